This design comes from an exercise in tuning for small area, a short achievable clock period and few clock cycles on the open sky130 flow, not from production work. RTL that was checked went through simulation tests only; none was proved equivalent to the original. The runs stand in the order in which they began. Some may have run side by side, so a run need not build on the results above it, and the first need not be the original design. The series may have gaps, and a smaller design here may also do less where the tests do not look. Only the layout flow was run in runs 3 to 9 and 16; the RTL was not checked for function there. Power is estimated from default activity; no workload was simulated. The flow treats the clock pin as an ideal source, which a real chip does not have.

**flow/run.sh**
```bash
#!/bin/bash
# synth_recipe.tcl (not shown) runs the flow's synth.tcl, then flattens the netlist and writes it again
# the make line also repeats each setting of config.mk as NAME=value (left out here)
make -C /OpenROAD-flow-scripts/flow DESIGN_CONFIG=/design/flow/config.mk WORK_HOME=/design/flow/orfs CLKGATE_MAP_FILE= SYNTH_SCRIPT=/design/flow/synth_recipe.tcl finish
```
**flow/config.mk**
```make
export PLATFORM = sky130hd
export DESIGN_NAME = kiri_tx_encoder
export DESIGN_NICKNAME = kiri_tx_encoder
export VERILOG_FILES = /design/flow/design.v
export SDC_FILE = /design/flow/constraint.sdc
export NUM_CORES = 4
export LEC_CHECK = 0
export CAP_MARGIN = 20
export CORE_MARGIN = 2
export CORE_UTILIZATION = 40
export PLACE_DENSITY = 0.6
export SLEW_MARGIN = 20
```
**flow/constraint.sdc**
```tcl
create_clock -name core_clock -period 12.0 [get_ports {clk}]
set_input_delay 2.4000 -clock core_clock [delete_from_list [all_inputs] [get_ports {clk}]]
set_output_delay 2.4000 -clock core_clock [all_outputs]
set_load 0.01 [all_outputs]
```
**flow/design.v**
```verilog
module kiri_tx_encoder (
    input  wire       clk,
    input  wire       rst,           
    input  wire       start,
    output wire       start_ready,
    input  wire [7:0] dst,
    input  wire [7:0] src,
    input  wire [8:0] len,           
    input  wire       in_valid,
    output wire       in_ready,
    input  wire [7:0] in_data,
    output wire       out_valid,
    input  wire       out_ready,
    output wire [7:0] out_data
);
    localparam [2:0] S_IDLE  = 3'd0,
                     S_LOAD  = 3'd1,
                     S_SCAN  = 3'd2,
                     S_CODE  = 3'd3,
                     S_DATA  = 3'd4,
                     S_DELIM = 3'd5;
    function [15:0] crc16_byte;
        input [15:0] crc_in;
        input [7:0]  b;
        reg   [15:0] c;
        integer      i;
        begin
            c = crc_in ^ {b, 8'h00};
            for (i = 0; i < 8; i = i + 1)
                c = c[15] ? ((c << 1) ^ 16'h1021) : (c << 1);
            crc16_byte = c;
        end
    endfunction
    reg [2:0]  state;
    reg [7:0]  dst_r;
    reg [7:0]  src_r;
    reg [8:0]  len_r;
    reg [15:0] crc;
    reg [8:0]  wr_ptr;       
    reg [9:0]  blk_start;    
    reg [7:0]  blk_len;      
    reg [7:0]  data_cnt;     
    reg [7:0]  payload [0:255];
    wire [9:0] raw_len = {1'b0, len_r} + 10'd4;
    function [7:0] raw_byte;
        input [9:0] idx;
        reg   [9:0] pidx;
        begin
            pidx = idx - 10'd2;
            if (idx == 10'd0)
                raw_byte = dst_r;
            else if (idx == 10'd1)
                raw_byte = src_r;
            else if (idx < {1'b0, len_r} + 10'd2)
                raw_byte = payload[pidx[7:0]];
            else if (idx == {1'b0, len_r} + 10'd2)
                raw_byte = crc[15:8];
            else
                raw_byte = crc[7:0];
        end
    endfunction
    wire [9:0] scan_idx  = blk_start + {2'b00, blk_len};
    wire       scan_end  = (scan_idx == raw_len);
    wire       scan_stop = scan_end || (blk_len == 8'd254) || (raw_byte(scan_idx) == 8'h00);
    wire [9:0] data_idx  = blk_start + {2'b00, data_cnt};
    wire       blk_full  = (blk_len == 8'd254);
    wire       blk_last  = !blk_full && scan_end;
    assign start_ready = (state == S_IDLE);
    assign in_ready    = (state == S_LOAD);
    assign out_valid   = (state == S_CODE) || (state == S_DATA) || (state == S_DELIM);
    assign out_data    = (state == S_CODE)  ? (blk_full ? 8'hFF : blk_len + 8'd1) :
                         (state == S_DATA)  ? raw_byte(data_idx) :
                         8'h00;
    always @(posedge clk) begin
        if (state == S_LOAD && in_valid)
            payload[wr_ptr[7:0]] <= in_data;
    end
    always @(posedge clk) begin
        if (rst) begin
            state     <= S_IDLE;
            dst_r     <= 8'h00;
            src_r     <= 8'h00;
            len_r     <= 9'd0;
            crc       <= 16'hFFFF;
            wr_ptr    <= 9'd0;
            blk_start <= 10'd0;
            blk_len   <= 8'd0;
            data_cnt  <= 8'd0;
        end else begin
            case (state)
                S_IDLE: begin
                    if (start) begin
                        dst_r     <= dst;
                        src_r     <= src;
                        len_r     <= len;
                        crc       <= crc16_byte(crc16_byte(16'hFFFF, dst), src);
                        wr_ptr    <= 9'd0;
                        blk_start <= 10'd0;
                        blk_len   <= 8'd0;
                        state     <= (len == 9'd0) ? S_SCAN : S_LOAD;
                    end
                end
                S_LOAD: begin
                    if (in_valid) begin
                        crc    <= crc16_byte(crc, in_data);
                        wr_ptr <= wr_ptr + 9'd1;
                        if (wr_ptr + 9'd1 == len_r)
                            state <= S_SCAN;
                    end
                end
                S_SCAN: begin
                    if (scan_stop)
                        state <= S_CODE;
                    else
                        blk_len <= blk_len + 8'd1;
                end
                S_CODE: begin
                    if (out_ready) begin
                        data_cnt <= 8'd0;
                        if (blk_len != 8'd0)
                            state <= S_DATA;
                        else if (blk_last)
                            state <= S_DELIM;
                        else begin
                            blk_start <= blk_start + 10'd1;
                            state     <= S_SCAN;
                        end
                    end
                end
                S_DATA: begin
                    if (out_ready) begin
                        data_cnt <= data_cnt + 8'd1;
                        if (data_cnt + 8'd1 == blk_len) begin
                            if (blk_full) begin
                                blk_start <= blk_start + 10'd254;
                                blk_len   <= 8'd0;
                                state     <= S_SCAN;
                            end else if (blk_last) begin
                                state <= S_DELIM;
                            end else begin
                                blk_start <= blk_start + {2'b00, blk_len} + 10'd1;
                                blk_len   <= 8'd0;
                                state     <= S_SCAN;
                            end
                        end
                    end
                end
                S_DELIM: begin
                    if (out_ready)
                        state <= S_IDLE;
                end
                default: state <= S_IDLE;
            endcase
        end
    end
endmodule
```
==> results.cfg, run 1 <==
[worst_setup_path]
crit_required_ps = 9600
path_class = flop to primary output
end_kind = primary output
critPathArrivalTime_ps = 7860
cp-start-kind = flop
cp_max_fo = 30
reg2reg_depth = 19

[layout]
final_common_cell = edfxtp_1
area_growth_pct = 11.68
layout.cells.non_filler = 9551
final_net_count = 6114
layout_common_cells = edfxtp_1 (2048), mux4_2 (863), nor2_1 (565), nor3_1 (296), a21oi_1 (272)
drive_gt1_share_pct = 23.51
finish.utilization_pct = 44.93

[detailed_routing]
routedWlPerCell_um = 33.47
wirelength_mm = 319.7
vias = 61799
first_iter_violations = 9358
drc_errors = 0
viasPerCell = 6.470
first_pass_iters = 6
final_antenna_net_count = 0

[power_and_ir_drop]
p_clk_share_pct = 26.9
p_sw_mw = 10.12
p_seq_share_pct = 31.8
power.internal_mw = 15.89
power_switching_share_pct = 38.91
ir_drop_mv = 0.3531
power_density_nw_per_um2 = 232.8
p_leak_nw = 33.31
comb_power_share_pct = 41.3

[clock_tree]
cts_hold_buf = 0
cts_root_buffer = clkbuf_16
post-cts-setup-buffer-count = 0
clkLatencyLatePin_ps = 900
cts_tree = built
htreeDepth = 4
clk_pin_slew_worst_paths_ps = 70
post_cts_resized = 0
cts_buffer_depth = 3
cts.sinks = 2127
cts_made_buffers = 221

[yosys]
ys.flop_type = edfxtp_1
synth-seq-area-share_pct = 63.06
yosysUniqueCellTypes = 94
async_reset_ff_share_pct = 0
ys_ff_latch = 2127
synth_edf_count = 2048
post_synth_inst_count = 6053
syn-num-nets = 6148
synth.cell_area_um2 = 100000
yosysWarnings = 1
avgSynthCellArea_um2 = 16.53

[sta]
finClkSkew_ps = 71.86
hold_viol_final = 0
tns_ps = 0
fmax_mhz = 97.42
whs_ps = 481.2
worst_slew_pin_slew_ps = 1218
finalCritPeriodShare_pct = 85.54
setup_violations = 0
slew_headroom_pct = 17.74
rsz0062_at_grt = false
fin_ws_ps = 1735
fin_crit_ps = 10260
finalMaxSlewViolations = 0

[flow_run]
cap_violations = 0

[global_route]
grt_pass1_wl_mm = 452.1
grt_antenna_before_repair = 22
grt_max_degree = 169
grt-ovfl-total = 0
grt_pass1_vias = 60478
grt_use_total_pct = 24.63

[placed_design]
dp_cells = 9123
gp_congestion = 0.8933
dp_hpwl_mm = 201.5
portBuffers = 48
place_ws_ps = 2898

[floorplan]
dieArea_um2 = 254100
fp.dieW_um = 504.1
coreArea_um2 = 248700
rows = 183
initial_core_util_pct = 40.23
die_h_um = 504.1
ios = 49

[min_path]
hold_depth = 2
hp-class = flop to flop

[status]
status = timing/DRC/antenna clean
[worst paths after layout]
kind                 end         start  slack, ps
min reg2reg     dst_r[6]      dst_r[6]        480
max          out_data[7]  blk_start[0]       1740
max reg2reg   blk_len[4]    blk_len[0]       3910
min             dst_r[6]      dst_r[6]        480
[per-layer routing]
metal	share of wire (%)	up-vias	routed length, µm	track usage (%)
li1	-	24920	-	-
met1	39	32322	123700	33.46
met2	46	3900	146700	37.73
met3	11	651	34690	6.181
met4	4.5	6	14510	10.54
met5	0.011	-	34	0
[worst max-delay path, stage by stage, from the launching register on]
cell             delay [ps]
dfxtp_1                 430
ha_4                    230
fa_4                   1140
inv_1                   170
ha_4                    230
xor2_4                  250
buf_4                   610
mux4_2                  340
nor2b_1                 320
a211oi_1                110
a211oi_1                840
a21oi_1                 150
a221oi_1                910
nor3_1                  130
o31ai_1                 380
clkdlybuf4s50_1         610
[cells by family (layout without fill, tap and decap cells)]
logic type                 Yosys count  in the layout  synth area share [%]
DFF                               2127           2127                 63.06
buffers and inverters              481            638                 2.028
adders and majority gates           57             57                0.7279
and+or+nand+nor                   1437           1437                 6.539
xor gates and xnor gates           143            143                 1.321
other                                0             11                     0
AOI/OAI and AO/OA                  800            800                 5.412
muxes                             1008           1008                 20.91
[Yosys cell counts (39+ instances only)]
| cell | count | area share (%) |
|---|---|---|
| nor2_1 | 572 | 2.1 |
| buf_1 | 74 | 0.28 |
| dfxtp_1 | 79 | 1.6 |
| or3_1 | 67 | 0.42 |
| buf_2 | 97 | 0.49 |
| o311ai_0 | 54 | 0.47 |
| a21oi_1 | 273 | 1.4 |
| nand2_1 | 254 | 0.95 |
| edfxtp_1 | 2048 | 61 |
| nor4_1 | 47 | 0.29 |
| xor2_1 | 39 | 0.34 |
| nor3_1 | 299 | 1.5 |
| a211oi_1 | 147 | 1.1 |
| o21ai_0 | 78 | 0.39 |
| xnor2_1 | 98 | 0.86 |
| ha_1 | 55 | 0.69 |
| mux4_2 | 863 | 19 |
| nand3_1 | 70 | 0.35 |
| mux2i_1 | 121 | 1.2 |
| inv_1 | 39 | 0.15 |
| clkbuf_1 | 247 | 0.93 |
[state kept, by name (all words and copies together), names as in the netlist]
signal     count
len_r          9
wr_ptr         9
src_r          8
blk_start     10
data_cnt       8
payload     2048
state          3
dst_r          8
crc           16
blk_len        8
[power groups by stage]
stage / combinational [mW] / clock, mW / sequential (mW)
floorplan: 6.16 / 0 / 8.39
global placement: 10.5 / 0 / 8.44
detailed placement: 10.5 / 0 / 8.44
CTS: 10.5 / 7.04 / 8.28
global route: 11.0 / 7.34 / 8.29
finish: 10.7 / 6.99 / 8.28
[metrics by stage]
step           cell area, µm²  total power [mW]
6_report               111700             26.01
5_1_grt                111700             26.61
4_1_cts                111600             25.84
3_5_place_dp           104300             18.92
3_3_place_gp           104300             18.89
2_1_floorplan          100000             14.55
[cell type report]
cell class                      count  area, µm²
Sequential cell                  2127      63080
Timing Repair Buffer              181       1733
Clock buffer                      261       5808
Antenna cell                       11      27.53
Multi-Input combinational cell   3445      35220
Inverter                           43      163.9
Clock inverter                    153       1523
Fill cell                       21439     136900
Tap cell                         3330       4167
Testbench counts, summed over its fixed seeds: cycles 67,635.
==> inputs of run 2 (changes only) <==
==> flow/design.v (replaced) <==
module kiri_tx_encoder (
    input  wire       clk,
    input  wire       rst,           
    input  wire       start,
    output wire       start_ready,
    input  wire [7:0] dst,
    input  wire [7:0] src,
    input  wire [8:0] len,           
    input  wire       in_valid,
    output wire       in_ready,
    input  wire [7:0] in_data,
    output wire       out_valid,
    input  wire       out_ready,
    output wire [7:0] out_data
);
    localparam [2:0] Q_IDLE  = 3'd0,    
                     Q_DST   = 3'd1,
                     Q_SRC   = 3'd2,
                     Q_PAY   = 3'd3,
                     Q_CRCH  = 3'd4,
                     Q_CRCL  = 3'd5,
                     Q_DELIM = 3'd6;
    function [15:0] crc16_byte;
        input [15:0] crc_in;
        input [7:0]  b;
        reg   [15:0] c;
        integer      i;
        begin
            c = crc_in ^ {b, 8'h00};
            for (i = 0; i < 8; i = i + 1)
                c = c[15] ? ((c << 1) ^ 16'h1021) : (c << 1);
            crc16_byte = c;
        end
    endfunction
    reg  [9*256-1:0] ring;           
    wire [8:0]       s0 = ring[8:0];
    reg  [7:0] hoff;                 
    reg  [7:0] toff;                 
    reg  [7:0] ooff;                 
    reg        open;                 
    reg  [8:0] cnt;                  
    wire [255:0] zv;
    genvar g;
    generate
        for (g = 0; g < 256; g = g + 1) begin : zbits
            if (g >= 1 && g <= 254)
                assign zv[g] = ring[9*g + 8];
            else if (g == 255)
                assign zv[g] = 1'b1;     
            else
                assign zv[g] = 1'b0;
        end
    endgenerate
    function [8:0] first_one;        
        input [255:0] v;
        reg   [255:0] f;             
        reg   [127:0] a1; reg [127:0] i1;
        reg   [63:0]  a2; reg [127:0] i2;
        reg   [31:0]  a3; reg [95:0]  i3;
        reg   [15:0]  a4; reg [63:0]  i4;
        reg   [7:0]   a5; reg [39:0]  i5;
        reg   [3:0]   a6; reg [23:0]  i6;
        reg   [1:0]   a7; reg [13:0]  i7;
        reg           a8; reg [7:0]   i8;
        integer n;
        begin
            for (n = 0; n < 128; n = n + 1) begin
                a1[n] = v[2*n] | v[2*n+1];
                i1[n] = ~v[2*n];
            end
            for (n = 0; n < 64; n = n + 1) begin
                a2[n] = a1[2*n] | a1[2*n+1];
                i2[2*n +: 2] = a1[2*n] ? {1'b0, i1[2*n]} : {1'b1, i1[2*n+1]};
            end
            for (n = 0; n < 32; n = n + 1) begin
                a3[n] = a2[2*n] | a2[2*n+1];
                i3[3*n +: 3] = a2[2*n] ? {1'b0, i2[4*n +: 2]} : {1'b1, i2[4*n+2 +: 2]};
            end
            for (n = 0; n < 16; n = n + 1) begin
                a4[n] = a3[2*n] | a3[2*n+1];
                i4[4*n +: 4] = a3[2*n] ? {1'b0, i3[6*n +: 3]} : {1'b1, i3[6*n+3 +: 3]};
            end
            for (n = 0; n < 8; n = n + 1) begin
                a5[n] = a4[2*n] | a4[2*n+1];
                i5[5*n +: 5] = a4[2*n] ? {1'b0, i4[8*n +: 4]} : {1'b1, i4[8*n+4 +: 4]};
            end
            for (n = 0; n < 4; n = n + 1) begin
                a6[n] = a5[2*n] | a5[2*n+1];
                i6[6*n +: 6] = a5[2*n] ? {1'b0, i5[10*n +: 5]} : {1'b1, i5[10*n+5 +: 5]};
            end
            for (n = 0; n < 2; n = n + 1) begin
                a7[n] = a6[2*n] | a6[2*n+1];
                i7[7*n +: 7] = a6[2*n] ? {1'b0, i6[12*n +: 6]} : {1'b1, i6[12*n+6 +: 6]};
            end
            a8 = a7[0] | a7[1];
            i8 = a7[0] ? {1'b0, i7[6:0]} : {1'b1, i7[13:7]};
            first_one = {a8, i8};
        end
    endfunction
    wire [8:0] fo   = first_one(zv);
    wire [7:0] code = fo[7:0];
    reg        ov;                   
    reg  [7:0] od;                   
    reg        sv;                   
    reg  [7:0] sd;
    wire at_head  = (hoff == 8'd0) && (cnt != 9'd0);
    wire s0_open  = open && (ooff == 8'd0);
    wire rd       = at_head && !sv && !(s0[8] && !s0[0] && s0_open);
    wire [7:0] rd_byte = !s0[8] ? s0[7:0] : (s0[0] ? 8'h00 : code);
    assign out_valid = ov;
    assign out_data  = od;
    reg  [2:0] q;                    
    reg        pend;                 
    reg  [7:0] dst_r;
    reg  [7:0] src_r;
    reg  [8:0] len_r;
    reg  [8:0] owe;                  
    reg  [8:0] rem;                  
    reg  [15:0] crc;
    reg  [7:0] run;                  
    reg  [1:0] hc;                   
    reg  [7:0] h0, h1;
    reg        in_rdy;
    assign start_ready = !pend;
    assign in_ready    = in_rdy;
    wire split = (run == 8'd254);
    reg        have;                 
    reg  [7:0] raw;                  
    always @* begin
        have = 1'b1;
        raw  = 8'h00;
        case (q)
            Q_IDLE:  have = pend;
            Q_DST:   raw  = dst_r;
            Q_SRC:   raw  = src_r;
            Q_PAY:   begin have = (hc != 2'd0); raw = h0; end
            Q_CRCH:  raw  = crc[15:8];
            Q_CRCL:  raw  = crc[7:0];
            default: raw  = 8'h00;
        endcase
        if (split) have = 1'b1;
    end
    wire tail_here = (toff == 8'd0) && (!cnt[8] || rd);
    wire ins       = tail_here && have;
    wire is_raw    = !split && (q == Q_DST || q == Q_SRC || q == Q_PAY ||
                                q == Q_CRCH || q == Q_CRCL);
    wire raw_zero  = (raw == 8'h00);
    wire       n_bound = !(is_raw && !raw_zero);            
    wire       n_delim = !split && (q == Q_DELIM);
    wire       n_open  = n_bound && !n_delim;               
    wire [8:0] n_slot  = n_bound ? {1'b1, 7'd0, n_delim} : {1'b0, raw};
    wire pop = ins && !split && (q == Q_PAY);
    wire push = in_valid && in_rdy;
    wire [1:0] hc_n = hc + {1'b0, push} - {1'b0, pop};
    wire [8:0] owe_n = push ? owe - 9'd1 : ((start && !pend) ? len : owe);
    always @(posedge clk) begin
        ring <= {ins ? n_slot : s0, ring[9*256-1:9]};
    end
    always @(posedge clk) begin
        if (pop) begin
            h0 <= (hc == 2'd2) ? h1 : in_data;
            if (hc == 2'd2) h1 <= in_data;
        end else if (push) begin
            if (hc == 2'd0) h0 <= in_data;
            else            h1 <= in_data;
        end
        if (start && !pend) begin
            dst_r <= dst;
            src_r <= src;
            len_r <= len;
        end
        if (ins) begin
            if (q == Q_PAY && !split) crc <= crc16_byte(crc, h0);
            else if (q == Q_DST && !split) crc <= crc16_byte(16'hFFFF, dst_r);
            else if (q == Q_SRC && !split) crc <= crc16_byte(crc, src_r);
        end
        if (rd && !(ov && !out_ready)) od <= rd_byte;
        else if (!ov || out_ready) od <= sd;
        if (rd && ov && !out_ready) sd <= rd_byte;
    end
    always @(posedge clk) begin
        if (rst) begin
            hoff   <= 8'd0;
            toff   <= 8'd0;
            ooff   <= 8'd0;
            open   <= 1'b0;
            cnt    <= 9'd0;
            ov     <= 1'b0;
            sv     <= 1'b0;
            q      <= Q_IDLE;
            pend   <= 1'b0;
            owe    <= 9'd0;
            rem    <= 9'd0;
            run    <= 8'd0;
            hc     <= 2'd0;
            in_rdy <= 1'b0;
        end else begin
            hoff <= (cnt == 9'd0) ? (ins ? 8'd255 : 8'd0) :
                    rd ? 8'd0 : hoff - 8'd1;
            toff <= (ins || (cnt == 9'd0)) ? 8'd0 : toff - 8'd1;
            ooff <= (ins && n_open) ? 8'd255 : ooff - 8'd1;
            if (ins && n_bound) open <= n_open;
            cnt  <= cnt + {8'd0, ins} - {8'd0, rd};
            if (!ov || out_ready) begin
                ov <= sv || rd;
                sv <= 1'b0;
            end else if (rd) begin
                sv <= 1'b1;
            end
            if (start && !pend) pend <= 1'b1;
            owe    <= owe_n;
            hc     <= hc_n;
            in_rdy <= (owe_n != 9'd0) && (hc_n != 2'd2);
            if (ins) begin
                run <= (n_bound || split) ? 8'd0 : run + 8'd1;
                if (!split) begin
                    case (q)
                        Q_IDLE:  begin q <= Q_DST; rem <= len_r; end
                        Q_DST:   q <= Q_SRC;
                        Q_SRC:   begin
                                     q    <= (rem == 9'd0) ? Q_CRCH : Q_PAY;
                                     pend <= 1'b0;
                                 end
                        Q_PAY:   begin
                                     rem <= rem - 9'd1;
                                     if (rem == 9'd1) q <= Q_CRCH;
                                 end
                        Q_CRCH:  q <= Q_CRCL;
                        Q_CRCL:  q <= Q_DELIM;
                        default: q <= Q_IDLE;
                    endcase
                end
            end
        end
    end
endmodule
==> run 2 against run 1 <==
Against the previous run:
- count of clock-buffer cells in the layout up 27
- via count down 61%
- synthesized cell count down 41%
- critical path type is now flop to flop
- worst setup slack better by 5700 ps
- power down 38%
- die area down 43%
- highest routed layer is now met4
- hold slack worse by 180 ps
- combinational power down 93%
- register-to-register slack better by 3600 ps
- non-clock buffer count down 126
- clock power down 2%
- first-iteration DRC count down 87%
==> results.cfg, run 2 <==
[detailed_routing]
final_antenna_net_count = 0
viasPerCell = 4.142
first_pass_iters = 5
routedWlPerCell_um = 12.79
drc_errors = 0
vias = 24137
first_iter_violations = 1218
wirelength_mm = 74.52

[layout]
drive_gt1_share_pct = 9.873
largest_reg_flops = 2304
area_growth_pct = 17.76
final_common_cell = dfxtp_1
nFillCells = 11803
layout.cells.non_filler = 5827
final_net_count = 3845
final_area_um2 = 66420
layout_common_cells = dfxtp_1 (2373), clkbuf_16 (213), nor2_1 (166), a21oi_1 (99), o21ai_0 (81)

[sta]
fin_crit_ps = 4532
fin_ws_ps = 7468
hold_viol_final = 0
rsz0062_at_grt = false
finClkSkew_ps = 25.00
worst_slew_pin_slew_ps = 866.3
finalMaxSlewViolations = 0
tns_ps = 0
finalCritPeriodShare_pct = 37.77
setup_violations = 0
fmax_mhz = 220.7
slew_headroom_pct = 41.72

[flow_run]
cap_violations = 0

[floorplan]
fp.dieW_um = 379.5
die_h_um = 379.5
rows = 137
ios = 49
dieArea_um2 = 144000
initial_core_util_pct = 40.37
coreArea_um2 = 139700

[yosys]
avgSynthCellArea_um2 = 15.92
ys_top_cells_by_area = dfxtp_1 (84%), edfxtp_1 (3.9%), nor2_1 (1.1%)
post_synth_inst_count = 3544
syn-num-nets = 3609
synth-seq-area-share_pct = 88.11
yosysUniqueCellTypes = 82
ys.flop_type = dfxtp_1
synth.cell_area_um2 = 56400
yosysWarnings = 1
post-synth-top-count-cell = dfxtp_1
async_reset_ff_share_pct = 0
ys_top_cells_by_count = dfxtp_1 (2373), nor2_1 (166), a21oi_1 (99)
synth_edf_count = 73
ys_ff_latch = 2446
yosys.area.top_type = dfxtp_1
synth_top_area_share_pct = 84.23

[worst_setup_path]
crit_required_ps = 12650
path_class = flop to flop
ff2ff_setup_slack_ps = 7470
critPathArrivalTime_ps = 5190
end_kind = flop
cp-start-kind = flop
cp_max_fo = 21

[global_route]
use_met3_pct = 2.801
grt-ovfl-total = 0
grt_pass1_wl_mm = 123.4
grtUsageMet2_pct = 14.06
grt_max_degree = 56
grt_antenna_before_repair = 9
grt_pass1_vias = 23716
grt_use_total_pct = 10.48
met1_usage_pct = 15.51
grt_busiest_layer = met1

[placed_design]
dp_hpwl_mm = 42.01
portBuffers = 48
place_ws_ps = 7403
dp_cells = 5445
post_dp_cell_area_um2 = 59160
gp_congestion = 0.8433

[clock_tree]
cts_made_buffers = 209
cts_tree = built
cts_root_buffer = clkbuf_16
cts.sinks = 2446
cts_buffer_depth = 3
clk_pin_slew_worst_paths_ps = 60
cts_hold_buf = 0
htreeDepth = 4
post-cts-setup-buffer-count = 0
clkLatencyLatePin_ps = 800
post_cts_resized = 0

[power_and_ir_drop]
power_density_nw_per_um2 = 244.1
p_leak_nw = 25.75
finalPower_mw = 16.21
ir_drop_mv = 0.1548

[status]
status = timing/DRC/antenna clean

[min_path]
hp-class = flop to flop
## run 2: metrics by stage
step / hold slack, ps / utilization, %
after CTS: 302.4 / 47.54
after global placement: 309.6 / 42.34
final: 304.8 / 47.54
after global routing: 301.1 / 47.54
after detailed placement: 312.1 / 42.34
after floorplan: 309.6 / -
## run 2: cell type report
cell class | count | area [µm²] | area share [%]
clock buffer | 288 | 6022 | 9.067
sequential | 2446 | 49700 | 74.82
timing repair buffer | 55 | 528.0 | 0.7950
inverter | 76 | 285.3 | 0.4295
tap | 1876 | 2347 | 3.534
antenna | 1 | 2.502 | 0.003768
clock inverter | 93 | 1239 | 1.865
multi-input combinational | 992 | 6297 | 9.481
## run 2: kinds of logic (layout without fill, tap and decap cells)
kind of cell             after synthesis  after routing  share of synthesized area [%]
other                                  0              1                              0
AO/OA/AOI/OAI                        358            358                          4.170
adder cells (fa/ha/maj)               27             27                         0.6123
AND/OR/NAND/NOR                      500            500                          4.621
multiplexers                          24             24                         0.4614
buffers and inverters                106            512                         0.7343
flip-flops                          2446           2446                          88.11
XOR/XNOR                              83             83                          1.289
## run 2: where the power goes
| part | total [mW] | switching (mW) | internal (mW) |
|---|---|---|---|
| combinational | 0.789 | 0.440 | 0.349 |
| sequential | 8.54 | 0.126 | 8.42 |
| clock | 6.88 | 2.85 | 4.02 |
## run 2: routing by layer
metal | wire length, µm | part of all wire [%]
met4 | 2344 | 3.1
met5 | 0 | 0
met3 | 3792 | 5.1
met1 | 39880 | 54
met2 | 28500 | 38
## run 2: critical path, cell delays in order, from the launching register on
cell      delay, ps
dfxtp_1         340
or4_1           560
or4_1           550
nand4_1         330
a211oi_2        140
inv_1           530
ha_1            250
inv_1            40
ha_1            200
fa_1            430
a21oi_1         170
o21bai_1        110
a21oi_1         150
o21bai_1        100
a31o_2          260
xnor2_1         160
nor2_1           50
## run 2: final timing paths
| check | start | to | depth (start not counted) |
|---|---|---|---|
| setup reg to reg | ooff[2] | cnt[8] | 16 |
| hold / removal | ring[319] | ring[310] | 0 |
| hold reg to reg | ring[319] | ring[310] | 0 |
| setup / recovery | ooff[2] | cnt[8] | 16 |
Testbench counts for the RTL of run 2, summed over its fixed seeds: cycles 24,994.
==> inputs of run 3 (changes only) <==
--- a/flow/design.v
+++ b/flow/design.v
@@ -39,5 +39,9 @@
     reg  [7:0] ooff;                 
     reg        open;                 
-    reg  [8:0] cnt;                  
+    reg        emp;                  
+    reg        full;                 
+    reg        h_at0;                
+    reg        t_at0;                
+    reg        o_at0;                
     wire [255:0] zv;
     genvar g;
@@ -104,17 +108,13 @@
     reg        sv;                   
     reg  [7:0] sd;
-    wire at_head  = (hoff == 8'd0) && (cnt != 9'd0);
-    wire s0_open  = open && (ooff == 8'd0);
-    wire rd       = at_head && !sv && !(s0[8] && !s0[0] && s0_open);
+    wire rd       = h_at0 && !emp && !sv && !(s0[8] && !s0[0] && o_at0);
     wire [7:0] rd_byte = !s0[8] ? s0[7:0] : (s0[0] ? 8'h00 : code);
     assign out_valid = ov;
     assign out_data  = od;
     reg  [2:0] q;                    
-    reg        pend;                 
+    reg        pend_n;               
     reg  [7:0] dst_r;
     reg  [7:0] src_r;
-    reg  [8:0] len_r;
     reg  [8:0] owe;                  
-    reg  [8:0] rem;                  
     reg  [15:0] crc;
     reg  [7:0] run;                  
@@ -122,7 +122,8 @@
     reg  [7:0] h0, h1;
     reg        in_rdy;
-    assign start_ready = !pend;
+    reg        srdy;
+    assign start_ready = srdy;
     assign in_ready    = in_rdy;
-    wire split = (run == 8'd254);
+    reg  split;                      
     reg        have;                 
     reg  [7:0] raw;                  
@@ -131,5 +132,5 @@
         raw  = 8'h00;
         case (q)
-            Q_IDLE:  have = pend;
+            Q_IDLE:  have = !pend_n;
             Q_DST:   raw  = dst_r;
             Q_SRC:   raw  = src_r;
@@ -141,5 +142,5 @@
         if (split) have = 1'b1;
     end
-    wire tail_here = (toff == 8'd0) && (!cnt[8] || rd);
+    wire tail_here = t_at0 && (!full || rd);
     wire ins       = tail_here && have;
     wire is_raw    = !split && (q == Q_DST || q == Q_SRC || q == Q_PAY ||
@@ -151,7 +152,27 @@
     wire [8:0] n_slot  = n_bound ? {1'b1, 7'd0, n_delim} : {1'b0, raw};
     wire pop = ins && !split && (q == Q_PAY);
+    reg  [2:0] q_n;
+    reg        pend_n_n;
+    always @* begin
+        q_n      = q;
+        pend_n_n = pend_n && !(start && srdy);
+        if (ins && !split) begin
+            case (q)
+                Q_IDLE:  q_n = Q_DST;
+                Q_DST:   q_n = Q_SRC;
+                Q_SRC:   begin
+                             q_n      = (owe == 9'd0 && hc == 2'd0) ? Q_CRCH : Q_PAY;
+                             pend_n_n = 1'b1;
+                         end
+                Q_PAY:   if (owe == 9'd0 && hc == 2'd1) q_n = Q_CRCH;
+                Q_CRCH:  q_n = Q_CRCL;
+                Q_CRCL:  q_n = Q_DELIM;
+                default: q_n = Q_IDLE;
+            endcase
+        end
+    end
     wire push = in_valid && in_rdy;
     wire [1:0] hc_n = hc + {1'b0, push} - {1'b0, pop};
-    wire [8:0] owe_n = push ? owe - 9'd1 : ((start && !pend) ? len : owe);
+    wire [8:0] owe_n = push ? owe - 9'd1 : ((start && srdy) ? len : owe);
     always @(posedge clk) begin
         ring <= {ins ? n_slot : s0, ring[9*256-1:9]};
@@ -165,8 +186,7 @@
             else            h1 <= in_data;
         end
-        if (start && !pend) begin
+        if (start && srdy) begin
             dst_r <= dst;
             src_r <= src;
-            len_r <= len;
         end
         if (ins) begin
@@ -185,21 +205,36 @@
             ooff   <= 8'd0;
             open   <= 1'b0;
-            cnt    <= 9'd0;
+            emp    <= 1'b1;
+            full   <= 1'b0;
+            h_at0  <= 1'b1;
+            t_at0  <= 1'b1;
+            o_at0  <= 1'b0;
+            split  <= 1'b0;
             ov     <= 1'b0;
             sv     <= 1'b0;
             q      <= Q_IDLE;
-            pend   <= 1'b0;
+            pend_n <= 1'b1;
             owe    <= 9'd0;
-            rem    <= 9'd0;
+            srdy   <= 1'b1;
             run    <= 8'd0;
             hc     <= 2'd0;
             in_rdy <= 1'b0;
         end else begin
-            hoff <= (cnt == 9'd0) ? (ins ? 8'd255 : 8'd0) :
-                    rd ? 8'd0 : hoff - 8'd1;
-            toff <= (ins || (cnt == 9'd0)) ? 8'd0 : toff - 8'd1;
-            ooff <= (ins && n_open) ? 8'd255 : ooff - 8'd1;
+            hoff  <= emp ? (ins ? 8'd255 : 8'd0) :
+                     rd ? 8'd0 : hoff - 8'd1;
+            h_at0 <= emp ? !ins : (rd || hoff == 8'd1);
+            toff  <= (ins || emp) ? 8'd0 : toff - 8'd1;
+            t_at0 <= ins || emp || (toff == 8'd1);
+            ooff  <= (ins && n_open) ? 8'd255 : ooff - 8'd1;
+            o_at0 <= (ins && n_bound) ? 1'b0 : (open && ooff == 8'd1);
             if (ins && n_bound) open <= n_open;
-            cnt  <= cnt + {8'd0, ins} - {8'd0, rd};
+            if (ins && !rd) begin
+                emp  <= 1'b0;
+                full <= !emp && (hoff == 8'd1);
+            end else if (rd && !ins) begin
+                emp  <= (toff == 8'd1);
+                full <= 1'b0;
+            end
+            if (ins) split <= !n_bound && !split && (run == 8'd253);
             if (!ov || out_ready) begin
                 ov <= sv || rd;
@@ -208,21 +243,21 @@
                 sv <= 1'b1;
             end
-            if (start && !pend) pend <= 1'b1;
+            if (start && srdy) pend_n <= 1'b0;
             owe    <= owe_n;
             hc     <= hc_n;
             in_rdy <= (owe_n != 9'd0) && (hc_n != 2'd2);
+            srdy <= pend_n_n && (q_n != Q_PAY);
             if (ins) begin
                 run <= (n_bound || split) ? 8'd0 : run + 8'd1;
                 if (!split) begin
                     case (q)
-                        Q_IDLE:  begin q <= Q_DST; rem <= len_r; end
+                        Q_IDLE:  q <= Q_DST;
                         Q_DST:   q <= Q_SRC;
                         Q_SRC:   begin
-                                     q    <= (rem == 9'd0) ? Q_CRCH : Q_PAY;
-                                     pend <= 1'b0;
+                                     q    <= (owe == 9'd0 && hc == 2'd0) ? Q_CRCH : Q_PAY;
+                                     pend_n <= 1'b1;
                                  end
                         Q_PAY:   begin
-                                     rem <= rem - 9'd1;
-                                     if (rem == 9'd1) q <= Q_CRCH;
+                                     if (owe == 9'd0 && hc == 2'd1) q <= Q_CRCH;
                                  end
                         Q_CRCH:  q <= Q_CRCL;
--- a/flow/config.mk
+++ b/flow/config.mk
@@ -8,5 +8,8 @@
 export CAP_MARGIN = 20
 export CORE_MARGIN = 2
-export CORE_UTILIZATION = 40
-export PLACE_DENSITY = 0.6
+export CORE_UTILIZATION = 60
+export CTS_BUF_LIST = sky130_fd_sc_hd__clkbuf_16
+export CTS_CLUSTER_DIAMETER = 50
+export CTS_CLUSTER_SIZE = 22
+export PLACE_DENSITY = 0.7
 export SLEW_MARGIN = 20
==> run 3 against run 2 <==
Against the previous run:
- clock skew down 6.7 ps
- sequential cell count shrank 20
- global-route usage rose by 3.9 points
- non-clock buffer count is 5 lower
- wire length shrank 10%
==> results.cfg, run 3 <==
[placed_design]
dp_hpwl_mm = 37.69
post_dp_cell_area_um2 = 57040
portBuffers = 48
gp_congestion = 0.8781

[power_and_ir_drop]
power_switching_share_pct = 22.15
finalPower_mw = 14.76
p_seq_share_pct = 61.8
ir_drop_mv = 0.1836
p_leak_nw = 23.85
comb_power_share_pct = 5.7
power.internal_mw = 11.49
power_density_nw_per_um2 = 240.7
p_sw_mw = 3.269
p_clk_share_pct = 32.5

[detailed_routing]
wirelength_mm = 66.93
first_pass_iters = 6
vias = 22467
drc_errors = 0
first_iter_violations = 1210
routedWlPerCell_um = 13.88
final_antenna_net_count = 0
viasPerCell = 4.659

[clock_tree]
cts_buffer_depth = 3
cts_root_buffer = clkbuf_16
clk_pin_slew_worst_paths_ps = 80
htreeDepth = 4
cts.sinks = 2426
clkLatencyLatePin_ps = 740
cts_tree = built
cts_made_buffers = 141
post_cts_resized = 0
post-cts-setup-buffer-count = 0
cts_hold_buf = 0

[yosys]
yosysWarnings = 1
synth_edf_count = 64
ys_top_cells_by_area = dfxtp_1 (86%), edfxtp_1 (3.5%), nor2_1 (1.0%)
post-synth-top-count-cell = dfxtp_1
post_synth_inst_count = 3403
synth.cell_area_um2 = 55160
yosysUniqueCellTypes = 86
async_reset_ff_share_pct = 0
syn-num-nets = 3452
synth_top_area_share_pct = 85.73
ys_ff_latch = 2426
yosys.area.top_type = dfxtp_1
synth-seq-area-share_pct = 89.21
ys.flop_type = dfxtp_1
avgSynthCellArea_um2 = 16.21
ys_top_cells_by_count = dfxtp_1 (2362), nor2_1 (154), a21oi_1 (103)

[worst_setup_path]
cp_max_fo = 26
cp_top_family = simple AND/OR/NAND/NOR gates
critPathArrivalTime_ps = 4910
slowest_stage = dfxtp_1
cp_num_buf_inv = 1
crit_required_ps = 12480
slowest_delay_ps = 910
crit_chain = nor2_1 -> a21oi_1 -> nand2b_1 -> nand3_1 -> inv_1 -> nand2_1 -> nor3b_2 -> mux2_2
end_kind = flop
cp-start-kind = flop
path_class = flop to flop

[floorplan]
rows = 111
fp.dieW_um = 307.2
coreArea_um2 = 91390
ios = 49
die_h_um = 307.2
initial_core_util_pct = 60.36
dieArea_um2 = 94370

[global_route]
met1_usage_pct = 22.44
use_met3_pct = 3.069
grt_antenna_before_repair = 2
grt_pass1_vias = 21702
grt_busiest_layer = met1
grt_use_total_pct = 14.42
grtUsageMet2_pct = 19.32
grt-ovfl-total = 0
grt_pass1_wl_mm = 110.2
grt_max_degree = 43

[sta]
worst_slew_pin_slew_ps = 897.2
fmax_mhz = 225.5
whs_ps = 312.6
finClkSkew_ps = 18.28
fin_crit_ps = 4434
slew_headroom_pct = 40.10
rsz0062_at_grt = false
tns_ps = 0
setup_violations = 0
finalCritPeriodShare_pct = 36.95
hold_viol_final = 0
finalMaxSlewViolations = 0

[layout]
final_common_cell = dfxtp_1
final_area_um2 = 61310
area_growth_pct = 11.15
largest_reg_flops = 2304
final_net_count = 3622
layout_common_cells = dfxtp_1 (2362), nor2_1 (154), clkbuf_16 (145), a21oi_1 (103), nand2_1 (73)
drive_gt1_share_pct = 6.848
nFillCells = 6279
insertedDiodeCount = 0

[status]
status = timing/DRC/antenna clean

[min_path]
hp-class = flop to flop

[flow_run]
cap_violations = 0
==> run 3: cell types whose count changed after synthesis, moves of 9 or more <==
cell      delta
clkbuf_1     -9
dfxtp_1     -11
edfxtp_1     -9
ha_1        -15
inv_1       -15
mux2_2      +12
nand4_1      -9
nor2_1      -12
nor4_1      -12
o21ai_0     -16
xnor2_1     -18
==> run 3: worst register-to-register path, stage by stage, from the launching register on <==
cell      delay (ps)
dfxtp_1          910
nor2_1           200
a21oi_1          230
nand2b_1         240
nand3_1          500
inv_1            760
nand2_1          340
nor3b_2          590
mux2_2           400
==> run 3: cell families after synthesis <==
logic type,Yosys count,share of synthesized area [%]
and+or+nand+nor,457,4.407
DFF,2426,89.21
adders and majority gates,11,0.2495
xor gates and xnor gates,73,1.159
buffers and inverters,84,0.5966
muxes,30,0.5921
AOI/OAI and AO/OA,322,3.786
==> run 3: power by group through the flow <==
stage	clock network [mW]	registers [mW]	logic (mW)
floorplan	0	9.17	0.668
global placement	0	9.29	0.820
detailed placement	0	9.29	0.836
CTS	4.94	9.12	0.845
global route	5.23	9.20	0.951
finish	4.79	9.11	0.848
==> run 3: worst paths after layout <==
path,startpoint,end,slack [ps],cells after the start
worst min register to register,ring[430],ring[421],310,0
worst max register to register,q[0],h0[5],7570,8
worst min-delay path,ring[430],ring[421],310,0
worst max-delay path,q[0],h0[5],7570,8
==> run 3: cell type report <==
class / instances / area [µm²] / share of cell area (%)
Sequential cell: 2426 / 49210 / 80.26
Clock buffer: 145 / 3628 / 5.918
Timing Repair Buffer: 50 / 495.5 / 0.8082
Inverter: 61 / 229.0 / 0.3735
Clock inverter: 61 / 631.9 / 1.031
Tap cell: 1186 / 1484 / 2.420
Multi-Input combinational cell: 893 / 5633 / 9.188
==> run 3: per-layer routing <==
layer / wire length, µm / up-vias
li1: - / 11531
met1: 36450 / 10401
met2: 25550 / 379
met3: 2887 / 156
met4: 2037 / 0
met5: 0 / -
==> run 3: stage by stage <==
step / util, % / instances / worst slack, ps
6_report: 67.09 / 4822 / 7566
5_1_grt: 67.09 / 4822 / 7224
4_1_cts: 67.08 / 4822 / 7614
3_5_place_dp: 62.42 / 4616 / 7029
3_3_place_gp: 62.42 / 4616 / 7057
2_1_floorplan: - / 3403 / 8049
==> inputs of run 4 (changes only) <==
--- a/flow/config.mk
+++ b/flow/config.mk
@@ -10,6 +10,6 @@
 export CORE_UTILIZATION = 60
 export CTS_BUF_LIST = sky130_fd_sc_hd__clkbuf_16
-export CTS_CLUSTER_DIAMETER = 50
-export CTS_CLUSTER_SIZE = 22
+export CTS_CLUSTER_DIAMETER = 60
+export CTS_CLUSTER_SIZE = 28
 export PLACE_DENSITY = 0.7
 export SLEW_MARGIN = 20
==> run 4 against run 3 <==
Against the previous run:
- largest cell class unchanged
- highest routed layer unchanged
- maximum frequency up 0.27%
- largest power group unchanged
- core utilization down 0.61 points
- global-route usage down 0.31 points
- sequential share of layout area up 0.73 points
- power down 2.3%
- critical path depth unchanged
==> results.cfg, run 4 <==
[worst_setup_path]
slowest_stage = dfxtp_1
cp-start-kind = flop
crit_chain = nor2_1 -> a21oi_1 -> nand2b_1 -> nand3_1 -> inv_1 -> nand2_1 -> nor3b_2 -> mux2_2
ff2ff_setup_slack_ps = 7580
path_class = flop to flop
critPathArrivalTime_ps = 4870
crit_required_ps = 12450
slowest_delay_ps = 920
end_kind = flop
cp_max_fo = 26

[sta]
fmax_mhz = 226.2
setup_violations = 0
finClkSkew_ps = 32.17
rsz0062_at_grt = false
finalCritPeriodShare_pct = 36.85
fin_crit_ps = 4422
finalMaxSlewViolations = 0
slew_headroom_pct = 41.01
worst_slew_pin_slew_ps = 862.6
hold_viol_final = 0
tns_ps = 0

[clock_tree]
cts_tree = built
post-cts-setup-buffer-count = 0
cts_hold_buf = 0
cts.sinks = 2426
clk_pin_slew_worst_paths_ps = 100
cts_root_buffer = clkbuf_16
post_cts_resized = 0
cts_made_buffers = 110
clkLatencyLatePin_ps = 700
cts_buffer_depth = 3
htreeDepth = 3

[layout]
insertedDiodeCount = 0
largest_reg_flops = 2304
nFillCells = 6340
final_net_count = 3591
final_common_cell = dfxtp_1
area_growth_pct = 10.14
drive_gt1_share_pct = 6.238
layout_common_cells = dfxtp_1 (2362), nor2_1 (154), clkbuf_16 (111), a21oi_1 (103), nand2_1 (73)

[power_and_ir_drop]
finalPower_mw = 14.41
ir_drop_mv = 0.1930
power_density_nw_per_um2 = 237.2
p_leak_nw = 23.56

[yosys]
yosysWarnings = 1
synth-seq-area-share_pct = 89.21
synth_top_area_share_pct = 85.73
syn-num-nets = 3452
post-synth-top-count-cell = dfxtp_1
avgSynthCellArea_um2 = 16.21
ys_top_cells_by_area = dfxtp_1 (86%), edfxtp_1 (3.5%), nor2_1 (1.0%)
async_reset_ff_share_pct = 0
yosys.area.top_type = dfxtp_1
ys_top_cells_by_count = dfxtp_1 (2362), nor2_1 (154), a21oi_1 (103)
ys_ff_latch = 2426
yosysUniqueCellTypes = 86
synth_edf_count = 64
post_synth_inst_count = 3403
synth.cell_area_um2 = 55160
ys.flop_type = dfxtp_1

[floorplan]
ios = 49
initial_core_util_pct = 60.36
coreArea_um2 = 91390
dieArea_um2 = 94370
fp.dieW_um = 307.2
die_h_um = 307.2
rows = 111

[detailed_routing]
first_pass_iters = 5
viasPerCell = 4.647
routedWlPerCell_um = 13.82
first_iter_violations = 1271
drc_errors = 0
wirelength_mm = 66.25
final_antenna_net_count = 0
vias = 22275

[min_path]
hp-class = flop to flop

[placed_design]
dp_hpwl_mm = 37.69
gp_congestion = 0.8781
portBuffers = 48

[flow_run]
cap_violations = 0

[global_route]
grt_pass1_wl_mm = 109.0
grt_antenna_before_repair = 2
grt_use_total_pct = 14.11
grt-ovfl-total = 0
grt_pass1_vias = 21403
grt_max_degree = 43

[status]
status = timing/DRC/antenna clean
==> run 4: layer usage <==
layer	GRT usage (%)	up-vias	part of all wire (%)
met5	0	-	0
met4	4.515	0	2.8
met3	2.835	130	4.5
met2	19.07	370	38
met1	22.62	10307	55
li1	-	11468	-
==> run 4: critical path: cells and delay by family (launching register included) <==
family / cells / cell delay [ps]
AO/OA/AOI/OAI: 1 / 220
buffers and inverters: 1 / 760
AND/OR/NAND/NOR: 5 / 1860
flip-flops: 1 / 920
multiplexers: 1 / 410
==> run 4: stage by stage <==
stage | setup WS, ps | util [%] | cell area [µm²] | instances | hold WS [ps]
finish | 7578 | 66.48 | 60750 | 4793 | 316.8
global placement | 7057 | 62.42 | 57040 | 4616 | 310.2
floorplan | 8049 | - | 55160 | 3403 | 309.6
global route | 7225 | 66.48 | 60750 | 4793 | 321.7
CTS | 7612 | 66.48 | 60750 | 4793 | 315.1
detailed placement | 7029 | 62.42 | 57040 | 4616 | 312.1
==> run 4: final timing paths <==
| path | start | to | cells after the start |
|---|---|---|---|
| setup / recovery | q[0] | h0[6] | 8 |
| hold / removal | ring[1468] | ring[1459] | 0 |
| setup reg to reg | q[0] | h0[6] | 8 |
| hold reg to reg | ring[1468] | ring[1459] | 0 |
==> run 4: area by class of cell <==
type	count	area, µm²	area share, %
Clock buffer	111	2778	4.572
Clock inverter	66	927.1	1.526
Inverter	61	229.0	0.3769
Multi-Input combinational cell	893	5633	9.272
Sequential cell	2426	49210	81.00
Tap cell	1186	1484	2.443
Timing Repair Buffer	50	495.5	0.8156
==> run 4: cells by family (layout without fill, tap and decap cells) <==
logic type | count (synthesis) | in the layout | synth area share, %
DFF | 2426 | 2426 | 89.21
and+or+nand+nor | 457 | 457 | 4.407
AOI/OAI and AO/OA | 322 | 322 | 3.786
buffers and inverters | 84 | 288 | 0.5966
xor gates and xnor gates | 73 | 73 | 1.159
muxes | 30 | 30 | 0.5921
adders and majority gates | 11 | 11 | 0.2495
==> run 4: report_power, final <==
part / total [mW] / internal, mW / switching, mW
registers: 9.11 / 8.83 / 0.285
clock network: 4.45 / 2.02 / 2.43
logic: 0.848 / 0.367 / 0.482
==> inputs of run 5 (changes only) <==
==> flow/flow/run.sh (new file) <==
#!/bin/bash
# Own layout flow: the standard ORFS flow (standard.sh), with the standard
# synthesis run unchanged, then the layout steps run with our own port-buffer
# cell, clock-tree settings and a tighter setup target for timing repair.
# Each make run's full output goes to its own log file in the work folder.
set -euo pipefail
cd "$(dirname "$0")/.."

bash standard.sh synth > make_synth.log 2>&1

bash standard.sh \
  "BUFFER_PORTS_ARGS=-buffer_cell sky130_fd_sc_hd__buf_2" \
  "CTS_ARGS=-sink_clustering_enable -repair_clock_nets -sink_clustering_size 32 -sink_clustering_max_diameter 60 -buf_list sky130_fd_sc_hd__clkbuf_16" \
  "SETUP_SLACK_MARGIN=8.5" \
  finish > make_layout.log 2>&1
==> flow/standard.sh (new file) <==
#!/bin/bash
# synth_recipe.tcl (not shown) runs the flow's synth.tcl, then flattens the netlist and writes it again
# the make line also repeats each setting of config.mk as NAME=value (left out here)
make -C /OpenROAD-flow-scripts/flow DESIGN_CONFIG=/design/flow/config.mk WORK_HOME=/design/flow/orfs CLKGATE_MAP_FILE= SYNTH_SCRIPT=/design/flow/synth_recipe.tcl "${@:-finish}"
--- a/flow/config.mk
+++ b/flow/config.mk
@@ -9,7 +9,4 @@
 export CORE_MARGIN = 2
 export CORE_UTILIZATION = 60
-export CTS_BUF_LIST = sky130_fd_sc_hd__clkbuf_16
-export CTS_CLUSTER_DIAMETER = 60
-export CTS_CLUSTER_SIZE = 28
 export PLACE_DENSITY = 0.7
 export SLEW_MARGIN = 20
removed: flow/run.sh
==> run 5 against run 4 <==
Against the previous run:
- still clean
- synthesized cell count did not move
- cell count up 0.44%
- synthesized area stayed put
- clock skew is 4.3 ps lower
- sequential power is essentially flat
- critical path depth shrank 7
- core utilization about the same
- cell area about the same
- worst setup slack improved by 620 ps
- die area unchanged
- critical path type is now flop to primary output
- largest power group unchanged
==> results.cfg, run 5 <==
[worst_setup_path]
slowest_stage = edfxtp_1
crit_chain = buf_2
cp_top_family = flip-flops
end_kind = primary output
slowest_delay_ps = 500
path_class = flop to primary output
cp-start-kind = flop
critPathArrivalTime_ps = 1400
cp_num_buf_inv = 1
cp_max_fo = 1
crit_required_ps = 9600

[layout]
final_net_count = 3593
layout_common_cells = dfxtp_1 (2357), nor2_1 (153), clkbuf_16 (111), a21oi_1 (102), nand2_1 (73)
largest_reg_flops = 2304
insertedDiodeCount = 0
nFillCells = 6304
area_growth_pct = 10.19
drive_gt1_share_pct = 8.545
final_common_cell = dfxtp_1
final_area_um2 = 60780

[yosys]
syn-num-nets = 3452
ys_ff_latch = 2426
ys.flop_type = dfxtp_1
async_reset_ff_share_pct = 0
post-synth-top-count-cell = dfxtp_1
ys_top_cells_by_area = dfxtp_1 (86%), edfxtp_1 (3.5%), nor2_1 (1.0%)
post_synth_inst_count = 3403
synth.cell_area_um2 = 55160
yosysUniqueCellTypes = 86
yosysWarnings = 1
yosys.area.top_type = dfxtp_1
synth_top_area_share_pct = 85.73
synth_edf_count = 64
synth-seq-area-share_pct = 89.21
avgSynthCellArea_um2 = 16.21
ys_top_cells_by_count = dfxtp_1 (2362), nor2_1 (154), a21oi_1 (103)

[placed_design]
dp_hpwl_mm = 37.99
place_ws_ps = 7663
post_dp_cell_area_um2 = 56830
gp_congestion = 0.8413
portBuffers = 48

[power_and_ir_drop]
ir_drop_mv = 0.1829
power_density_nw_per_um2 = 237.7
p_leak_nw = 23.63
finalPower_mw = 14.45

[global_route]
grt_antenna_before_repair = 1
grt_use_total_pct = 14.29
grt_max_degree = 43
grt_pass1_vias = 21603
grt_pass1_wl_mm = 110.4
grt-ovfl-total = 0

[min_path]
hp-class = flop to flop

[status]
status = timing/DRC/antenna clean

[sta]
slew_headroom_pct = 41.08
worst_slew_pin_slew_ps = 883.9
fin_ws_ps = 8199
finalCritPeriodShare_pct = 31.67
finClkSkew_ps = 27.88
finalMaxSlewViolations = 0
setup_violations = 0
fin_crit_ps = 3801
tns_ps = 0
rsz0062_at_grt = true
fmax_mhz = 263.1
hold_viol_final = 0
whs_ps = 318.5

[floorplan]
ios = 49
fp.dieW_um = 307.2
initial_core_util_pct = 60.36
rows = 111
coreArea_um2 = 91390
die_h_um = 307.2
dieArea_um2 = 94370

[detailed_routing]
drc_errors = 0
routedWlPerCell_um = 13.87
wirelength_mm = 66.79
first_pass_iters = 6
viasPerCell = 4.620
final_antenna_net_count = 0
first_iter_violations = 1446
vias = 22242

[clock_tree]
cts_made_buffers = 109
cts_tree = built
clkLatencyLatePin_ps = 710
cts_buffer_depth = 3
cts_root_buffer = clkbuf_16
clk_pin_slew_worst_paths_ps = 110
cts.sinks = 2426
htreeDepth = 3

[flow_run]
cap_violations = 0
## run 5: cell counts after synthesis
Identical to the previous run, type by type.
## run 5: final cells by class
type | instances | area [µm²] | area share [%]
Sequential cell | 2426 | 49220 | 80.98
Multi-Input combinational cell | 893 | 5672 | 9.332
Clock buffer | 111 | 2778 | 4.570
Tap cell | 1186 | 1484 | 2.442
Clock inverter | 84 | 1079 | 1.775
Timing Repair Buffer | 53 | 315.3 | 0.5188
Inverter | 61 | 232.7 | 0.3829
## run 5: report_power, final
part           leakage (nW)  switching (mW)  total [mW]  internal (mW)
sequential             19.7           0.294        9.13           8.83
clock                  1.87            2.58        4.48           1.90
combinational          2.03           0.479       0.845          0.366
## run 5: path summary, 6_finish.rpt
path / from / end / slack, ps / cells past startpoint
max: od[6] / out_data[6] / 8200 / 1
min: ring[861] / ring[852] / 320 / 0
max reg2reg: q[0] / h0[6] / 8790 / 9
min reg2reg: ring[861] / ring[852] / 320 / 0
## run 5: stage by stage
stage	utilization [%]	instances
CTS	66.47	4814
floorplan	-	3403
finish	66.51	4814
global placement	62.19	4616
global route	66.51	4814
detailed placement	62.19	4616
## run 5: per-layer routing
metal  vias to the layer above  track usage (%)  routed length, µm
met5                         -                0                  0
met4                         0            5.275               2033
met3                       142            2.533               2423
met2                       327            19.27              25220
met1                     10311            22.89              37110
li1                      11462                -                  -
## run 5: kinds of logic (layout without fill, tap and decap cells)
group | after synthesis | after routing | synth area share [%]
mux | 30 | 30 | 0.5921
compound gates | 322 | 322 | 3.786
fa+ha+maj | 11 | 11 | 0.2495
xor+xnor | 73 | 73 | 1.159
flops | 2426 | 2426 | 89.21
simple gates | 457 | 457 | 4.407
buf+inv | 84 | 309 | 0.5966
## run 5: what timing repair did
action | CTS | global route
gates resized for setup | 11 | 7
setup endpoints to repair | 29 | 30
setup buffers | 3 | 0
hold buffers | 0 | 0
==> inputs of run 6 (changes only) <==
--- a/flow/design.v
+++ b/flow/design.v
@@ -106,7 +106,6 @@
     reg        ov;                   
     reg  [7:0] od;                   
-    reg        sv;                   
-    reg  [7:0] sd;
-    wire rd       = h_at0 && !emp && !sv && !(s0[8] && !s0[0] && o_at0);
+    reg  [7:0] od_n;                 
+    wire rd       = h_at0 && !emp && (!ov || out_ready) && !(s0[8] && !s0[0] && o_at0);
     wire [7:0] rd_byte = !s0[8] ? s0[7:0] : (s0[0] ? 8'h00 : code);
     assign out_valid = ov;
@@ -195,7 +194,6 @@
             else if (q == Q_SRC && !split) crc <= crc16_byte(crc, src_r);
         end
-        if (rd && !(ov && !out_ready)) od <= rd_byte;
-        else if (!ov || out_ready) od <= sd;
-        if (rd && ov && !out_ready) sd <= rd_byte;
+        od <= rd ? rd_byte : ~od_n;
+        if (rd) od_n <= ~rd_byte;
     end
     always @(posedge clk) begin
@@ -212,5 +210,4 @@
             split  <= 1'b0;
             ov     <= 1'b0;
-            sv     <= 1'b0;
             q      <= Q_IDLE;
             pend_n <= 1'b1;
@@ -237,10 +234,5 @@
             end
             if (ins) split <= !n_bound && !split && (run == 8'd253);
-            if (!ov || out_ready) begin
-                ov <= sv || rd;
-                sv <= 1'b0;
-            end else if (rd) begin
-                sv <= 1'b1;
-            end
+            ov <= rd || (ov && !out_ready);
             if (start && srdy) pend_n <= 1'b0;
             owe    <= owe_n;
==> run 6 against run 5 <==
Against the previous run:
- still clean
- synthesized cell count increased by 1.1%
- maximum frequency up 4.7%
- register-to-register slack better by 90 ps
- wire length is 2.6% higher
- synthesized area rose by 0.14%
- critical endpoint is now out_data[2]
- largest cell class unchanged
==> results.cfg, run 6 <==
[sta]
fin_ws_ps = 8369
rsz0062_at_grt = true
fin_crit_ps = 3631
setup_violations = 0
worst_slew_pin_slew_ps = 1088
finalCritPeriodShare_pct = 30.26
fmax_mhz = 275.4
slew_headroom_pct = 27.30
hold_viol_final = 0
finClkSkew_ps = 41.24
finalMaxSlewViolations = 0
tns_ps = 0
whs_ps = 310.8

[placed_design]
gp_congestion = 0.8117
dp_hpwl_mm = 38.84
portBuffers = 48
dp_cells = 4646
post_dp_cell_area_um2 = 56870
place_ws_ps = 6936

[floorplan]
ios = 49
initial_core_util_pct = 60.44
die_h_um = 307.4
rows = 111
coreArea_um2 = 91390
dieArea_um2 = 94500
fp.dieW_um = 307.4

[worst_setup_path]
slowest_delay_ps = 410
crit_chain = buf_6
end_kind = primary output
ff2ff_setup_slack_ps = 8880
cp-start-kind = flop
r2r_start = q[1]
cp_num_buf_inv = 1
reg2reg_depth = 12
critPathArrivalTime_ps = 1230
cp_top_family = flip-flops
path_class = flop to primary output
slowest_stage = dfxtp_4
crit_required_ps = 9600
r2r_end = in_rdy
cp_max_fo = 1

[status]
status = timing/DRC/antenna clean

[detailed_routing]
first_iter_violations = 1381
wirelength_mm = 68.51
first_pass_iters = 5
vias = 22643
routedWlPerCell_um = 14.10
final_antenna_net_count = 0
drc_errors = 0
viasPerCell = 4.660

[clock_tree]
htreeDepth = 3
cts_tree = built
clk_pin_slew_worst_paths_ps = 110
cts_hold_buf = 0
cts_root_buffer = clkbuf_16
cts.sinks = 2425
cts_made_buffers = 113
clkLatencyLatePin_ps = 730
cts_buffer_depth = 3

[layout]
area_growth_pct = 10.80
finish.utilization_pct = 66.97
regArea_um2 = 49130
nFillCells = 6216
largest_reg_flops = 2304
layout.cells.non_filler = 4859
final_common_cell = dfxtp_1
final_area_um2 = 61200
layout_common_cells = dfxtp_1 (2357), nor2_1 (138), clkbuf_16 (114), a21oi_1 (99), nand2_1 (93)
multi_input_area_um2 = 5812
drive_gt1_share_pct = 8.361
final_net_count = 3631

[yosys]
async_reset_ff_share_pct = 0
synth_top_area_share_pct = 85.86
syn-num-nets = 3491
yosysWarnings = 1
synth.cell_area_um2 = 55240
synth-seq-area-share_pct = 88.90
ys.flop_type = dfxtp_1
avgSynthCellArea_um2 = 16.05
post-synth-top-count-cell = dfxtp_1
synth_edf_count = 56
ys_top_cells_by_area = dfxtp_1 (86%), edfxtp_1 (3.0%), nor2_1 (0.94%)
yosysUniqueCellTypes = 77
post_synth_inst_count = 3442
ys_top_cells_by_count = dfxtp_1 (2369), nor2_1 (138), a21oi_1 (100)
yosys.area.top_type = dfxtp_1
ys_ff_latch = 2425

[min_path]
holdPathEnd = ring[1734]
holdCritStartpoint = ring[1743]
hp-class = flop to flop
hold_depth = 0

[power_and_ir_drop]
finalPower_mw = 14.35
power_switching_share_pct = 23.38
p_clk_share_pct = 32.8
comb_power_share_pct = 5.7
p_seq_share_pct = 61.5
p_sw_mw = 3.354
power_density_nw_per_um2 = 234.4
power.internal_mw = 10.99
ir_drop_mv = 0.2294
p_leak_nw = 23.84

[global_route]
grt_antenna_before_repair = 1
grt_pass1_vias = 22063
grt_use_total_pct = 14.75
grt_max_degree = 42
grt-ovfl-total = 0
grt_pass1_wl_mm = 113.7

[flow_run]
cap_violations = 0
==> run 6: cell count changes after synthesis, sizes merged, moves of 5 or more <==
cell,previous run,this run
mux2i,9,16
and4,2,7
edfxtp,64,56
xor2,35,30
mux2,21,13
nand2,75,94
nor3,26,33
o21ai,66,75
a2111oi,11,3
nor2,155,139
nor2b,24,33
o21bai,17,9
clkbuf,15,22
dfxtp,2362,2369
==> run 6: final cells by class <==
class | instances | area share [%]
Clock inverter | 91 | 2.102
Timing Repair Buffer | 57 | 0.6522
Inverter | 60 | 0.3762
Clock buffer | 114 | 4.661
Tap cell | 1186 | 2.425
Sequential cell | 2425 | 80.28
Antenna cell | 1 | 0.004089
Multi-Input combinational cell | 925 | 9.497
==> run 6: power by group through the flow <==
stage	Clock, mW	Sequential, mW	Combinational [mW]
2_1_floorplan	0	8.89	0.660
3_3_place_gp	0	8.99	0.764
3_5_place_dp	0	8.99	0.780
4_1_cts	4.85	8.82	0.820
5_1_grt	5.14	8.87	0.926
6_report	4.71	8.82	0.824
==> run 6: logic make-up (layout without fill, tap and decap cells) <==
kind of cell | Yosys count | count (layout) | share of synthesized area (%)
AO/OA/AOI/OAI | 333 | 333 | 3.935
XOR/XNOR | 72 | 72 | 1.142
adder cells (fa/ha/maj) | 11 | 11 | 0.2492
buffers and inverters | 92 | 322 | 0.6478
flip-flops | 2425 | 2425 | 88.90
multiplexers | 29 | 29 | 0.5550
other | 0 | 1 | 0
AND/OR/NAND/NOR | 480 | 480 | 4.567
==> run 6: timing repair <==
item | CTS | global route
pin swaps | 3 | 0
setup endpoints to repair | 83 | 30
gates resized for setup | 35 | 1
setup buffers | 6 | 1
==> run 6: metal layers <==
| metal | wire [µm] | track usage (%) | vias to the layer above |
|---|---|---|---|
| li1 | - | - | 11660 |
| met1 | 36750 | 23.14 | 10496 |
| met2 | 26890 | 20.28 | 351 |
| met3 | 3218 | 3.049 | 134 |
| met4 | 1636 | 5.048 | 2 |
| met5 | 17 | 0 | - |
==> run 6: how the worst max path moves through the flow <==
stage / startpoint / to / depth (start not counted)
finish: od[2] / out_data[2] / 1
global route: od[4] / out_data[4] / 1
CTS: od[4] / out_data[4] / 1
detailed placement: out_ready / in_rdy / 13
global placement: out_ready / in_rdy / 13
floorplan: out_ready / crc[0] / 7
==> inputs of run 7 (changes only) <==
--- a/flow/flow/run.sh
+++ b/flow/flow/run.sh
@@ -11,5 +11,5 @@
 bash standard.sh \
   "BUFFER_PORTS_ARGS=-buffer_cell sky130_fd_sc_hd__buf_2" \
-  "CTS_ARGS=-sink_clustering_enable -repair_clock_nets -sink_clustering_size 32 -sink_clustering_max_diameter 60 -buf_list sky130_fd_sc_hd__clkbuf_16" \
+  "CTS_ARGS=-sink_clustering_enable -repair_clock_nets -sink_clustering_size 36 -sink_clustering_max_diameter 60 -buf_list sky130_fd_sc_hd__clkbuf_16" \
   "SETUP_SLACK_MARGIN=8.5" \
   finish > make_layout.log 2>&1
--- a/flow/config.mk
+++ b/flow/config.mk
@@ -8,5 +8,5 @@
 export CAP_MARGIN = 20
 export CORE_MARGIN = 2
-export CORE_UTILIZATION = 60
-export PLACE_DENSITY = 0.7
+export CORE_UTILIZATION = 70
+export PLACE_DENSITY = 0.8
 export SLEW_MARGIN = 20
==> run 7 against run 6 <==
Against the previous run:
- clock power is 7.0% lower
- synthesized cell count stayed put
- clock skew is 4.8 ps lower
- register-to-register slack worse by 130 ps
- count of clock-buffer cells in the layout is 14 lower
- critical path depth is 12 higher
- wire length is 29% higher
- sequential cell count stayed put
- sequential share of layout area is 0.69 points higher
- largest cell class unchanged
==> results.cfg, run 7 <==
[worst_setup_path]
cp-start-kind = primary input
reg2reg_depth = 7
cp_max_fo = 4
slowest_delay_ps = 230
slowest_stage = a311oi_2
path_class = primary input to flop
end_kind = flop
crit_chain = buf_8 -> nor2b_4 -> a2111oi_4 -> buf_6 -> o211ai_4 -> clkinv_4 -> nand3_2 -> nand2_1 -> ha_2 -> xnor2_2 -> xnor2_2 -> nor2_1 -> a311oi_2
cpMostUsedCell = xnor2_2
path_depth = 13
critPathArrivalTime_ps = 4350
cp_top_family = simple AND/OR/NAND/NOR gates
crit_required_ps = 12600
cp_num_buf_inv = 3

[placed_design]
post_dp_cell_area_um2 = 56700
place_ws_ps = 6533
portBuffers = 48
gp_congestion = 0.8609
dp_hpwl_mm = 47.53
dp_cells = 4510

[clock_tree]
cts_buffer_depth = 3
cts_made_buffers = 98
htreeDepth = 3
clkLatencyLatePin_ps = 710
cts_tree = built
clk_pin_slew_worst_paths_ps = 100
cts.sinks = 2425
cts_root_buffer = clkbuf_16

[yosys]
synth.cell_area_um2 = 55240
post-synth-top-count-cell = dfxtp_1
synth_top_area_share_pct = 85.86
yosysUniqueCellTypes = 77
ys_ff_latch = 2425
ys_top_cells_by_count = dfxtp_1 (2369), nor2_1 (138), a21oi_1 (100)
yosysWarnings = 1
syn-num-nets = 3491
yosys.area.top_type = dfxtp_1
synth-seq-area-share_pct = 88.90
ys_top_cells_by_area = dfxtp_1 (86%), edfxtp_1 (3.0%), nor2_1 (0.94%)
async_reset_ff_share_pct = 0
ys.flop_type = dfxtp_1
synth_edf_count = 56
avgSynthCellArea_um2 = 16.05
post_synth_inst_count = 3442

[layout]
layout.cells.non_filler = 4701
drive_gt1_share_pct = 8.082
final_area_um2 = 60670
layout_common_cells = dfxtp_1 (2358), nor2_1 (138), clkbuf_16 (100), a21oi_1 (99), nand2_1 (92)
finish.utilization_pct = 77.18
largest_reg_flops = 2304
nFillCells = 4146
area_growth_pct = 9.845
final_net_count = 3630
final_common_cell = dfxtp_1

[detailed_routing]
first_iter_violations = 1747
routedWlPerCell_um = 18.83
drc_errors = 0
viasPerCell = 5.099
final_antenna_net_count = 0
vias = 23970
first_pass_iters = 8
wirelength_mm = 88.53

[sta]
finClkSkew_ps = 36.48
whs_ps = 312.2
worst_slew_pin_slew_ps = 1039
hold_viol_final = 0
rsz0062_at_grt = true
fin_ws_ps = 8244
finalMaxSlewViolations = 0
finalCritPeriodShare_pct = 31.30
fin_crit_ps = 3756
fmax_mhz = 266.2
slew_headroom_pct = 30.61
tns_ps = 0
setup_violations = 0

[floorplan]
die_h_um = 284.9
ios = 49
fp.dieW_um = 284.9
rows = 103
coreArea_um2 = 78610
dieArea_um2 = 81170
initial_core_util_pct = 70.26

[global_route]
grt_pass1_vias = 25142
grt_use_total_pct = 21.91
grt-ovfl-total = 0
grt_max_degree = 42
grt_pass1_wl_mm = 140.2
grt_antenna_before_repair = 7

[power_and_ir_drop]
ir_drop_mv = 0.1836
finalPower_mw = 14.25
power_density_nw_per_um2 = 234.9
p_leak_nw = 23.67

[min_path]
hp-class = flop to flop
hold_depth = 0

[flow_run]
cap_violations = 0

[status]
status = timing/DRC/antenna clean
-- run 7: changes by cell type in the layout (fill, tap and decap cells not counted), moves of 4 or more --
cell / previous run / this run
inv_6: 19 / 9
clkinv_4: 13 / 5
mux2_4: 1 / 8
clkbuf_16: 114 / 100
bufinv_16: 6 / 2
buf_4: 6 / 17
mux2_2: 12 / 5
-- run 7: repair_timing --
action	CTS	global route
setup buffers	10	10
cloned	1	0
pin swaps	9	7
resized for setup	49	9
endpoints found under the setup margin	106	72
hold buffers	0	0
-- run 7: cell type report --
type,instances,area [µm²],area share (%)
clock inverters,69,1033,1.703
repair buffers,71,534.3,0.8806
well taps,1050,1314,2.165
diodes,1,2.502,0.004124
flip-flops and latches,2425,49130,80.97
clock buffers,100,2502,4.124
inverters,60,234.0,0.3856
multi-input cells,925,5927,9.769
-- run 7: report_power, final --
part,switching (mW),leakage (nW),internal [mW]
combinational,0.583,2.32,0.415
clock,2.64,1.71,1.74
sequential,0.281,19.6,8.59
-- run 7: metal layers --
layer	GRT usage (%)	routed length, µm	vias up
met1	29.43	38930	11489
met3	3.624	4265	201
li1	-	-	11611
met5	0	27	-
met4	6.872	2366	4
met2	36.89	42950	665
-- run 7: worst paths after layout --
path / startpoint / to / slack, ps
setup / recovery: out_ready / in_rdy / 8240
hold / removal: ring[1914] / ring[1905] / 310
setup reg to reg: q[1] / o_at0 / 8750
hold reg to reg: ring[1914] / ring[1905] / 310
-- run 7: cells by family (layout without fill, tap and decap cells) --
| group | Yosys count | count (layout) | share of synthesized area [%] |
|---|---|---|---|
| compound gates | 333 | 333 | 3.935 |
| other cells | 0 | 1 | 0 |
| xor+xnor | 72 | 72 | 1.142 |
| fa+ha+maj | 11 | 11 | 0.2492 |
| mux | 29 | 29 | 0.5550 |
| flops | 2425 | 2425 | 88.90 |
| simple gates | 480 | 480 | 4.567 |
| buf+inv | 92 | 300 | 0.6478 |
==> inputs of run 8 (changes only) <==
--- a/flow/design.v
+++ b/flow/design.v
@@ -118,11 +118,12 @@
     reg  [15:0] crc;
     reg  [7:0] run;                  
-    reg  [1:0] hc;                   
-    reg  [7:0] h0, h1;
+    reg        split;                
+    reg        hv;                   
+    reg  [7:0] h0;
     reg        in_rdy;
     reg        srdy;
     assign start_ready = srdy;
     assign in_ready    = in_rdy;
-    reg  split;                      
+    wire take = in_valid && in_rdy;
     reg        have;                 
     reg  [7:0] raw;                  
@@ -134,5 +135,5 @@
             Q_DST:   raw  = dst_r;
             Q_SRC:   raw  = src_r;
-            Q_PAY:   begin have = (hc != 2'd0); raw = h0; end
+            Q_PAY:   begin have = hv || take; raw = hv ? h0 : in_data; end
             Q_CRCH:  raw  = crc[15:8];
             Q_CRCL:  raw  = crc[7:0];
@@ -150,5 +151,10 @@
     wire       n_open  = n_bound && !n_delim;               
     wire [8:0] n_slot  = n_bound ? {1'b1, 7'd0, n_delim} : {1'b0, raw};
-    wire pop = ins && !split && (q == Q_PAY);
+    wire pay_ins = ins && !split && (q == Q_PAY);
+    wire direct  = pay_ins && !hv;
+    wire store   = take && !direct;
+    wire hv_n    = hv ? !pay_ins : store;
+    wire [8:0] owe_n = take ? owe - 9'd1 : ((start && srdy) ? len : owe);
+    wire split_n = ins ? (!n_bound && !split && (run == 8'd253)) : split;
     reg  [2:0] q_n;
     reg        pend_n_n;
@@ -161,8 +167,8 @@
                 Q_DST:   q_n = Q_SRC;
                 Q_SRC:   begin
-                             q_n      = (owe == 9'd0 && hc == 2'd0) ? Q_CRCH : Q_PAY;
+                             q_n      = (owe == 9'd0) ? Q_CRCH : Q_PAY;
                              pend_n_n = 1'b1;
                          end
-                Q_PAY:   if (owe == 9'd0 && hc == 2'd1) q_n = Q_CRCH;
+                Q_PAY:   if (hv ? (owe == 9'd0) : (owe == 9'd1)) q_n = Q_CRCH;
                 Q_CRCH:  q_n = Q_CRCL;
                 Q_CRCL:  q_n = Q_DELIM;
@@ -171,26 +177,18 @@
         end
     end
-    wire push = in_valid && in_rdy;
-    wire [1:0] hc_n = hc + {1'b0, push} - {1'b0, pop};
-    wire [8:0] owe_n = push ? owe - 9'd1 : ((start && srdy) ? len : owe);
     always @(posedge clk) begin
         ring <= {ins ? n_slot : s0, ring[9*256-1:9]};
     end
     always @(posedge clk) begin
-        if (pop) begin
-            h0 <= (hc == 2'd2) ? h1 : in_data;
-            if (hc == 2'd2) h1 <= in_data;
-        end else if (push) begin
-            if (hc == 2'd0) h0 <= in_data;
-            else            h1 <= in_data;
-        end
+        if (store) h0 <= in_data;
         if (start && srdy) begin
             dst_r <= dst;
             src_r <= src;
         end
-        if (ins) begin
-            if (q == Q_PAY && !split) crc <= crc16_byte(crc, h0);
-            else if (q == Q_DST && !split) crc <= crc16_byte(16'hFFFF, dst_r);
-            else if (q == Q_SRC && !split) crc <= crc16_byte(crc, src_r);
+        if (ins && !split) begin
+            if (q == Q_DST)
+                crc <= crc16_byte(16'hFFFF, raw);
+            else if (q == Q_SRC || q == Q_PAY)
+                crc <= crc16_byte(crc, raw);
         end
         od <= rd ? rd_byte : ~od_n;
@@ -208,13 +206,13 @@
             t_at0  <= 1'b1;
             o_at0  <= 1'b0;
-            split  <= 1'b0;
             ov     <= 1'b0;
             q      <= Q_IDLE;
             pend_n <= 1'b1;
             owe    <= 9'd0;
+            run    <= 8'd0;
+            split  <= 1'b0;
+            hv     <= 1'b0;
+            in_rdy <= 1'b0;
             srdy   <= 1'b1;
-            run    <= 8'd0;
-            hc     <= 2'd0;
-            in_rdy <= 1'b0;
         end else begin
             hoff  <= emp ? (ins ? 8'd255 : 8'd0) :
@@ -233,30 +231,13 @@
                 full <= 1'b0;
             end
-            if (ins) split <= !n_bound && !split && (run == 8'd253);
             ov <= rd || (ov && !out_ready);
-            if (start && srdy) pend_n <= 1'b0;
+            pend_n <= pend_n_n;
+            q      <= q_n;
             owe    <= owe_n;
-            hc     <= hc_n;
-            in_rdy <= (owe_n != 9'd0) && (hc_n != 2'd2);
-            srdy <= pend_n_n && (q_n != Q_PAY);
-            if (ins) begin
-                run <= (n_bound || split) ? 8'd0 : run + 8'd1;
-                if (!split) begin
-                    case (q)
-                        Q_IDLE:  q <= Q_DST;
-                        Q_DST:   q <= Q_SRC;
-                        Q_SRC:   begin
-                                     q    <= (owe == 9'd0 && hc == 2'd0) ? Q_CRCH : Q_PAY;
-                                     pend_n <= 1'b1;
-                                 end
-                        Q_PAY:   begin
-                                     if (owe == 9'd0 && hc == 2'd1) q <= Q_CRCH;
-                                 end
-                        Q_CRCH:  q <= Q_CRCL;
-                        Q_CRCL:  q <= Q_DELIM;
-                        default: q <= Q_IDLE;
-                    endcase
-                end
-            end
+            hv     <= hv_n;
+            split  <= split_n;
+            if (ins) run <= (n_bound || split) ? 8'd0 : run + 8'd1;
+            in_rdy <= (q_n == Q_PAY) && (owe_n != 9'd0) && !hv_n && !split_n;
+            srdy   <= pend_n_n && (q_n != Q_PAY);
         end
     end
--- a/flow/flow/run.sh
+++ b/flow/flow/run.sh
@@ -11,5 +11,5 @@
 bash standard.sh \
   "BUFFER_PORTS_ARGS=-buffer_cell sky130_fd_sc_hd__buf_2" \
-  "CTS_ARGS=-sink_clustering_enable -repair_clock_nets -sink_clustering_size 36 -sink_clustering_max_diameter 60 -buf_list sky130_fd_sc_hd__clkbuf_16" \
+  "CTS_ARGS=-sink_clustering_enable -repair_clock_nets -sink_clustering_size 32 -sink_clustering_max_diameter 60 -buf_list sky130_fd_sc_hd__clkbuf_16" \
   "SETUP_SLACK_MARGIN=8.5" \
   finish > make_layout.log 2>&1
--- a/flow/config.mk
+++ b/flow/config.mk
@@ -8,5 +8,5 @@
 export CAP_MARGIN = 20
 export CORE_MARGIN = 2
-export CORE_UTILIZATION = 70
-export PLACE_DENSITY = 0.8
+export CORE_UTILIZATION = 60
+export PLACE_DENSITY = 0.7
 export SLEW_MARGIN = 20
==> run 8 against run 7 <==
Against the previous run:
- non-clock buffer count grew 23
- critical path depth shrank 4
- still clean on timing, DRC and antenna
- via count shrank 5.7%
- hold slack gained 3.9 ps
- largest power group unchanged
- sequential power shrank 2%
- critical endpoint is now split
- maximum frequency grew 1.7%
- sequential share of layout area shrank 0.85 points
- critical path type unchanged
- die area grew 15%
- cell count grew 2.0%
- register-to-register slack gained 90 ps
==> results.cfg, run 8 <==
[layout]
layout_common_cells = dfxtp_1 (2356), nor2_1 (128), clkbuf_16 (110), a21oi_1 (77), inv_1 (62)
finish.utilization_pct = 67.67
drive_gt1_share_pct = 10.11
area_growth_pct = 11.73
final_common_cell = dfxtp_1
largest_reg_flops = 2304
nFillCells = 5929
final_net_count = 3587
layout.cells.non_filler = 4796
final_area_um2 = 61000

[placed_design]
place_ws_ps = 6383
portBuffers = 48
dp_cells = 4558
gp_congestion = 0.8524
post_dp_cell_area_um2 = 56360
dp_hpwl_mm = 41.51

[worst_setup_path]
cp-start-kind = primary input
path_class = primary input to flop
slowest_delay_ps = 510
crit_required_ps = 12630
slowest_stage = a221o_2
critPathArrivalTime_ps = 4330
cp_max_fo = 6
end_kind = flop
crit_chain = buf_8 -> nand2b_4 -> nand4b_1 -> a221o_2 -> clkinv_4 -> and4_4 -> nand3_4 -> o32ai_4 -> nor2b_1

[yosys]
ys_top_cells_by_count = dfxtp_1 (2368), nor2_1 (130), a21oi_1 (84)
avgSynthCellArea_um2 = 16.28
synth-seq-area-share_pct = 89.47
yosysUniqueCellTypes = 79
synth_top_area_share_pct = 86.83
yosys.area.top_type = dfxtp_1
post_synth_inst_count = 3353
ys.flop_type = dfxtp_1
ys_ff_latch = 2416
async_reset_ff_share_pct = 0
yosysWarnings = 1
synth_edf_count = 48
ys_top_cells_by_area = dfxtp_1 (87%), edfxtp_1 (2.6%), nor2_1 (0.89%)
post-synth-top-count-cell = dfxtp_1
synth.cell_area_um2 = 54590
syn-num-nets = 3403

[detailed_routing]
first_pass_iters = 6
vias = 22599
final_antenna_net_count = 0
viasPerCell = 4.712
wirelength_mm = 73.29
routedWlPerCell_um = 15.28
first_iter_violations = 1400
drc_errors = 0

[floorplan]
initial_core_util_pct = 60.56
ios = 49
dieArea_um2 = 93420
coreArea_um2 = 90150
rows = 110
die_h_um = 305.6
fp.dieW_um = 305.6

[sta]
fin_crit_ps = 3695
finalMaxSlewViolations = 0
rsz0062_at_grt = true
finalCritPeriodShare_pct = 30.79
slew_headroom_pct = 39.29
setup_violations = 0
worst_slew_pin_slew_ps = 902.9
finClkSkew_ps = 31.92
fin_ws_ps = 8305
tns_ps = 0
fmax_mhz = 270.7
hold_viol_final = 0
whs_ps = 316.1

[global_route]
grt_use_total_pct = 15.87
grt_pass1_vias = 22714
grt_max_degree = 41
grt_pass1_wl_mm = 120.3
grt_antenna_before_repair = 1
grt-ovfl-total = 0

[clock_tree]
htreeDepth = 3
cts_root_buffer = clkbuf_16
cts_made_buffers = 109
cts.sinks = 2416
cts_tree = built
cts_hold_buf = 0
cts_buffer_depth = 3
clk_pin_slew_worst_paths_ps = 110
clkLatencyLatePin_ps = 720

[flow_run]
cap_violations = 0

[power_and_ir_drop]
ir_drop_mv = 0.1643
p_leak_nw = 23.75
power_density_nw_per_um2 = 234.5
finalPower_mw = 14.31

[min_path]
hp-class = flop to flop

[status]
status = timing/DRC/antenna clean
[run 8: worst max-delay path: cells and delay by family]
kind                   cells  cell delay, ps
and+or+nand+nor            5             890
AOI/OAI and AO/OA          2             810
buffers and inverters      2             210
[run 8: layout make-up]
class | instances | area [µm²] | share of cell area (%)
sequential | 2416 | 48870 | 80.11
multi-input combinational | 854 | 5763 | 9.448
clock buffer | 110 | 2753 | 4.513
tap | 1176 | 1471 | 2.412
clock inverter | 83 | 1137 | 1.864
timing repair buffer | 94 | 762.0 | 1.249
inverter | 62 | 241.5 | 0.3959
antenna | 1 | 2.502 | 0.004102
[run 8: repair_timing]
item / CTS / global route
pin swaps: 4 / 20
gates cloned: 1 / 1
resized for setup: 53 / 42
setup buffers: 13 / 29
setup endpoints to repair: 84 / 74
[run 8: worst paths after layout]
| kind | from | to | slack (ps) | depth (start not counted) |
|---|---|---|---|---|
| setup / recovery | out_ready | split | 8310 | 9 |
| hold / removal | ring[1778] | ring[1769] | 320 | 0 |
| setup reg to reg | ring[881] | od_n[5] | 8840 | 6 |
| hold reg to reg | ring[1778] | ring[1769] | 320 | 0 |
[run 8: power by group]
part           internal, mW  switching [mW]  total, mW
Combinational         0.515           0.557       1.07
Clock                  1.90            2.63       4.52
Sequential             8.49           0.224       8.71
Total                  10.9            3.41       14.3
[run 8: cell families (layout without fill, tap and decap cells)]
kind of cell               count (synthesis)  after routing  share of synthesized area [%]
muxes                                     29             29                         0.5409
buffers and inverters                     83            349                         0.5867
xor gates and xnor gates                  60             60                         0.9878
other                                      0              1                              0
AOI/OAI and AO/OA                        306            306                          3.729
and+or+nand+nor                          447            447                          4.407
DFF                                     2416           2416                          89.47
adders and majority gates                 12             12                         0.2750
[run 8: routing by layer]
layer	vias to the layer above	track usage, %	share of wire (%)
li1	11445	-	-
met1	10615	23.31	50
met2	395	24.01	43
met3	144	2.898	4.1
met4	0	5.167	2.7
met5	-	0	0
==> inputs of run 9 (changes only) <==
--- a/flow/flow/run.sh
+++ b/flow/flow/run.sh
@@ -11,5 +11,5 @@
 bash standard.sh \
   "BUFFER_PORTS_ARGS=-buffer_cell sky130_fd_sc_hd__buf_2" \
-  "CTS_ARGS=-sink_clustering_enable -repair_clock_nets -sink_clustering_size 32 -sink_clustering_max_diameter 60 -buf_list sky130_fd_sc_hd__clkbuf_16" \
+  "CTS_ARGS=-sink_clustering_enable -repair_clock_nets -sink_clustering_size 32 -sink_clustering_max_diameter 80 -dont_use_dummy_load -buf_list sky130_fd_sc_hd__clkbuf_16" \
   "SETUP_SLACK_MARGIN=8.5" \
   finish > make_layout.log 2>&1
==> run 9 against run 8 <==
Against the previous run:
- combinational power is essentially flat
- die area is the same
- power shrank 7.9%
- synthesized area is the same
- cell count shrank 2.4%
- sequential power is essentially flat
- critical path type unchanged
- wire length shrank 3.1%
- first-iteration DRC count shrank 3.7%
- cell area shrank 2.9%
- clock skew grew 47 ps
- largest power group unchanged
==> results.cfg, run 9 <==
[sta]
hold_viol_final = 0
fmax_mhz = 267.2
fin_crit_ps = 3742
slew_headroom_pct = 37.61
finalMaxSlewViolations = 0
tns_ps = 0
rsz0062_at_grt = true
whs_ps = 290.7
setup_violations = 0
finClkSkew_ps = 79.28
worst_slew_pin_slew_ps = 935.9
finalCritPeriodShare_pct = 31.18

[flow_run]
cap_violations = 0

[clock_tree]
cts_root_buffer = clkbuf_16
cts_buffer_depth = 3
clkLatencyLatePin_ps = 680
clk_pin_slew_worst_paths_ps = 110
cts_hold_buf = 0
htreeDepth = 3
cts_made_buffers = 87
cts_tree = built
cts.sinks = 2416

[placed_design]
portBuffers = 48
dp_hpwl_mm = 41.51
post_dp_cell_area_um2 = 56360
gp_congestion = 0.8524

[yosys]
ys_ff_latch = 2416
post_synth_inst_count = 3353
yosysUniqueCellTypes = 79
synth.cell_area_um2 = 54590
post-synth-top-count-cell = dfxtp_1
ys_top_cells_by_area = dfxtp_1 (87%), edfxtp_1 (2.6%), nor2_1 (0.89%)
synth_edf_count = 48
ys.flop_type = dfxtp_1
synth-seq-area-share_pct = 89.47
ys_top_cells_by_count = dfxtp_1 (2368), nor2_1 (130), a21oi_1 (84)
async_reset_ff_share_pct = 0
avgSynthCellArea_um2 = 16.28
yosysWarnings = 1
yosys.area.top_type = dfxtp_1
synth_top_area_share_pct = 86.83
syn-num-nets = 3403

[layout]
nFillCells = 6133
final_area_um2 = 59240
insertedDiodeCount = 0
finish.utilization_pct = 65.71
final_net_count = 3557
layout_common_cells = dfxtp_1 (2356), nor2_1 (128), clkbuf_16 (87), a21oi_1 (73), inv_1 (59)
largest_reg_flops = 2304
drive_gt1_share_pct = 7.561
area_growth_pct = 8.503
final_common_cell = dfxtp_1

[worst_setup_path]
crit_required_ps = 12610
end_kind = flop
path_class = primary input to flop
critPathArrivalTime_ps = 4350
cp-start-kind = primary input
cp_max_fo = 5

[min_path]
hp-class = flop to flop

[power_and_ir_drop]
ir_drop_mv = 0.1278
p_leak_nw = 22.91
power_density_nw_per_um2 = 222.5

[detailed_routing]
final_antenna_net_count = 0
drc_errors = 0
routedWlPerCell_um = 15.17
viasPerCell = 4.736
vias = 22171
first_pass_iters = 7
wirelength_mm = 71.02
first_iter_violations = 1348

[global_route]
grt-ovfl-total = 0
grt_antenna_before_repair = 1
grt_use_total_pct = 15.33
grt_pass1_vias = 22414
grt_max_degree = 41
grt_pass1_wl_mm = 116.9

[status]
status = timing/DRC/antenna clean

[floorplan]
initial_core_util_pct = 60.56
ios = 49
die_h_um = 305.6
coreArea_um2 = 90150
dieArea_um2 = 93420
fp.dieW_um = 305.6
rows = 110
[run 9: layout make-up]
class,count,area (µm²),area share [%]
Timing Repair Buffer,86,669.4,1.130
Clock buffer,87,2177,3.675
Multi-Input combinational cell,854,5811,9.809
Sequential cell,2416,48870,82.50
Inverter,62,237.7,0.4013
Tap cell,1176,1471,2.484
[run 9: per-stage QoR]
step,power [mW],instances,setup slack (ps)
global route,13.70,4681,8251
detailed placement,9.721,4558,6383
global placement,9.681,4558,6456
CTS,13.18,4661,8264
floorplan,9.471,3353,7646
finish,13.18,4681,8258
[run 9: per-layer routing]
layer | part of all wire (%) | GRT usage, % | wire [µm] | vias to the layer above
met5 | 0 | 0 | 0 | -
met4 | 2.5 | 4.456 | 1777 | 0
met3 | 3.5 | 2.738 | 2505 | 115
met2 | 42 | 23.35 | 30120 | 343
met1 | 52 | 22.64 | 36620 | 10448
li1 | - | - | - | 11265
[run 9: final timing paths]
kind	start	end	slack, ps	depth (start not counted)
hold / removal	ring[2131]	ring[2122]	290	0
setup / recovery	out_ready	full	8260	10
setup reg to reg	ring[881]	od_n[5]	8850	6
hold reg to reg	ring[2131]	ring[2122]	290	0
[run 9: kinds of logic after synthesis]
logic type	share of synthesized area, %
AO/OA/AOI/OAI	3.729
buffers and inverters	0.5867
AND/OR/NAND/NOR	4.407
multiplexers	0.5409
flip-flops	89.47
XOR/XNOR	0.9878
adder cells (fa/ha/maj)	0.2750
[run 9: what timing repair did]
item                                    4_1_cts  5_1_grt
gates resized for setup                      44       53
setup buffers                                16       20
pin swaps                                     4       14
endpoints found under the hold margin         0        0
endpoints found under the setup margin       96       88
[run 9: power breakdown]
part           total [mW]  switching, mW  internal [mW]
sequential           8.71          0.223           8.49
combinational        1.04          0.549          0.493
clock                3.42           2.11           1.31
[run 9: critical path: stages]
cell and delay, ps:
buf_8 90, nand2b_4 120, nand4b_1 130, buf_6 170, a221o_2 410, clkinv_4 100, buf_12 110, ha_4 200
or4b_4 480, a21oi_2 140
==> inputs of run 10 (changes only) <==
--- a/flow/design.v
+++ b/flow/design.v
@@ -107,5 +107,8 @@
     reg  [7:0] od;                   
     reg  [7:0] od_n;                 
-    wire rd       = h_at0 && !emp && (!ov || out_ready) && !(s0[8] && !s0[0] && o_at0);
+    reg        sv;                   
+    reg  [7:0] sd;
+    wire rd       = h_at0 && !emp && !sv && !(s0[8] && !s0[0] && o_at0);
+    wire adv      = !ov || out_ready;    
     wire [7:0] rd_byte = !s0[8] ? s0[7:0] : (s0[0] ? 8'h00 : code);
     assign out_valid = ov;
@@ -192,6 +195,7 @@
                 crc <= crc16_byte(crc, raw);
         end
-        od <= rd ? rd_byte : ~od_n;
-        if (rd) od_n <= ~rd_byte;
+        od <= adv ? (sv ? sd : rd_byte) : ~od_n;
+        if (adv) od_n <= ~(sv ? sd : rd_byte);
+        if (rd && !adv) sd <= rd_byte;
     end
     always @(posedge clk) begin
@@ -207,4 +211,5 @@
             o_at0  <= 1'b0;
             ov     <= 1'b0;
+            sv     <= 1'b0;
             q      <= Q_IDLE;
             pend_n <= 1'b1;
@@ -231,5 +236,10 @@
                 full <= 1'b0;
             end
-            ov <= rd || (ov && !out_ready);
+            if (adv) begin
+                ov <= sv || rd;
+                sv <= 1'b0;
+            end else if (rd) begin
+                sv <= 1'b1;
+            end
             pend_n <= pend_n_n;
             q      <= q_n;
--- a/flow/flow/run.sh
+++ b/flow/flow/run.sh
@@ -11,5 +11,5 @@
 bash standard.sh \
   "BUFFER_PORTS_ARGS=-buffer_cell sky130_fd_sc_hd__buf_2" \
-  "CTS_ARGS=-sink_clustering_enable -repair_clock_nets -sink_clustering_size 32 -sink_clustering_max_diameter 80 -dont_use_dummy_load -buf_list sky130_fd_sc_hd__clkbuf_16" \
+  "CTS_ARGS=-sink_clustering_enable -repair_clock_nets -sink_clustering_size 32 -sink_clustering_max_diameter 60 -buf_list sky130_fd_sc_hd__clkbuf_16" \
   "SETUP_SLACK_MARGIN=8.5" \
   finish > make_layout.log 2>&1
==> run 10 against run 9 <==
Against the previous run:
- still clean
- worst setup slack better by 110 ps
- maximum frequency is 3.1% higher
- sequential power increased by 3.3%
- cell area rose by 3.4%
- via count rose by 1.1%
- cell count up 3.5%
- clock power up 33%
- critical path depth is 1 lower
==> results.cfg, run 10 <==
[worst_setup_path]
end_kind = flop
cp_max_fo = 4
crit_required_ps = 12650
slowest_stage = or4b_4
cp-start-kind = primary input
crit_chain = buf_8 -> nand2_8 -> a32o_2 -> a221o_4 -> buf_6 -> inv_8 -> ha_4 -> or4b_4 -> a21oi_2
critPathArrivalTime_ps = 4280
slowest_delay_ps = 530
path_class = primary input to flop
cp_num_buf_inv = 3
cp_top_family = compound AO/OA/AOI/OAI gates

[yosys]
yosysWarnings = 1
yosys.area.top_type = dfxtp_1
ys.flop_type = dfxtp_1
ys_top_cells_by_area = dfxtp_1 (86%), edfxtp_1 (3.1%), a21oi_1 (1.1%)
synth_edf_count = 56
post-synth-top-count-cell = dfxtp_1
synth.cell_area_um2 = 54970
avgSynthCellArea_um2 = 16.10
post_synth_inst_count = 3415
ys_top_cells_by_count = dfxtp_1 (2369), nor2_1 (152), a21oi_1 (123)
syn-num-nets = 3465
synth-seq-area-share_pct = 89.33
ys_ff_latch = 2425
async_reset_ff_share_pct = 0
synth_top_area_share_pct = 86.27
yosysUniqueCellTypes = 84

[clock_tree]
cts_tree = built
clk_pin_slew_worst_paths_ps = 110
cts_buffer_depth = 3
cts_hold_buf = 0
clkLatencyLatePin_ps = 720
cts_made_buffers = 109
htreeDepth = 3
cts.sinks = 2425
cts_root_buffer = clkbuf_16

[sta]
finalMaxSlewViolations = 0
setup_violations = 0
tns_ps = 0
worst_slew_pin_slew_ps = 1094
rsz0062_at_grt = true
fin_ws_ps = 8370
fmax_mhz = 275.5
finalCritPeriodShare_pct = 30.25
fin_crit_ps = 3630
finClkSkew_ps = 26.93
hold_viol_final = 0
slew_headroom_pct = 26.91

[global_route]
grt_pass1_wl_mm = 109.1
grt_pass1_vias = 21214
grt_max_degree = 42
grt-ovfl-total = 0
grt_use_total_pct = 14.23
grt_antenna_before_repair = 4

[status]
status = timing/DRC/antenna clean

[detailed_routing]
vias = 22408
wirelength_mm = 66.30
first_iter_violations = 1300
first_pass_iters = 5
drc_errors = 0
routedWlPerCell_um = 13.68
viasPerCell = 4.625
final_antenna_net_count = 0

[floorplan]
rows = 111
initial_core_util_pct = 60.25
ios = 49
fp.dieW_um = 306.7
coreArea_um2 = 91250
dieArea_um2 = 94060
die_h_um = 306.7

[layout]
insertedDiodeCount = 0
layout_common_cells = dfxtp_1 (2358), nor2_1 (149), clkbuf_16 (111), a21oi_1 (108), inv_1 (74)
area_growth_pct = 11.39
final_net_count = 3628
largest_reg_flops = 2304
drive_gt1_share_pct = 9.538
final_common_cell = dfxtp_1
layout.cells.non_filler = 4845

[power_and_ir_drop]
p_leak_nw = 23.90
p_clk_share_pct = 31.1
p_sw_mw = 3.472
power_density_nw_per_um2 = 239.4
power.internal_mw = 11.19
finalPower_mw = 14.66
comb_power_share_pct = 7.5
p_seq_share_pct = 61.4
power_switching_share_pct = 23.69
ir_drop_mv = 0.1781

[placed_design]
place_ws_ps = 7062
portBuffers = 48
gp_congestion = 0.8221
dp_hpwl_mm = 37.49
dp_cells = 4623

[min_path]
hp-class = flop to flop

[flow_run]
cap_violations = 0
==> run 10: cell count changes after synthesis, sizes merged, moves of 7 or more <==
cell	change
a21oi	+39
a221oi	-10
clkbuf	+7
edfxtp	+8
inv	+13
nand2	+11
nor2	+24
nor2b	-9
o211ai	-13
==> run 10: what timing repair did <==
action,in CTS,in global routing
setup buffers,14,14
pin swaps,4,9
gates cloned,2,0
resized for setup,50,7
endpoints found under the setup margin,77,39
==> run 10: worst paths after layout <==
path,cells past startpoint,slack [ps],end,startpoint
worst max-delay path,9,8370,full,in_valid
worst min-delay path,0,320,ring[1434],ring[1443]
worst max register to register,9,8630,full,ring[0]
worst min register to register,0,320,ring[1434],ring[1443]
==> run 10: area by class of cell <==
type	count	area [µm²]
Multi-Input combinational cell	889	5809
Inverter	73	285.3
Clock buffer	110	2753
Timing Repair Buffer	80	600.6
Tap cell	1186	1484
Sequential cell	2425	49130
Fill cell	6148	30010
Clock inverter	82	1172
==> run 10: logic make-up after synthesis <==
logic type               share of synthesized area (%)
multiplexers                                    0.5576
AO/OA/AOI/OAI                                    3.676
AND/OR/NAND/NOR                                  4.447
buffers and inverters                           0.7147
flip-flops                                       89.33
adder cells (fa/ha/maj)                         0.2731
XOR/XNOR                                         1.004
==> run 10: stage by stage <==
stage | instance area [µm²] | hold WS [ps] | util, %
4_1_cts | 61110 | 316.8 | 66.97
3_3_place_gp | 56850 | 310.4 | 62.30
5_1_grt | 61240 | 321.2 | 67.11
2_1_floorplan | 55290 | 309.6 | -
6_report | 61240 | 317.6 | 67.11
3_5_place_dp | 56850 | 312.1 | 62.30
==> run 10: power by group through the flow <==
stage | logic (mW) | clock network [mW] | registers [mW]
finish | 1.10 | 4.55 | 9.00
global route | 1.22 | 4.98 | 9.07
CTS | 1.05 | 4.70 | 9.01
detailed placement | 0.954 | 0 | 9.18
global placement | 0.928 | 0 | 9.18
floorplan | 0.828 | 0 | 9.08
==> run 10: metal layers <==
layer,part of all wire (%),GRT usage [%],wire length (µm)
met5,0,0,0
met4,3.0,5.005,1991
met3,4.0,2.943,2638
met2,37,18.92,24850
met1,56,22.84,36820
Testbench counts for the RTL of run 10, summed over its fixed seeds: cycles 24,994.
==> inputs of run 11 (changes only) <==
--- a/flow/design.v
+++ b/flow/design.v
@@ -33,5 +33,5 @@
         end
     endfunction
-    reg  [9*256-1:0] ring;           
+    reg  [9*255-1:0] ring;           
     wire [8:0]       s0 = ring[8:0];
     reg  [7:0] hoff;                 
@@ -160,4 +160,5 @@
     wire [8:0] owe_n = take ? owe - 9'd1 : ((start && srdy) ? len : owe);
     wire split_n = ins ? (!n_bound && !split && (run == 8'd253)) : split;
+    wire n_close = ins && (n_bound || split_n);          
     reg  [2:0] q_n;
     reg        pend_n_n;
@@ -181,5 +182,5 @@
     end
     always @(posedge clk) begin
-        ring <= {ins ? n_slot : s0, ring[9*256-1:9]};
+        ring <= {ins ? n_slot : s0, ring[9*255-1:9]};
     end
     always @(posedge clk) begin
@@ -221,12 +222,13 @@
             srdy   <= 1'b1;
         end else begin
-            hoff  <= emp ? (ins ? 8'd255 : 8'd0) :
-                     rd ? 8'd0 : hoff - 8'd1;
+            hoff  <= emp ? (ins ? 8'd254 : 8'd0) :
+                     rd ? 8'd0 : (h_at0 ? 8'd254 : hoff - 8'd1);
             h_at0 <= emp ? !ins : (rd || hoff == 8'd1);
-            toff  <= (ins || emp) ? 8'd0 : toff - 8'd1;
+            toff  <= (ins || emp) ? 8'd0 : (t_at0 ? 8'd254 : toff - 8'd1);
             t_at0 <= ins || emp || (toff == 8'd1);
-            ooff  <= (ins && n_open) ? 8'd255 : ooff - 8'd1;
-            o_at0 <= (ins && n_bound) ? 1'b0 : (open && ooff == 8'd1);
-            if (ins && n_bound) open <= n_open;
+            ooff  <= (ins && n_open) ? 8'd254 :
+                     (ooff == 8'd0) ? 8'd254 : ooff - 8'd1;
+            o_at0 <= n_close ? 1'b0 : (open && ooff == 8'd1);
+            if (n_close) open <= ins && n_open;
             if (ins && !rd) begin
                 emp  <= 1'b0;
--- a/flow/flow/run.sh
+++ b/flow/flow/run.sh
@@ -11,5 +11,5 @@
 bash standard.sh \
   "BUFFER_PORTS_ARGS=-buffer_cell sky130_fd_sc_hd__buf_2" \
-  "CTS_ARGS=-sink_clustering_enable -repair_clock_nets -sink_clustering_size 32 -sink_clustering_max_diameter 60 -buf_list sky130_fd_sc_hd__clkbuf_16" \
+  "CTS_ARGS=-sink_clustering_enable -repair_clock_nets -sink_clustering_size 32 -sink_clustering_max_diameter 80 -dont_use_dummy_load -buf_list sky130_fd_sc_hd__clkbuf_16" \
   "SETUP_SLACK_MARGIN=8.5" \
   finish > make_layout.log 2>&1
==> run 11 against run 10 <==
Against the previous run:
- critical path depth is the same
- cell count shrank 3.1%
- critical path type unchanged
- via count is essentially flat
- register-to-register slack is essentially flat
- core utilization shrank 1.6 points
- largest cell class unchanged
- synthesized cell count shrank 0.79%
- still clean on timing, DRC and antenna
==> results.cfg, run 11 <==
[status]
status = timing/DRC/antenna clean

[detailed_routing]
first_pass_iters = 5
wirelength_mm = 72.40
viasPerCell = 4.769
drc_errors = 0
vias = 22397
final_antenna_net_count = 0
routedWlPerCell_um = 15.42
first_iter_violations = 1380

[yosys]
yosysWarnings = 1
syn-num-nets = 3439
yosysUniqueCellTypes = 82
ys_top_cells_by_area = dfxtp_1 (86%), edfxtp_1 (3.1%), a21oi_1 (1.0%)
synth_edf_count = 56
synth.cell_area_um2 = 54770
post_synth_inst_count = 3388
ys.flop_type = dfxtp_1
synth_top_area_share_pct = 86.26
avgSynthCellArea_um2 = 16.17
ys_top_cells_by_count = dfxtp_1 (2360), nor2_1 (133), a21oi_1 (109)
ys_ff_latch = 2416
post-synth-top-count-cell = dfxtp_1
yosys.area.top_type = dfxtp_1
synth-seq-area-share_pct = 89.33
async_reset_ff_share_pct = 0

[layout]
final_common_cell = dfxtp_1
nFillCells = 6163
largest_reg_flops = 2295
insertedDiodeCount = 0
area_growth_pct = 7.977
layout_common_cells = dfxtp_1 (2348), nor2_1 (131), a21oi_1 (103), clkbuf_16 (87), inv_1 (64)
drive_gt1_share_pct = 6.790
final_net_count = 3573

[global_route]
grt_pass1_wl_mm = 118.3
grt_use_total_pct = 15.52
grt_antenna_before_repair = 0
grt_max_degree = 45
grt-ovfl-total = 0
grt_pass1_vias = 22649

[clock_tree]
cts_root_buffer = clkbuf_16
cts.sinks = 2416
cts_buffer_depth = 3
htreeDepth = 3
cts_tree = built
cts_made_buffers = 87
clkLatencyLatePin_ps = 700
clk_pin_slew_worst_paths_ps = 110

[worst_setup_path]
path_class = primary input to flop
r2r_start = ring[8]
crit_required_ps = 12600
end_kind = flop
cp-start-kind = primary input
crit_start = in_valid
cp_max_fo = 9
critPathArrivalTime_ps = 4250

[min_path]
holdCritStartpoint = ring[1964]
hp-class = flop to flop

[sta]
tns_ps = 0
fmax_mhz = 273.7
hold_viol_final = 0
fin_crit_ps = 3654
finalCritPeriodShare_pct = 30.45
finalMaxSlewViolations = 0
finClkSkew_ps = 78.76
rsz0062_at_grt = true
slew_headroom_pct = 42.85
setup_violations = 0
worst_slew_pin_slew_ps = 857.3

[power_and_ir_drop]
power_density_nw_per_um2 = 228.1
p_leak_nw = 22.96
ir_drop_mv = 0.1731
finalPower_mw = 13.49

[placed_design]
portBuffers = 48
dp_hpwl_mm = 43.00
gp_congestion = 0.8173

[floorplan]
rows = 110
ios = 49
die_h_um = 306.1
dieArea_um2 = 93720
initial_core_util_pct = 60.66
coreArea_um2 = 90290
fp.dieW_um = 306.1

[flow_run]
cap_violations = 0
## run 11: per-layer routing
layer / GRT usage (%) / vias to the layer above / wire length [µm]
met3: 2.876 / 137 / 2604
met4: 4.879 / 0 / 1961
met5: 0 / - / 0
li1: - / 11328 / -
met1: 22.42 / 10591 / 36450
met2: 23.96 / 341 / 31380
## run 11: per-stage QoR
step | instances | worst slack (ps) | cell area [µm²] | utilization (%) | hold WS (ps)
after global placement | 4587 | 7155 | 56520 | 62.60 | 309.5
after floorplan | 3388 | 7737 | 54930 | - | 309.6
after global routing | 4696 | 8380 | 59140 | 65.50 | 267.0
after CTS | 4684 | 8353 | 59000 | 65.35 | 273.2
final | 4696 | 8346 | 59140 | 65.50 | 277.2
after detailed placement | 4588 | 7103 | 56530 | 62.61 | 312.1
## run 11: critical path, stage by stage
cell and delay [ps]:
buf_4 120, nand2_8 60, a32o_1 270, a21o_1 200
buf_12 160, clkinv_8 70, ha_4 200, or4b_2 630
a21oi_2 130
## run 11: timing repair
item                       CTS  global route
hold buffers                 0             0
resized for setup           49            10
pin swaps                    8             8
gates cloned                 1             0
setup endpoints to repair   55            39
setup buffers                8            12
## run 11: path summary, 6_finish.rpt
| path | endpoint | slack [ps] | cells past startpoint |
|---|---|---|---|
| worst max-delay path | full | 8350 | 9 |
| worst min-delay path | ring[1955] | 280 | 0 |
| worst max register to register | full | 8620 | 11 |
| worst min register to register | ring[1955] | 280 | 0 |
## run 11: report_power, final
part           internal (mW)  switching, mW  leakage, nW  total, mW
Sequential              8.75          0.304         19.7       9.05
Clock                   1.31           2.10         1.07       3.41
Combinational          0.488          0.539         2.24       1.03
## run 11: logic make-up (layout without fill, tap and decap cells)
logic type	count (synthesis)	count (layout)	share of synthesized area (%)
DFF	2416	2416	89.33
and+or+nand+nor	456	456	4.420
AOI/OAI and AO/OA	320	320	3.783
buffers and inverters	96	228	0.6945
xor gates and xnor gates	57	57	0.9115
adders and majority gates	13	13	0.2970
muxes	30	30	0.5643
## run 11: final cells by class
type	count	area [µm²]	share of cell area, %
Multi-Input combinational cell	876	5723	9.677
Inverter	68	271.5	0.4591
Clock buffer	87	2177	3.681
Timing Repair Buffer	73	550.5	0.9309
Sequential cell	2416	48950	82.76
Tap cell	1176	1471	2.488
Testbench counts for the RTL of run 11, summed over its fixed seeds: cycles 24,986.
==> inputs of run 12 (changes only) <==
--- a/flow/design.v
+++ b/flow/design.v
@@ -122,6 +122,6 @@
     reg  [7:0] run;                  
     reg        split;                
-    reg        hv;                   
-    reg  [7:0] h0;
+    reg  [1:0] hc;                   
+    reg  [7:0] h0, h1;
     reg        in_rdy;
     reg        srdy;
@@ -138,5 +138,5 @@
             Q_DST:   raw  = dst_r;
             Q_SRC:   raw  = src_r;
-            Q_PAY:   begin have = hv || take; raw = hv ? h0 : in_data; end
+            Q_PAY:   begin have = (hc != 2'd0); raw = h0; end
             Q_CRCH:  raw  = crc[15:8];
             Q_CRCL:  raw  = crc[7:0];
@@ -154,8 +154,6 @@
     wire       n_open  = n_bound && !n_delim;               
     wire [8:0] n_slot  = n_bound ? {1'b1, 7'd0, n_delim} : {1'b0, raw};
-    wire pay_ins = ins && !split && (q == Q_PAY);
-    wire direct  = pay_ins && !hv;
-    wire store   = take && !direct;
-    wire hv_n    = hv ? !pay_ins : store;
+    wire pop = ins && !split && (q == Q_PAY);
+    wire [1:0] hc_n = hc + {1'b0, take} - {1'b0, pop};
     wire [8:0] owe_n = take ? owe - 9'd1 : ((start && srdy) ? len : owe);
     wire split_n = ins ? (!n_bound && !split && (run == 8'd253)) : split;
@@ -171,8 +169,8 @@
                 Q_DST:   q_n = Q_SRC;
                 Q_SRC:   begin
-                             q_n      = (owe == 9'd0) ? Q_CRCH : Q_PAY;
+                             q_n      = (owe == 9'd0 && hc == 2'd0) ? Q_CRCH : Q_PAY;
                              pend_n_n = 1'b1;
                          end
-                Q_PAY:   if (hv ? (owe == 9'd0) : (owe == 9'd1)) q_n = Q_CRCH;
+                Q_PAY:   if (owe == 9'd0 && hc == 2'd1) q_n = Q_CRCH;
                 Q_CRCH:  q_n = Q_CRCL;
                 Q_CRCL:  q_n = Q_DELIM;
@@ -185,5 +183,11 @@
     end
     always @(posedge clk) begin
-        if (store) h0 <= in_data;
+        if (pop) begin
+            h0 <= (hc == 2'd2) ? h1 : in_data;
+            if (hc == 2'd2) h1 <= in_data;
+        end else if (take) begin
+            if (hc == 2'd0) h0 <= in_data;
+            else            h1 <= in_data;
+        end
         if (start && srdy) begin
             dst_r <= dst;
@@ -218,5 +222,5 @@
             run    <= 8'd0;
             split  <= 1'b0;
-            hv     <= 1'b0;
+            hc     <= 2'd0;
             in_rdy <= 1'b0;
             srdy   <= 1'b1;
@@ -247,8 +251,8 @@
             q      <= q_n;
             owe    <= owe_n;
-            hv     <= hv_n;
+            hc     <= hc_n;
             split  <= split_n;
             if (ins) run <= (n_bound || split) ? 8'd0 : run + 8'd1;
-            in_rdy <= (q_n == Q_PAY) && (owe_n != 9'd0) && !hv_n && !split_n;
+            in_rdy <= (owe_n != 9'd0) && (hc_n != 2'd2);
             srdy   <= pend_n_n && (q_n != Q_PAY);
         end
==> run 12 against run 11 <==
Against the previous run:
- still clean on timing, DRC and antenna
- synthesized area grew 1.1%
- maximum frequency rose by 1.9%
- count of clock-buffer cells in the layout did not move
- hold slack gained 22 ps
- die area rose by 1.1%
- sequential power about the same
- cell count grew 0.83%
- clock power barely moved
- largest power group unchanged
==> results.cfg, run 12 <==
[status]
status = timing/DRC/antenna clean

[worst_setup_path]
cp_max_fo = 2
r2r_end = h1[5]
reg2reg_depth = 7
crit_required_ps = 9600
cp_top_family = flip-flops
cp_num_buf_inv = 1
ff2ff_setup_slack_ps = 8750
slowest_stage = dfxtp_4
cp-start-kind = flop
crit_chain = buf_6
slowest_delay_ps = 420
r2r_start = ring[0]
critPathArrivalTime_ps = 1190
path_class = flop to primary output
end_kind = primary output

[sta]
finalCritPeriodShare_pct = 29.89
rsz0062_at_grt = true
slew_headroom_pct = 41.73
finalMaxSlewViolations = 0
fin_crit_ps = 3587
setup_violations = 0
finClkSkew_ps = 71.62
fmax_mhz = 278.8
fin_ws_ps = 8413
tns_ps = 0
worst_slew_pin_slew_ps = 874.1
hold_viol_final = 0

[yosys]
avgSynthCellArea_um2 = 16.17
async_reset_ff_share_pct = 0
yosysWarnings = 1
synth_compound_area_share_pct = 3.790
synth_edf_count = 64
syn-num-nets = 3477
synthMuxAreaShare_pct = 0.5763
ys_ff_latch = 2425
ys.flop_type = dfxtp_1
synth_xor_area_share_pct = 1.042
ys_top_cells_by_count = dfxtp_1 (2361), nor2_1 (140), a21oi_1 (86)
synth_comb_area_leader = simple AND/OR/NAND/NOR gates
synthSimpleGateAreaFrac_pct = 4.748
ys_top_cells_by_area = dfxtp_1 (85%), edfxtp_1 (3.5%), nor2_1 (0.95%)
post_synth_inst_count = 3424
yosysUniqueCellTypes = 87
synth.cell_area_um2 = 55370
synth_top_area_share_pct = 85.37
yosys.area.top_type = dfxtp_1
yosys.area_share.adder_pct = 0.3390
post-synth-top-count-cell = dfxtp_1
synth-seq-area-share_pct = 88.84

[floorplan]
dieArea_um2 = 94720
initial_core_util_pct = 60.49
rows = 111
coreArea_um2 = 91520
fp.dieW_um = 307.8
ios = 49
die_h_um = 307.8

[power_and_ir_drop]
ir_drop_mv = 0.1685
p_leak_nw = 23.08
finalPower_mw = 13.39
power_density_nw_per_um2 = 225.1

[detailed_routing]
routedWlPerCell_um = 14.10
first_pass_iters = 5
vias = 22110
drc_errors = 0
first_iter_violations = 1286
wirelength_mm = 66.76
final_antenna_net_count = 0
viasPerCell = 4.669

[global_route]
grt_pass1_vias = 21085
grt_pass1_wl_mm = 109.3
grt_antenna_before_repair = 1
grt_use_total_pct = 14.22
grt_max_degree = 43
grt-ovfl-total = 0

[min_path]
hp-class = flop to flop
holdCritStartpoint = ring[94]
holdPathEnd = ring[85]
hold_depth = 0

[placed_design]
gp_congestion = 0.8388
dp_cells = 4636
dp_hpwl_mm = 38.48
place_ws_ps = 7563
portBuffers = 48

[layout]
final_net_count = 3604
area_growth_pct = 7.419
layout_common_cells = dfxtp_1 (2350), nor2_1 (137), clkbuf_16 (87), a21oi_1 (86), o21ai_0 (71)
drive_gt1_share_pct = 6.565
largest_reg_flops = 2295
layout.cells.non_filler = 4735
insertedDiodeCount = 0
final_common_cell = dfxtp_1

[clock_tree]
cts.sinks = 2425
cts_tree = built
htreeDepth = 3
cts_made_buffers = 87
cts_root_buffer = clkbuf_16
cts_buffer_depth = 3
clk_pin_slew_worst_paths_ps = 110
clkLatencyLatePin_ps = 680
cts_hold_buf = 0

[flow_run]
cap_violations = 0
run 12: changes by cell type after synthesis, sizes merged, moves of 8 or more:
| cell | change |
|---|---|
| edfxtp | +8 |
| a21oi | -22 |
| mux2i | -8 |
| mux2 | +8 |
| o21ai | +12 |
| a21boi | +8 |
| or4 | -8 |
| nand2 | +8 |
run 12: report_power, final:
group          total (mW)  switching, mW  internal (mW)
Sequential           9.02          0.252           8.76
Clock                3.44           2.12           1.31
Combinational       0.934          0.526          0.409
Total                13.4           2.90           10.5
run 12: logic make-up after synthesis:
kind of cell,after synthesis
multiplexers,30
adder cells (fa/ha/maj),15
XOR/XNOR,65
flip-flops,2425
AND/OR/NAND/NOR,477
buffers and inverters,94
AO/OA/AOI/OAI,318
run 12: layout make-up:
type / count / area, µm²
sequential: 2425 / 49220
multi-input combinational: 905 / 5892
inverter: 70 / 282.8
fill: 6351 / 32050
timing repair buffer: 62 / 414.1
tap: 1186 / 1484
clock buffer: 87 / 2177
run 12: how the worst max path moves through the flow:
stage,from,end,slack (ps),cells past startpoint
global route,ov,out_valid,8360,1
floorplan,in_valid,in_rdy,8250,9
CTS,ov,out_valid,8330,1
global placement,start,in_rdy,7620,9
detailed placement,start,in_rdy,7560,9
finish,ov,out_valid,8410,1
run 12: layer usage:
layer	vias to the layer above	part of all wire (%)	global-route usage, %
met5	-	0.010	0
met4	2	2.2	4.663
met3	106	3.9	2.539
met2	284	38	19.06
met1	10274	56	23.05
li1	11444	-	-
run 12: timing repair:
| item | CTS | global route |
|---|---|---|
| cloned | 0 | 0 |
| setup endpoints to repair | 13 | 20 |
| hold endpoints to repair | 0 | 0 |
| resized for setup | 32 | 4 |
| setup buffers | 2 | 10 |
run 12: stage by stage:
stage                     hold WS, ps  cell area, µm²  utilization [%]
final                           298.9           59470            64.98
after global routing            300.0           59470            64.98
after CTS                       292.5           59380            64.88
after detailed placement        312.1           57080            62.37
after global placement          310.2           57080            62.37
after floorplan                 309.6           55470                -
Testbench counts for the RTL of run 12, summed over its fixed seeds: cycles 24,986.
==> inputs of run 13 (changes only) <==
--- a/flow/config.mk
+++ b/flow/config.mk
@@ -8,5 +8,5 @@
 export CAP_MARGIN = 20
 export CORE_MARGIN = 2
-export CORE_UTILIZATION = 60
-export PLACE_DENSITY = 0.7
+export CORE_UTILIZATION = 70
+export PLACE_DENSITY = 0.8
 export SLEW_MARGIN = 20
==> run 13 against run 12 <==
Against the previous run:
- still clean
- clock power rose by 3%
- cell area fell by 0.35%
- non-clock buffer count decreased by 7
- core utilization grew 10 points
- hold slack lost 20 ps
- sequential cell count stayed put
- sequential share of layout area grew 0.28 points
- wire length grew 45%
- global-route usage grew 9.9 points
- synthesized cell count stayed put
- sequential power rose by 1%
==> results.cfg, run 13 <==
[worst_setup_path]
reg2reg_depth = 7
path_depth = 1
slowest_delay_ps = 430
end_kind = primary output
ff2ff_setup_slack_ps = 8450
slowest_stage = dfxtp_4
r2r_end = full
r2r_start = ring[8]
path_class = flop to primary output
critPathArrivalTime_ps = 1190
cp_num_buf_inv = 1
crit_required_ps = 9600
cp_max_fo = 2
crit_chain = buf_6
cp-start-kind = flop
cp_top_family = flip-flops

[layout]
layout_common_cells = dfxtp_1 (2348), nor2_1 (137), clkbuf_16 (87), a21oi_1 (86), o21ai_0 (71)
insertedDiodeCount = 0
final_net_count = 3597
drive_gt1_share_pct = 6.494
final_common_cell = dfxtp_1
largest_reg_flops = 2295
nFillCells = 4158
area_growth_pct = 7.046

[clock_tree]
cts.sinks = 2425
cts_made_buffers = 87
cts_root_buffer = clkbuf_16
clkLatencyLatePin_ps = 680
clk_pin_slew_worst_paths_ps = 120
cts_buffer_depth = 3
htreeDepth = 3
cts_tree = built

[detailed_routing]
first_pass_iters = 7
wirelength_mm = 96.52
first_iter_violations = 1854
viasPerCell = 5.201
top_layer_used = met4
routedWlPerCell_um = 21.02
final_antenna_net_count = 0
drc_errors = 0
met1_length_mm = 39.19
vias = 23884
wl_met3_mm = 3.535
route.met2.wl_mm = 50.51

[global_route]
grt_pass1_vias = 25443
grt_use_total_pct = 24.08
grt_max_degree = 43
grt_pass1_wl_mm = 150.8
grt-ovfl-total = 0
grt_antenna_before_repair = 3

[sta]
rsz0062_at_grt = true
hold_viol_final = 0
worst_slew_pin_slew_ps = 915.9
finClkSkew_ps = 80.55
fin_crit_ps = 3593
finalMaxSlewViolations = 0
slew_headroom_pct = 38.94
fmax_mhz = 278.3
setup_violations = 0
finalCritPeriodShare_pct = 29.94
tns_ps = 0
whs_ps = 278.6

[placed_design]
gp_congestion = 0.8485
dp_hpwl_mm = 51.46
portBuffers = 48

[yosys]
synth_edf_count = 64
yosys.area.top_type = dfxtp_1
ys_ff_latch = 2425
post-synth-top-count-cell = dfxtp_1
post_synth_inst_count = 3424
yosysUniqueCellTypes = 87
synth.cell_area_um2 = 55370
ys_top_cells_by_area = dfxtp_1 (85%), edfxtp_1 (3.5%), nor2_1 (0.95%)
avgSynthCellArea_um2 = 16.17
synth_top_area_share_pct = 85.37
async_reset_ff_share_pct = 0
syn-num-nets = 3477
synth-seq-area-share_pct = 88.84
ys_top_cells_by_count = dfxtp_1 (2361), nor2_1 (140), a21oi_1 (86)
ys.flop_type = dfxtp_1
yosysWarnings = 1

[status]
status = timing/DRC/antenna clean

[floorplan]
fp.dieW_um = 285.2
die_h_um = 285.2
initial_core_util_pct = 70.43
coreArea_um2 = 78610
dieArea_um2 = 81360
ios = 49
rows = 103

[flow_run]
cap_violations = 0

[power_and_ir_drop]
finalPower_mw = 13.67
power_density_nw_per_um2 = 230.6
ir_drop_mv = 0.1651
p_leak_nw = 23.06

[min_path]
hp-class = flop to flop
holdPathEnd = ring[2219]
hold_depth = 0
holdCritStartpoint = ring[2228]
-- run 13: cell counts after synthesis --
No cell type changed its count.
-- run 13: kinds of logic (layout without fill, tap and decap cells) --
kind of cell | Yosys count | count (layout) | synth area share [%]
AND/OR/NAND/NOR | 477 | 477 | 4.748
buffers and inverters | 94 | 212 | 0.6644
multiplexers | 30 | 30 | 0.5763
XOR/XNOR | 65 | 65 | 1.042
adder cells (fa/ha/maj) | 15 | 15 | 0.3390
flip-flops | 2425 | 2425 | 88.84
AO/OA/AOI/OAI | 318 | 318 | 3.790
-- run 13: through the flow --
stage | utilization, % | instance area [µm²] | std cells | setup WS [ps]
finish | 75.39 | 59270 | 4592 | 8407
floorplan | - | 55470 | 3424 | 8246
CTS | 75.32 | 59210 | 4589 | 8350
detailed placement | 72.39 | 56910 | 4500 | 7623
global placement | 72.39 | 56910 | 4500 | 7679
global route | 75.39 | 59270 | 4592 | 8330
-- run 13: layout make-up --
| cell class | count | area [µm²] | share of cell area [%] |
|---|---|---|---|
| tap | 1050 | 1314 | 2.217 |
| multi-input combinational | 905 | 5911 | 9.973 |
| inverter | 70 | 282.8 | 0.4771 |
| clock buffer | 87 | 2177 | 3.673 |
| sequential | 2425 | 49220 | 83.05 |
| timing repair buffer | 55 | 361.6 | 0.6101 |
-- run 13: worst max-delay path by stage --
stage               startpoint   endpoint  slack [ps]
finish                      ov  out_valid        8410
floorplan             in_valid     in_rdy        8250
CTS                    ring[8]       full        8350
global placement         start     in_rdy        7680
global route           ring[8]       full        8330
detailed placement       start     in_rdy        7620
-- run 13: layer usage --
metal,vias to the layer above,track usage (%)
li1,11408,-
met1,11613,29.85
met2,650,43.71
met3,213,3.136
met4,0,7.840
met5,-,0
-- run 13: power by group --
part / internal (mW) / leakage (nW) / total [mW] / switching, mW
logic: 0.404 / 2.26 / 1.00 / 0.597
clock network: 1.32 / 1.07 / 3.54 / 2.22
registers: 8.77 / 19.7 / 9.12 / 0.353
total: 10.5 / 23.1 / 13.7 / 3.17
-- run 13: what timing repair did --
action | CTS | global route
hold endpoints to repair | 0 | 0
endpoints found under the setup margin | 32 | 50
hold buffers | 0 | 0
resized for setup | 31 | 8
setup buffers | 2 | 3
==> inputs of run 14 (changes only) <==
--- a/flow/design.v
+++ b/flow/design.v
@@ -115,7 +115,4 @@
     assign out_data  = od;
     reg  [2:0] q;                    
-    reg        pend_n;               
-    reg  [7:0] dst_r;
-    reg  [7:0] src_r;
     reg  [8:0] owe;                  
     reg  [15:0] crc;
@@ -123,23 +120,24 @@
     reg        split;                
     reg  [1:0] hc;                   
-    reg  [7:0] h0, h1;
+    reg  [7:0] h0, h1;               
     reg        in_rdy;
     reg        srdy;
     assign start_ready = srdy;
     assign in_ready    = in_rdy;
+    wire req  = start && srdy;
     wire take = in_valid && in_rdy;
+    wire fifo_q = (q == Q_DST || q == Q_SRC || q == Q_PAY);
     reg        have;                 
     reg  [7:0] raw;                  
     always @* begin
         have = 1'b1;
-        raw  = 8'h00;
+        raw  = h0;
         case (q)
-            Q_IDLE:  have = !pend_n;
-            Q_DST:   raw  = dst_r;
-            Q_SRC:   raw  = src_r;
-            Q_PAY:   begin have = (hc != 2'd0); raw = h0; end
+            Q_IDLE:  have = (hc != 2'd0);
+            Q_DST, Q_SRC, Q_PAY:
+                     have = (hc != 2'd0);
             Q_CRCH:  raw  = crc[15:8];
             Q_CRCL:  raw  = crc[7:0];
-            default: raw  = 8'h00;
+            default: raw  = h0;
         endcase
         if (split) have = 1'b1;
@@ -147,6 +145,5 @@
     wire tail_here = t_at0 && (!full || rd);
     wire ins       = tail_here && have;
-    wire is_raw    = !split && (q == Q_DST || q == Q_SRC || q == Q_PAY ||
-                                q == Q_CRCH || q == Q_CRCL);
+    wire is_raw    = !split && (fifo_q || q == Q_CRCH || q == Q_CRCL);
     wire raw_zero  = (raw == 8'h00);
     wire       n_bound = !(is_raw && !raw_zero);            
@@ -154,23 +151,18 @@
     wire       n_open  = n_bound && !n_delim;               
     wire [8:0] n_slot  = n_bound ? {1'b1, 7'd0, n_delim} : {1'b0, raw};
-    wire pop = ins && !split && (q == Q_PAY);
-    wire [1:0] hc_n = hc + {1'b0, take} - {1'b0, pop};
-    wire [8:0] owe_n = take ? owe - 9'd1 : ((start && srdy) ? len : owe);
+    wire pop = ins && !split && fifo_q;
+    wire [1:0] hc_n = req ? 2'd2 : hc + {1'b0, take} - {1'b0, pop};
+    wire [8:0] owe_n = take ? owe - 9'd1 : (req ? len : owe);
     wire split_n = ins ? (!n_bound && !split && (run == 8'd253)) : split;
     wire n_close = ins && (n_bound || split_n);          
     reg  [2:0] q_n;
-    reg        pend_n_n;
     always @* begin
-        q_n      = q;
-        pend_n_n = pend_n && !(start && srdy);
+        q_n = q;
         if (ins && !split) begin
             case (q)
                 Q_IDLE:  q_n = Q_DST;
                 Q_DST:   q_n = Q_SRC;
-                Q_SRC:   begin
-                             q_n      = (owe == 9'd0 && hc == 2'd0) ? Q_CRCH : Q_PAY;
-                             pend_n_n = 1'b1;
-                         end
-                Q_PAY:   if (owe == 9'd0 && hc == 2'd1) q_n = Q_CRCH;
+                Q_SRC, Q_PAY:
+                         q_n = (owe == 9'd0 && hc == 2'd1) ? Q_CRCH : Q_PAY;
                 Q_CRCH:  q_n = Q_CRCL;
                 Q_CRCL:  q_n = Q_DELIM;
@@ -183,5 +175,8 @@
     end
     always @(posedge clk) begin
-        if (pop) begin
+        if (req) begin
+            h0 <= dst;
+            h1 <= src;
+        end else if (pop) begin
             h0 <= (hc == 2'd2) ? h1 : in_data;
             if (hc == 2'd2) h1 <= in_data;
@@ -189,8 +184,4 @@
             if (hc == 2'd0) h0 <= in_data;
             else            h1 <= in_data;
-        end
-        if (start && srdy) begin
-            dst_r <= dst;
-            src_r <= src;
         end
         if (ins && !split) begin
@@ -218,5 +209,4 @@
             sv     <= 1'b0;
             q      <= Q_IDLE;
-            pend_n <= 1'b1;
             owe    <= 9'd0;
             run    <= 8'd0;
@@ -248,5 +238,4 @@
                 sv <= 1'b1;
             end
-            pend_n <= pend_n_n;
             q      <= q_n;
             owe    <= owe_n;
@@ -255,5 +244,5 @@
             if (ins) run <= (n_bound || split) ? 8'd0 : run + 8'd1;
             in_rdy <= (owe_n != 9'd0) && (hc_n != 2'd2);
-            srdy   <= pend_n_n && (q_n != Q_PAY);
+            srdy   <= (hc_n == 2'd0) && !(q_n == Q_DST || q_n == Q_SRC || q_n == Q_PAY);
         end
     end
--- a/flow/config.mk
+++ b/flow/config.mk
@@ -8,5 +8,5 @@
 export CAP_MARGIN = 20
 export CORE_MARGIN = 2
-export CORE_UTILIZATION = 70
-export PLACE_DENSITY = 0.8
+export CORE_UTILIZATION = 60
+export PLACE_DENSITY = 0.7
 export SLEW_MARGIN = 20
==> run 14 against run 13 <==
Against the previous run:
- still clean
- core utilization fell by 10 points
- sequential power fell by 2%
- combinational power fell by 14%
- global-route usage fell by 10 points
- highest routed layer is now met5
==> results.cfg, run 14 <==
[status]
status = timing/DRC/antenna clean

[sta]
finalMaxSlewViolations = 0
finalCritPeriodShare_pct = 29.82
slew_headroom_pct = 29.72
worst_slew_pin_slew_ps = 1052
tns_ps = 0
finClkSkew_ps = 82.54
rsz0062_at_grt = true
setup_violations = 0
fin_ws_ps = 8422
hold_viol_final = 0
fin_crit_ps = 3578
fmax_mhz = 279.5

[yosys]
post-synth-top-count-cell = dfxtp_1
ys_top_cells_by_area = dfxtp_1 (86%), edfxtp_1 (2.6%), a21oi_1 (1.1%)
synth_edf_count = 48
yosysWarnings = 1
synth_top_area_share_pct = 86.47
ys_top_cells_by_count = dfxtp_1 (2360), nor2_1 (132), a21oi_1 (115)
async_reset_ff_share_pct = 0
synth-seq-area-share_pct = 89.11
yosys.area.top_type = dfxtp_1
ys_ff_latch = 2408
post_synth_inst_count = 3403
synth.cell_area_um2 = 54640
ys.flop_type = dfxtp_1
yosysUniqueCellTypes = 73
syn-num-nets = 3453
avgSynthCellArea_um2 = 16.06

[layout]
area_growth_pct = 7.422
largest_reg_flops = 2295
final_common_cell = dfxtp_1
layout.cells.non_filler = 4693
layout_common_cells = dfxtp_1 (2348), nor2_1 (131), a21oi_1 (112), clkbuf_16 (87), o21ai_0 (76)
insertedDiodeCount = 0
drive_gt1_share_pct = 5.914
final_net_count = 3569
final_area_um2 = 58690

[clock_tree]
cts.sinks = 2408
cts_tree = built
cts_root_buffer = clkbuf_16
htreeDepth = 3
clkLatencyLatePin_ps = 670
cts_made_buffers = 87
cts_hold_buf = 0
clk_pin_slew_worst_paths_ps = 110
cts_buffer_depth = 3

[worst_setup_path]
slowest_stage = dfxtp_4
path_class = flop to primary output
cp_num_buf_inv = 1
critPathArrivalTime_ps = 1180
end_kind = primary output
cp-start-kind = flop
crit_required_ps = 9600
cp_max_fo = 1
slowest_delay_ps = 380
cp_top_family = flip-flops
crit_chain = buf_6

[min_path]
hp-class = flop to flop

[floorplan]
rows = 110
die_h_um = 305.8
coreArea_um2 = 90150
dieArea_um2 = 93500
ios = 49
initial_core_util_pct = 60.61
fp.dieW_um = 305.8

[power_and_ir_drop]
ir_drop_mv = 0.1483
p_leak_nw = 22.81
power_density_nw_per_um2 = 225.4

[global_route]
grt_antenna_before_repair = 7
grt_pass1_vias = 20709
grt_max_degree = 44
grt_use_total_pct = 13.96
grt_pass1_wl_mm = 106.6
grt-ovfl-total = 0

[flow_run]
cap_violations = 0

[detailed_routing]
drc_errors = 0
wirelength_mm = 65.36
first_iter_violations = 1458
routedWlPerCell_um = 13.93
vias = 21866
viasPerCell = 4.659
final_antenna_net_count = 0
first_pass_iters = 7

[placed_design]
dp_hpwl_mm = 37.98
portBuffers = 48
gp_congestion = 0.8572
place_ws_ps = 7882
post_dp_cell_area_um2 = 56310
dp_cells = 4602
## run 14: cell types whose count changed in the layout (fill, tap and decap cells not counted), moves of 7 or more
cell	before	now
a21oi_1	86	112
nor4_1	55	68
o31ai_1	29	19
nor3_1	47	29
edfxtp_1	64	48
a21boi_0	11	4
nand2_1	69	61
mux2i_1	15	26
o22ai_1	6	16
o21bai_1	4	17
## run 14: timing repair
action | 4_1_cts | 5_1_grt
pin swaps | 2 | 0
hold endpoints to repair | 0 | 0
endpoints found under the setup margin | 61 | 52
resized for setup | 32 | 14
setup buffers | 4 | 0
## run 14: metrics by stage
stage	hold WS [ps]	utilization, %	total power, mW
2_1_floorplan	309.6	-	9.693
5_1_grt	306.3	65.11	13.80
4_1_cts	293.6	65.04	13.35
3_5_place_dp	312.1	62.47	9.942
3_3_place_gp	309.8	62.47	9.925
6_report	295.4	65.11	13.23
## run 14: final timing paths
path,start,end,slack [ps],depth (start not counted)
worst max-delay path,od[0],out_data[0],8420,1
worst min-delay path,ring[227],ring[218],300,0
worst max register to register,ring[629],sd[0],8640,7
worst min register to register,ring[227],ring[218],300,0
## run 14: kinds of logic (layout without fill, tap and decap cells)
logic type	Yosys count	in the layout	share of synthesized area, %
xor+xnor	64	64	1.026
compound gates	339	339	3.865
buf+inv	97	211	0.6801
flops	2408	2408	89.11
mux	43	43	0.8244
fa+ha+maj	12	12	0.2748
simple gates	440	440	4.223
## run 14: cell type report
| cell class | count | area, µm² |
|---|---|---|
| inverters | 69 | 260.3 |
| clock buffers | 87 | 2177 |
| well taps | 1176 | 1471 |
| fillers | 6321 | 31460 |
| repair buffers | 55 | 381.6 |
| flip-flops and latches | 2408 | 48710 |
| multi-input cells | 898 | 5692 |
## run 14: where the power goes
| group | switching, mW | leakage (nW) | internal [mW] |
|---|---|---|---|
| clock | 2.10 | 1.07 | 1.31 |
| sequential | 0.274 | 19.6 | 8.68 |
| combinational | 0.478 | 2.14 | 0.382 |
| total | 2.85 | 22.8 | 10.4 |
## run 14: per-layer routing
layer	vias up	wire length, µm	global-route usage [%]
met1	10134	36100	22.24
met4	8	1775	5.075
li1	11317	-	-
met3	126	2750	2.884
met2	281	24680	18.67
met5	-	53	0
Testbench counts for the RTL of run 14, summed over its fixed seeds: cycles 24,986.
==> inputs of run 15 (changes only) <==
--- a/flow/flow/run.sh
+++ b/flow/flow/run.sh
@@ -12,4 +12,4 @@
   "BUFFER_PORTS_ARGS=-buffer_cell sky130_fd_sc_hd__buf_2" \
   "CTS_ARGS=-sink_clustering_enable -repair_clock_nets -sink_clustering_size 32 -sink_clustering_max_diameter 80 -dont_use_dummy_load -buf_list sky130_fd_sc_hd__clkbuf_16" \
-  "SETUP_SLACK_MARGIN=8.5" \
+  "SETUP_SLACK_MARGIN=8.3" \
   finish > make_layout.log 2>&1
==> run 15 against run 14 <==
Against the previous run:
- synthesized cell count stayed put
- still clean
- hold slack about the same
- register-to-register slack lost 200 ps
- via count is 0.10% lower
- worst setup slack worse by 47 ps
- non-clock buffer count up 2
==> results.cfg, run 15 <==
[status]
status = timing/DRC/antenna clean

[worst_setup_path]
critPathArrivalTime_ps = 1220
path_class = flop to primary output
cp_max_fo = 2
reg2reg_depth = 11
cp_num_buf_inv = 1
end_kind = primary output
slowest_stage = dfxtp_2
crit_required_ps = 9600
cp-start-kind = flop
path_depth = 1
cp_top_family = flip-flops
slowest_delay_ps = 420
crit_chain = buf_2

[sta]
fmax_mhz = 275.9
fin_crit_ps = 3625
hold_viol_final = 0
worst_slew_pin_slew_ps = 1013
setup_violations = 0
finalCritPeriodShare_pct = 30.20
finClkSkew_ps = 43.55
whs_ps = 295.4
tns_ps = 0
finalMaxSlewViolations = 0
slew_headroom_pct = 32.31
rsz0062_at_grt = false

[power_and_ir_drop]
p_seq_share_pct = 68.1
ir_drop_mv = 0.1588
power_switching_share_pct = 21.42
p_leak_nw = 22.74
comb_power_share_pct = 6.3
p_sw_mw = 2.818
power_density_nw_per_um2 = 224.9
power.internal_mw = 10.34
p_clk_share_pct = 25.6
finalPower_mw = 13.15

[layout]
layout_common_cells = dfxtp_1 (2355), nor2_1 (131), a21oi_1 (115), clkbuf_16 (85), o21ai_0 (77)
largest_reg_flops = 2295
drive_gt1_share_pct = 5.402
multi_input_area_um2 = 5617
regArea_um2 = 48700
area_growth_pct = 7.039
final_common_cell = dfxtp_1
nFillCells = 6321
final_net_count = 3569

[detailed_routing]
drc_errors = 0
routedWlPerCell_um = 13.77
first_iter_violations = 1348
first_pass_iters = 6
vias = 21844
final_antenna_net_count = 0
wirelength_mm = 64.64
viasPerCell = 4.654

[global_route]
grt-ovfl-total = 0
grt_pass1_vias = 20624
grt_max_degree = 44
grt_use_total_pct = 13.83
grt_pass1_wl_mm = 105.6
grt_antenna_before_repair = 12

[clock_tree]
cts_tree = built
clk_pin_slew_worst_paths_ps = 110
cts.sinks = 2408
clkLatencyLatePin_ps = 660
cts_hold_buf = 0
cts_buffer_depth = 3
cts_made_buffers = 85
htreeDepth = 3
cts_root_buffer = clkbuf_16

[yosys]
post_synth_inst_count = 3403
ys_top_cells_by_count = dfxtp_1 (2360), nor2_1 (132), a21oi_1 (115)
syn-num-nets = 3453
avgSynthCellArea_um2 = 16.06
post-synth-top-count-cell = dfxtp_1
yosysWarnings = 1
synth_edf_count = 48
ys_ff_latch = 2408
synth-seq-area-share_pct = 89.11
synth.cell_area_um2 = 54640
ys_top_cells_by_area = dfxtp_1 (86%), edfxtp_1 (2.6%), a21oi_1 (1.1%)
yosysUniqueCellTypes = 73
synth_top_area_share_pct = 86.47
async_reset_ff_share_pct = 0
yosys.area.top_type = dfxtp_1
ys.flop_type = dfxtp_1

[floorplan]
die_h_um = 305.8
rows = 110
coreArea_um2 = 90150
ios = 49
dieArea_um2 = 93500
initial_core_util_pct = 60.61
fp.dieW_um = 305.8

[placed_design]
portBuffers = 48
gp_congestion = 0.8287
dp_hpwl_mm = 37.95

[flow_run]
cap_violations = 0

[min_path]
hold_depth = 0
hp-class = flop to flop
## run 15: cell count changes in the layout (fill, tap and decap cells not counted), moves of 3 or more
cell	delta
buf_2	+9
a21oi_1	+3
buf_4	+5
dfxtp_1	+7
a21oi_2	-3
dfxtp_2	-4
dfxtp_4	-3
buf_6	-11
## run 15: per-stage QoR
| stage | setup WS [ps] | cell area [µm²] | instances | util (%) |
|---|---|---|---|---|
| floorplan | 8303 | 54660 | 3403 | - |
| global placement | 7753 | 56280 | 4603 | 62.43 |
| detailed placement | 7741 | 56280 | 4603 | 62.43 |
| CTS | 8310 | 58430 | 4688 | 64.81 |
| global route | 8307 | 58480 | 4694 | 64.88 |
| finish | 8375 | 58480 | 4694 | 64.88 |
## run 15: final cells by class
| class | count | share of cell area [%] |
|---|---|---|
| tap | 1176 | 2.516 |
| multi-input combinational | 898 | 9.604 |
| inverter | 69 | 0.4428 |
| antenna | 1 | 0.004279 |
| sequential | 2408 | 83.26 |
| clock buffer | 85 | 3.637 |
| timing repair buffer | 57 | 0.5348 |
## run 15: worst paths after layout
| kind | start | endpoint | slack [ps] |
|---|---|---|---|
| worst min register to register | ring[927] | ring[918] | 300 |
| worst min-delay path | ring[927] | ring[918] | 300 |
| worst max register to register | ring[8] | in_rdy | 8440 |
| worst max-delay path | ov | out_valid | 8380 |
## run 15: cell families after synthesis
family,count (synthesis),share of synthesized area [%]
flops,2408,89.11
buf+inv,97,0.6801
fa+ha+maj,12,0.2748
simple gates,440,4.223
compound gates,339,3.865
xor+xnor,64,1.026
mux,43,0.8244
## run 15: repair_timing
item,in CTS,in global routing
setup endpoints to repair,47,21
pin swaps,0,2
gates cloned,0,0
setup buffers,0,5
resized for setup,8,7
## run 15: power by group through the flow
stage	clock, mW	sequential [mW]	combinational, mW
after floorplan	0	9.02	0.659
after global placement	0	9.13	0.796
after detailed placement	0	9.13	0.804
after CTS	3.50	8.96	0.818
after global routing	3.76	9.03	0.939
final	3.36	8.96	0.835
## run 15: routing by layer
layer  global-route usage, %  vias to the layer above  routed length [µm]
met5                       0                        -                 121
met4                   4.491                       16                1479
met3                   3.286                      114                3400
met2                   18.74                      298               24360
met1                   21.73                    10099               35280
li1                        -                    11317                   -
==> inputs of run 16 (changes only) <==
--- a/flow/design.v
+++ b/flow/design.v
@@ -105,4 +105,5 @@
     wire [7:0] code = fo[7:0];
     reg        ov;                   
+    reg        ov_n;                 
     reg  [7:0] od;                   
     reg  [7:0] od_n;                 
@@ -110,5 +111,5 @@
     reg  [7:0] sd;
     wire rd       = h_at0 && !emp && !sv && !(s0[8] && !s0[0] && o_at0);
-    wire adv      = !ov || out_ready;    
+    wire adv      = ov_n || out_ready;   
     wire [7:0] rd_byte = !s0[8] ? s0[7:0] : (s0[0] ? 8'h00 : code);
     assign out_valid = ov;
@@ -121,10 +122,12 @@
     reg  [1:0] hc;                   
     reg  [7:0] h0, h1;               
-    reg        in_rdy;
-    reg        srdy;
+    reg        in_rdy;               
+    reg        srdy;                 
+    reg        in_rdy_n;             
+    reg        srdy_n;
     assign start_ready = srdy;
     assign in_ready    = in_rdy;
-    wire req  = start && srdy;
-    wire take = in_valid && in_rdy;
+    wire req  = start && !srdy_n;
+    wire take = in_valid && !in_rdy_n;
     wire fifo_q = (q == Q_DST || q == Q_SRC || q == Q_PAY);
     reg        have;                 
@@ -207,4 +210,5 @@
             o_at0  <= 1'b0;
             ov     <= 1'b0;
+            ov_n   <= 1'b1;
             sv     <= 1'b0;
             q      <= Q_IDLE;
@@ -215,4 +219,6 @@
             in_rdy <= 1'b0;
             srdy   <= 1'b1;
+            in_rdy_n <= 1'b1;
+            srdy_n   <= 1'b0;
         end else begin
             hoff  <= emp ? (ins ? 8'd254 : 8'd0) :
@@ -233,5 +239,6 @@
             end
             if (adv) begin
-                ov <= sv || rd;
+                ov   <= sv || rd;
+                ov_n <= !(sv || rd);
                 sv <= 1'b0;
             end else if (rd) begin
@@ -243,6 +250,8 @@
             split  <= split_n;
             if (ins) run <= (n_bound || split) ? 8'd0 : run + 8'd1;
-            in_rdy <= (owe_n != 9'd0) && (hc_n != 2'd2);
-            srdy   <= (hc_n == 2'd0) && !(q_n == Q_DST || q_n == Q_SRC || q_n == Q_PAY);
+            in_rdy   <= (owe_n != 9'd0) && (hc_n != 2'd2);
+            in_rdy_n <= !((owe_n != 9'd0) && (hc_n != 2'd2));
+            srdy     <= (hc_n == 2'd0) && !(q_n == Q_DST || q_n == Q_SRC || q_n == Q_PAY);
+            srdy_n   <= !((hc_n == 2'd0) && !(q_n == Q_DST || q_n == Q_SRC || q_n == Q_PAY));
         end
     end
==> flow/flow/run.sh (replaced) <==
#!/bin/bash
# Own layout flow: the standard ORFS flow (standard.sh), with the standard
# synthesis run unchanged, then the layout steps run with our own port-buffer
# cell, clock-tree settings and a tighter setup target for timing repair.
# After global placement and resizing, each output port's buffer and the
# flip-flop that alone drives it are moved next to the port's pin
# (move_io.tcl); detailed placement then legalizes them.
# Each tool run's full output goes to its own log file in the work folder.
set -euo pipefail
cd "$(dirname "$0")/.."
export RES="$(pwd)/orfs/results/${FLOW_PLATFORM:-sky130hd}/kiri_tx_encoder/base"

KNOBS=(
  "BUFFER_PORTS_ARGS=-buffer_cell sky130_fd_sc_hd__buf_2"
  "CTS_ARGS=-sink_clustering_enable -repair_clock_nets -sink_clustering_size 32 -sink_clustering_max_diameter 80 -dont_use_dummy_load -buf_list sky130_fd_sc_hd__clkbuf_16"
  "SETUP_SLACK_MARGIN=8.5"
)

bash standard.sh synth > make_synth.log 2>&1
bash standard.sh "${KNOBS[@]}" 3_4_place_resized > make_place.log 2>&1
openroad -no_init -exit flow/move_io.tcl > move_io.log 2>&1
bash standard.sh "${KNOBS[@]}" finish > make_layout.log 2>&1
==> flow/flow/move_io.tcl (new file) <==
# Move each output port's buffer, and the flip-flop that alone drives it, to
# the core's edge next to the port's pin; detailed placement legalizes them.
set res $::env(RES)
read_db $res/3_4_place_resized.odb
set block [ord::get_db_block]
set core [$block getCoreArea]
set cx0 [$core xMin]; set cy0 [$core yMin]; set cx1 [$core xMax]; set cy1 [$core yMax]
set step 2720
proc clamp {v lo hi} { expr {$v < $lo ? $lo : ($v > $hi ? $hi : $v)} }
foreach bt [$block getBTerms] {
  if {[$bt getIoType] ne "OUTPUT"} { continue }
  set net [$bt getNet]
  set buf ""
  foreach it [$net getITerms] { if {[$it isOutputSignal]} { set buf [$it getInst] } }
  if {$buf eq ""} { continue }
  set inet [[$buf findITerm A] getNet]
  set ff ""
  set loads 0
  foreach it [$inet getITerms] {
    if {[$it isOutputSignal]} { set ff [$it getInst] } else { incr loads }
  }
  set bb [$bt getBBox]
  set px [expr {([$bb xMin] + [$bb xMax]) / 2}]
  set py [expr {([$bb yMin] + [$bb yMax]) / 2}]
  # a point just inside the core, nearest the pin, and one step further in
  set bx [clamp $px $cx0 [expr {$cx1 - 10000}]]
  set by [clamp $py $cy0 [expr {$cy1 - $step}]]
  set fx $bx; set fy $by
  if {$px <= $cx0} { set fx [expr {$bx + 6000}] } elseif {$px >= $cx1} { set bx [expr {$cx1 - 6000}]; set fx [expr {$cx1 - 16000}] }
  if {$py <= $cy0} { set fy [expr {$by + $step}] } elseif {$py >= $cy1} { set by [expr {$cy1 - $step}]; set fy [expr {$cy1 - 2 * $step}] }
  $buf setLocation $bx $by
  puts "moved [$buf getName] to $bx $by for [$bt getName]"
  if {$ff ne "" && $loads == 1 && [string match "*df*" [[$ff getMaster] getName]]} {
    $ff setLocation $fx $fy
    puts "moved [$ff getName] to $fx $fy"
  }
}
write_db $res/3_4_place_resized.odb
==> run 16 against run 15 <==
Against the previous run:
- sequential power down 0.6%
- synthesized cell count down 0.35%
- global-route usage fell by 0.18 points
- cell count barely moved
- clock skew decreased by 6.9 ps
- first-iteration DRC count fell by 11%
- hold slack gained 9.3 ps
==> results.cfg, run 16 <==
[yosys]
synth-seq-area-share_pct = 89.47
post_synth_inst_count = 3391
ys_top_cells_by_area = dfxtp_1 (87%), edfxtp_1 (2.6%), a21oi_1 (0.98%)
synth_top_area_share_pct = 86.83
syn-num-nets = 3441
avgSynthCellArea_um2 = 16.07
ys_top_cells_by_count = dfxtp_1 (2363), nor2_1 (138), a21oi_1 (107)
yosysWarnings = 1
yosysUniqueCellTypes = 69
yosys.area.top_type = dfxtp_1
synth.cell_area_um2 = 54480
synth_edf_count = 48
ys_ff_latch = 2411
ys.flop_type = dfxtp_1
async_reset_ff_share_pct = 0
post-synth-top-count-cell = dfxtp_1

[worst_setup_path]
reg2reg_depth = 12
crit_chain = buf_6 -> nor2b_4 -> nor2_4 -> o21bai_4 -> a221oi_2 -> and4b_1 -> a41oi_2 -> o32a_2
ff2ff_setup_slack_ps = 8630
cp_top_family = compound AO/OA/AOI/OAI gates
slowest_stage = o32a_2
cp-start-kind = primary input
end_kind = flop
path_class = primary input to flop
slowest_delay_ps = 380
cp_num_buf_inv = 1
cp_max_fo = 6
path_depth = 8
critPathArrivalTime_ps = 4040
crit_required_ps = 12520

[power_and_ir_drop]
p_sw_mw = 2.824
finalPower_mw = 13.17
ir_drop_mv = 0.1725
comb_power_share_pct = 6.7
power_switching_share_pct = 21.44
power_density_nw_per_um2 = 224.7
p_leak_nw = 22.77
power.internal_mw = 10.35
p_clk_share_pct = 25.7
p_seq_share_pct = 67.6

[global_route]
grt_pass1_vias = 20660
grt_use_total_pct = 13.64
use_met3_pct = 2.933
grt_busiest_layer = met1
grt_antenna_before_repair = 6
grt_pass1_wl_mm = 104.6
grt_max_degree = 44
met1_usage_pct = 21.42
grt-ovfl-total = 0
grtUsageMet2_pct = 18.58

[detailed_routing]
routedWlPerCell_um = 13.58
viasPerCell = 4.641
final_antenna_net_count = 0
drc_errors = 0
first_pass_iters = 5
vias = 21770
first_iter_violations = 1203
wirelength_mm = 63.69

[placed_design]
post_dp_cell_area_um2 = 56170
gp_congestion = 0.8611
dp_hpwl_mm = 36.40
portBuffers = 48

[sta]
finalCritPeriodShare_pct = 29.28
setup_violations = 0
fmax_mhz = 284.6
hold_viol_final = 0
rsz0062_at_grt = true
slew_headroom_pct = 45.55
tns_ps = 0
finalMaxSlewViolations = 0
worst_slew_pin_slew_ps = 816.7
finClkSkew_ps = 36.68
fin_crit_ps = 3513

[floorplan]
rows = 110
ios = 49
coreArea_um2 = 90010
die_h_um = 305.3
dieArea_um2 = 93230
fp.dieW_um = 305.3
initial_core_util_pct = 60.53

[clock_tree]
cts_root_buffer = clkbuf_16
htreeDepth = 3
cts_hold_buf = 0
cts_tree = built
clk_pin_slew_worst_paths_ps = 110
cts_buffer_depth = 3
cts.sinks = 2411
clkLatencyLatePin_ps = 670
cts_made_buffers = 86

[layout]
final_area_um2 = 58610
insertedDiodeCount = 0
largest_reg_flops = 2295
nFillCells = 6398
finish.utilization_pct = 65.12
drive_gt1_share_pct = 5.917
final_common_cell = dfxtp_1
layout_common_cells = dfxtp_1 (2354), nor2_1 (133), a21oi_1 (107), clkbuf_16 (86), nand2_1 (83)
final_net_count = 3567
area_growth_pct = 7.581

[min_path]
hp-class = flop to flop
hold_depth = 0

[flow_run]
cap_violations = 0

[status]
status = timing/DRC/antenna clean
## run 16: changes by cell type after synthesis, sizes merged, moves of 7 or more
cell   before  now
nand2      62   85
nor4       72   59
o22ai      16    4
mux2       16    8
a21oi     115  108
nor3       29   36
## run 16: routing by layer
layer / wire length (µm) / vias to the layer above / part of all wire [%]
met1: 34640 / 10086 / 54
met3: 2861 / 130 / 4.5
met5: 49 / - / 0.077
met2: 24190 / 296 / 38
li1: - / 11252 / -
met4: 1949 / 6 / 3.1
## run 16: final cells by class
cell class,instances,area (µm²),area share [%]
clock buffer,86,2152,3.672
tap,1176,1471,2.510
sequential,2411,48760,83.19
timing repair buffer,64,421.7,0.7194
inverter,72,270.3,0.4611
multi-input combinational,882,5538,9.448
## run 16: stage by stage
step | setup slack (ps) | std cells | hold WS [ps]
final | 8487 | 4691 | 304.8
after global routing | 8428 | 4691 | 308.5
after CTS | 8440 | 4684 | 301.0
after detailed placement | 7298 | 4590 | 312.1
after global placement | 7391 | 4590 | 310.0
after floorplan | 8153 | 3391 | 309.6
## run 16: what timing repair did
item                       in CTS  in global routing
setup buffers                   7                  7
cloned                          1                  0
pin swaps                       3                 10
gates resized for setup        17                 28
setup endpoints to repair      51                 28
## run 16: worst paths after layout
kind	from	endpoint
max	in_valid	in_rdy
min	ring[91]	ring[82]
max reg2reg	ring[8]	in_rdy
min reg2reg	ring[91]	ring[82]
## run 16: power by group through the flow
| stage | clock, mW | combinational (mW) | sequential (mW) |
|---|---|---|---|
| detailed placement | 0 | 0.814 | 9.07 |
| CTS | 3.52 | 0.845 | 8.91 |
| global placement | 0 | 0.789 | 9.08 |
| finish | 3.39 | 0.878 | 8.91 |
| global route | 3.79 | 0.980 | 8.98 |
| floorplan | 0 | 0.666 | 8.99 |
## run 16: worst reg2reg max path: cells and delay by family, from the launching register on
kind	cells	cell delay, ps
simple gates	4	1150
compound gates	4	1220
xor+xnor	2	300
flops	1	370
fa+ha+maj	1	160
buf+inv	1	130
## run 16: kinds of logic after synthesis
group           synth area share [%]
compound gates                 3.608
xor+xnor                      0.9967
fa+ha+maj                     0.2756
buf+inv                       0.6981
flops                          89.47
mux                           0.6430
simple gates                   4.308
==> inputs of run 17 (changes only) <==
--- a/flow/design.v
+++ b/flow/design.v
@@ -174,4 +174,11 @@
         end
     end
+    wire pay_q_n   = (q_n == Q_DST || q_n == Q_SRC || q_n == Q_PAY);
+    wire ir_take   = (owe != 9'd1) && !(hc == 2'd1 && !pop) && !(hc == 2'd2 && pop);
+    wire ir_none   = (owe != 9'd0) && !(hc == 2'd2 && !pop) && !(hc == 2'd3 && pop);
+    wire sr_take   = (hc == 2'd3 && !pop) || (hc == 2'd0 && pop);
+    wire sr_none   = (hc == 2'd0 && !pop) || (hc == 2'd1 && pop);
+    wire in_rdy_nx = !req && (take ? ir_take : ir_none);
+    wire srdy_nx   = !req && (take ? sr_take : sr_none) && !pay_q_n;
     always @(posedge clk) begin
         ring <= {ins ? n_slot : s0, ring[9*255-1:9]};
@@ -250,8 +257,8 @@
             split  <= split_n;
             if (ins) run <= (n_bound || split) ? 8'd0 : run + 8'd1;
-            in_rdy   <= (owe_n != 9'd0) && (hc_n != 2'd2);
-            in_rdy_n <= !((owe_n != 9'd0) && (hc_n != 2'd2));
-            srdy     <= (hc_n == 2'd0) && !(q_n == Q_DST || q_n == Q_SRC || q_n == Q_PAY);
-            srdy_n   <= !((hc_n == 2'd0) && !(q_n == Q_DST || q_n == Q_SRC || q_n == Q_PAY));
+            in_rdy   <= in_rdy_nx;
+            in_rdy_n <= !in_rdy_nx;
+            srdy     <= srdy_nx;
+            srdy_n   <= !srdy_nx;
         end
     end
--- a/flow/flow/move_io.tcl
+++ b/flow/flow/move_io.tcl
@@ -16,7 +16,20 @@
   set inet [[$buf findITerm A] getNet]
   set ff ""
-  set loads 0
+  set others {}
   foreach it [$inet getITerms] {
-    if {[$it isOutputSignal]} { set ff [$it getInst] } else { incr loads }
+    if {[$it isOutputSignal]} { set ff [$it getInst] } elseif {[$it getInst] ne $buf} { lappend others [$it getInst] }
+  }
+  # the flip-flop moves only if its output feeds nothing but the buffer and
+  # the gates of its own hold path (cells that drive its D pin)
+  set movable [expr {$ff ne "" && [string match "*df*" [[$ff getMaster] getName]]}]
+  if {$movable} {
+    set dnet [[$ff findITerm D] getNet]
+    foreach o $others {
+      set drives 0
+      foreach oit [$o getITerms] {
+        if {[$oit isOutputSignal] && [$oit getNet] eq $dnet} { set drives 1 }
+      }
+      if {!$drives} { set movable 0 }
+    }
   }
   set bb [$bt getBBox]
@@ -31,5 +44,5 @@
   $buf setLocation $bx $by
   puts "moved [$buf getName] to $bx $by for [$bt getName]"
-  if {$ff ne "" && $loads == 1 && [string match "*df*" [[$ff getMaster] getName]]} {
+  if {$movable} {
     $ff setLocation $fx $fy
     puts "moved [$ff getName] to $fx $fy"
==> run 17 against run 16 <==
Against the previous run:
- synthesized cell count is 0.29% higher
- clock power hardly changed
- critical path depth is 7 lower
- cell count hardly changed
- cell area is 0.17% lower
- worst setup slack worse by 11 ps
- synthesized area is 0.26% higher
- critical path type is now flop to primary output
- largest cell class unchanged
- maximum frequency is 0.32% lower
- non-clock buffer count is 14 lower
- still clean on timing, DRC and antenna
- via count is 0.14% lower
==> results.cfg, run 17 <==
[yosys]
synth.cell_area_um2 = 54630
ys.flop_type = dfxtp_1
syn-num-nets = 3454
synth-seq-area-share_pct = 89.24
yosys.area.top_type = dfxtp_1
synth_edf_count = 48
yosysUniqueCellTypes = 73
synth_top_area_share_pct = 86.60
post_synth_inst_count = 3401
ys_top_cells_by_area = dfxtp_1 (87%), edfxtp_1 (2.6%), a21oi_1 (0.94%)
yosysWarnings = 1
post-synth-top-count-cell = dfxtp_1
async_reset_ff_share_pct = 0
avgSynthCellArea_um2 = 16.06
ys_ff_latch = 2411
ys_top_cells_by_count = dfxtp_1 (2363), nor2_1 (129), a21oi_1 (103)

[worst_setup_path]
crit_required_ps = 9600
path_class = flop to primary output
slowest_delay_ps = 370
cp_num_buf_inv = 1
end_kind = primary output
crit_chain = buf_6
cp_max_fo = 2
critPathArrivalTime_ps = 1120
cp-start-kind = flop
cp_top_family = flip-flops
slowest_stage = dfxtp_2

[sta]
fin_crit_ps = 3525
finClkSkew_ps = 56.62
finalCritPeriodShare_pct = 29.37
whs_ps = 288.1
fmax_mhz = 283.7
setup_violations = 0
rsz0062_at_grt = true
finalMaxSlewViolations = 0
worst_slew_pin_slew_ps = 966.6
tns_ps = 0
hold_viol_final = 0
slew_headroom_pct = 35.43

[clock_tree]
htreeDepth = 3
cts_root_buffer = clkbuf_16
cts_hold_buf = 0
clk_pin_slew_worst_paths_ps = 110
cts.sinks = 2411
clkLatencyLatePin_ps = 680
cts_buffer_depth = 3
cts_made_buffers = 86
cts_tree = built

[global_route]
grt_pass1_wl_mm = 105.7
grt-ovfl-total = 0
grt_pass1_vias = 20645
grt_use_total_pct = 13.81
grt_antenna_before_repair = 16
grt_max_degree = 43

[layout]
final_net_count = 3565
area_growth_pct = 7.119
largest_reg_flops = 2295
drive_gt1_share_pct = 5.071
layout_common_cells = dfxtp_1 (2358), nor2_1 (128), a21oi_1 (103), clkbuf_16 (86), nand2_1 (83)
finish.utilization_pct = 64.91
layout.cells.non_filler = 4689
final_common_cell = dfxtp_1
final_area_um2 = 58510

[floorplan]
die_h_um = 305.7
fp.dieW_um = 305.7
coreArea_um2 = 90150
dieArea_um2 = 93470
initial_core_util_pct = 60.60
rows = 110
ios = 49

[flow_run]
cap_violations = 0

[power_and_ir_drop]
power_density_nw_per_um2 = 221.4
p_leak_nw = 22.83
ir_drop_mv = 0.1643

[detailed_routing]
wirelength_mm = 63.80
vias = 21739
first_pass_iters = 5
viasPerCell = 4.636
first_iter_violations = 1298
final_antenna_net_count = 0
drc_errors = 0
routedWlPerCell_um = 13.61

[min_path]
hp-class = flop to flop

[status]
status = timing/DRC/antenna clean

[placed_design]
portBuffers = 48
dp_cells = 4599
post_dp_cell_area_um2 = 56280
dp_hpwl_mm = 36.93
gp_congestion = 0.7998
[run 17: changes by cell type in the layout (fill, tap and decap cells not counted), moves of 6 or more]
cell / delta
o21ai_0: -14
nand3_1: +12
buf_4: -11
nand2b_1: +11
nor2b_1: +8
buf_6: -7
o21ai_1: +7
o211ai_1: +6
[run 17: layout make-up]
type,instances,area (µm²)
diodes,3,7.507
multi-input cells,887,5565
repair buffers,50,280.3
fillers,6433,31630
clock buffers,86,2152
inverters,76,285.3
well taps,1176,1471
flip-flops and latches,2411,48750
[run 17: power by group]
group	leakage (nW)	switching (mW)	internal, mW
logic	2.20	0.412	0.312
registers	19.6	0.238	8.60
clock network	1.06	2.10	1.30
[run 17: worst paths after layout]
| kind | start | end | slack [ps] | cells after the start |
|---|---|---|---|---|
| worst max-delay path | ov | out_valid | 8480 | 1 |
| worst min-delay path | ring[1299] | ring[1290] | 290 | 0 |
| worst max register to register | ring[8] | hc[1] | 8620 | 12 |
| worst min register to register | ring[1299] | ring[1290] | 290 | 0 |
[run 17: logic make-up (layout without fill, tap and decap cells)]
logic type	after synthesis	after routing	synth area share [%]
other	0	3	0
AND/OR/NAND/NOR	458	458	4.331
XOR/XNOR	61	61	0.9780
multiplexers	39	39	0.7375
flip-flops	2411	2411	89.24
buffers and inverters	103	212	0.7352
AO/OA/AOI/OAI	314	314	3.637
adder cells (fa/ha/maj)	15	15	0.3436
[run 17: per-stage QoR]
| stage | setup slack, ps | power, mW |
|---|---|---|
| floorplan | 8339 | 9.517 |
| global placement | 7720 | 9.715 |
| detailed placement | 7625 | 9.726 |
| CTS | 8396 | 13.10 |
| global route | 8395 | 13.52 |
| finish | 8475 | 12.96 |
[run 17: per-layer routing]
layer  GRT usage [%]  routed length (µm)  vias to the layer above
met3           3.300                2650                      135
met2           18.41               23860                      251
met1           21.98               35380                    10089
met5               0                  91                        -
li1                -                   -                    11250
met4           4.456                1810                       14
[run 17: repair_timing]
item	4_1_cts	5_1_grt
resized for setup	5	11
setup buffers	1	0
pin swaps	0	1
endpoints found under the setup margin	48	50
Testbench counts for the RTL of run 17, summed over its fixed seeds: cycles 24,986.
==> inputs of run 18 (changes only) <==
--- a/flow/config.mk
+++ b/flow/config.mk
@@ -9,4 +9,4 @@
 export CORE_MARGIN = 2
 export CORE_UTILIZATION = 60
-export PLACE_DENSITY = 0.7
+export PLACE_DENSITY = 0.8
 export SLEW_MARGIN = 20
==> run 18 against run 17 <==
Against the previous run:
- synthesized cell count is the same
- hold slack lost 5.5 ps
- first-iteration DRC count grew 7.0%
- maximum frequency shrank 0.39%
- global-route usage grew 0.94 points
- critical endpoint unchanged
- register-to-register slack gained 80 ps
- count of clock-buffer cells in the layout is the same
- wire length grew 7.0%
- sequential power is essentially flat
- clock skew grew 3.9 ps
==> results.cfg, run 18 <==
[status]
status = timing/DRC/antenna clean

[clock_tree]
cts_hold_buf = 0
cts_buffer_depth = 3
clkLatencyLatePin_ps = 680
cts_tree = built
cts.sinks = 2411
post-cts-setup-buffer-count = 0
cts_made_buffers = 86
clk_pin_slew_worst_paths_ps = 110
htreeDepth = 3
cts_root_buffer = clkbuf_16

[global_route]
grt_max_degree = 43
grt_pass1_vias = 21851
grt-ovfl-total = 0
grt_antenna_before_repair = 5
grt_use_total_pct = 14.74
grt_pass1_wl_mm = 112.0

[yosys]
yosys.area.top_type = dfxtp_1
synth.cell_area_um2 = 54630
post_synth_inst_count = 3401
ys_top_cells_by_area = dfxtp_1 (87%), edfxtp_1 (2.6%), a21oi_1 (0.94%)
ys_top_cells_by_count = dfxtp_1 (2363), nor2_1 (129), a21oi_1 (103)
ys.flop_type = dfxtp_1
synth_top_area_share_pct = 86.60
yosysWarnings = 1
yosysUniqueCellTypes = 73
ys_ff_latch = 2411
synth-seq-area-share_pct = 89.24
async_reset_ff_share_pct = 0
post-synth-top-count-cell = dfxtp_1
synth_edf_count = 48
syn-num-nets = 3454
avgSynthCellArea_um2 = 16.06

[sta]
hold_viol_final = 0
finalCritPeriodShare_pct = 29.49
finalMaxSlewViolations = 0
whs_ps = 282.6
rsz0062_at_grt = true
fmax_mhz = 282.6
setup_violations = 0
fin_crit_ps = 3538
finClkSkew_ps = 60.54
worst_slew_pin_slew_ps = 813.0
tns_ps = 0
slew_headroom_pct = 45.80

[worst_setup_path]
cp_top_family = flip-flops
crit_chain = buf_6
cp-start-kind = flop
end_kind = primary output
critPathArrivalTime_ps = 1140
cp_num_buf_inv = 1
cp_max_fo = 2
slowest_stage = dfxtp_4
path_class = flop to primary output
crit_required_ps = 9600
slowest_delay_ps = 380

[floorplan]
ios = 49
dieArea_um2 = 93470
die_h_um = 305.7
coreArea_um2 = 90150
rows = 110
initial_core_util_pct = 60.60
fp.dieW_um = 305.7

[power_and_ir_drop]
finalPower_mw = 12.98
p_leak_nw = 22.82
power_density_nw_per_um2 = 221.9
ir_drop_mv = 0.1733

[flow_run]
cap_violations = 0

[layout]
final_common_cell = dfxtp_1
layout.cells.non_filler = 4685
finish.utilization_pct = 64.91
layout_common_cells = dfxtp_1 (2357), nor2_1 (128), a21oi_1 (103), clkbuf_16 (86), nand2_1 (83)
final_net_count = 3564
area_growth_pct = 7.116
largest_reg_flops = 2295
nFillCells = 6135
insertedDiodeCount = 0
drive_gt1_share_pct = 5.158

[detailed_routing]
viasPerCell = 4.699
routedWlPerCell_um = 14.57
first_iter_violations = 1389
final_antenna_net_count = 0
route.met2.wl_mm = 27.92
drc_errors = 0
met1_length_mm = 35.15
first_pass_iters = 5
top_layer_used = met5
wl_met3_mm = 3.300
wirelength_mm = 68.25
vias = 22016

[placed_design]
portBuffers = 48
dp_hpwl_mm = 39.38
gp_congestion = 0.8704
dp_cells = 4599

[min_path]
hp-class = flop to flop
run 18: kinds of logic after synthesis:
kind of cell | after synthesis | synth area share, %
and+or+nand+nor | 458 | 4.331
DFF | 2411 | 89.24
xor gates and xnor gates | 61 | 0.9780
muxes | 39 | 0.7375
adders and majority gates | 15 | 0.3436
AOI/OAI and AO/OA | 314 | 3.637
buffers and inverters | 103 | 0.7352
run 18: repair_timing:
action	4_1_cts	5_1_grt
gates resized for setup	10	10
pin swaps	1	2
endpoints found under the setup margin	43	35
cloned	0	0
run 18: final timing paths:
path	from	end	slack (ps)	depth (start not counted)
worst min-delay path	ring[651]	ring[642]	280	0
worst min register to register	ring[651]	ring[642]	280	0
worst max-delay path	ov	out_valid	8460	1
worst max register to register	ring[53]	od[3]	8700	8
run 18: power by group:
part / total, mW / switching [mW] / leakage, nW / internal [mW]
combinational: 0.734 / 0.421 / 2.18 / 0.313
sequential: 8.85 / 0.244 / 19.6 / 8.60
clock: 3.40 / 2.10 / 1.06 / 1.30
run 18: per-stage QoR:
step | instance area (µm²) | setup WS, ps
4_1_cts | 58470 | 8408
3_3_place_gp | 56280 | 7964
5_1_grt | 58510 | 8403
2_1_floorplan | 54690 | 8339
3_5_place_dp | 56280 | 7955
6_report | 58510 | 8462
run 18: cell type report:
cell class	count	area, µm²	share of cell area (%)
clock buffers	86	2152	3.678
inverters	76	285.3	0.4875
multi-input cells	887	5569	9.518
flip-flops and latches	2411	48760	83.33
well taps	1176	1471	2.515
repair buffers	49	279.0	0.4768
run 18: metal layers:
metal | GRT usage, % | vias up
met4 | 4.640 | 4
met1 | 21.90 | 10271
met5 | 0 | -
met3 | 3.037 | 126
li1 | - | 11243
met2 | 21.83 | 372
run 18: worst register-to-register path: cells and delay by family (launching register included):
family | cells | cell delay (ps)
AO/OA/AOI/OAI | 2 | 420
multiplexers | 2 | 500
flip-flops | 1 | 350
AND/OR/NAND/NOR | 4 | 1830
==> inputs of run 19 (changes only) <==
--- a/flow/config.mk
+++ b/flow/config.mk
@@ -8,5 +8,5 @@
 export CAP_MARGIN = 20
 export CORE_MARGIN = 2
-export CORE_UTILIZATION = 60
-export PLACE_DENSITY = 0.8
+export CORE_UTILIZATION = 55
+export PLACE_DENSITY = 0.65
 export SLEW_MARGIN = 20
==> run 19 against run 18 <==
Against the previous run:
- combinational power fell by 1%
- maximum frequency fell by 1.5%
- power barely moved
- cell count rose by 2.4%
- core utilization fell by 5.3 points
- clock skew rose by 17 ps
- wire length fell by 6.5%
- largest cell class unchanged
- sequential share of layout area fell by 0.26 points
- global-route usage fell by 2.1 points
- cell area rose by 0.32%
==> results.cfg, run 19 <==
[power_and_ir_drop]
ir_drop_mv = 0.1684
p_leak_nw = 22.84
power_density_nw_per_um2 = 221.2

[worst_setup_path]
cp_max_fo = 2
end_kind = primary output
ff2ff_setup_slack_ps = 8670
crit_chain = buf_6
cp_num_buf_inv = 1
path_class = flop to primary output
crit_required_ps = 9600
cp_top_family = flip-flops
slowest_delay_ps = 410
critPathArrivalTime_ps = 1190
cp-start-kind = flop
slowest_stage = dfxtp_4

[sta]
rsz0062_at_grt = true
finalCritPeriodShare_pct = 29.94
setup_violations = 0
fin_crit_ps = 3592
fin_ws_ps = 8408
fmax_mhz = 278.4
tns_ps = 0
worst_slew_pin_slew_ps = 827.7
finalMaxSlewViolations = 0
hold_viol_final = 0
finClkSkew_ps = 77.82
slew_headroom_pct = 44.76

[clock_tree]
cts.sinks = 2411
clkLatencyLatePin_ps = 690
clk_pin_slew_worst_paths_ps = 110
cts_made_buffers = 87
cts_buffer_depth = 3
cts_tree = built
htreeDepth = 3
cts_root_buffer = clkbuf_16

[detailed_routing]
first_iter_violations = 1138
first_pass_iters = 5
wirelength_mm = 63.84
viasPerCell = 4.507
met1_length_mm = 35.36
final_antenna_net_count = 0
drc_errors = 0
vias = 21628
routedWlPerCell_um = 13.30
top_layer_used = met5
wl_met3_mm = 2.526
route.met2.wl_mm = 23.97

[yosys]
ys_ff_latch = 2411
syn-num-nets = 3454
yosys.area.top_type = dfxtp_1
yosysWarnings = 1
post_synth_inst_count = 3401
synth_top_area_share_pct = 86.60
avgSynthCellArea_um2 = 16.06
async_reset_ff_share_pct = 0
ys_top_cells_by_area = dfxtp_1 (87%), edfxtp_1 (2.6%), a21oi_1 (0.94%)
synth_edf_count = 48
synth-seq-area-share_pct = 89.24
ys_top_cells_by_count = dfxtp_1 (2363), nor2_1 (129), a21oi_1 (103)
post-synth-top-count-cell = dfxtp_1
synth.cell_area_um2 = 54630
yosysUniqueCellTypes = 73
ys.flop_type = dfxtp_1

[layout]
final_net_count = 3566
regArea_um2 = 48760
largest_reg_flops = 2295
area_growth_pct = 7.456
layout_common_cells = dfxtp_1 (2357), nor2_1 (128), a21oi_1 (103), clkbuf_16 (87), nand2_1 (83)
nFillCells = 7498
layout.cells.non_filler = 4799
final_common_cell = dfxtp_1
drive_gt1_share_pct = 5.241
multi_input_area_um2 = 5580

[floorplan]
dieArea_um2 = 101900
ios = 49
initial_core_util_pct = 55.50
fp.dieW_um = 319.2
die_h_um = 319.2
coreArea_um2 = 98420
rows = 115

[placed_design]
portBuffers = 48
gp_congestion = 0.8045
dp_cells = 4709
place_ws_ps = 7691
dp_hpwl_mm = 36.87

[min_path]
hp-class = flop to flop

[status]
status = timing/DRC/antenna clean

[global_route]
grt_pass1_wl_mm = 105.5
grt_antenna_before_repair = 12
grt-ovfl-total = 0
grt_pass1_vias = 20568
grt_max_degree = 43
grt_use_total_pct = 12.66

[flow_run]
cap_violations = 0
[run 19: cell count changes in the layout (fill, tap and decap cells not counted)]
cell       change
buf_4          +1
clkbuf_16      +1
diode_2        +1
nor2b_2        -1
nor2b_4        +1
nor4_1         -1
nor4_2         +1
[run 19: final timing paths]
| check | from | depth (start not counted) | end |
|---|---|---|---|
| max reg2reg | ring[8] | 9 | h1[1] |
| max | ov | 1 | out_valid |
| min | ring[1696] | 0 | ring[1687] |
| min reg2reg | ring[1696] | 0 | ring[1687] |
[run 19: power breakdown]
group,internal (mW),switching (mW)
clock,1.31,2.10
sequential,8.60,0.238
combinational,0.313,0.413
[run 19: per-layer routing]
metal / track usage, % / vias to the layer above
met5: 0 / -
met4: 4.308 / 10
met3: 3.105 / 127
met2: 16.97 / 213
met1: 19.83 / 10025
li1: - / 11253
[run 19: worst reg2reg max path, cell delays in order, from the launching register on]
cell and delay, ps:
dfxtp_2 380, nor2b_2 240, a2111oi_4 420, inv_2 130, a221o_4 490, or4_4 510
buf_4 190, nor2_8 190, a21oi_1 100, o21ai_4 290
[run 19: through the flow]
stage	utilization, %	cell area, µm²	hold WS, ps	power (mW)
6_report	59.64	58700	269.1	12.98
5_1_grt	59.64	58700	274.2	13.56
4_1_cts	59.57	58630	273.8	13.14
3_5_place_dp	57.32	56410	312.1	9.729
3_3_place_gp	57.32	56410	309.9	9.725
2_1_floorplan	-	54690	309.6	9.517
[run 19: logic make-up after synthesis]
| group | after synthesis | share of synthesized area (%) |
|---|---|---|
| buf+inv | 103 | 0.7352 |
| xor+xnor | 61 | 0.9780 |
| flops | 2411 | 89.24 |
| simple gates | 458 | 4.331 |
| fa+ha+maj | 15 | 0.3436 |
| compound gates | 314 | 3.637 |
| mux | 39 | 0.7375 |
[run 19: what timing repair did]
item / in CTS / in global routing
resized for setup: 11 / 11
setup endpoints to repair: 51 / 40
setup buffers: 0 / 2
hold buffers: 0 / 0
pin swaps: 0 / 2
[run 19: layout make-up]
class	count	share of cell area, %
Clock buffer	87	3.709
Inverter	76	0.4860
Sequential cell	2411	83.06
Timing Repair Buffer	50	0.4881
Tap cell	1287	2.743
Multi-Input combinational cell	887	9.507
Antenna cell	1	0.004263
==> inputs of run 20 (changes only) <==
--- a/flow/flow/run.sh
+++ b/flow/flow/run.sh
@@ -14,5 +14,5 @@
   "BUFFER_PORTS_ARGS=-buffer_cell sky130_fd_sc_hd__buf_2"
   "CTS_ARGS=-sink_clustering_enable -repair_clock_nets -sink_clustering_size 32 -sink_clustering_max_diameter 80 -dont_use_dummy_load -buf_list sky130_fd_sc_hd__clkbuf_16"
-  "SETUP_SLACK_MARGIN=8.5"
+  "SETUP_SLACK_MARGIN=8.7"
 )
 
--- a/flow/config.mk
+++ b/flow/config.mk
@@ -8,5 +8,5 @@
 export CAP_MARGIN = 20
 export CORE_MARGIN = 2
-export CORE_UTILIZATION = 55
-export PLACE_DENSITY = 0.65
+export CORE_UTILIZATION = 60
+export PLACE_DENSITY = 0.7
 export SLEW_MARGIN = 20
==> run 20 against run 19 <==
Against the previous run:
- still clean
- synthesized area unchanged
- power is essentially flat
- die area down 8.2%
- sequential power about the same
- hold slack better by 24 ps
- clock power about the same
- cell area about the same
- sequential cell count is the same
- maximum frequency is 2.1% higher
- critical path type unchanged
- largest cell class unchanged
- highest routed layer unchanged
==> results.cfg, run 20 <==
[sta]
finalCritPeriodShare_pct = 29.32
tns_ps = 0
worst_slew_pin_slew_ps = 1014
setup_violations = 0
rsz0062_at_grt = true
hold_viol_final = 0
finalMaxSlewViolations = 0
fmax_mhz = 284.2
fin_crit_ps = 3519
slew_headroom_pct = 32.26
finClkSkew_ps = 60.09

[floorplan]
ios = 49
dieArea_um2 = 93470
initial_core_util_pct = 60.60
die_h_um = 305.7
rows = 110
coreArea_um2 = 90150
fp.dieW_um = 305.7

[worst_setup_path]
end_kind = primary output
crit_chain = buf_6
slowest_delay_ps = 340
cp-start-kind = flop
ff2ff_setup_slack_ps = 8930
cp_top_family = flip-flops
slowest_stage = dfxtp_2
critPathArrivalTime_ps = 1120
path_class = flop to primary output
cp_num_buf_inv = 1
cp_max_fo = 1
crit_required_ps = 9600

[power_and_ir_drop]
p_clk_share_pct = 26.1
power.internal_mw = 10.23
comb_power_share_pct = 5.7
power_density_nw_per_um2 = 221.2
p_seq_share_pct = 68.2
ir_drop_mv = 0.1719
power_switching_share_pct = 21.19
finalPower_mw = 12.97
p_leak_nw = 22.85
p_sw_mw = 2.749

[global_route]
grt_antenna_before_repair = 9
grt_max_degree = 43
grt_pass1_wl_mm = 105.1
grt-ovfl-total = 0
grt_use_total_pct = 13.77
grt_pass1_vias = 20680

[placed_design]
dp_hpwl_mm = 37.03
gp_congestion = 0.8283
portBuffers = 48

[yosys]
synth-seq-area-share_pct = 89.24
avgSynthCellArea_um2 = 16.06
ys_ff_latch = 2411
async_reset_ff_share_pct = 0
ys_top_cells_by_area = dfxtp_1 (87%), edfxtp_1 (2.6%), a21oi_1 (0.94%)
post_synth_inst_count = 3401
yosysUniqueCellTypes = 73
syn-num-nets = 3454
ys_top_cells_by_count = dfxtp_1 (2363), nor2_1 (129), a21oi_1 (103)
yosysWarnings = 1
yosys.area.top_type = dfxtp_1
synth_edf_count = 48
ys.flop_type = dfxtp_1
post-synth-top-count-cell = dfxtp_1
synth_top_area_share_pct = 86.60
synth.cell_area_um2 = 54630

[layout]
final_common_cell = dfxtp_1
area_growth_pct = 7.355
nFillCells = 6306
insertedDiodeCount = 0
largest_reg_flops = 2295
layout_common_cells = dfxtp_1 (2355), nor2_1 (127), a21oi_1 (103), clkbuf_16 (86), nand2_1 (83)
drive_gt1_share_pct = 5.576
final_net_count = 3570

[clock_tree]
clkLatencyLatePin_ps = 670
cts_made_buffers = 86
clk_pin_slew_worst_paths_ps = 110
htreeDepth = 3
cts_tree = built
cts_root_buffer = clkbuf_16
cts.sinks = 2411
cts_buffer_depth = 3

[flow_run]
cap_violations = 0

[detailed_routing]
viasPerCell = 4.628
wirelength_mm = 64.08
first_pass_iters = 5
final_antenna_net_count = 0
drc_errors = 0
first_iter_violations = 1183
vias = 21708
routedWlPerCell_um = 13.66

[status]
status = timing/DRC/antenna clean

[min_path]
hp-class = flop to flop
[run 20: cell counts after synthesis]
No cell type changed its count.
[run 20: power by group through the flow]
| stage | registers, mW | clock network [mW] | logic (mW) |
|---|---|---|---|
| finish | 8.84 | 3.39 | 0.744 |
| global route | 8.91 | 3.78 | 0.844 |
| CTS | 8.85 | 3.51 | 0.742 |
| detailed placement | 9.01 | 0 | 0.717 |
| global placement | 9.02 | 0 | 0.700 |
| floorplan | 8.92 | 0 | 0.597 |
[run 20: kinds of logic after synthesis]
family,Yosys count,share of synthesized area (%)
xor gates and xnor gates,61,0.9780
buffers and inverters,103,0.7352
and+or+nand+nor,458,4.331
adders and majority gates,15,0.3436
AOI/OAI and AO/OA,314,3.637
muxes,39,0.7375
DFF,2411,89.24
[run 20: layer usage]
metal  up-vias  wire length (µm)  global-route usage, %
li1      11264                 -                      -
met1     10070             35660                  21.83
met2       239             24130                  18.64
met3       127              2365                  2.801
met4         8              1863                  4.766
met5         -                57                      0
[run 20: stage by stage]
step                hold WS, ps  util (%)  cell area (µm²)  setup slack (ps)  cells
finish                    292.9     65.05            58640              8481   4691
global route              293.0     65.05            58640              8425   4691
CTS                       285.4     64.95            58550              8434   4688
detailed placement        312.1     62.43            56280              7641   4598
global placement          310.3     62.43            56280              7708   4598
floorplan                 309.6         -            54720              8339   3401
[run 20: path summary, 6_finish.rpt]
check | from | endpoint | cells after the start
setup / recovery | od[3] | out_data[3] | 1
hold / removal | ring[190] | ring[181] | 0
setup reg to reg | ring[8] | hc[1] | 12
hold reg to reg | ring[190] | ring[181] | 0
[run 20: final cells by class]
class,count,area [µm²],area share [%]
timing repair buffer,54,354.1,0.6038
multi-input combinational,888,5614,9.573
clock buffer,86,2152,3.670
tap,1176,1471,2.509
sequential,2411,48760,83.14
inverter,76,292.8,0.4993
[run 20: repair_timing]
action                                  4_1_cts  5_1_grt
resized for setup                            18       15
pin swaps                                     3        2
endpoints found under the setup margin       75       31
setup buffers                                 4        2
gates cloned                                  0        1
hold buffers                                  0        0
==> inputs of run 21 (changes only) <==
--- a/flow/design.v
+++ b/flow/design.v
@@ -245,8 +245,8 @@
                 full <= 1'b0;
             end
+            ov <= adv ? (sv || rd) : !ov_n;
             if (adv) begin
-                ov   <= sv || rd;
                 ov_n <= !(sv || rd);
-                sv <= 1'b0;
+                sv   <= 1'b0;
             end else if (rd) begin
                 sv <= 1'b1;
--- a/flow/flow/run.sh
+++ b/flow/flow/run.sh
@@ -14,5 +14,5 @@
   "BUFFER_PORTS_ARGS=-buffer_cell sky130_fd_sc_hd__buf_2"
   "CTS_ARGS=-sink_clustering_enable -repair_clock_nets -sink_clustering_size 32 -sink_clustering_max_diameter 80 -dont_use_dummy_load -buf_list sky130_fd_sc_hd__clkbuf_16"
-  "SETUP_SLACK_MARGIN=8.7"
+  "SETUP_SLACK_MARGIN=8.5"
 )
 
==> run 21 against run 20 <==
Against the previous run:
- worst setup slack better by 6.5 ps
- sequential power decreased by 0.7%
- maximum frequency is 0.19% higher
- highest routed layer is now met4
- critical path type unchanged
- power is 0.99% lower
- critical path depth stayed put
- still clean
- combinational power down 12%
- largest power group unchanged
- wire length decreased by 0.75%
==> results.cfg, run 21 <==
[status]
status = timing/DRC/antenna clean

[placed_design]
dp_cells = 4599
dp_hpwl_mm = 36.91
portBuffers = 48
gp_congestion = 0.7804
post_dp_cell_area_um2 = 56260

[worst_setup_path]
slowest_stage = dfxtp_1
crit_chain = buf_2
cp-start-kind = flop
cp_max_fo = 1
end_kind = primary output
slowest_delay_ps = 330
ff2ff_setup_slack_ps = 8600
reg2reg_depth = 8
critPathArrivalTime_ps = 1110
cp_num_buf_inv = 1
path_class = flop to primary output
r2r_start = ring[1781]
crit_required_ps = 9600
cp_top_family = flip-flops
r2r_end = od[4]

[sta]
finClkSkew_ps = 53.05
worst_slew_pin_slew_ps = 1018
finalMaxSlewViolations = 0
fin_crit_ps = 3512
slew_headroom_pct = 32.02
fmax_mhz = 284.7
finalCritPeriodShare_pct = 29.27
tns_ps = 0
setup_violations = 0
hold_viol_final = 0
rsz0062_at_grt = true

[global_route]
grt_pass1_vias = 20799
grt_use_total_pct = 13.77
grt_antenna_before_repair = 7
grt_max_degree = 39
grt_pass1_wl_mm = 105.8
grt-ovfl-total = 0

[clock_tree]
cts_tree = built
cts_root_buffer = clkbuf_16
cts.sinks = 2411
clk_pin_slew_worst_paths_ps = 110
cts_made_buffers = 87
clkLatencyLatePin_ps = 670
cts_buffer_depth = 3
htreeDepth = 3
cts_hold_buf = 0

[yosys]
avgSynthCellArea_um2 = 16.06
ys_top_cells_by_count = dfxtp_1 (2363), nor2_1 (128), a21oi_1 (104)
synth-seq-area-share_pct = 89.30
synth_edf_count = 48
syn-num-nets = 3451
ys_top_cells_by_area = dfxtp_1 (87%), edfxtp_1 (2.6%), a21oi_1 (0.95%)
synth.cell_area_um2 = 54590
yosysUniqueCellTypes = 83
synth_xor_area_share_pct = 0.9788
synth_comb_area_leader = simple AND/OR/NAND/NOR gates
post-synth-top-count-cell = dfxtp_1
yosysWarnings = 1
post_synth_inst_count = 3398
yosys.area.top_type = dfxtp_1
ys.flop_type = dfxtp_1
synth_compound_area_share_pct = 3.709
synth_top_area_share_pct = 86.66
synthMuxAreaShare_pct = 0.6601
synthSimpleGateAreaFrac_pct = 4.234
async_reset_ff_share_pct = 0
ys_ff_latch = 2411
yosys.area_share.adder_pct = 0.3438

[detailed_routing]
final_antenna_net_count = 0
drc_errors = 0
routedWlPerCell_um = 13.56
vias = 21784
first_pass_iters = 7
first_iter_violations = 1213
wirelength_mm = 63.60
viasPerCell = 4.645

[flow_run]
cap_violations = 0

[power_and_ir_drop]
p_leak_nw = 22.78
power_density_nw_per_um2 = 219.4
ir_drop_mv = 0.1465

[floorplan]
coreArea_um2 = 90150
initial_core_util_pct = 60.55
die_h_um = 305.6
ios = 49
rows = 110
fp.dieW_um = 305.6
dieArea_um2 = 93410

[layout]
multi_input_area_um2 = 5525
final_net_count = 3569
layout_common_cells = dfxtp_1 (2359), nor2_1 (126), a21oi_1 (103), nand2_1 (94), clkbuf_16 (87)
drive_gt1_share_pct = 5.350
largest_reg_flops = 2295
nFillCells = 6291
layout.cells.non_filler = 4690
final_area_um2 = 58560
finish.utilization_pct = 64.95
insertedDiodeCount = 0
area_growth_pct = 7.273
final_common_cell = dfxtp_1
regArea_um2 = 48750

[min_path]
hp-class = flop to flop
holdPathEnd = ring[288]
hold_depth = 0
holdCritStartpoint = ring[297]
[run 21: changes by cell type after synthesis, moves of 4 or more]
cell | before | now
nand2_1 | 84 | 95
or3_1 | 11 | 6
nor2b_1 | 35 | 23
a2111oi_0 | 10 | 6
inv_1 | 74 | 80
o311ai_0 | 2 | 6
nand4b_1 | 4 | 0
o21ai_1 | 8 | 0
a221oi_1 | 4 | 8
nand2b_1 | 22 | 17
[run 21: where the power goes]
part / leakage [nW] / internal, mW / total (mW) / switching, mW
clock: 1.07 / 1.31 / 3.41 / 2.10
combinational: 2.14 / 0.282 / 0.651 / 0.368
sequential: 19.6 / 8.57 / 8.78 / 0.218
total: 22.8 / 10.2 / 12.8 / 2.68
[run 21: cell families after synthesis]
| group | count (synthesis) |
|---|---|
| flip-flops | 2411 |
| AND/OR/NAND/NOR | 452 |
| AO/OA/AOI/OAI | 315 |
| buffers and inverters | 109 |
| XOR/XNOR | 61 |
| multiplexers | 35 |
| adder cells (fa/ha/maj) | 15 |
[run 21: final cells by class]
class / count / share of cell area [%]
inverters: 84 / 0.5470
multi-input cells: 878 / 9.436
repair buffers: 54 / 0.5299
flip-flops and latches: 2411 / 83.26
well taps: 1176 / 2.513
clock buffers: 87 / 3.718
[run 21: stage by stage]
| step | hold slack, ps | worst slack (ps) | total power, mW |
|---|---|---|---|
| global route | 265.2 | 8407 | 13.39 |
| global placement | 310.0 | 7985 | 9.572 |
| finish | 271.0 | 8488 | 12.85 |
| detailed placement | 312.1 | 7858 | 9.595 |
| CTS | 272.8 | 8417 | 12.97 |
| floorplan | 309.6 | 8400 | 9.398 |
[run 21: layer usage]
layer | vias to the layer above | global-route usage (%) | share of wire (%)
met3 | 114 | 2.759 | 3.9
met1 | 10138 | 22.19 | 56
met5 | - | 0 | 0
li1 | 11275 | - | -
met2 | 257 | 18.50 | 37
met4 | 0 | 4.296 | 2.8
[run 21: worst max path at each step]
stage             start          end  slack (ps)  cells past startpoint
2_1_floorplan  in_valid        h1[0]        8400                      4
3_3_place_gp      start       owe[5]        7990                      5
3_5_place_dp      start       owe[5]        7860                      5
4_1_cts           od[5]  out_data[5]        8420                      1
5_1_grt           od[5]  out_data[5]        8410                      1
6_report          od[2]  out_data[2]        8490                      1
[run 21: timing repair]
| item | 4_1_cts | 5_1_grt |
|---|---|---|
| setup buffers | 0 | 4 |
| gates resized for setup | 6 | 14 |
| pin swaps | 0 | 3 |
| endpoints found under the setup margin | 22 | 54 |
Testbench counts for the RTL of run 21, summed over its fixed seeds: cycles 24,986.
==> inputs of run 22 (changes only) <==
--- a/flow/flow/run.sh
+++ b/flow/flow/run.sh
@@ -15,4 +15,5 @@
   "CTS_ARGS=-sink_clustering_enable -repair_clock_nets -sink_clustering_size 32 -sink_clustering_max_diameter 80 -dont_use_dummy_load -buf_list sky130_fd_sc_hd__clkbuf_16"
   "SETUP_SLACK_MARGIN=8.5"
+  "PLACE_PINS_ARGS=-group_pins {out_ready out_valid out_data[0] out_data[1] out_data[2] out_data[3] out_data[4] out_data[5] out_data[6] out_data[7]}"
 )
 
==> run 22 against run 21 <==
Against the previous run:
- still clean
- hold slack better by 21 ps
- sequential share of layout area is 0.074 points higher
- die area unchanged
- synthesized area unchanged
- power down 0.21%
- cell count decreased by 0.11%
- first-iteration DRC count down 6.0%
- via count shrank 0.31%
- wire length is 0.78% lower
- clock power about the same
- sequential power hardly changed
- register-to-register slack better by 90 ps
- critical path type unchanged
==> results.cfg, run 22 <==
[yosys]
synth_edf_count = 48
synth-seq-area-share_pct = 89.30
ys_ff_latch = 2411
synth.cell_area_um2 = 54590
ys_top_cells_by_area = dfxtp_1 (87%), edfxtp_1 (2.6%), a21oi_1 (0.95%)
ys.flop_type = dfxtp_1
yosysWarnings = 1
yosys.area.top_type = dfxtp_1
async_reset_ff_share_pct = 0
avgSynthCellArea_um2 = 16.06
yosysUniqueCellTypes = 83
synth_top_area_share_pct = 86.66
post_synth_inst_count = 3398
post-synth-top-count-cell = dfxtp_1
ys_top_cells_by_count = dfxtp_1 (2363), nor2_1 (128), a21oi_1 (104)
syn-num-nets = 3451

[worst_setup_path]
ff2ff_setup_slack_ps = 8690
end_kind = primary output
r2r_end = hc[1]
critPathArrivalTime_ps = 1110
slowest_delay_ps = 340
cp_max_fo = 1
cp-start-kind = flop
reg2reg_depth = 12
r2r_start = ring[8]
cp_top_family = flip-flops
crit_chain = buf_6
crit_required_ps = 9600
slowest_stage = dfxtp_2
cp_num_buf_inv = 1
path_class = flop to primary output

[sta]
slew_headroom_pct = 36.75
hold_viol_final = 0
finalMaxSlewViolations = 0
finClkSkew_ps = 47.53
finalCritPeriodShare_pct = 29.24
tns_ps = 0
setup_violations = 0
worst_slew_pin_slew_ps = 946.8
fmax_mhz = 285.0
fin_crit_ps = 3509
rsz0062_at_grt = true
whs_ps = 292.2

[power_and_ir_drop]
p_sw_mw = 2.678
comb_power_share_pct = 5.0
power.internal_mw = 10.14
p_clk_share_pct = 26.5
p_leak_nw = 22.75
p_seq_share_pct = 68.6
power_switching_share_pct = 20.89
ir_drop_mv = 0.1525
power_density_nw_per_um2 = 219.1
finalPower_mw = 12.82

[global_route]
grt_max_degree = 39
grt_use_total_pct = 13.59
grt_antenna_before_repair = 10
grt_pass1_vias = 20410
grt_pass1_wl_mm = 104.1
grt-ovfl-total = 0

[floorplan]
ios = 49
coreArea_um2 = 90150
rows = 110
initial_core_util_pct = 60.55
fp.dieW_um = 305.6
dieArea_um2 = 93410
die_h_um = 305.6

[layout]
area_growth_pct = 7.188
layout_common_cells = dfxtp_1 (2355), nor2_1 (126), a21oi_1 (103), nand2_1 (94), clkbuf_16 (86)
insertedDiodeCount = 0
drive_gt1_share_pct = 5.244
largest_reg_flops = 2295
final_common_cell = dfxtp_1
final_net_count = 3564

[placed_design]
dp_hpwl_mm = 36.13
gp_congestion = 0.8035
portBuffers = 48

[min_path]
holdPathEnd = ring[468]
hp-class = flop to flop
hold_depth = 0
holdCritStartpoint = ring[477]

[detailed_routing]
viasPerCell = 4.635
first_iter_violations = 1140
final_antenna_net_count = 0
routedWlPerCell_um = 13.47
wirelength_mm = 63.10
drc_errors = 0
first_pass_iters = 5
vias = 21717

[clock_tree]
cts_made_buffers = 86
htreeDepth = 3
cts_buffer_depth = 3
cts.sinks = 2411
cts_root_buffer = clkbuf_16
cts_hold_buf = 0
cts_tree = built
clkLatencyLatePin_ps = 670
clk_pin_slew_worst_paths_ps = 110

[flow_run]
cap_violations = 0

[status]
status = timing/DRC/antenna clean
run 22: cell counts after synthesis:
Identical to the previous run, type by type.
run 22: layer usage:
metal | up-vias | global-route usage, % | share of wire, %
met2 | 280 | 18.11 | 37
li1 | 11253 | - | -
met4 | 0 | 3.815 | 2.6
met1 | 10066 | 22.17 | 57
met3 | 118 | 2.787 | 3.8
met5 | - | 0 | 0
run 22: worst max-delay path by stage:
stage	end	from	cells after the start	slack [ps]
global route	out_data[1]	od[1]	1	8430
detailed placement	owe[5]	start	5	7870
floorplan	h1[0]	in_valid	4	8400
global placement	owe[5]	start	5	7940
finish	out_data[1]	od[1]	1	8490
CTS	out_data[1]	od[1]	1	8430
run 22: cell families (layout without fill, tap and decap cells):
kind of cell    after synthesis  count (layout)  synth area share (%)
simple gates                452             452                 4.234
flops                      2411            2411                 89.30
xor+xnor                     61              61                0.9787
buf+inv                     109             220                0.7724
compound gates              315             315                 3.709
mux                          35              35                0.6601
fa+ha+maj                    15              15                0.3438
run 22: per-stage QoR:
step | setup WS [ps] | cell area, µm² | std cells | utilization (%)
after floorplan | 8400 | 54640 | 3398 | -
after global placement | 7940 | 56250 | 4598 | 62.40
after detailed placement | 7865 | 56250 | 4598 | 62.40
after CTS | 8434 | 58450 | 4684 | 64.83
after global routing | 8426 | 58510 | 4685 | 64.90
final | 8491 | 58510 | 4685 | 64.90
run 22: final cells by class:
| cell class | count | area (µm²) |
|---|---|---|
| Fill cell | 6328 | 31640 |
| Timing Repair Buffer | 50 | 299.0 |
| Sequential cell | 2411 | 48760 |
| Inverter | 84 | 320.3 |
| Clock buffer | 86 | 2152 |
| Multi-Input combinational cell | 878 | 5510 |
| Tap cell | 1176 | 1471 |
run 22: power groups by stage:
stage	clock network (mW)	registers, mW	logic, mW
floorplan	0	8.88	0.516
global placement	0	8.96	0.609
detailed placement	0	8.97	0.624
CTS	3.52	8.80	0.634
global route	3.78	8.86	0.724
finish	3.39	8.79	0.636
run 22: repair_timing:
action                                  CTS  global route
setup buffers                             0             1
hold endpoints to repair                  0             0
endpoints found under the setup margin   24            39
resized for setup                        10            13
pin swaps                                 0             3
==> inputs of run 23 (changes only) <==
--- a/flow/config.mk
+++ b/flow/config.mk
@@ -9,4 +9,5 @@
 export CORE_MARGIN = 2
 export CORE_UTILIZATION = 60
+export GPL_ROUTABILITY_DRIVEN = 0
 export PLACE_DENSITY = 0.7
 export SLEW_MARGIN = 20
==> run 23 against run 22 <==
Against the previous run:
- still clean
- synthesized area did not move
- first-iteration DRC count did not move
- synthesized cell count stayed put
- non-clock buffer count is the same
- worst setup slack unchanged
- maximum frequency is the same
- core utilization is the same
- sequential share of layout area unchanged
- die area unchanged
- critical path depth unchanged
- critical path type unchanged
==> results.cfg, run 23 <==
[sta]
finClkSkew_ps = 47.53
hold_viol_final = 0
fin_ws_ps = 8491
slew_headroom_pct = 36.75
worst_slew_pin_slew_ps = 946.8
fmax_mhz = 285.0
finalCritPeriodShare_pct = 29.24
tns_ps = 0
finalMaxSlewViolations = 0
rsz0062_at_grt = true
fin_crit_ps = 3509
setup_violations = 0

[layout]
insertedDiodeCount = 0
multi_input_area_um2 = 5510
regArea_um2 = 48760
largest_reg_flops = 2295
final_area_um2 = 58510
area_growth_pct = 7.188
final_common_cell = dfxtp_1
drive_gt1_share_pct = 5.244
nFillCells = 6328
layout_common_cells = dfxtp_1 (2355), nor2_1 (126), a21oi_1 (103), nand2_1 (94), clkbuf_16 (86)
finish.utilization_pct = 64.90
final_net_count = 3564
layout.cells.non_filler = 4685

[yosys]
ys.flop_type = dfxtp_1
synth.cell_area_um2 = 54590
ys_top_cells_by_count = dfxtp_1 (2363), nor2_1 (128), a21oi_1 (104)
post_synth_inst_count = 3398
post-synth-top-count-cell = dfxtp_1
ys_top_cells_by_area = dfxtp_1 (87%), edfxtp_1 (2.6%), a21oi_1 (0.95%)
syn-num-nets = 3451
yosysUniqueCellTypes = 83
yosysWarnings = 1
avgSynthCellArea_um2 = 16.06
synth_edf_count = 48
ys_ff_latch = 2411
async_reset_ff_share_pct = 0
synth-seq-area-share_pct = 89.30
yosys.area.top_type = dfxtp_1
synth_top_area_share_pct = 86.66

[detailed_routing]
first_pass_iters = 5
first_iter_violations = 1140
drc_errors = 0
routedWlPerCell_um = 13.47
wirelength_mm = 63.10
vias = 21717
viasPerCell = 4.635
final_antenna_net_count = 0

[power_and_ir_drop]
power.internal_mw = 10.14
comb_power_share_pct = 5.0
power_density_nw_per_um2 = 219.1
p_sw_mw = 2.678
ir_drop_mv = 0.1525
power_switching_share_pct = 20.89
p_seq_share_pct = 68.6
p_clk_share_pct = 26.5
p_leak_nw = 22.75

[worst_setup_path]
cp-start-kind = flop
reg2reg_depth = 12
ff2ff_setup_slack_ps = 8690
r2r_start = ring[8]
crit_required_ps = 9600
cp_max_fo = 1
slowest_stage = dfxtp_2
cp_top_family = flip-flops
crit_chain = buf_6
end_kind = primary output
critPathArrivalTime_ps = 1110
slowest_delay_ps = 340
cp_num_buf_inv = 1
r2r_end = hc[1]
path_class = flop to primary output

[clock_tree]
cts_root_buffer = clkbuf_16
clk_pin_slew_worst_paths_ps = 110
htreeDepth = 3
cts_buffer_depth = 3
clkLatencyLatePin_ps = 670
cts_made_buffers = 86
cts.sinks = 2411
cts_hold_buf = 0
cts_tree = built

[flow_run]
cap_violations = 0

[global_route]
grt_max_degree = 39
grt-ovfl-total = 0
grt_antenna_before_repair = 10
grt_use_total_pct = 13.59
grt_pass1_vias = 20410
grt_pass1_wl_mm = 104.1

[placed_design]
dp_hpwl_mm = 36.13
dp_cells = 4598
post_dp_cell_area_um2 = 56250
place_ws_ps = 7865
portBuffers = 48

[floorplan]
rows = 110
coreArea_um2 = 90150
ios = 49
die_h_um = 305.6
dieArea_um2 = 93410
initial_core_util_pct = 60.55
fp.dieW_um = 305.6

[min_path]
holdPathEnd = ring[468]
holdCritStartpoint = ring[477]
hp-class = flop to flop
hold_depth = 0

[status]
status = timing/DRC/antenna clean
## run 23: power by group through the flow
stage / sequential (mW) / combinational [mW] / clock, mW
after detailed placement: 8.97 / 0.624 / 0
after floorplan: 8.88 / 0.516 / 0
final: 8.79 / 0.636 / 3.39
after CTS: 8.80 / 0.634 / 3.52
after global placement: 8.96 / 0.609 / 0
after global routing: 8.86 / 0.724 / 3.78
## run 23: how the worst max path moves through the flow
| stage | slack [ps] | cells after the start | endpoint | start |
|---|---|---|---|---|
| floorplan | 8400 | 4 | h1[0] | in_valid |
| global placement | 7940 | 5 | owe[5] | start |
| detailed placement | 7870 | 5 | owe[5] | start |
| CTS | 8430 | 1 | out_data[1] | od[1] |
| global route | 8430 | 1 | out_data[1] | od[1] |
| finish | 8490 | 1 | out_data[1] | od[1] |
## run 23: per-stage QoR
step	hold WS (ps)	total power, mW
6_report	292.2	12.82
5_1_grt	290.9	13.36
4_1_cts	291.8	12.95
3_5_place_dp	312.1	9.590
3_3_place_gp	309.8	9.573
2_1_floorplan	309.6	9.398
## run 23: cell type report
cell class                 instances  area share, %
sequential                      2411          83.33
clock buffer                      86          3.678
tap                             1176          2.515
timing repair buffer              50         0.5111
multi-input combinational        878          9.418
inverter                          84         0.5474
## run 23: what timing repair did
action,4_1_cts,5_1_grt
endpoints found under the setup margin,24,39
gates resized for setup,10,13
pin swaps,0,3
setup buffers,0,1
## run 23: per-layer routing
| metal | vias up | wire length [µm] | global-route usage (%) | part of all wire (%) |
|---|---|---|---|---|
| met2 | 280 | 23260 | 18.11 | 37 |
| met4 | 0 | 1624 | 3.815 | 2.6 |
| met5 | - | 0 | 0 | 0 |
| met1 | 10066 | 35840 | 22.17 | 57 |
| met3 | 118 | 2374 | 2.787 | 3.8 |
| li1 | 11253 | - | - | - |
## run 23: logic make-up (layout without fill, tap and decap cells)
kind of cell	Yosys count	count (layout)	share of synthesized area, %
flip-flops	2411	2411	89.30
AND/OR/NAND/NOR	452	452	4.234
AO/OA/AOI/OAI	315	315	3.709
buffers and inverters	109	220	0.7724
XOR/XNOR	61	61	0.9787
multiplexers	35	35	0.6601
adder cells (fa/ha/maj)	15	15	0.3438
==> inputs of run 24 (changes only) <==
--- a/flow/config.mk
+++ b/flow/config.mk
@@ -8,6 +8,5 @@
 export CAP_MARGIN = 20
 export CORE_MARGIN = 2
-export CORE_UTILIZATION = 60
-export GPL_ROUTABILITY_DRIVEN = 0
-export PLACE_DENSITY = 0.7
+export CORE_UTILIZATION = 65
+export PLACE_DENSITY = 0.75
 export SLEW_MARGIN = 20
==> run 24 against run 23 <==
Against the previous run:
- clock skew rose by 31 ps
- global-route usage rose by 3.0 points
- maximum frequency rose by 0.40%
- sequential power barely moved
- via count rose by 2.2%
- sequential cell count did not move
- register-to-register slack got worse by 80 ps
- worst setup slack improved by 14 ps
- sequential share of layout area rose by 0.11 points
- non-clock buffer count rose by 4
- die area fell by 7.6%
- combinational power rose by 3.8%
==> results.cfg, run 24 <==
[min_path]
holdPathEnd = ring[397]
hold_depth = 0
holdCritStartpoint = ring[406]
hp-class = flop to flop

[worst_setup_path]
ff2ff_setup_slack_ps = 8610
reg2reg_depth = 9
r2r_end = od[0]
slowest_delay_ps = 330
r2r_start = ring[584]
cp_num_buf_inv = 1
slowest_stage = dfxtp_1
cp_top_family = flip-flops
cp-start-kind = flop
end_kind = primary output
crit_chain = buf_2
crit_required_ps = 9600
cp_max_fo = 1
path_class = flop to primary output
critPathArrivalTime_ps = 1100

[layout]
area_growth_pct = 7.044
layout.cells.non_filler = 4593
layout_common_cells = dfxtp_1 (2356), nor2_1 (126), a21oi_1 (104), nand2_1 (94), clkbuf_16 (86)
nFillCells = 5251
final_common_cell = dfxtp_1
final_net_count = 3568
regArea_um2 = 48760
drive_gt1_share_pct = 5.380
largest_reg_flops = 2295
multi_input_area_um2 = 5517
final_area_um2 = 58430
insertedDiodeCount = 0

[yosys]
yosys.area.top_type = dfxtp_1
ys.flop_type = dfxtp_1
yosysWarnings = 1
synth-seq-area-share_pct = 89.30
ys_top_cells_by_area = dfxtp_1 (87%), edfxtp_1 (2.6%), a21oi_1 (0.95%)
synth.cell_area_um2 = 54590
post_synth_inst_count = 3398
async_reset_ff_share_pct = 0
avgSynthCellArea_um2 = 16.06
synth_top_area_share_pct = 86.66
yosysUniqueCellTypes = 83
synth_edf_count = 48
post-synth-top-count-cell = dfxtp_1
syn-num-nets = 3451
ys_top_cells_by_count = dfxtp_1 (2363), nor2_1 (128), a21oi_1 (104)
ys_ff_latch = 2411

[sta]
worst_slew_pin_slew_ps = 1051
finalMaxSlewViolations = 0
fmax_mhz = 286.1
setup_violations = 0
tns_ps = 0
finClkSkew_ps = 78.28
slew_headroom_pct = 29.77
rsz0062_at_grt = true
hold_viol_final = 0
finalCritPeriodShare_pct = 29.13
fin_crit_ps = 3495

[placed_design]
post_dp_cell_area_um2 = 56130
portBuffers = 48
dp_hpwl_mm = 41.48
gp_congestion = 0.8418
dp_cells = 4502

[flow_run]
cap_violations = 0

[detailed_routing]
viasPerCell = 4.832
drc_errors = 0
final_antenna_net_count = 0
vias = 22193
first_pass_iters = 6
routedWlPerCell_um = 15.50
wirelength_mm = 71.20
first_iter_violations = 1053

[floorplan]
rows = 106
ios = 49
fp.dieW_um = 293.8
coreArea_um2 = 83420
initial_core_util_pct = 65.43
dieArea_um2 = 86310
die_h_um = 293.8

[global_route]
grt_use_total_pct = 16.64
grt_max_degree = 39
grt_pass1_wl_mm = 117.1
grt-ovfl-total = 0
grt_antenna_before_repair = 0
grt_pass1_vias = 22633

[clock_tree]
cts_root_buffer = clkbuf_16
clkLatencyLatePin_ps = 680
cts.sinks = 2411
htreeDepth = 3
cts_made_buffers = 86
cts_tree = built
cts_buffer_depth = 3
clk_pin_slew_worst_paths_ps = 110

[power_and_ir_drop]
p_clk_share_pct = 26.5
p_leak_nw = 22.78
power_density_nw_per_um2 = 220.3
power.internal_mw = 10.15
power_switching_share_pct = 21.14
ir_drop_mv = 0.1488
p_sw_mw = 2.720
comb_power_share_pct = 5.1
p_seq_share_pct = 68.4

[status]
status = timing/DRC/antenna clean
## run 24: cell counts after synthesis
No cell type changed its count.
## run 24: stage by stage
step	total power [mW]	setup slack, ps	utilization [%]	hold WS, ps
after CTS	12.96	8453	69.90	286.2
final	12.87	8505	70.04	291.8
after global placement	9.564	8052	67.28	310.7
after global routing	13.35	8449	70.04	306.7
after detailed placement	9.615	7885	67.28	312.1
after floorplan	9.398	8400	-	309.6
## run 24: layout make-up
cell class              instances  share of cell area (%)
multi-input cells             878                   9.441
inverters                      84                  0.5482
well taps                    1080                   2.313
clock buffers                  86                   3.683
repair buffers                 54                  0.5739
flip-flops and latches       2411                   83.44
## run 24: timing repair
| item | 4_1_cts | 5_1_grt |
|---|---|---|
| hold buffers | 0 | 0 |
| setup buffers | 0 | 5 |
| setup endpoints to repair | 20 | 33 |
| cloned | 0 | 0 |
| pin swaps | 1 | 2 |
| resized for setup | 7 | 16 |
## run 24: cell families after synthesis
kind of cell	share of synthesized area, %
flip-flops	89.30
AND/OR/NAND/NOR	4.234
AO/OA/AOI/OAI	3.709
buffers and inverters	0.7724
XOR/XNOR	0.9787
multiplexers	0.6601
adder cells (fa/ha/maj)	0.3438
## run 24: power by group through the flow
| stage | clock [mW] | combinational (mW) | sequential, mW |
|---|---|---|---|
| after floorplan | 0 | 0.516 | 8.88 |
| after global placement | 0 | 0.604 | 8.96 |
| after detailed placement | 0 | 0.639 | 8.98 |
| after CTS | 3.50 | 0.649 | 8.81 |
| after global routing | 3.75 | 0.739 | 8.86 |
| final | 3.41 | 0.660 | 8.80 |
## run 24: layer usage
metal	global-route usage, %	vias to the layer above	part of all wire [%]
met5	0	-	0
met3	2.319	136	3.4
li1	-	11250	-
met4	5.264	0	2.8
met2	25.87	333	44
met1	24.43	10474	50
## run 24: worst max path at each step
stage                   from           to  slack [ps]  depth (start not counted)
floorplan           in_valid        h1[0]        8400                          4
global route           od[2]  out_data[2]        8450                          1
detailed placement     start       owe[5]        7890                          5
global placement    in_valid        hc[1]        8050                          9
CTS                    od[6]  out_data[6]        8450                          1
finish                 od[6]  out_data[6]        8500                          1

[separate check: timing with driven ports]
No port has a modelled driver above. Below, the same layouts with a new extraction and two added sets of constraints.
Step 1: set_driving_cell puts a clkbuf_16 on clk and a buf_2 on each other input, an assumption about the parent block.
Step 2 adds t to the input delays and takes it off the output delays; t is the mean of the earliest and latest rising clock arrival at the registers after step 1. Input paths then give back, and output paths get back, about the clock's delay inside the block.
Three values: ideal ports, drivers, drivers and shift; two values: the first two.
run	shift t [ns]	slack for setup (ns)	latest minus earliest clock arrival (ns)	worst slew at a driven data input, ns
run 1	0.964	1.735 / 1.639 / 2.603	0.074 / 0.074	0.07
run 2	0.849	7.468 / 7.468 / 7.396	0.038 / 0.037	0.13
run 3	0.789	7.566 / 7.566 / 6.999	0.023 / 0.024	0.04
run 4	0.750	7.578 / 7.578 / 7.003	0.035 / 0.035	0.04
run 5	0.760	8.199 / 8.133 / 7.968	0.030 / 0.030	0.04
run 6	0.776	8.369 / 8.305 / 7.640	0.042 / 0.042	0.08
run 7	0.760	8.244 / 8.263 / 7.504	0.052 / 0.051	0.10
run 8	0.780	8.305 / 8.314 / 7.546	0.038 / 0.037	0.07
run 9	0.714	8.258 / 8.274 / 7.560	0.082 / 0.082	0.06
run 10	0.766	8.370 / 8.330 / 7.617	0.037 / 0.037	0.09
run 11	0.721	8.346 / 8.380 / 7.660	0.092 / 0.092	0.08
run 12	0.714	8.413 / 8.350 / 7.891	0.076 / 0.076	0.06
run 13	0.699	8.407 / 8.339 / 7.892	0.105 / 0.105	0.06
run 14	0.705	8.422 / 8.359 / 7.961	0.101 / 0.101	0.14
run 15	0.702	8.375 / 8.313 / 7.786	0.052 / 0.052	0.10
run 16	0.714	8.487 / 8.434 / 7.799	0.049 / 0.049	0.07
run 17	0.719	8.475 / 8.414 / 7.868	0.065 / 0.064	0.12
run 18	0.708	8.462 / 8.398 / 7.966	0.078 / 0.078	0.08
run 19	0.718	8.408 / 8.341 / 7.915	0.089 / 0.089	0.17
run 20	0.709	8.481 / 8.416 / 8.092	0.070 / 0.069	0.10
run 21	0.710	8.488 / 8.421 / 8.001	0.056 / 0.056	0.14
run 22	0.712	8.491 / 8.425 / 8.006	0.053 / 0.052	0.13
run 23	0.712	8.491 / 8.425 / 8.006	0.053 / 0.052	0.13
run 24	0.703	8.505 / 8.441 / 7.972	0.079 / 0.079	0.08
After both steps setup and hold are still met in every run listed. For run 8, which loses most, drivers alone change the setup slack by +0.009 ns; drivers and shift together by -0.759 ns.
